Context: an optimization exercise on an open-source flow, tuned for small area. The choices shown serve that exercise and are no tape-out recipe.
The RTL was checked by simulation tests, not by an equivalence proof against the original design.
The runs stand in the order in which they began. Some may have run side by side, so a run need not build on the results above it, and the first need not be the original design.
Not every run is shown, and edits may drop behaviour that the tests do not exercise.
No driver is modelled on the clock port, so clocking that relies on it looks cheaper here than on a real chip.

--- design/flow/design.v ---
module psx_timebase #(
    parameter CLK_PER_MS = 64
) (
    input  wire        clk,
    input  wire        rst,
    output reg  [31:0] now_ms,
    output wire        ms_advance,
    output reg         tick
);
    localparam PW = $clog2(CLK_PER_MS);
    reg [PW-1:0] presc;
    localparam [PW-1:0] PRESC_LAST = CLK_PER_MS - 1;
    assign ms_advance = (presc == PRESC_LAST);
    always @(posedge clk) begin
        if (rst) begin
            presc  <= {PW{1'b0}};
            now_ms <= 32'd0;
            tick   <= 1'b0;
        end else begin
            tick <= ms_advance;
            if (ms_advance) begin
                presc  <= {PW{1'b0}};
                now_ms <= now_ms + 32'd1;
            end else begin
                presc <= presc + 1'b1;
            end
        end
    end
endmodule
module psx_producer (
    input  wire        clk,
    input  wire        rst,
    input  wire [13:0] pins,
    input  wire [31:0] now_ms,
    output reg  [31:0] seq,
    output wire [63:0] snap
);
    localparam [2:0] P_SAMPLE = 3'd0,
                     P_BUILD  = 3'd1,
                     P_WBEGIN = 3'd2,
                     P_COPY   = 3'd3,
                     P_WEND   = 3'd4,
                     P_WAIT   = 3'd5;
    localparam B0_SELECT = 0, B0_START = 3, B0_UP = 4, B0_RIGHT = 5,
               B0_DOWN = 6, B0_LEFT = 7;
    localparam B1_L2 = 0, B1_R2 = 1, B1_L1 = 2, B1_R1 = 3,
               B1_TRIANGLE = 4, B1_CIRCLE = 5, B1_CROSS = 6, B1_SQUARE = 7;
    reg  [2:0]  p_phase;
    reg  [2:0]  p_idx;       
    reg  [31:0] p_wake;
    reg  [13:0] level;
    reg  [7:0]  stage [0:7];
    reg  [7:0]  snap_r [0:7];
    reg [7:0] b_btn_a, b_btn_b, b_lt, b_rt;
    always @* begin
        b_btn_a = 8'hFF;
        b_btn_b = 8'hFF;
        b_btn_b[B1_CIRCLE]   = level[0];
        b_btn_b[B1_CROSS]    = level[1];
        b_btn_b[B1_TRIANGLE] = level[2];
        b_btn_b[B1_SQUARE]   = level[3];
        b_btn_b[B1_L1]       = level[4];
        b_btn_b[B1_R1]       = level[5];
        b_btn_b[B1_L2]       = level[6];
        b_btn_b[B1_R2]       = level[7];
        b_btn_a[B0_UP]       = level[8];
        b_btn_a[B0_DOWN]     = level[9];
        b_btn_a[B0_LEFT]     = level[10];
        b_btn_a[B0_RIGHT]    = level[11];
        b_btn_a[B0_START]    = level[12];
        b_btn_a[B0_SELECT]   = level[13];
        b_lt = level[6] ? 8'h00 : 8'hFF;
        b_rt = level[7] ? 8'h00 : 8'hFF;
    end
    wire [31:0] wake_diff = now_ms - p_wake;
    integer i;
    always @(posedge clk) begin
        if (rst) begin
            p_phase <= P_SAMPLE;
            p_idx   <= 3'd0;
            p_wake  <= 32'd0;
            seq     <= 32'd0;
            level   <= 14'h3FFF;
            stage[0] <= 8'hFF; stage[1] <= 8'hFF; stage[2] <= 8'h00; stage[3] <= 8'h00;
            stage[4] <= 8'h80; stage[5] <= 8'h80; stage[6] <= 8'h80; stage[7] <= 8'h80;
            snap_r[0] <= 8'hFF; snap_r[1] <= 8'hFF; snap_r[2] <= 8'h00; snap_r[3] <= 8'h00;
            snap_r[4] <= 8'h80; snap_r[5] <= 8'h80; snap_r[6] <= 8'h80; snap_r[7] <= 8'h80;
        end else begin
            case (p_phase)
                P_SAMPLE: begin
                    level   <= pins;
                    p_phase <= P_BUILD;
                end
                P_BUILD: begin
                    stage[0] <= b_btn_a;
                    stage[1] <= b_btn_b;
                    stage[2] <= b_lt;
                    stage[3] <= b_rt;
                    for (i = 4; i < 8; i = i + 1)
                        stage[i] <= 8'h80;
                    p_phase <= P_WBEGIN;
                end
                P_WBEGIN: begin
                    seq     <= seq + 32'd1;
                    p_idx   <= 3'd0;
                    p_phase <= P_COPY;
                end
                P_COPY: begin
                    snap_r[p_idx] <= stage[p_idx];
                    p_idx <= p_idx + 3'd1;
                    if (p_idx == 3'd7)
                        p_phase <= P_WEND;
                end
                P_WEND: begin
                    seq     <= seq + 32'd1;
                    p_wake  <= now_ms + 32'd1;
                    p_phase <= P_WAIT;
                end
                P_WAIT: begin
                    if (!wake_diff[31])
                        p_phase <= P_SAMPLE;
                end
                default: p_phase <= P_SAMPLE;
            endcase
        end
    end
    genvar g;
    generate
        for (g = 0; g < 8; g = g + 1) begin : g_snap
            assign snap[8*g +: 8] = snap_r[g];
        end
    endgenerate
endmodule
module psx_consumer (
    input  wire        clk,
    input  wire        rst,
    input  wire        rd_start,
    input  wire [31:0] seq,
    input  wire [63:0] snap,
    output wire        rd_busy,
    output reg         rd_valid,
    output wire [63:0] rd_data
);
    localparam [1:0] C_IDLE = 2'd0,
                     C_SEQ1 = 2'd1,
                     C_COPY = 2'd2,
                     C_SEQ2 = 2'd3;
    reg [1:0]  c_phase;
    reg [2:0]  c_idx;        
    reg [31:0] v1, v2;
    reg [7:0]  res [0:7];
    reg [7:0]  out [0:7];
    wire [7:0] snap_byte = snap[8*c_idx +: 8];
    integer i;
    always @(posedge clk) begin
        if (rst) begin
            c_phase  <= C_IDLE;
            c_idx    <= 3'd0;
            v1       <= 32'd0;
            v2       <= 32'd0;
            rd_valid <= 1'b0;
            res[0] <= 8'hFF; res[1] <= 8'hFF; res[2] <= 8'h00; res[3] <= 8'h00;
            res[4] <= 8'h80; res[5] <= 8'h80; res[6] <= 8'h80; res[7] <= 8'h80;
            out[0] <= 8'hFF; out[1] <= 8'hFF; out[2] <= 8'h00; out[3] <= 8'h00;
            out[4] <= 8'h80; out[5] <= 8'h80; out[6] <= 8'h80; out[7] <= 8'h80;
        end else begin
            case (c_phase)
                C_IDLE: begin
                    if (rd_start) begin
                        rd_valid <= 1'b0;
                        c_phase  <= C_SEQ1;
                    end
                end
                C_SEQ1: begin
                    v1 <= seq;
                    if (!seq[0]) begin
                        c_idx   <= 3'd0;
                        c_phase <= C_COPY;
                    end
                end
                C_COPY: begin
                    res[c_idx] <= snap_byte;
                    c_idx <= c_idx + 3'd1;
                    if (c_idx == 3'd7)
                        c_phase <= C_SEQ2;
                end
                C_SEQ2: begin
                    v2 <= seq;
                    if (v1 == seq) begin
                        for (i = 0; i < 8; i = i + 1)
                            out[i] <= res[i];
                        rd_valid <= 1'b1;
                        c_phase  <= C_IDLE;
                    end else begin
                        c_phase <= C_SEQ1;
                    end
                end
            endcase
        end
    end
    assign rd_busy = (c_phase != C_IDLE);
    genvar g;
    generate
        for (g = 0; g < 8; g = g + 1) begin : g_out
            assign rd_data[8*g +: 8] = out[g];
        end
    endgenerate
endmodule
module psx_annunciator (
    input  wire        clk,
    input  wire        rst,
    input  wire [31:0] now_ms,
    input  wire        tick,
    input  wire        st_valid,
    input  wire [2:0]  st_code,
    output wire        indicator
);
    localparam [2:0] S_IDLE = 3'd0, S_READY = 3'd1, S_POLLING = 3'd2,
                     S_CONFIG = 3'd3, S_ERROR = 3'd4;
    localparam [31:0] T_READY = 32'd200,
                      T_BLINK = 32'd100,
                      T_PAUSE = 32'd300,
                      T_ERROR = 32'd50;
    reg [2:0]  status;
    reg [31:0] last;
    reg [1:0]  count;
    reg        phase;
    reg        ind;
    wire [31:0] elapsed = now_ms - last;
    wire [1:0]  n_blinks = (status == S_CONFIG) ? 2'd3 : 2'd2;
    wire set_change = st_valid && (st_code <= S_ERROR) && (st_code != status);
    always @(posedge clk) begin
        if (rst) begin
            status <= S_IDLE;
            last   <= 32'd0;
            count  <= 2'd0;
            phase  <= 1'b0;
            ind    <= 1'b0;
        end else if (set_change) begin
            status <= st_code;
            last   <= now_ms;
            count  <= 2'd0;
            phase  <= 1'b0;
            ind    <= 1'b0;
        end else if (tick) begin
            case (status)
                S_READY, S_ERROR: begin
                    if (elapsed >= ((status == S_READY) ? T_READY : T_ERROR)) begin
                        ind  <= ~ind;
                        last <= now_ms;
                    end
                end
                S_POLLING, S_CONFIG: begin
                    if (!phase) begin
                        if (elapsed >= T_BLINK) begin
                            ind  <= ~ind;
                            last <= now_ms;
                            if (ind) begin
                                count <= count + 2'd1;
                                if (count + 2'd1 == n_blinks)
                                    phase <= 1'b1;
                            end
                        end
                    end else begin
                        if (elapsed >= T_PAUSE) begin
                            count <= 2'd0;
                            phase <= 1'b0;
                            last  <= now_ms;
                            ind   <= 1'b1;
                        end
                    end
                end
                default: ind <= 1'b0;    
            endcase
        end
    end
    assign indicator = ind;
endmodule
module psx_snapshot_block (
    input  wire        clk,
    input  wire        rst,
    input  wire [13:0] pins,
    input  wire        rd_start,
    output wire        rd_busy,
    output wire        rd_valid,
    output wire [63:0] rd_data,
    input  wire        st_valid,
    input  wire [2:0]  st_code,
    output wire        indicator,
    output wire [31:0] seq_dbg
);
    wire [31:0] now_ms;
    wire        ms_advance;
    wire        tick;
    wire [31:0] seq;
    wire [63:0] snap;
    psx_timebase #(.CLK_PER_MS(64)) u_timebase (
        .clk        (clk),
        .rst        (rst),
        .now_ms     (now_ms),
        .ms_advance (ms_advance),
        .tick       (tick)
    );
    psx_producer u_producer (
        .clk    (clk),
        .rst    (rst),
        .pins   (pins),
        .now_ms (now_ms),
        .seq    (seq),
        .snap   (snap)
    );
    psx_consumer u_consumer (
        .clk      (clk),
        .rst      (rst),
        .rd_start (rd_start),
        .seq      (seq),
        .snap     (snap),
        .rd_busy  (rd_busy),
        .rd_valid (rd_valid),
        .rd_data  (rd_data)
    );
    psx_annunciator u_annunciator (
        .clk       (clk),
        .rst       (rst),
        .now_ms    (now_ms),
        .tick      (tick),
        .st_valid  (st_valid),
        .st_code   (st_code),
        .indicator (indicator)
    );
    assign seq_dbg = seq;
endmodule
--- design/flow/run.sh ---
#!/bin/bash
# synth_recipe.tcl (not shown) runs the flow's synth.tcl, then flattens the netlist and writes it again
# the make line also repeats each setting of config.mk as NAME=value (left out here)
make -C /OpenROAD-flow-scripts/flow DESIGN_CONFIG=/design/flow/config.mk WORK_HOME=/design/flow/orfs CLKGATE_MAP_FILE= SYNTH_SCRIPT=/design/flow/synth_recipe.tcl finish
--- design/flow/config.mk ---
export PLATFORM = sky130hd
export DESIGN_NAME = psx_snapshot_block
export DESIGN_NICKNAME = psx_snapshot_block
export VERILOG_FILES = /design/flow/design.v
export SDC_FILE = /design/flow/constraint.sdc
export NUM_CORES = 4
export LEC_CHECK = 0
export CAP_MARGIN = 20
export CORE_MARGIN = 2
export CORE_UTILIZATION = 40
export SLEW_MARGIN = 20
--- design/flow/constraint.sdc ---
create_clock -name core_clock -period 10.0 [get_ports {clk}]
set_input_delay 2.0000 -clock core_clock [delete_from_list [all_inputs] [get_ports {clk}]]
set_output_delay 2.0000 -clock core_clock [all_outputs]
set_load 0.01 [all_outputs]
==> summary.txt, run 1 <==
worst-path fanout max=32; CTS resizes=0; worst min-delay path category=flip-flop to flip-flop; Post-Synthesis Cells=2128; largest net degree at the start of global routing=117; Final Hold Viols=0; crit path DAT=5.09 ns; H-tree levels=2; actual slew at the worst max-slew pin=around 1.1 ns; GRT Residual Overflow=0; Clock Pin Slew Worst Setup and Hold Paths=roughly 0.060 ns; Rows=82; Slowest cell on crit path=o21a_2; DR pass1 iterations=6; via density per instance=around 5.2; CP required=10.49 ns; # diodes=0; TritonCTS Sinks=408; YS warnings=6; detailed-route via count=15140; via count of the first global-routing pass=between 10000 and 15000; asr flop ratio synth=0; Top FF cell, synth=dfxtp_1; final setup margin=approximately 5.4 ns; Max Fclk=between 200 and 250 MHz; clock buffer depth=3; initial antenna violation count=0; DP HPWL=32000 um; cell taking the most area after synthesis=dfxtp_1; commonest non-fill, non-tap cells in the layout=313 x nor2_1, 280 x dfxtp_1, 158 x nand2_1, 128 x edfxtp_1, 126 x mux2i_1; Syn Std Cell Area=just over 20000 um^2; CTS Hold Bufs=0; maxcap violations=0; Post-synth EDFFs=roughly 130; Netlist cell types=between 80 and 90; number of setup violations in the final report=0; nets@finish=between 2000 and 2500; synthesis-to-layout area growth=15.7%; RSZ-0062 raised after global routing=no; Final TNS setup=0 ns; crit-path max cell delay=0.83 ns; CTS tree=done; initial drt markers=1000; Setup Fix Bufs, Post-CTS=0; die area=roughly 53000 um^2; status=timing/DRC/antenna clean; fraction of layout cells with a size suffix above 1=0.0651; Final period util=0.461; Die Span Y=around 230 um; final non-filler cell total=about 2900; WL/cell=roughly 16 um; Clk Tree Root Cell=clkbuf_16; dpl cells=~2800; critical path type=flip-flop to flip-flop; Clk Latency, worst-skew pair=0.59 ns; Tmin final=roughly 4.6 ns; Mapped Avg Cell Area=9.58 um^2; sequential element share of the synthesized area=0.464; max-slew violation count=0; Initial Util=0.405; # port buffers=around 120; IO Pins=120; DP Worst Slack=~5 ns; first-pass GRT wire length=roughly 77000 um; Worst setup SP type=flip-flop; die width=roughly 230 um; Design Area, Final=roughly 24000 um^2; leading post-synthesis cells by cell area=dfxtp_1 28%, edfxtp_1 19%, mux2i_1 6.3%; DRC=0; antenna-violating nets left=0; Tot GR Track Use=0.175; Critical Path, Cell by Cell=ha_1 > and4_1 > o2111a_1 > o21ai_2 > o21ai_1 > mux2i_1 > o22ai_1 > nor4b_1 > nand2_2 > o21ai_2 > o21a_2 > mux2i_1; synthesis-stage register bit count=between 400 and 500; GPL Wtd Cong=between 0.8 and 0.9; Slew HR=0.251; clk_skew=around 0.028 ns; crit end category=flip-flop; Inserted Clock Buffers=44; area of placed instances=22000 um^2; FILL cells=~4800; post-synth top area share=0.275; core footprint=50300 um^2; wirelength, routed=between 40000 and 50000 um; commonest non-fill, non-tap cell in the layout=nor2_1
==> per-layer routing <==
metal	up-vias	GRT usage	routed length, um
met2	309	0.274	20400
met4	0	0.0466	976
met3	62	0.0345	2310
li1	7588	-	-
met1	7181	0.248	22400
met5	-	0	0
==> synth_stat cells, drive strengths merged, types with 35 or more instances <==
cell type / count
nand3: 45
a211o: 35
ha: 81
edfxtp: 128
clkbuf: 99
and3: 48
xor2: 94
nor2: 313
dfxtp: 280
mux2i: 128
nand2: 160
a21oi: 85
nand2b: 96
o21ai: 60
inv: 78
==> logic make-up (layout without fill, tap and decap cells) <==
logic type               Yosys count  after routing  synth area share
AND/OR/NAND/NOR                  850            850             0.202
flip-flops                       408            408             0.464
AO/OA/AOI/OAI                    317            317             0.108
buffers and inverters            198            294            0.0400
multiplexers                     146            146            0.0817
XOR/XNOR                         126            126            0.0541
adder cells (fa/ha/maj)           82             82            0.0507
other                              1              4          0.000184
==> sequential cells by signal (all words and copies together) (netlist names), 2 cells and up <==
name,flops
u_consumer.res,64
u_annunciator.status,3
u_annunciator.last,32
u_timebase.presc,6
u_producer.stage,16
rd_data,64
u_producer.p_phase,3
u_timebase.now_ms,32
u_producer.snap_r,64
u_producer.p_wake,32
u_annunciator.count,2
u_consumer.v1,32
u_producer.level,14
u_consumer.c_idx,3
u_producer.seq,32
u_consumer.c_phase,2
u_producer.p_idx,3
==> worst max-delay path: cells and delay by family, from the launching register on <==
kind            cells  cell delay, ns
compound gates      6            2.04
simple gates        3            0.99
mux                 2            0.61
fa+ha+maj           1            0.45
flops               1            0.41
==> path summary, 6_finish.rpt <==
check,to,slack (ns),cells past startpoint,start
setup reg to reg,u_annunciator.last[2]$_SDFFE_PP0P_,5.39,12,u_timebase.now_ms[8]$_SDFFE_PP0P_
hold reg to reg,u_producer.stage[1][7]$_SDFFE_PP1P_,0.46,2,u_producer.level[3]$_SDFFE_PP1P_
hold / removal,u_producer.stage[1][7]$_SDFFE_PP1P_,0.46,2,u_producer.level[3]$_SDFFE_PP1P_
setup / recovery,u_annunciator.last[2]$_SDFFE_PP0P_,5.39,12,u_timebase.now_ms[8]$_SDFFE_PP0P_
==> stage by stage <==
| stage | hold slack (ns) | util |
|---|---|---|
| floorplan | 0.429 | - |
| global placement | 0.443 | 0.438 |
| finish | 0.459 | 0.469 |
| CTS | 0.461 | 0.469 |
| detailed placement | 0.446 | 0.439 |
| global route | 0.489 | 0.469 |
==> final cells by class <==
class	instances	area, um^2	share of cell area
multi-input combinational	1525	10200	0.430
clock inverter	13	209	0.00886
inverter	78	293	0.0124
timing repair buffer	135	1320	0.0558
clock buffer	68	1330	0.0564
tap	672	841	0.0356
sequential	408	9450	0.401
Power of run 1 is not shown: the default activity estimate is doubtful for this run.
==> run 2, diff against run 1 <==
==> design/flow/design.v (replaced) <==
module psx_timebase (
    input  wire        clk,
    input  wire        rst,
    output reg  [5:0]  ph,
    output reg  [30:0] seq_hi,
    output wire        seq_odd,
    output wire        tick
);
    reg first;
    wire hold = first & (ph == 6'd50);
    always @(posedge clk) begin
        if (rst) begin
            ph     <= 6'd52;
            first  <= 1'b1;
            seq_hi <= 31'd0;
        end else begin
            if (hold)
                first <= 1'b0;
            else
                ph <= ph + 6'd1;
            if (ph == 6'd63)
                seq_hi <= seq_hi + 31'd1;
        end
    end
    assign seq_odd = ph[5] & ph[4] & (ph[3] | (ph[2] & ph[1] & ph[0]));
    assign tick    = (ph == 6'd51);
endmodule
module psx_producer (
    input  wire        clk,
    input  wire [13:0] pins,
    input  wire [5:0]  ph,
    output reg  [13:0] level
);
    always @(posedge clk) begin
        if (ph == 6'd52)
            level <= pins;
    end
endmodule
module psx_consumer (
    input  wire        clk,
    input  wire        rst,
    input  wire        rd_start,
    input  wire [5:0]  ph,
    input  wire [13:0] level,
    output wire        rd_busy,
    output reg         rd_valid,
    output reg  [13:0] res
);
    reg [3:0] cnt;    
    wire ph_ok = (ph >= 6'd9) && (ph <= 6'd54);
    always @(posedge clk) begin
        if (rst) begin
            cnt      <= 4'd0;
            rd_valid <= 1'b0;
        end else if (cnt == 4'd0) begin
            if (rd_start) begin
                cnt      <= 4'd1;
                rd_valid <= 1'b0;
            end
        end else if (cnt == 4'd10) begin
            if (ph_ok) begin
                cnt      <= 4'd0;
                rd_valid <= 1'b1;
            end
        end else begin
            cnt <= cnt + 4'd1;
        end
    end
    always @(posedge clk) begin
        if (!rd_valid && !(ph[5] & ph[4]))
            res <= level;
    end
    assign rd_busy = (cnt != 4'd0);
endmodule
module psx_annunciator (
    input  wire       clk,
    input  wire       rst,
    input  wire       tick,
    input  wire       st_valid,
    input  wire [2:0] st_code,
    output reg        indicator
);
    localparam [2:0] S_IDLE = 3'd0, S_READY = 3'd1, S_POLLING = 3'd2,
                     S_CONFIG = 3'd3, S_ERROR = 3'd4;
    reg [2:0] status;
    reg [8:0] el;
    reg [1:0] count;    
    wire set_change = st_valid && (st_code <= S_ERROR) && (st_code != status);
    wire at_50  = el[5] & el[4] & el[0];                    
    wire at_100 = el[6] & el[5] & el[1] & el[0];            
    wire at_200 = el[7] & el[6] & el[2] & el[1] & el[0];    
    wire at_300 = el[8] & el[5] & el[3] & el[1] & el[0];    
    wire paused = (status == S_CONFIG) ? (count == 2'd3) : (count == 2'd2);
    always @(posedge clk) begin
        if (rst) begin
            status    <= S_IDLE;
            el        <= 9'd0;
            count     <= 2'd0;
            indicator <= 1'b0;
        end else if (set_change) begin
            status    <= st_code;
            el        <= 9'd0;
            count     <= 2'd0;
            indicator <= 1'b0;
        end else if (tick) begin
            el <= el + 9'd1;
            case (status)
                S_READY: if (at_200) begin
                    indicator <= ~indicator;
                    el        <= 9'd0;
                end
                S_ERROR: if (at_50) begin
                    indicator <= ~indicator;
                    el        <= 9'd0;
                end
                S_POLLING, S_CONFIG: begin
                    if (!paused) begin
                        if (at_100) begin
                            indicator <= ~indicator;
                            el        <= 9'd0;
                            if (indicator)
                                count <= count + 2'd1;
                        end
                    end else if (at_300) begin
                        count     <= 2'd0;
                        el        <= 9'd0;
                        indicator <= 1'b1;
                    end
                end
                default: ;
            endcase
        end
    end
endmodule
module psx_snapshot_block (
    input  wire        clk,
    input  wire        rst,
    input  wire [13:0] pins,
    input  wire        rd_start,
    output wire        rd_busy,
    output wire        rd_valid,
    output wire [63:0] rd_data,
    input  wire        st_valid,
    input  wire [2:0]  st_code,
    output wire        indicator,
    output wire [31:0] seq_dbg
);
    wire [5:0]  ph;
    wire [30:0] seq_hi;
    wire        seq_odd;
    wire        tick;
    wire [13:0] level;
    wire [13:0] L;
    psx_timebase u_timebase (
        .clk     (clk),
        .rst     (rst),
        .ph      (ph),
        .seq_hi  (seq_hi),
        .seq_odd (seq_odd),
        .tick    (tick)
    );
    psx_producer u_producer (
        .clk   (clk),
        .pins  (pins),
        .ph    (ph),
        .level (level)
    );
    psx_consumer u_consumer (
        .clk      (clk),
        .rst      (rst),
        .rd_start (rd_start),
        .ph       (ph),
        .level    (level),
        .rd_busy  (rd_busy),
        .rd_valid (rd_valid),
        .res      (L)
    );
    psx_annunciator u_annunciator (
        .clk       (clk),
        .rst       (rst),
        .tick      (tick),
        .st_valid  (st_valid),
        .st_code   (st_code),
        .indicator (indicator)
    );
    assign rd_data[7:0]   = {L[10], L[9], L[11], L[8], L[12], 1'b1, 1'b1, L[13]};
    assign rd_data[15:8]  = {L[3], L[1], L[0], L[2], L[5], L[4], L[7], L[6]};
    assign rd_data[23:16] = {8{~L[6]}};
    assign rd_data[31:24] = {8{~L[7]}};
    assign rd_data[63:32] = 32'h80808080;
    assign seq_dbg = {seq_hi, seq_odd};
endmodule
==> run 2 against run 1 <==
Against the previous run: maximum frequency up 19%; first-iteration DRC count is 92% lower; sequential share of layout area fell by 0.71 points; critical endpoint is now rd_busy; area after synthesis fell by 80%; cell count decreased by 78%; routed wire length shrank 83%; clock skew decreased by 0.019 ns; still clean on timing, DRC and antenna; die area shrank 79%; via count down 81%; non-clock buffer count is 49 lower; core utilization up 3.0 points.
==> summary.txt, run 2 <==
status=timing/DRC/antenna clean; # port buffers=85; worst min-delay path category=flip-flop to flip-flop; fraction of layout cells with a size suffix above 1=0.0604; # diodes=0; Post-Synthesis Cells=between 400 and 500; DP HPWL=5440 um; actual slew at the worst max-slew pin=roughly 0.65 ns; CTS tree=done; Final Hold Viols=0; initial drt markers=82; max FFs per register=31; WL/cell=between 10 and 15 um; Initial Util=0.407; core footprint=10200 um^2; GRT Residual Overflow=0; Setup Fix Bufs, Post-CTS=0; die width=approximately 110 um; RR Endpoint=u_timebase.seq_hi[15]$_SDFFE_PP0N_; crit path DAT=~1.9 ns; Netlist cell types=51; Tmin final=3.88 ns; nets@finish=roughly 520; TritonCTS Sinks=86; Inserted Clock Buffers=9; H-tree levels=3; crit-path max cell delay=around 0.50 ns; critical path type=flip-flop to output port; initial antenna violation count=0; max-slew violation count=0; CP Launch Point=u_consumer.cnt[0]$_SDFFE_PP0P_; cell taking the most area after synthesis=dfxtp_1; detailed-route via count=2934; hold path depth=0; clk_skew=between 0.009 and 0.01 ns; Top FF cell, synth=dfxtp_1; Tot GR Track Use=0.137; wirelength, routed=between 7000 and 8000 um; Max Fclk=258 MHz; DR pass1 iterations=4; crit end category=output port; Critical Path, Cell by Cell=inv_1 > ha_1 > nor3b_1 > inv_1 > clkdlybuf4s50_1; maxcap violations=0; most numerous cell in the Yosys netlist=nor2_1; most frequent cells after synthesis=60 x nor2_1, 58 x dfxtp_1, 51 x buf_4, 37 x nand2_1; DRC=0; synthesis-to-layout area growth=22.8%; Mapped Avg Cell Area=just under 10 um^2; Clk Tree Root Cell=clkbuf_8; number of setup violations in the final report=0; worst path bufs/invs=3; antenna-violating nets left=0; commonest non-fill, non-tap cells in the layout=85 x clkdlybuf4s50_1, 59 x nor2_1, 58 x dfxtp_1, 37 x nand2_1, 34 x conb_1; post-synth top area share=0.280; CP top delay family=buffers and inverters; leading post-synthesis cells by cell area=dfxtp_1 28%, edfxtp_1 20%, buf_4 9.2%; Slew HR=0.562; Clk Latency, worst-skew pair=~0.35 ns; min-delay src=u_producer.level[12]$_DFFE_PN_; Rows=37; Largest Register=u_timebase.seq_hi; R2R cell count=7; via density per instance=about 4.6; synthesis-stage register bit count=86; Final TNS setup=0 ns; CTS Hold Bufs=0; YS warnings=4; Worst Hold End=u_consumer.res[12]$_DFFE_PP_; die area=roughly 11000 um^2; Syn Std Cell Area=4140 um^2; first-pass GRT wire length=approximately 13000 um; largest net degree at the start of global routing=46; clock buffer depth=2; critical path's most frequent cell=inv_1; Worst setup SP type=flip-flop; Die Span Y=~110 um; Final period util=0.388; asr flop ratio synth=0; Post-synth EDFFs=28; commonest non-fill, non-tap cell in the layout=clkdlybuf4s50_1; Reg2Reg Launch Point=u_timebase.ph[1]$_SDFFE_PP0N_; reg2reg setup slack=approximately 7.7 ns; Clock Pin Slew Worst Setup and Hold Paths=about 0.09 ns; via count of the first global-routing pass=2742; worst-path fanout max=5; IO Pins=120; GPL Wtd Cong=0.769; CP Depth=5; Slowest cell on crit path=clkdlybuf4s50_1; sequential element share of the synthesized area=0.483; CTS resizes=0; RSZ-0062 raised after global routing=no; CP required=8.00 ns
-- run 2: cell types whose count changed after synthesis, sizes merged, moves of 69 or more --
cell    before  now
a21oi       85   13
clkbuf      99    7
dfxtp      280   58
edfxtp     128   28
ha          81   11
inv         78    9
mux2i      128    2
nand2      160   37
nand2b      96    2
nor2       313   60
-- run 2: cell families (layout without fill, tap and decap cells) --
group                    after synthesis  after routing  share of synthesized area
AND/OR/NAND/NOR                      175            175                      0.220
other                                  2             34                    0.00181
adder cells (fa/ha/maj)               11             11                     0.0332
XOR/XNOR                              44             44                     0.0948
AO/OA/AOI/OAI                         33             33                     0.0495
multiplexers                           3              3                    0.00755
flip-flops                            86             86                      0.483
buffers and inverters                 69            111                      0.109
-- run 2: metal layers --
metal  up-vias  GRT usage  wire length (um)
met2        85      0.224              3620
met3        11     0.0272               389
li1       1492          -                 -
met1      1346      0.179              3520
met4         0     0.0526               115
met5         -          0                 0
-- run 2: final cells by class --
class | instances | area [um^2]
Timing Repair Buffer | 86 | 858
Clock buffer | 9 | 124
Multi-Input combinational cell | 300 | 1820
Fill cell | 948 | 5100
Tap cell | 136 | 170
Sequential cell | 86 | 2000
Inverter | 9 | 33.8
Clock inverter | 7 | 78.8
-- run 2: worst max path at each step --
stage,end,slack [ns]
2_1_floorplan,rd_busy,7.04
3_3_place_gp,u_annunciator.el[5]$_SDFFE_PP0N_,6.35
3_5_place_dp,u_annunciator.el[3]$_SDFFE_PP0N_,6.33
4_1_cts,rd_busy,6.10
5_1_grt,rd_busy,5.99
6_report,rd_busy,6.12
-- run 2: metrics by stage --
| step | util | hold WS [ns] | setup slack, ns | instance area, um^2 | std cells |
|---|---|---|---|---|---|
| 4_1_cts | 0.499 | 0.427 | 6.10 | 5080 | 633 |
| 3_5_place_dp | 0.479 | 0.407 | 6.33 | 4880 | 617 |
| 5_1_grt | 0.500 | 0.432 | 5.99 | 5090 | 633 |
| 2_1_floorplan | - | 0.400 | 7.04 | 4260 | 455 |
| 3_3_place_gp | 0.479 | 0.402 | 6.35 | 4880 | 617 |
| 6_report | 0.500 | 0.425 | 6.12 | 5090 | 633 |
Power of run 2 is not shown: the default activity estimate is doubtful for this run.
==> run 3, diff against run 2 <==
==> design/flow/flow/run.sh (new file) <==
#!/bin/bash
# Own layout flow: the standard ORFS flow (standard.sh) with these changes:
#  - synthesis is the standard script (synth_recipe.tcl) with an area-oriented ABC
#    script for the combinational logic; registers are mapped exactly as in the
#    standard synthesis;
#  - the port buffers buffer_ports inserts are the smallest buffer, buf_1;
#  - tie cells are not duplicated per load;
#  - clock tree: small clock buffers, no dummy loads.
# Every tool's full output goes to the ORFS logs under orfs/logs and to
# own_flow.log in this folder.
set -euo pipefail
W=$(cd "$(dirname "$0")/.." && pwd)
F=$W/flow
cd "$W"
{
  printf 'proc abc {args} { set i [lsearch $args -script]; if {$i >= 0} { lset args [expr {$i+1}] %s }; yosys abc {*}$args }\n' "$F/abc_area.script"
  cat "$W/synth_recipe.tcl"
} > "$W/own_synth.tcl"
bash "$W/standard.sh" \
  SYNTH_SCRIPT="$W/own_synth.tcl" \
  BUFFER_PORTS_ARGS="-buffer_cell sky130_fd_sc_hd__buf_1" \
  SKIP_REPAIR_TIE_FANOUT=1 \
  CTS_ARGS="-sink_clustering_enable -repair_clock_nets -dont_use_dummy_load" \
  finish > "$W/own_flow.log" 2>&1
==> design/flow/flow/abc_area.script (new file) <==
strash
ifraig
dc2
strash
&get -n
&dch -f
&nf -R 1000
&put
topo
==> design/flow/standard.sh (new file) <==
#!/bin/bash
# synth_recipe.tcl (not shown) runs the flow's synth.tcl, then flattens the netlist and writes it again
# the make line also repeats each setting of config.mk as NAME=value (left out here)
make -C /OpenROAD-flow-scripts/flow DESIGN_CONFIG=/design/flow/config.mk WORK_HOME=/design/flow/orfs CLKGATE_MAP_FILE= SYNTH_SCRIPT=/design/flow/synth_recipe.tcl "${@:-finish}"
removed: design/flow/run.sh
==> run 3 against run 2 <==
Against the previous run: flip-flop and latch count is the same; cell count shrank 12%; critical path depth grew 12; maximum frequency shrank 2.4%; worst hold slack lost 0.0056 ns; core utilization shrank 6.0 points; synthesized cell count shrank 9.5%; non-clock buffer count grew 1; critical path type is now flip-flop to flip-flop; highest routed layer unchanged.
==> summary.txt, run 3 <==
synthesis-to-layout area growth=6.71%; Setup Fix Bufs, Post-CTS=0; via density per instance=~5; synthesis-stage register bit count=86; RSZ-0062 raised after global routing=no; DR pass1 iterations=4; Clock Pin Slew Worst Setup and Hold Paths=around 0.07 ns; Critical Path, Cell by Cell=ha_1 > nand3_1 > nor2_1 > and2_0 > and3_1 > and4_1 > nor2b_1 > and3_1 > and4_1 > nand3_1 > nor2_1 > and3_1 > and3_1 > and3_1 > and4_1 > a21oi_1 > a311oi_1; Post-synth EDFFs=28; Syn Std Cell Area=between 3000 and 4000 um^2; via count of the first global-routing pass=between 2000 and 2500; Slew HR=0.537; CTS resizes=0; Final TNS setup=0 ns; fraction of layout cells with a size suffix above 1=0.0302; Final Hold Viols=0; die width=slightly above 100 um; Top FF cell, synth=dfxtp_1; max FFs per register=31; CP top delay family=simple AND/OR/NAND/NOR gates; post-synth top area share=0.305; most numerous cell in the Yosys netlist=dfxtp_1; Rows=35; max-slew violation count=0; antenna-violating nets left=0; crit end category=flip-flop; DRC=0; maxcap violations=0; critical path's most frequent cell=and3_1; core footprint=roughly 9200 um^2; # port buffers=85; crit path DAT=4.22 ns; initial drt markers=88; commonest non-fill, non-tap cells in the layout=84 x buf_1, 58 x dfxtp_1, 38 x a21oi_1, 37 x nor2_1, 30 x nor3_1; largest net degree at the start of global routing=48; asr flop ratio synth=0; R2R cell count=17; Clk Tree Root Cell=clkbuf_8; DP HPWL=between 4000 and 5000 um; first-pass GRT wire length=~11000 um; min-delay src=u_producer.level[9]$_DFFE_PN_; # diodes=0; Clk Latency, worst-skew pair=between 0.3 and 0.4 ns; CP required=a little over 10 ns; status=timing/DRC/antenna clean; worst min-delay path category=flip-flop to flip-flop; RR Endpoint=u_timebase.seq_hi[27]$_SDFFE_PP0N_; commonest non-fill, non-tap cell in the layout=buf_1; DP Worst Slack=about 6 ns; Netlist cell types=31; Mapped Avg Cell Area=around 9.9 um^2; TritonCTS Sinks=between 80 and 90; reg2reg setup slack=6.02 ns; initial antenna violation count=0; Tmin final=a little under 4 ns; leading post-synthesis cells by cell area=dfxtp_1 31%, edfxtp_1 22%, buf_4 9.7%; Slowest cell on crit path=dfxtp_1; GPL Wtd Cong=~0.76; Tot GR Track Use=0.133; worst-path fanout max=5; FILL cells=about 900; worst path bufs/invs=0; Initial Util=0.412; CTS tree=done; hold path depth=0; wirelength, routed=6760 um; Final period util=0.398; Reg2Reg Launch Point=u_timebase.ph[0]$_SDFFE_PP0N_; Worst Hold End=u_consumer.res[9]$_DFFE_PP_; most frequent cells after synthesis=58 x dfxtp_1, 49 x buf_4, 38 x a21oi_1, 38 x nor2_1, 30 x nor3_1; actual slew at the worst max-slew pin=between 0.6 and 0.7 ns; cell taking the most area after synthesis=dfxtp_1; die area=between 10000 and 15000 um^2; Post-Synthesis Cells=between 300 and 400; CTS Hold Bufs=0; nets@finish=around 460; H-tree levels=3; critical path type=flip-flop to flip-flop; IO Pins=120; clock buffer depth=2; WL/cell=12.1 um; Max Fclk=between 200 and 300 MHz; Largest Register=u_timebase.seq_hi; Inserted Clock Buffers=9; crit-path max cell delay=~0.42 ns; sequential element share of the synthesized area=0.526; YS warnings=4; detailed-route via count=approximately 2700; GRT Residual Overflow=0; clk_skew=roughly 0.024 ns; Die Span Y=between 100 and 150 um; Worst setup SP type=flip-flop; number of setup violations in the final report=0; final setup margin=approximately 6 ns
[run 3: layout make-up]
cell class	count	area, um^2	area share
clock buffers	9	124	0.0305
repair buffers	87	335	0.0826
inverters	10	37.5	0.00924
flip-flops and latches	86	2000	0.493
multi-input cells	238	1400	0.345
well taps	129	161	0.0397
[run 3: kinds of logic after synthesis]
logic type,Yosys count,share of synthesized area
buf+inv,59,0.107
compound gates,63,0.0960
fa+ha+maj,11,0.0362
mux,3,0.00789
simple gates,146,0.196
flops,86,0.526
other cells,2,0.00197
xor+xnor,13,0.0299
[run 3: metrics by stage]
step	instance area (um^2)	instances	hold WS (ns)	util
after CTS	4060	559	0.417	0.439
after detailed placement	3940	550	0.405	0.426
final	4060	559	0.420	0.440
after global placement	3940	550	0.402	0.426
after floorplan	3810	383	0.400	-
after global routing	4060	559	0.421	0.440
[run 3: layer usage]
metal / global-route usage / vias up / share of wire
met1: 0.171 / 1227 / 0.48
met4: 0.0593 / 0 / 0.014
met3: 0.0400 / 8 / 0.067
met5: 0 / - / 0
li1: - / 1399 / -
met2: 0.207 / 88 / 0.44
[run 3: worst max path at each step]
stage | startpoint | to | cells after the start
after floorplan | u_timebase.ph[0]$_SDFFE_PP0N_ | u_timebase.seq_hi[27]$_SDFFE_PP0N_ | 17
after global placement | u_timebase.ph[0]$_SDFFE_PP0N_ | u_timebase.seq_hi[27]$_SDFFE_PP0N_ | 17
after detailed placement | u_timebase.ph[0]$_SDFFE_PP0N_ | u_timebase.seq_hi[27]$_SDFFE_PP0N_ | 17
after CTS | u_timebase.ph[0]$_SDFFE_PP0N_ | u_timebase.seq_hi[27]$_SDFFE_PP0N_ | 17
after global routing | u_timebase.ph[0]$_SDFFE_PP0N_ | u_timebase.seq_hi[27]$_SDFFE_PP0N_ | 17
final | u_timebase.ph[0]$_SDFFE_PP0N_ | u_timebase.seq_hi[27]$_SDFFE_PP0N_ | 17
[run 3: worst reg2reg max path, cell delays in order (launching register included)]
cell      delay [ns]
dfxtp_1         0.42
ha_1            0.27
nand3_1         0.14
nor2_1          0.29
and2_0          0.19
and3_1          0.19
and4_1          0.22
nor2b_1         0.22
and3_1          0.20
and4_1          0.26
nand3_1         0.11
nor2_1          0.16
and3_1          0.21
and3_1          0.20
and3_1          0.22
and4_1          0.28
a21oi_1         0.09
a311oi_1        0.23
Power of run 3 is not shown: the default activity estimate is doubtful for this run.
==> run 4, diff against run 3 <==
--- a/design/flow/flow/run.sh
+++ b/design/flow/flow/run.sh
@@ -7,3 +7,3 @@
 #  - tie cells are not duplicated per load;
-#  - clock tree: small clock buffers, no dummy loads.
+#  - clock tree: no dummy loads.
 # Every tool's full output goes to the ORFS logs under orfs/logs and to
==> design/flow/flow/abc_area.script (replaced) <==
strash
ifraig
&get -n
&deepsyn -T 20
&put
strash
&get -n
&dch -f
&nf -R 1000
&put
topo
==> run 4 against run 3 <==
Against the previous run: still clean on timing, DRC and antenna; via count decreased by 3.6%; first-iteration DRC count grew 25%; critical path depth up 2; final area down 2.7%; global-route usage rose by 0.092 points; clock-buffer cell count stayed put.
==> summary.txt, run 4 <==
final non-filler cell total=approximately 520; Slew HR=0.580; Reg2Reg Launch Point=u_timebase.ph[1]$_SDFFE_PP0N_; IO Pins=120; critical path's most frequent cell=and3_1; nets@finish=approximately 440; GPL Wtd Cong=around 0.75; CP required=just over 10 ns; most frequent cells after synthesis=58 x dfxtp_1, 49 x buf_4, 43 x nor3_1, 38 x a21oi_1, 32 x and3_1; Slowest cell on crit path=dfxtp_1; Largest Register=u_timebase.seq_hi; asr flop ratio synth=0; commonest non-fill, non-tap cells in the layout=84 x buf_1, 58 x dfxtp_1, 42 x nor3_1, 38 x a21oi_1, 32 x and3_1; Max Fclk=between 200 and 250 MHz; crit path DAT=about 4.5 ns; final core utilization=0.434; synthesis-to-layout area growth=6.51%; Netlist cell types=37; number of setup violations in the final report=0; first-pass GRT wire length=10800 um; status=timing/DRC/antenna clean; met2 WL=~3000 um; Inserted Clock Buffers=9; R2R cell count=19; via count of the first global-routing pass=between 2000 and 2500; Setup Fix Bufs, Post-CTS=0; H-tree levels=3; sequential element share of the synthesized area=0.539; cell taking the most area after synthesis=dfxtp_1; DR pass1 iterations=4; GRT Residual Overflow=0; Final TNS setup=0 ns; WL/cell=about 13 um; Rows=35; post-synth top area share=0.313; wire length on met1=between 3000 and 4000 um; synthesis-stage register bit count=86; Post-Synthesis Cells=around 360; maxcap violations=0; highest routed layer=met4; Tot GR Track Use=0.134; fraction of layout cells with a size suffix above 1=0.0317; FILL cells=898; clock buffer depth=2; antenna-violating nets left=0; detailed-route via count=2624; area of placed instances=around 3800 um^2; initial drt markers=between 100 and 150; # port buffers=85; DP HPWL=slightly below 5000 um; reg2reg setup slack=between 5 and 6 ns; RR Endpoint=u_timebase.seq_hi[30]$_SDFFE_PP0N_; WL met3=between 400 and 500 um; DRC=0; Clock Pin Slew Worst Setup and Hold Paths=around 0.080 ns; # diodes=0; initial antenna violation count=0; dpl cells=just over 500; Final Hold Viols=0; clk_skew=between 0.02 and 0.025 ns; crit path capture=u_timebase.seq_hi[30]$_SDFFE_PP0N_; Mapped Avg Cell Area=between 10 and 15 um^2; most numerous cell in the Yosys netlist=dfxtp_1; worst-path fanout max=6; RSZ-0062 raised after global routing=no; CTS resizes=0; Clk Latency, worst-skew pair=between 0.3 and 0.4 ns; Final period util=0.428; Worst setup SP type=flip-flop; critical path type=flip-flop to flip-flop; max-slew violation count=0; Tmin final=4.28 ns; worst min-delay path category=flip-flop to flip-flop; TritonCTS Sinks=86; core footprint=9110 um^2; largest net degree at the start of global routing=45; commonest non-fill, non-tap cell in the layout=buf_1; max FFs per register=31; YS warnings=4; die width=roughly 100 um; Design Area, Final=approximately 4000 um^2; Critical Path, Cell by Cell=ha_1 > nand3_1 > nor2_1 > and3_1 > and3_1 > and3_1 > and3_1 > and3_1 > and3_1 > and3_1 > and3_1 > and3_1 > and3_1 > and3_1 > and3_1 > and3_1 > and3_1 > and3_1 > nor3_1; die area=~10000 um^2; Syn Std Cell Area=3710 um^2; actual slew at the worst max-slew pin=0.629 ns; CP Launch Point=u_timebase.ph[1]$_SDFFE_PP0N_; CTS tree=done; crit end category=flip-flop; crit-path max cell delay=about 0.42 ns; Top FF cell, synth=dfxtp_1; Initial Util=0.407; leading post-synthesis cells by cell area=dfxtp_1 31%, edfxtp_1 23%, buf_4 9.9%; Clk Tree Root Cell=clkbuf_8; Die Span Y=between 100 and 150 um; wirelength, routed=approximately 6600 um; via density per instance=5.04; Post-synth EDFFs=28; CTS Hold Bufs=0
==> run 4: changes by cell type in the layout (fill, tap and decap cells not counted), moves of 6 or more <==
cell      delta
nand2_1      -6
o21bai_1     -6
nor2_1      -17
nand3_1      -8
and3_1       +7
nor3_1      +12
==> run 4: worst min path at each step <==
stage | startpoint | endpoint | cells after the start
after CTS | u_producer.level[13]$_DFFE_PN_ | u_consumer.res[13]$_DFFE_PP_ | 0
after global placement | u_producer.level[4]$_DFFE_PN_ | u_consumer.res[4]$_DFFE_PP_ | 0
after global routing | u_producer.level[3]$_DFFE_PN_ | u_consumer.res[3]$_DFFE_PP_ | 0
final | u_producer.level[13]$_DFFE_PN_ | u_consumer.res[13]$_DFFE_PP_ | 0
after floorplan | u_producer.level[0]$_DFFE_PN_ | u_consumer.res[0]$_DFFE_PP_ | 0
after detailed placement | u_producer.level[0]$_DFFE_PN_ | u_consumer.res[0]$_DFFE_PP_ | 0
==> run 4: kinds of logic (layout without fill, tap and decap cells) <==
logic type	Yosys count	after routing	synth area share
AOI/OAI and AO/OA	63	63	0.0978
buffers and inverters	60	107	0.110
muxes	2	2	0.00573
xor gates and xnor gates	7	7	0.0165
other	2	2	0.00202
and+or+nand+nor	132	132	0.191
DFF	86	86	0.539
adders and majority gates	11	11	0.0371
==> run 4: cell type report <==
cell class	count	area (um^2)	area share
Inverter	11	41.3	0.0104
Clock buffer	9	124	0.0313
Sequential cell	86	2000	0.506
Tap cell	111	139	0.0351
Timing Repair Buffer	87	335	0.0848
Multi-Input combinational cell	217	1310	0.332
==> run 4: metal layers <==
| layer | GRT usage | vias up |
|---|---|---|
| li1 | - | 1358 |
| met1 | 0.167 | 1158 |
| met2 | 0.215 | 99 |
| met3 | 0.0494 | 9 |
| met4 | 0.0474 | 0 |
| met5 | 0 | - |
==> run 4: worst max-delay path: cells and delay by family (launching register included) <==
family | cells | cell delay, ns
simple gates | 18 | 3.47
flops | 1 | 0.42
fa+ha+maj | 1 | 0.25
==> run 4: stage by stage <==
stage	setup slack [ns]	hold slack [ns]
4_1_cts	5.74	0.407
2_1_floorplan	6.14	0.400
5_1_grt	5.21	0.411
3_3_place_gp	5.86	0.402
3_5_place_dp	5.74	0.405
6_report	5.72	0.405
Power of run 4 is not shown: the default activity estimate is doubtful for this run.
==> run 5, diff against run 4 <==
--- a/design/flow/design.v
+++ b/design/flow/design.v
@@ -3,4 +3,4 @@
     input  wire        rst,
-    output reg  [5:0]  ph,
-    output reg  [30:0] seq_hi,
+    output wire [5:0]  ph,
+    output wire [30:0] seq_hi,
     output wire        seq_odd,
@@ -8,9 +8,9 @@
 );
-    reg first;
-    wire hold = first & (ph == 6'd50);
+    reg        first;
+    reg [36:0] cnt;
+    wire hold = first & ph[5] & ~ph[4];
     always @(posedge clk) begin
         if (rst) begin
-            ph     <= 6'd52;
-            first  <= 1'b1;
-            seq_hi <= 31'd0;
+            cnt   <= {31'd0, 6'd52};
+            first <= 1'b1;
         end else begin
@@ -19,7 +19,7 @@
             else
-                ph <= ph + 6'd1;
-            if (ph == 6'd63)
-                seq_hi <= seq_hi + 31'd1;
+                cnt <= cnt + 37'd1;
         end
     end
+    assign ph      = cnt[5:0];
+    assign seq_hi  = cnt[36:6];
     assign seq_odd = ph[5] & ph[4] & (ph[3] | (ph[2] & ph[1] & ph[0]));
@@ -43,26 +43,35 @@
     input  wire [5:0]  ph,
+    input  wire        seq_odd,
     input  wire [13:0] level,
     output wire        rd_busy,
-    output reg         rd_valid,
+    output wire        rd_valid,
     output reg  [13:0] res
 );
-    reg [3:0] cnt;    
-    wire ph_ok = (ph >= 6'd9) && (ph <= 6'd54);
-    always @(posedge clk) begin
-        if (rst) begin
-            cnt      <= 4'd0;
-            rd_valid <= 1'b0;
-        end else if (cnt == 4'd0) begin
-            if (rd_start) begin
-                cnt      <= 4'd1;
-                rd_valid <= 1'b0;
-            end
-        end else if (cnt == 4'd10) begin
-            if (ph_ok) begin
-                cnt      <= 4'd0;
-                rd_valid <= 1'b1;
-            end
-        end else begin
-            cnt <= cnt + 4'd1;
-        end
+    localparam [3:0] C_NONE = 4'd0, C_DONE = 4'd1,
+                     C_B1 = 4'd8,  C_B2 = 4'd9,  C_B3 = 4'd10, C_B4 = 4'd11,
+                     C_B5 = 4'd12, C_B6 = 4'd13, C_B7 = 4'd14, C_B8 = 4'd15,
+                     C_B9 = 4'd2,  C_B10 = 4'd3;
+    reg [3:0] st, nx;
+    wire ph_ok = ~seq_odd & (ph[5] | ph[4] | (ph[3] & (ph[2] | ph[1] | ph[0])));
+    always @* begin
+        case (st)
+            C_NONE, C_DONE: nx = rd_start ? C_B1 : st;
+            C_B1:  nx = C_B2;
+            C_B2:  nx = C_B3;
+            C_B3:  nx = C_B4;
+            C_B4:  nx = C_B5;
+            C_B5:  nx = C_B6;
+            C_B6:  nx = C_B7;
+            C_B7:  nx = C_B8;
+            C_B8:  nx = C_B9;
+            C_B9:  nx = C_B10;
+            C_B10: nx = ph_ok ? C_DONE : C_B10;
+            default: nx = C_NONE;
+        endcase
+    end
+    always @(posedge clk) begin
+        if (rst)
+            st <= C_NONE;
+        else
+            st <= nx;
     end
@@ -72,3 +81,4 @@
     end
-    assign rd_busy = (cnt != 4'd0);
+    assign rd_valid = (st == C_DONE);
+    assign rd_busy  = (st != C_NONE) && (st != C_DONE);
 endmodule
@@ -84,5 +94,5 @@
                      S_CONFIG = 3'd3, S_ERROR = 3'd4;
-    reg [2:0] status;
-    reg [8:0] el;
-    reg [1:0] count;    
+    reg  [2:0] status;
+    wire [8:0] el;
+    reg  [1:0] count;    
     wire set_change = st_valid && (st_code <= S_ERROR) && (st_code != status);
@@ -92,3 +102,15 @@
     wire at_300 = el[8] & el[5] & el[3] & el[1] & el[0];    
-    wire paused = (status == S_CONFIG) ? (count == 2'd3) : (count == 2'd2);
+    wire blinky = (status == S_POLLING) || (status == S_CONFIG);
+    wire paused = count[1] & (count[0] | ~status[0]);
+    wire hit = (status == S_READY)  ? at_200 :
+               (status == S_ERROR)  ? at_50  :
+               !blinky              ? 1'b0   :
+               paused               ? at_300 : at_100;
+    wire fire = tick & hit;
+    psx_tick_counter u_el (
+        .clk (clk),
+        .clr (rst | set_change | fire),
+        .en  (tick),
+        .q   (el)
+    );
     always @(posedge clk) begin
@@ -96,3 +118,2 @@
             status    <= S_IDLE;
-            el        <= 9'd0;
             count     <= 2'd0;
@@ -101,33 +122,27 @@
             status    <= st_code;
-            el        <= 9'd0;
             count     <= 2'd0;
             indicator <= 1'b0;
-        end else if (tick) begin
-            el <= el + 9'd1;
-            case (status)
-                S_READY: if (at_200) begin
-                    indicator <= ~indicator;
-                    el        <= 9'd0;
-                end
-                S_ERROR: if (at_50) begin
-                    indicator <= ~indicator;
-                    el        <= 9'd0;
-                end
-                S_POLLING, S_CONFIG: begin
-                    if (!paused) begin
-                        if (at_100) begin
-                            indicator <= ~indicator;
-                            el        <= 9'd0;
-                            if (indicator)
-                                count <= count + 2'd1;
-                        end
-                    end else if (at_300) begin
-                        count     <= 2'd0;
-                        el        <= 9'd0;
-                        indicator <= 1'b1;
-                    end
-                end
-                default: ;
-            endcase
+        end else if (fire) begin
+            if (blinky && paused) begin
+                count     <= 2'd0;
+                indicator <= 1'b1;
+            end else begin
+                indicator <= ~indicator;
+                if (blinky && indicator)
+                    count <= count + 2'd1;
+            end
         end
+    end
+endmodule
+module psx_tick_counter (
+    input  wire       clk,
+    input  wire       clr,
+    input  wire       en,
+    output reg  [8:0] q
+);
+    always @(posedge clk) begin
+        if (clr)
+            q <= 9'd0;
+        else if (en)
+            q <= q + 9'd1;
     end
@@ -172,2 +187,3 @@
         .ph       (ph),
+        .seq_odd  (seq_odd),
         .level    (level),
==> run 5 against run 4 <==
Against the previous run: still clean; worst hold slack improved by 0.0066 ns; first-iteration DRC count decreased by 6.4%; global-route usage increased by 0.60 points; register-to-register slack about the same; area after synthesis decreased by 4.1%.
==> summary.txt, run 5 <==
status=timing/DRC/antenna clean; Worst Hold End=u_consumer.res[5]$_DFFE_PP_; Reg2Reg Launch Point=u_timebase.cnt[1]$_SDFFE_PP0N_; adder-cell area share of the yosys netlist=0.0141; sequential element share of the synthesized area=0.557; Clk Tree Root Cell=clkbuf_8; largest net degree at the start of global routing=37; max-slew violation count=0; antenna-violating nets left=0; min-delay src=u_producer.level[5]$_DFFE_PN_; most numerous cell in the Yosys netlist=dfxtp_1; # diodes=0; fraction of layout cells with a size suffix above 1=0.0303; number of setup violations in the final report=0; Tmin final=4.28 ns; post-synthesis simple-gate area fraction=0.174; R2R cell count=21; crit end category=flip-flop; initial antenna violation count=0; detailed-route via count=around 2600; clock buffer depth=2; Worst setup SP type=flip-flop; worst-path fanout max=6; core footprint=slightly below 9000 um^2; dpl cells=495; DRC=0; Max Fclk=234 MHz; TritonCTS Sinks=85; nets@finish=423; wirelength, routed=roughly 6500 um; Mapped Avg Cell Area=just over 10 um^2; CTS tree=done; Slew HR=0.352; # port buffers=85; Inserted Clock Buffers=9; Final period util=0.428; Setup Fix Bufs, Post-CTS=0; Netlist cell types=40; maxcap violations=0; GPL Wtd Cong=between 0.7 and 0.8; crit path DAT=about 4.6 ns; final non-filler cell total=roughly 500; CTS resizes=0; compound-cell area share of the yosys netlist=0.122; multiplexer area fraction after synthesis=0.00598; largest family of logic cells by synthesized area=simple AND/OR/NAND/NOR gates; via count of the first global-routing pass=around 2400; Final TNS setup=0 ns; Rows=34; critical path type=flip-flop to flip-flop; Largest Register=u_timebase.cnt; commonest non-fill, non-tap cell in the layout=buf_1; Clock Pin Slew Worst Setup and Hold Paths=0.08 ns; RSZ-0062 raised after global routing=no; DR pass1 iterations=4; Initial Util=0.410; synthesis-stage register bit count=85; Post-Synthesis Cells=about 350; synthesis-to-layout area growth=6.47%; IO Pins=120; XOR/XNOR share of the synthesized area=0.00738; asr flop ratio synth=0; initial drt markers=approximately 100; first-pass GRT wire length=around 11000 um; worst min-delay path category=flip-flop to flip-flop; most frequent cells after synthesis=57 x dfxtp_1, 49 x buf_4, 41 x a21oi_1, 37 x nor3_1, 33 x and3_1; YS warnings=5; cell taking the most area after synthesis=dfxtp_1; GRT Residual Overflow=0; Syn Std Cell Area=around 3600 um^2; WL/cell=approximately 13 um; CTS Hold Bufs=0; CP required=just over 10 ns; final core utilization=0.437; Fin Hold WS=0.411 ns; commonest non-fill, non-tap cells in the layout=85 x buf_1, 57 x dfxtp_1, 41 x a21oi_1, 36 x nor3_1, 33 x and3_1; Post-synth EDFFs=28; actual slew at the worst max-slew pin=approximately 0.97 ns; H-tree levels=3; die area=just under 10000 um^2; Top FF cell, synth=dfxtp_1; RR Endpoint=u_timebase.cnt[36]$_SDFFE_PP0N_; Clk Latency, worst-skew pair=0.34 ns; post-synth top area share=0.321; max FFs per register=37; via density per instance=about 5.1; die width=just under 100 um; leading post-synthesis cells by cell area=dfxtp_1 32%, edfxtp_1 24%, buf_4 10%; hold path depth=0; clk_skew=roughly 0.025 ns; Die Span Y=~100 um; Final Hold Viols=0; DP HPWL=between 4000 and 5000 um; Tot GR Track Use=0.140; reg2reg setup slack=between 5 and 6 ns
run 5: cell families (layout without fill, tap and decap cells):
family / Yosys count / count (layout)
and+or+nand+nor: 116 / 116
xor gates and xnor gates: 3 / 3
adders and majority gates: 4 / 4
muxes: 2 / 2
buffers and inverters: 63 / 110
AOI/OAI and AO/OA: 74 / 74
other: 2 / 2
DFF: 85 / 85
run 5: layout make-up:
class / count / area [um^2]
sequential: 85 / 1980
multi-input combinational: 201 / 1160
clock buffer: 9 / 124
inverter: 14 / 52.6
timing repair buffer: 87 / 334
fill: 866 / 4890
tap: 108 / 135
run 5: worst max path at each step:
stage                                    from                               to  slack [ns]  cells after the start
6_report       u_timebase.cnt[1]$_SDFFE_PP0N_  u_timebase.cnt[36]$_SDFFE_PP0N_        5.72                     21
5_1_grt        u_timebase.cnt[1]$_SDFFE_PP0N_  u_timebase.cnt[36]$_SDFFE_PP0N_        5.27                     21
4_1_cts        u_timebase.cnt[0]$_SDFFE_PP0N_  u_timebase.cnt[36]$_SDFFE_PP0N_        5.71                     21
3_5_place_dp   u_timebase.cnt[1]$_SDFFE_PP0N_  u_timebase.cnt[36]$_SDFFE_PP0N_        5.72                     21
3_3_place_gp   u_timebase.cnt[0]$_SDFFE_PP0N_  u_timebase.cnt[36]$_SDFFE_PP0N_        5.81                     21
2_1_floorplan  u_timebase.cnt[0]$_SDFFE_PP0N_  u_timebase.cnt[36]$_SDFFE_PP0N_        5.98                     21
run 5: per-layer routing:
metal  up-vias  wire (um)  GRT usage
met5         -          0          0
met4         0         68     0.0390
met3         5        620     0.0644
met2        99       2830      0.208
met1      1164       2990      0.185
li1       1310          -          -
run 5: critical path, stage by stage (launching register included):
cell	delay, ns
dfxtp_1	0.42
ha_1	0.24
nand3_1	0.13
nor2_1	0.14
and2_0	0.19
and3_1	0.21
and3_1	0.20
and3_1	0.20
and3_1	0.20
and3_1	0.20
and3_1	0.20
and3_1	0.20
and3_1	0.21
and3_1	0.20
and3_1	0.20
and3_1	0.20
and3_1	0.20
and3_1	0.20
and3_1	0.18
and2_0	0.14
o21ai_0	0.08
a21oi_1	0.11
run 5: through the flow:
stage                     worst slack (ns)  cell area [um^2]
final                                 5.72              3790
after global routing                  5.27              3790
after CTS                             5.71              3790
after detailed placement              5.72              3670
after global placement                5.81              3670
after floorplan                       5.98              3560
Power of run 5 is not shown: the default activity estimate is doubtful for this run.
==> run 6, diff against run 5 <==
--- a/design/flow/flow/run.sh
+++ b/design/flow/flow/run.sh
@@ -22,3 +22,4 @@
   SKIP_REPAIR_TIE_FANOUT=1 \
-  CTS_ARGS="-sink_clustering_enable -repair_clock_nets -dont_use_dummy_load" \
+  CTS_ARGS="-sink_clustering_enable -repair_clock_nets -dont_use_dummy_load -buf_list sky130_fd_sc_hd__clkbuf_4" \
+  POST_CTS_TCL="$F/post_cts.tcl" \
   finish > "$W/own_flow.log" 2>&1
==> design/flow/flow/post_cts.tcl (new file) <==
estimate_parasitics -placement
set limit 0.105
set up {}
foreach pin [get_pins -hierarchical */CLK] {
  set worst 0
  foreach a {max min} { foreach e {rise fall} {
    set s [get_property $pin slew_${a}_$e]
    if {$s > $worst} { set worst $s }
  } }
  if {$worst > $limit} {
    set drv [get_pins -of_objects [get_nets -of_objects $pin] -filter "direction == output"]
    foreach d $drv {
      set inst [get_property $d full_name]
      set inst [string range $inst 0 [expr {[string last / $inst] - 1}]]
      if {[lsearch $up $inst] < 0} { lappend up $inst }
    }
  }
}
foreach inst $up {
  set c [get_cells $inst]
  set m [get_property $c ref_name]
  puts "post_cts: $inst ($m) drives a clock pin with slew over [expr {$limit * 1000}] ps"
  if {$m eq "sky130_fd_sc_hd__clkbuf_4"} {
    replace_cell $inst sky130_fd_sc_hd__clkbuf_8
  }
}
if {[llength $up]} {
  detailed_placement
  estimate_parasitics -placement
}
==> run 6 against run 5 <==
Against the previous run: sequential share of layout area up 0.26 points; flip-flop and latch count did not move; clock skew decreased by 0.0050 ns; global-route usage down 0.090 points; routed wire length decreased by 0.61%; area after synthesis is the same; maximum frequency fell by 0.38%.
==> summary.txt, run 6 <==
TritonCTS Sinks=85; detailed-route via count=~2600; most frequent cells after synthesis=57 x dfxtp_1, 49 x buf_4, 41 x a21oi_1, 37 x nor3_1, 33 x and3_1; initial antenna violation count=0; cell taking the most area after synthesis=dfxtp_1; Die Span Y=roughly 98 um; Netlist cell types=40; CP required=10.34 ns; CP top delay family=simple AND/OR/NAND/NOR gates; max-slew violation count=0; Final Hold Viols=0; critical path's most frequent cell=and3_1; Reg2Reg Launch Point=u_timebase.cnt[1]$_SDFFE_PP0N_; core footprint=roughly 8700 um^2; Final period util=0.430; Max Fclk=approximately 230 MHz; WL/cell=about 13 um; GPL Wtd Cong=0.739; clk_skew=approximately 0.020 ns; Top FF cell, synth=dfxtp_1; RSZ-0062 raised after global routing=no; fraction of layout cells with a size suffix above 1=0.0303; nets@finish=about 420; asr flop ratio synth=0; Mapped Avg Cell Area=slightly above 10 um^2; IO Pins=120; critical path type=flip-flop to flip-flop; initial drt markers=110; post-synth top area share=0.321; sequential element share of the synthesized area=0.557; Rows=34; # port buffers=85; DRC=0; Clock Pin Slew Worst Setup and Hold Paths=0.08 ns; FILL cells=867; first-pass GRT wire length=around 11000 um; Tmin final=about 4.3 ns; crit path DAT=about 4.6 ns; largest net degree at the start of global routing=37; YS warnings=5; Tot GR Track Use=0.139; worst path bufs/invs=0; actual slew at the worst max-slew pin=around 0.97 ns; via density per instance=around 5.1; commonest non-fill, non-tap cell in the layout=buf_1; die area=between 9000 and 10000 um^2; leading post-synthesis cells by cell area=dfxtp_1 32%, edfxtp_1 24%, buf_4 10%; # diodes=0; crit-path max cell delay=~0.42 ns; Slew HR=0.352; Slowest cell on crit path=dfxtp_1; Worst setup SP type=flip-flop; min-delay src=u_producer.level[5]$_DFFE_PN_; most numerous cell in the Yosys netlist=dfxtp_1; max FFs per register=37; number of setup violations in the final report=0; Syn Std Cell Area=~3600 um^2; worst min-delay path category=flip-flop to flip-flop; commonest non-fill, non-tap cells in the layout=85 x buf_1, 57 x dfxtp_1, 41 x a21oi_1, 36 x nor3_1, 33 x and3_1; Clk Latency, worst-skew pair=0.41 ns; wirelength, routed=6470 um; DR pass1 iterations=4; Final TNS setup=0 ns; DP HPWL=around 4700 um; crit end category=flip-flop; synthesis-to-layout area growth=5.94%; maxcap violations=0; antenna-violating nets left=0; via count of the first global-routing pass=around 2400; Post-Synthesis Cells=between 300 and 400; GRT Residual Overflow=0; CP Launch Point=u_timebase.cnt[1]$_SDFFE_PP0N_; CTS tree=done; Initial Util=0.410; worst-path fanout max=6; Post-synth EDFFs=28; Largest Register=u_timebase.cnt; status=timing/DRC/antenna clean; die width=between 90 and 100 um; synthesis-stage register bit count=85; Critical Path, Cell by Cell=ha_1 > nand3_1 > nor2_1 > and2_0 > and3_1 > and3_1 > and3_1 > and3_1 > and3_1 > and3_1 > and3_1 > and3_1 > and3_1 > and3_1 > and3_1 > and3_1 > and3_1 > and3_1 > and2_0 > o21ai_0 > a21oi_1
-- run 6: cell types whose count changed in the layout (fill, tap and decap cells not counted) --
cell | before | now
clkbuf_4 | 0 | 3
clkbuf_8 | 9 | 6
-- run 6: final timing paths --
path	slack, ns	cells past startpoint	to
min reg2reg	0.41	0	u_consumer.res[5]$_DFFE_PP_
min	0.41	0	u_consumer.res[5]$_DFFE_PP_
max reg2reg	5.70	21	u_timebase.cnt[36]$_SDFFE_PP0N_
max	5.70	21	u_timebase.cnt[36]$_SDFFE_PP0N_
-- run 6: stage by stage --
step | worst slack [ns] | util | instances | hold WS, ns | area (um^2)
finish | 5.70 | 0.435 | 504 | 0.411 | 3770
global placement | 5.81 | 0.422 | 495 | 0.403 | 3670
detailed placement | 5.72 | 0.422 | 495 | 0.407 | 3670
global route | 5.22 | 0.435 | 504 | 0.421 | 3770
floorplan | 5.98 | - | 349 | 0.400 | 3560
-- run 6: cell families (layout without fill, tap and decap cells) --
family,Yosys count,count (layout),synth area share
simple gates,116,116,0.174
mux,2,2,0.00598
xor+xnor,3,3,0.00738
buf+inv,63,110,0.118
flops,85,85,0.557
other cells,2,2,0.00211
fa+ha+maj,4,4,0.0141
compound gates,74,74,0.122
-- run 6: area by class of cell --
| cell class | instances | area (um^2) | share of cell area |
|---|---|---|---|
| inverter | 14 | 52.6 | 0.0139 |
| clock buffer | 9 | 105 | 0.0279 |
| multi-input combinational | 201 | 1160 | 0.308 |
| tap | 108 | 135 | 0.0358 |
| timing repair buffer | 87 | 334 | 0.0886 |
| sequential | 85 | 1980 | 0.526 |
-- run 6: layer usage --
layer / track usage / vias up / wire, um
met5: 0 / - / 0
met4: 0.0390 / 0 / 41
met3: 0.0601 / 5 / 551
met2: 0.209 / 95 / 2830
met1: 0.185 / 1169 / 3050
li1: - / 1314 / -
Power of run 6 is not shown: the default activity estimate is doubtful for this run.
==> run 7, diff against run 6 <==
--- a/design/flow/design.v
+++ b/design/flow/design.v
@@ -90,3 +90,3 @@
     input  wire [2:0] st_code,
-    output reg        indicator
+    output wire       indicator
 );
@@ -95,55 +95,36 @@
     reg  [2:0] status;
-    wire [8:0] el;
-    reg  [1:0] count;    
+    reg  [5:0] m;
+    reg  [2:0] u;
+    reg  [2:0] k;
     wire set_change = st_valid && (st_code <= S_ERROR) && (st_code != status);
-    wire at_50  = el[5] & el[4] & el[0];                    
-    wire at_100 = el[6] & el[5] & el[1] & el[0];            
-    wire at_200 = el[7] & el[6] & el[2] & el[1] & el[0];    
-    wire at_300 = el[8] & el[5] & el[3] & el[1] & el[0];    
+    wire m_end  = m[5] & m[4] & m[0];                  
     wire blinky = (status == S_POLLING) || (status == S_CONFIG);
-    wire paused = count[1] & (count[0] | ~status[0]);
-    wire hit = (status == S_READY)  ? at_200 :
-               (status == S_ERROR)  ? at_50  :
-               !blinky              ? 1'b0   :
-               paused               ? at_300 : at_100;
-    wire fire = tick & hit;
-    psx_tick_counter u_el (
-        .clk (clk),
-        .clr (rst | set_change | fire),
-        .en  (tick),
-        .q   (el)
-    );
+    wire paused = k[2] & (k[1] | ~status[0]);          
+    wire u_hit  = (status == S_READY) ? (u[1] & u[0]) :    
+                  (status == S_ERROR) ? 1'b1 :             
+                  !blinky             ? 1'b0 :             
+                  paused              ? (u[2] & u[0])      
+                                      : u[0];              
+    wire fire = tick & m_end & u_hit;
     always @(posedge clk) begin
-        if (rst) begin
-            status    <= S_IDLE;
-            count     <= 2'd0;
-            indicator <= 1'b0;
-        end else if (set_change) begin
-            status    <= st_code;
-            count     <= 2'd0;
-            indicator <= 1'b0;
-        end else if (fire) begin
-            if (blinky && paused) begin
-                count     <= 2'd0;
-                indicator <= 1'b1;
-            end else begin
-                indicator <= ~indicator;
-                if (blinky && indicator)
-                    count <= count + 2'd1;
-            end
-        end
+        if (rst | set_change | (tick & m_end))
+            m <= 6'd0;
+        else if (tick)
+            m <= m + 6'd1;
+        if (rst | set_change | fire)
+            u <= 3'd0;
+        else if (tick & m_end)
+            u <= u + 3'd1;
+        if (rst | set_change)
+            k <= 3'd0;
+        else if (fire)
+            k <= (blinky & paused) ? 3'd1 : k + 3'd1;
     end
-endmodule
-module psx_tick_counter (
-    input  wire       clk,
-    input  wire       clr,
-    input  wire       en,
-    output reg  [8:0] q
-);
     always @(posedge clk) begin
-        if (clr)
-            q <= 9'd0;
-        else if (en)
-            q <= q + 9'd1;
+        if (rst)
+            status <= S_IDLE;
+        else if (set_change)
+            status <= st_code;
     end
+    assign indicator = k[0];
 endmodule
--- a/design/flow/flow/run.sh
+++ b/design/flow/flow/run.sh
@@ -7,3 +7,4 @@
 #  - tie cells are not duplicated per load;
-#  - clock tree: no dummy loads.
+#  - clock tree: no dummy loads; built from clkbuf_4, then the buffers whose
+#    flip-flop clock pins would see a high slew are upsized (post_cts.tcl).
 # Every tool's full output goes to the ORFS logs under orfs/logs and to
--- a/design/flow/flow/post_cts.tcl
+++ b/design/flow/flow/post_cts.tcl
@@ -1,3 +1,3 @@
 estimate_parasitics -placement
-set limit 0.105
+set limit 0.112
 set up {}
==> run 7 against run 6 <==
Against the previous run: clock skew increased by 0.012 ns; still clean on timing, DRC and antenna; highest routed layer unchanged; critical endpoint unchanged; via count decreased by 2.5%; first-iteration DRC count decreased by 42%; core utilization decreased by 0.13 points.
==> summary.txt, run 7 <==
commonest non-fill, non-tap cells in the layout=84 x buf_1, 57 x dfxtp_1, 40 x nor3_1, 38 x a21oi_1, 34 x and3_1; WL/cell=around 12 um; Top FF cell, synth=dfxtp_1; leading post-synthesis cells by cell area=dfxtp_1 32%, edfxtp_1 24%, buf_4 10%; Mapped Avg Cell Area=approximately 10 um^2; wirelength, routed=6120 um; cell taking the most area after synthesis=dfxtp_1; Rows=34; Max Fclk=roughly 230 MHz; reg2reg setup slack=approximately 5.7 ns; YS warnings=4; CP required=around 10 ns; asr flop ratio synth=0; fraction of layout cells with a size suffix above 1=0.0329; synthesis-to-layout area growth=5.62%; IO Pins=120; DR pass1 iterations=4; highest routed layer=met4; Final period util=0.427; first-pass GRT wire length=between 10000 and 15000 um; TritonCTS Sinks=85; Clock Pin Slew Worst Setup and Hold Paths=roughly 0.1 ns; crit path capture=u_timebase.cnt[36]$_SDFFE_PP0N_; sequential element share of the synthesized area=0.557; crit path DAT=4.52 ns; Largest Register=u_timebase.cnt; area of the multi-input gates=1180 um^2; worst-path fanout max=10; RSZ-0062 raised after global routing=no; initial antenna violation count=0; Die Span Y=a little under 100 um; FILL cells=~870; detailed-route via count=roughly 2500; GRT Residual Overflow=0; Worst setup SP type=flip-flop; worst min-delay path category=flip-flop to flip-flop; synthesis-stage register bit count=85; Final TNS setup=0 ns; # diodes=0; Reg2Reg Launch Point=u_timebase.cnt[4]$_SDFFE_PP1N_; max-slew violation count=0; min-delay src=u_producer.level[8]$_DFFE_PN_; die area=9670 um^2; most numerous cell in the Yosys netlist=dfxtp_1; DP Worst Slack=5.82 ns; wire length on met1=between 2000 and 3000 um; Netlist cell types=35; DP HPWL=between 4000 and 5000 um; Initial Util=0.410; crit end category=flip-flop; RR Endpoint=u_timebase.cnt[36]$_SDFFE_PP0N_; nets@finish=about 420; status=timing/DRC/antenna clean; # port buffers=85; WL met3=~430 um; Post-Synthesis Cells=roughly 350; DRC=0; most frequent cells after synthesis=57 x dfxtp_1, 49 x buf_4, 41 x nor3_1, 38 x a21oi_1, 34 x and3_1; core footprint=slightly below 9000 um^2; Seq. cell area=between 1500 and 2000 um^2; Syn Std Cell Area=3560 um^2; Post-synth EDFFs=28; actual slew at the worst max-slew pin=roughly 0.83 ns; initial drt markers=64; max FFs per register=37; Slew HR=0.437; via count of the first global-routing pass=2381; critical path type=flip-flop to flip-flop; final setup margin=5.73 ns; via density per instance=between 5 and 6; R2R cell count=19; largest net degree at the start of global routing=44; Tot GR Track Use=0.134; met2 WL=2640 um; die width=a little under 100 um; Final Hold Viols=0; antenna-violating nets left=0; clk_skew=around 0.032 ns; CTS tree=done; maxcap violations=0; number of setup violations in the final report=0; Clk Latency, worst-skew pair=0.40 ns; post-synth top area share=0.321; commonest non-fill, non-tap cell in the layout=buf_1; Tmin final=roughly 4.3 ns; GPL Wtd Cong=between 0.7 and 0.8; CP Launch Point=u_timebase.cnt[4]$_SDFFE_PP1N_
## run 7: cell types whose count changed after synthesis, sizes merged, moves of 3 or more
cell,before,now
clkinv,14,11
nor2,18,25
xnor2,1,5
a31oi,6,3
and2,6,3
a21oi,41,38
nor3,37,41
o21ai,9,5
## run 7: cell families (layout without fill, tap and decap cells)
group,after synthesis,after routing,synth area share
flip-flops,85,85,0.557
multiplexers,2,2,0.00598
buffers and inverters,60,107,0.115
adder cells (fa/ha/maj),6,6,0.0211
other,2,2,0.00211
AO/OA/AOI/OAI,61,61,0.101
AND/OR/NAND/NOR,126,126,0.183
XOR/XNOR,6,6,0.0148
## run 7: worst min-delay path by stage
stage,to,slack [ns],cells past startpoint
final,u_consumer.res[8]$_DFFE_PP_,0.42,0
after detailed placement,u_consumer.res[1]$_DFFE_PP_,0.40,0
after floorplan,u_consumer.res[0]$_DFFE_PP_,0.40,0
after global routing,u_consumer.res[11]$_DFFE_PP_,0.45,0
after global placement,u_consumer.res[13]$_DFFE_PP_,0.40,0
## run 7: metal layers
layer,vias to the layer above,global-route usage
met5,-,0
met4,0,0.0474
met3,9,0.0379
met2,86,0.209
met1,1126,0.180
li1,1297,-
## run 7: critical path: stages (launching register included)
cell and delay (ns):
dfxtp_1 0.51, nand2_1 0.23, nor2_1 0.18, and2_0 0.19, and3_1 0.21, and3_1 0.20
and3_1 0.20, and3_1 0.20, and3_1 0.20, and3_1 0.20, and3_1 0.20, and3_1 0.20
and3_1 0.20, and3_1 0.20, and3_1 0.20, and3_1 0.20, and3_1 0.20, and3_1 0.20
and3_1 0.16, nor3_1 0.05
## run 7: layout make-up
type,instances,share of cell area
Clock buffer,9,0.0230
Inverter,11,0.0110
Multi-Input combinational cell,203,0.314
Sequential cell,85,0.527
Tap cell,108,0.0359
Timing Repair Buffer,87,0.0892
## run 7: stage by stage
step | hold WS [ns] | area [um^2] | utilization | std cells
floorplan | 0.400 | 3560 | - | 348
global placement | 0.401 | 3670 | 0.423 | 494
detailed placement | 0.405 | 3670 | 0.423 | 494
global route | 0.445 | 3760 | 0.433 | 503
finish | 0.422 | 3760 | 0.433 | 503
Power of run 7 is not shown: the default activity estimate is doubtful for this run.
==> run 8, diff against run 7 <==
--- a/design/flow/flow/run.sh
+++ b/design/flow/flow/run.sh
@@ -23,2 +23,4 @@
   SKIP_REPAIR_TIE_FANOUT=1 \
+  CORE_UTILIZATION=65 \
+  GPL_TIMING_DRIVEN=0 \
   CTS_ARGS="-sink_clustering_enable -repair_clock_nets -dont_use_dummy_load -buf_list sky130_fd_sc_hd__clkbuf_4" \
==> run 8 against run 7 <==
Against the previous run: still clean on timing, DRC and antenna; worst hold slack about the same; flip-flop and latch count unchanged; via count up 9.6%; final area up 8.3%; area after synthesis unchanged; register-to-register slack worse by 0.16 ns; cell count up 2.0%; non-clock buffer count up 48; clock-buffer cell count unchanged; first-iteration DRC count up 52%; worst setup slack worse by 0.16 ns; maximum frequency down 3.6%; critical endpoint unchanged; highest routed layer unchanged.
==> summary.txt, run 8 <==
nets@finish=roughly 470; most numerous cell in the Yosys netlist=dfxtp_1; worst-path fanout max=5; GPL Wtd Cong=0.763; Top FF cell, synth=dfxtp_1; final setup margin=about 5.6 ns; Max Fclk=around 230 MHz; Initial Util=0.684; CP required=just over 10 ns; # port buffers=85; Clock Pin Slew Worst Setup and Hold Paths=0.08 ns; synthesis-to-layout area growth=14.3%; DP HPWL=5120 um; wirelength, routed=a little under 7000 um; Post-synth EDFFs=28; Tmin final=roughly 4.4 ns; initial drt markers=just under 100; via density per instance=approximately 5.4; Syn Std Cell Area=3560 um^2; Final period util=0.442; Design Area, Final=4070 um^2; post-synth top area share=0.321; cell taking the most area after synthesis=dfxtp_1; asr flop ratio synth=0; area of placed instances=3980 um^2; Slew HR=0.484; max-slew violation count=0; actual slew at the worst max-slew pin=between 0.7 and 0.8 ns; leading post-synthesis cells by cell area=dfxtp_1 32%, edfxtp_1 24%, buf_4 10%; via count of the first global-routing pass=roughly 2500; commonest non-fill, non-tap cell in the layout=buf_1; DP Worst Slack=about 5.7 ns; maxcap violations=0; synthesis-stage register bit count=85; first-pass GRT wire length=between 10000 and 15000 um; Final TNS setup=0 ns; Die Span Y=between 70 and 80 um; Tot GR Track Use=0.232; crit end category=flip-flop; detailed-route via count=2760; core footprint=between 5000 and 6000 um^2; Mapped Avg Cell Area=10.2 um^2; most frequent cells after synthesis=57 x dfxtp_1, 49 x buf_4, 41 x nor3_1, 38 x a21oi_1, 34 x and3_1; WL/cell=approximately 14 um; GRT Residual Overflow=0; Clk Latency, worst-skew pair=between 0.4 and 0.5 ns; die width=roughly 78 um; fraction of layout cells with a size suffix above 1=0.140; RSZ-0062 raised after global routing=no; worst min-delay path category=flip-flop to flip-flop; YS warnings=4; status=timing/DRC/antenna clean; Largest Register=u_timebase.cnt; die area=around 6100 um^2; commonest non-fill, non-tap cells in the layout=84 x buf_1, 57 x dfxtp_1, 50 x buf_4, 40 x nor3_1, 37 x a21oi_1; antenna-violating nets left=0; clk_skew=roughly 0.024 ns; number of setup violations in the final report=0; initial antenna violation count=0; Rows=26; Worst setup SP type=flip-flop; CTS tree=done; largest net degree at the start of global routing=44; sequential element share of the synthesized area=0.557; crit path DAT=~4.7 ns; TritonCTS Sinks=85; Post-Synthesis Cells=about 350; DR pass1 iterations=4; critical path type=flip-flop to flip-flop; Final Hold Viols=0; IO Pins=between 100 and 150; max FFs per register=37; DRC=0; # diodes=0; Netlist cell types=35
==> run 8: cell counts after synthesis <==
No cell type changed its count.
==> run 8: path summary, 6_finish.rpt <==
| kind | start | cells after the start | endpoint | slack, ns |
|---|---|---|---|---|
| worst max-delay path | u_timebase.cnt[1]$_SDFFE_PP0N_ | 20 | u_timebase.cnt[36]$_SDFFE_PP0N_ | 5.58 |
| worst min-delay path | u_producer.level[9]$_DFFE_PN_ | 0 | u_consumer.res[9]$_DFFE_PP_ | 0.42 |
| worst min register to register | u_producer.level[9]$_DFFE_PN_ | 0 | u_consumer.res[9]$_DFFE_PP_ | 0.42 |
| worst max register to register | u_timebase.cnt[1]$_SDFFE_PP0N_ | 20 | u_timebase.cnt[36]$_SDFFE_PP0N_ | 5.58 |
==> run 8: metal layers <==
layer	track usage	wire [um]	vias up
li1	-	-	1390
met1	0.267	2990	1246
met2	0.404	3330	105
met3	0.0477	454	19
met4	0.126	168	0
met5	0	0	-
==> run 8: cell type report <==
type                       instances  area, um^2
buffer                            49         368
clock buffer                       9        86.3
fill                             356        1130
inverter                          11        41.3
multi-input combinational        203        1180
sequential                        85        1980
tap                               70        87.6
timing repair buffer              86         328
==> run 8: through the flow <==
step                      instances  hold slack, ns   util
after floorplan                 348           0.400      -
after global placement          503           0.401  0.762
after detailed placement        504           0.405  0.765
after global routing            513           0.440  0.782
final                           513           0.423  0.782
==> run 8: logic make-up after synthesis <==
logic type,count (synthesis),share of synthesized area
adder cells (fa/ha/maj),6,0.0211
flip-flops,85,0.557
multiplexers,2,0.00598
XOR/XNOR,6,0.0148
buffers and inverters,60,0.115
other,2,0.00211
AO/OA/AOI/OAI,61,0.101
AND/OR/NAND/NOR,126,0.183
==> run 8: worst max-delay path, cell delays in order (launching register included) <==
cell and delay (ns):
dfxtp_1 0.42, ha_1 0.23, nand3_1 0.13, nor2_1 0.14, and2_0 0.19, and3_1 0.21
and3_1 0.22, and3_1 0.21, and3_1 0.20, and3_1 0.21, and3_1 0.21, and3_1 0.20
and3_1 0.21, and3_1 0.20, and3_1 0.21, and3_1 0.23, and3_1 0.23, and3_1 0.21
and3_1 0.20, and3_1 0.16, nor3_1 0.05
Power of run 8 is not shown: the default activity estimate is doubtful for this run.
==> run 9, diff against run 8 <==
--- a/design/flow/flow/run.sh
+++ b/design/flow/flow/run.sh
@@ -23,3 +23,3 @@
   SKIP_REPAIR_TIE_FANOUT=1 \
-  CORE_UTILIZATION=65 \
+  REMOVE_ABC_BUFFERS=1 \
   GPL_TIMING_DRIVEN=0 \
==> run 9 against run 8 <==
Against the previous run: final area is 6.9% lower; clock skew shrank 0.0016 ns; maximum frequency grew 0.11%; routed wire length shrank 8.8%; worst setup slack improved by 0.0050 ns; non-clock buffer count is 48 lower; still clean on timing, DRC and antenna; cell count is 1.9% lower; global-route usage decreased by 10 points; area after synthesis unchanged.
==> summary.txt, run 9 <==
hold path depth=0; Reg2Reg Launch Point=u_timebase.cnt[1]$_SDFFE_PP0N_; YS warnings=4; critical path type=flip-flop to flip-flop; R2R cell count=20; WL/cell=between 10 and 15 um; sequential element share of the synthesized area=0.557; commonest non-fill, non-tap cells in the layout=84 x buf_1, 57 x dfxtp_1, 40 x nor3_1, 37 x a21oi_1, 34 x and3_1; initial drt markers=73; # port buffers=85; crit path DAT=roughly 4.7 ns; Final period util=0.442; Worst Hold End=u_consumer.res[6]$_DFFE_PP_; highest routed layer=met4; core footprint=8680 um^2; GPL Wtd Cong=between 0.7 and 0.8; Syn Std Cell Area=approximately 3600 um^2; CTS tree=done; crit end category=flip-flop; synthesis-stage register bit count=between 80 and 90; synthesis-to-layout area growth=6.47%; cell taking the most area after synthesis=dfxtp_1; TritonCTS Sinks=85; actual slew at the worst max-slew pin=roughly 0.84 ns; worst min-delay path category=flip-flop to flip-flop; DP HPWL=roughly 4700 um; initial antenna violation count=0; Final TNS setup=0 ns; Final Hold Viols=0; met2 WL=2860 um; most numerous cell in the Yosys netlist=dfxtp_1; Critical Path, Cell by Cell=ha_1 > nand3_1 > nor2_1 > and2_0 > and3_1 > and3_1 > and3_1 > and3_1 > and3_1 > and3_1 > and3_1 > and3_1 > and3_1 > and3_1 > and3_1 > and3_1 > and3_1 > and3_1 > and3_1 > nor3_1; # diodes=0; Tot GR Track Use=0.132; commonest non-fill, non-tap cell in the layout=buf_1; worst-path fanout max=5; CP required=around 10 ns; Largest Register=u_timebase.cnt; asr flop ratio synth=0; antenna-violating nets left=0; via density per instance=5.12; maxcap violations=0; Slowest cell on crit path=dfxtp_1; max-slew violation count=0; number of setup violations in the final report=0; first-pass GRT wire length=around 10000 um; Post-synth EDFFs=28; Die Span Y=a little under 100 um; clk_skew=~0.022 ns; FILL cells=approximately 890; critical path's most frequent cell=and3_1; IO Pins=120; die width=98.3 um; leading post-synthesis cells by cell area=dfxtp_1 32%, edfxtp_1 24%, buf_4 10%; RR Endpoint=u_timebase.cnt[36]$_SDFFE_PP0N_; status=timing/DRC/antenna clean; Post-Synthesis Cells=roughly 350; wirelength, routed=6330 um; Clk Latency, worst-skew pair=0.41 ns; WL met3=approximately 450 um; die area=approximately 9700 um^2; detailed-route via count=about 2600; nets@finish=424; Mapped Avg Cell Area=just over 10 um^2; fraction of layout cells with a size suffix above 1=0.0354; max FFs per register=37; crit-path max cell delay=0.41 ns; Rows=34; DRC=0; Top FF cell, synth=dfxtp_1; largest net degree at the start of global routing=32; Slew HR=0.431; Tmin final=roughly 4.4 ns; Max Fclk=approximately 230 MHz; post-synth top area share=0.321; via count of the first global-routing pass=about 2300; GRT Residual Overflow=0; Netlist cell types=35; min-delay src=u_producer.level[6]$_DFFE_PN_; wire length on met1=approximately 2900 um; RSZ-0062 raised after global routing=no; most frequent cells after synthesis=57 x dfxtp_1, 49 x buf_4, 41 x nor3_1, 38 x a21oi_1, 34 x and3_1; Worst setup SP type=flip-flop; reg2reg setup slack=between 5 and 6 ns; Initial Util=0.410; DR pass1 iterations=4; Clock Pin Slew Worst Setup and Hold Paths=0.09 ns
==> run 9: area by class of cell <==
cell class / count / area, um^2 / share of cell area
inverter: 11 / 41.3 / 0.0109
timing repair buffer: 87 / 355 / 0.0938
clock buffer: 9 / 98.8 / 0.0261
sequential: 85 / 1980 / 0.523
multi-input combinational: 203 / 1180 / 0.311
tap: 108 / 135 / 0.0357
==> run 9: how the worst max path moves through the flow <==
| stage | from | end | slack (ns) | depth (start not counted) |
|---|---|---|---|---|
| after floorplan | u_timebase.cnt[0]$_SDFFE_PP0N_ | u_timebase.cnt[36]$_SDFFE_PP0N_ | 6.05 | 20 |
| after global placement | rst | u_annunciator.k[1]$_SDFFE_PP0P_ | 5.49 | 5 |
| after detailed placement | u_timebase.cnt[1]$_SDFFE_PP0N_ | u_timebase.cnt[36]$_SDFFE_PP0N_ | 5.64 | 20 |
| after global routing | u_timebase.cnt[1]$_SDFFE_PP0N_ | u_timebase.cnt[36]$_SDFFE_PP0N_ | 5.17 | 20 |
| final | u_timebase.cnt[1]$_SDFFE_PP0N_ | u_timebase.cnt[36]$_SDFFE_PP0N_ | 5.58 | 20 |
==> run 9: critical path: cells and delay by family (launching register included) <==
kind                     cells  cell delay, ns
adder cells (fa/ha/maj)      1            0.23
flip-flops                   1            0.41
AND/OR/NAND/NOR             19            3.65
==> run 9: metal layers <==
layer | global-route usage | up-vias
met4 | 0.0474 | 0
met2 | 0.211 | 80
met5 | 0 | -
met3 | 0.0487 | 9
li1 | - | 1295
met1 | 0.165 | 1190
==> run 9: kinds of logic (layout without fill, tap and decap cells) <==
| family | Yosys count | in the layout | synth area share |
|---|---|---|---|
| xor+xnor | 6 | 6 | 0.0148 |
| mux | 2 | 2 | 0.00598 |
| simple gates | 126 | 126 | 0.183 |
| other cells | 2 | 2 | 0.00211 |
| buf+inv | 60 | 107 | 0.115 |
| compound gates | 61 | 61 | 0.101 |
| flops | 85 | 85 | 0.557 |
| fa+ha+maj | 6 | 6 | 0.0211 |
==> run 9: through the flow <==
step           hold slack, ns  area [um^2]  utilization  setup slack [ns]  instances
5_1_grt                 0.425         3790        0.437              5.17        503
3_3_place_gp            0.401         3650        0.420              5.49        492
6_report                0.419         3790        0.437              5.58        503
2_1_floorplan           0.400         3190            -              6.05        299
3_5_place_dp            0.405         3690        0.425              5.64        494
Power of run 9 is not shown: the default activity estimate is doubtful for this run.
==> run 10, diff against run 9 <==
--- a/design/flow/design.v
+++ b/design/flow/design.v
@@ -109,3 +109,3 @@
     always @(posedge clk) begin
-        if (rst | set_change | (tick & m_end))
+        if (set_change | (tick & m_end))
             m <= 6'd0;
@@ -113,3 +113,3 @@
             m <= m + 6'd1;
-        if (rst | set_change | fire)
+        if (set_change | fire)
             u <= 3'd0;
--- a/design/flow/flow/run.sh
+++ b/design/flow/flow/run.sh
@@ -23,4 +23,2 @@
   SKIP_REPAIR_TIE_FANOUT=1 \
-  REMOVE_ABC_BUFFERS=1 \
-  GPL_TIMING_DRIVEN=0 \
   CTS_ARGS="-sink_clustering_enable -repair_clock_nets -dont_use_dummy_load -buf_list sky130_fd_sc_hd__clkbuf_4" \
==> run 10 against run 9 <==
Against the previous run: first-iteration DRC count shrank 6.8%; final area shrank 1.3%; maximum frequency grew 2.8%; worst setup slack gained 0.12 ns; clock-buffer cell count is the same; clock skew grew 0.0080 ns.
==> summary.txt, run 10 <==
die area=9620 um^2; Post-Synthesis Cells=342; commonest non-fill, non-tap cell in the layout=buf_1; CTS tree=done; Tot GR Track Use=0.129; maxcap violations=0; # port buffers=85; Reg2Reg Launch Point=u_timebase.cnt[1]$_SDFFE_PP0N_; crit end category=flip-flop; clk_skew=between 0.03 and 0.04 ns; Slew HR=0.603; Max Fclk=about 230 MHz; GPL Wtd Cong=slightly below 0.8; asr flop ratio synth=0; cell taking the most area after synthesis=dfxtp_1; max FFs per register=37; RSZ-0062 raised after global routing=no; worst min-delay path category=flip-flop to flip-flop; wirelength, routed=6150 um; WL/cell=~12 um; Rows=34; actual slew at the worst max-slew pin=a little under 0.6 ns; Post-synth EDFFs=28; most numerous cell in the Yosys netlist=dfxtp_1; Clock Pin Slew Worst Setup and Hold Paths=~0.1 ns; Tmin final=4.30 ns; first-pass GRT wire length=about 10000 um; via count of the first global-routing pass=approximately 2300; Top FF cell, synth=dfxtp_1; RR Endpoint=u_timebase.cnt[36]$_SDFFE_PP0N_; GRT Residual Overflow=0; FILL cells=between 800 and 900; TritonCTS Sinks=85; CP required=a little over 10 ns; detailed-route via count=roughly 2500; DP HPWL=approximately 4400 um; synthesis-stage register bit count=85; Worst setup SP type=flip-flop; fraction of layout cells with a size suffix above 1=0.0308; largest net degree at the start of global routing=43; YS warnings=4; initial drt markers=between 60 and 70; Fin Hold WS=around 0.41 ns; worst-path fanout max=5; max-slew violation count=0; most frequent cells after synthesis=57 x dfxtp_1, 49 x buf_4, 38 x a21oi_1, 35 x and3_1, 35 x nor3_1; status=timing/DRC/antenna clean; commonest non-fill, non-tap cells in the layout=84 x buf_1, 57 x dfxtp_1, 38 x a21oi_1, 35 x and3_1, 35 x nor3_1; leading post-synthesis cells by cell area=dfxtp_1 32%, edfxtp_1 24%, buf_4 10%; hold path depth=0; Mapped Avg Cell Area=a little over 10 um^2; # diodes=0; die width=98.1 um; Worst Hold End=u_consumer.res[6]$_DFFE_PP_; Initial Util=0.410; post-synth top area share=0.322; R2R cell count=20; initial antenna violation count=0; Syn Std Cell Area=3540 um^2; Final Hold Viols=0; antenna-violating nets left=0; Clk Latency, worst-skew pair=0.43 ns; min-delay src=u_producer.level[6]$_DFFE_PN_; core footprint=8640 um^2; Netlist cell types=36; via density per instance=about 5.1; crit path DAT=approximately 4.6 ns; DRC=0; number of setup violations in the final report=0; Final period util=0.430; sequential element share of the synthesized area=0.560; Final TNS setup=0 ns; critical path type=flip-flop to flip-flop; IO Pins=120; Die Span Y=~98 um; Largest Register=u_timebase.cnt; nets@finish=between 400 and 500; synthesis-to-layout area growth=5.69%; reg2reg setup slack=about 5.7 ns; DR pass1 iterations=5
[run 10: cell count changes in the layout (fill, tap and decap cells not counted), moves of 2 or more]
| cell | change |
|---|---|
| a211oi_1 | +3 |
| a31o_1 | +2 |
| nand2_1 | -3 |
| nand3_1 | -2 |
| nand3b_1 | +2 |
| nor3_1 | -5 |
| xnor2_1 | -4 |
[run 10: area by class of cell]
cell class,instances,area [um^2],area share
multi-input combinational,198,1150,0.308
tap,108,135,0.0361
sequential,85,1980,0.530
clock buffer,9,98.8,0.0264
timing repair buffer,87,335,0.0896
inverter,10,37.5,0.0100
[run 10: how the worst max path moves through the flow]
stage / start / slack [ns] / end
after floorplan: u_timebase.cnt[0]$_SDFFE_PP0N_ / 6.04 / u_timebase.cnt[36]$_SDFFE_PP0N_
after global placement: u_timebase.cnt[0]$_SDFFE_PP0N_ / 5.89 / u_timebase.cnt[36]$_SDFFE_PP0N_
after detailed placement: u_timebase.cnt[1]$_SDFFE_PP0N_ / 5.79 / u_timebase.cnt[36]$_SDFFE_PP0N_
final: u_timebase.cnt[1]$_SDFFE_PP0N_ / 5.70 / u_timebase.cnt[36]$_SDFFE_PP0N_
after global routing: u_timebase.cnt[1]$_SDFFE_PP0N_ / 5.27 / u_timebase.cnt[36]$_SDFFE_PP0N_
[run 10: logic make-up after synthesis]
kind of cell,after synthesis,share of synthesized area
adder cells (fa/ha/maj),6,0.0212
other,2,0.00212
flip-flops,85,0.560
AND/OR/NAND/NOR,117,0.173
multiplexers,3,0.00883
buffers and inverters,59,0.114
AO/OA/AOI/OAI,67,0.113
XOR/XNOR,3,0.00742
[run 10: through the flow]
step | util | area [um^2] | setup WS (ns) | instances
after floorplan | - | 3540 | 6.04 | 342
after global placement | 0.422 | 3640 | 5.89 | 488
after detailed placement | 0.422 | 3640 | 5.79 | 488
after global routing | 0.433 | 3740 | 5.27 | 497
final | 0.433 | 3740 | 5.70 | 497
[run 10: critical path, cell delays in order (launching register included)]
cell and delay [ns]:
dfxtp_1 0.40, ha_1 0.24, nand3_1 0.14, nor2_1 0.14, and2_0 0.19, and3_1 0.21
and3_1 0.20, and3_1 0.20, and3_1 0.20, and3_1 0.20, and3_1 0.20, and3_1 0.21
and3_1 0.20, and3_1 0.20, and3_1 0.21, and3_1 0.20, and3_1 0.20, and3_1 0.20
and3_1 0.20, and3_1 0.16, nor3_1 0.04
[run 10: layer usage]
layer  track usage  vias to the layer above  wire length (um)
met3        0.0444                       11               452
met2         0.209                       84              2730
li1              -                     1287                 -
met5             0                        -                 0
met1         0.162                     1141              2890
met4        0.0427                        0                73
Power of run 10 is not shown: the default activity estimate is doubtful for this run.
==> run 11, diff against run 10 <==
--- a/design/flow/design.v
+++ b/design/flow/design.v
@@ -10,13 +10,21 @@
     reg [36:0] cnt;
+    wire [37:0] c;
+    wire [36:0] d;
     wire hold = first & ph[5] & ~ph[4];
-    always @(posedge clk) begin
-        if (rst) begin
-            cnt   <= {31'd0, 6'd52};
+    assign c[0] = ~hold;
+    genvar i;
+    generate
+        for (i = 0; i < 37; i = i + 1) begin : g_bit
+            if (i == 2 || i == 4 || i == 5)
+                psx_cnt_bit1 u_bit (.rst(rst), .q(cnt[i]), .ci(c[i]), .d(d[i]), .co(c[i+1]));
+            else
+                psx_cnt_bit0 u_bit (.rst(rst), .q(cnt[i]), .ci(c[i]), .d(d[i]), .co(c[i+1]));
+        end
+    endgenerate
+    always @(posedge clk) begin
+        cnt <= d;
+        if (rst)
             first <= 1'b1;
-        end else begin
-            if (hold)
-                first <= 1'b0;
-            else
-                cnt <= cnt + 37'd1;
-        end
+        else if (hold)
+            first <= 1'b0;
     end
@@ -26,2 +34,22 @@
     assign tick    = (ph == 6'd51);
+endmodule
+module psx_cnt_bit0 (
+    input  wire rst,
+    input  wire q,
+    input  wire ci,
+    output wire d,
+    output wire co
+);
+    assign co = q & ci;
+    assign d  = ~(rst | co | ~(q | ci));
+endmodule
+module psx_cnt_bit1 (
+    input  wire rst,
+    input  wire q,
+    input  wire ci,
+    output wire d,
+    output wire co
+);
+    assign co = q & ci;
+    assign d  = ~((~rst & co) | (~rst & ~(q | ci)));
 endmodule
@@ -108,11 +136,22 @@
     wire fire = tick & m_end & u_hit;
-    always @(posedge clk) begin
-        if (set_change | (tick & m_end))
-            m <= 6'd0;
-        else if (tick)
-            m <= m + 6'd1;
-        if (set_change | fire)
-            u <= 3'd0;
-        else if (tick & m_end)
-            u <= u + 3'd1;
+    wire       m_clr = set_change | (tick & m_end);
+    wire       u_clr = set_change | fire;
+    wire [6:0] mc;
+    wire [3:0] uc;
+    wire [5:0] m_nx;
+    wire [2:0] u_nx;
+    assign mc[0] = tick;
+    assign uc[0] = tick & m_end;
+    genvar i;
+    generate
+        for (i = 0; i < 6; i = i + 1) begin : g_m
+            psx_cnt_bit0 u_bit (.rst(m_clr), .q(m[i]), .ci(mc[i]), .d(m_nx[i]), .co(mc[i+1]));
+        end
+        for (i = 0; i < 3; i = i + 1) begin : g_u
+            psx_cnt_bit0 u_bit (.rst(u_clr), .q(u[i]), .ci(uc[i]), .d(u_nx[i]), .co(uc[i+1]));
+        end
+    endgenerate
+    always @(posedge clk) begin
+        m <= m_nx;
+        u <= u_nx;
         if (rst | set_change)
--- a/design/flow/config.mk
+++ b/design/flow/config.mk
@@ -11 +11,2 @@
 export SLEW_MARGIN = 20
+export SYNTH_HIERARCHICAL = 1
==> run 11 against run 10 <==
Against the previous run: critical path depth is 19 higher; clock-buffer cell count is the same; core utilization grew 0.51 points; die area fell by 2.5%; cell count stayed put; maximum frequency fell by 46%; sequential share of layout area up 1.5 points; routed wire length down 9.6%; area after synthesis decreased by 2.6%; via count is 7.9% lower; register-to-register slack worse by 3.6 ns.
==> summary.txt, run 11 <==
most numerous cell in the Yosys netlist=dfxtp_1; CTS tree=done; Clk Latency, worst-skew pair=0.41 ns; Post-synth EDFFs=28; largest family of logic cells by synthesized area=simple AND/OR/NAND/NOR gates; Max Fclk=roughly 130 MHz; Final period util=0.791; via count of the first global-routing pass=between 2000 and 2500; crit path DAT=slightly above 8 ns; # port buffers=85; worst min-delay path category=flip-flop to flip-flop; critical path's most frequent cell=and2_0; most frequent cells after synthesis=57 x dfxtp_1, 53 x nor2_1, 49 x buf_4, 47 x and2_0, 46 x nor3_1; reg2reg setup slack=between 2 and 2.5 ns; max FFs per register=37; via density per instance=~4.7; initial antenna violation count=0; met1 usage=0.155; detailed-route via count=between 2000 and 2500; synthesis-stage register bit count=85; largest net degree at the start of global routing=43; post-synthesis simple-gate area fraction=0.241; core footprint=8300 um^2; status=timing/DRC/antenna clean; commonest non-fill, non-tap cells in the layout=84 x buf_1, 57 x dfxtp_1, 53 x nor2_1, 47 x and2_0, 45 x nor3_1; area of the multi-input gates=approximately 1100 um^2; Top FF cell, synth=dfxtp_1; crit end category=flip-flop; DRC=0; cell taking the most area after synthesis=dfxtp_1; synthesis-to-layout area growth=5.52%; worst-path fanout max=7; Clock Pin Slew Worst Setup and Hold Paths=0.10 ns; YS warnings=10; IO Pins=120; # diodes=0; multiplexer area fraction after synthesis=0; XOR/XNOR share of the synthesized area=0.00508; Slowest cell on crit path=dfxtp_1; met3 usage=0.0361; CP required=between 10 and 15 ns; R2R cell count=39; wirelength, routed=between 5000 and 6000 um; Netlist cell types=34; Rows=33; FILL cells=800; WL/cell=11.2 um; hold path depth=0; met2 Resource Use GR=0.197; Final TNS setup=0 ns; antenna-violating nets left=0; GPL Wtd Cong=between 0.7 and 0.8; Initial Util=0.415; min-delay src=u_producer.level[12]$_DFFE_PN_; actual slew at the worst max-slew pin=about 1.0 ns; TritonCTS Sinks=85; maxcap violations=0; RSZ-0062 raised after global routing=no; Die Span Y=roughly 97 um; CP Launch Point=u_timebase.cnt[4]$_DFF_P_; max-slew violation count=0; die width=~97 um; Tmin final=about 8 ns; crit-path max cell delay=~0.45 ns; clk_skew=0.0259 ns; post-synth top area share=0.331; Slew HR=0.320; fraction of layout cells with a size suffix above 1=0.0332; nets@finish=between 400 and 500; GRT Residual Overflow=0; first-pass GRT wire length=just under 10000 um; gr busiest metal=met2; sequential element share of the synthesized area=0.575; DP HPWL=3910 um; asr flop ratio synth=0; compound-cell area share of the yosys netlist=0.0555; commonest non-fill, non-tap cell in the layout=buf_1; Final Hold Viols=0; final core utilization=0.438; critical path type=flip-flop to flip-flop; Tot GR Track Use=0.125; Worst setup SP type=flip-flop; initial drt markers=~90; Syn Std Cell Area=between 3000 and 4000 um^2; leading post-synthesis cells by cell area=dfxtp_1 33%, edfxtp_1 24%, buf_4 11%; die area=9380 um^2; Largest Register=u_timebase.cnt; Mapped Avg Cell Area=about 10 um^2; Reg2Reg Launch Point=u_timebase.cnt[4]$_DFF_P_; number of setup violations in the final report=0; Seq. cell area=approximately 2000 um^2; adder-cell area share of the yosys netlist=0.00363; DR pass1 iterations=4; Post-Synthesis Cells=about 350
run 11: cell types whose count changed after synthesis, moves of 2 or more:
cell / change
o21ai_0: +2
ha_1: -5
a21oi_1: -31
and2_0: +44
o21bai_1: +2
nor2_1: +28
nor3_1: +11
a311oi_1: -2
a22o_1: -2
and3_1: -34
a31o_1: -2
nand2_1: +2
a211oi_1: -3
mux2i_1: -2
run 11: per-stage QoR:
step / worst slack, ns / hold WS [ns] / instance area, um^2 / std cells
2_1_floorplan: 3.09 / 0.400 / 3450 / 345
3_3_place_gp: 2.51 / 0.401 / 3550 / 488
3_5_place_dp: 2.20 / 0.405 / 3550 / 488
5_1_grt: 0.975 / 0.424 / 3640 / 497
6_report: 2.09 / 0.413 / 3640 / 497
run 11: routing by layer:
metal,vias to the layer above,wire (um)
met3,9,423
met5,-,0
met1,1017,2710
met2,75,2320
li1,1223,-
met4,0,109
run 11: critical path, delay by kind of cell (launching register included):
family / cells / cell delay [ns]
flip-flops: 1 / 0.45
AND/OR/NAND/NOR: 39 / 7.33
run 11: layout make-up:
class	instances	area share
inverters	10	0.0103
multi-input cells	201	0.293
repair buffers	87	0.0922
well taps	105	0.0361
clock buffers	9	0.0237
flip-flops and latches	85	0.545
run 11: cells by family (layout without fill, tap and decap cells):
group           after synthesis  in the layout
flops                        85             85
fa+ha+maj                     1              1
xor+xnor                      2              2
compound gates               30             30
buf+inv                      59            106
other cells                   2              2
simple gates                166            166
run 11: final timing paths:
check | endpoint
worst max-delay path | u_timebase.cnt[36]$_DFF_P_
worst min-delay path | u_consumer.res[12]$_DFFE_PP_
worst max register to register | u_timebase.cnt[36]$_DFF_P_
worst min register to register | u_consumer.res[12]$_DFFE_PP_
run 11: modules after synthesis, one instance, submodules excluded:
module,cells,area (um^2)
psx_annunciator,55,520
psx_cnt_bit0,3,15.0
psx_cnt_bit1,3,17.5
psx_consumer,38,613
psx_producer,16,434
psx_snapshot_block,53,383
psx_timebase,45,800
Power of run 11 is not shown: the default activity estimate is doubtful for this run.
==> run 12, diff against run 11 <==
--- a/design/flow/design.v
+++ b/design/flow/design.v
@@ -16,9 +16,13 @@
     generate
-        for (i = 0; i < 37; i = i + 1) begin : g_bit
-            if (i == 2 || i == 4 || i == 5)
-                psx_cnt_bit1 u_bit (.rst(rst), .q(cnt[i]), .ci(c[i]), .d(d[i]), .co(c[i+1]));
-            else
-                psx_cnt_bit0 u_bit (.rst(rst), .q(cnt[i]), .ci(c[i]), .d(d[i]), .co(c[i+1]));
+        for (i = 0; i < 36; i = i + 2) begin : g_pair
+            psx_cnt_pair #(.RV((i == 4) ? 2'b11 : (i == 2) ? 2'b01 : 2'b00)) u_pair (
+                .rst (rst),
+                .q   (cnt[i+1:i]),
+                .ci  (c[i]),
+                .d   (d[i+1:i]),
+                .co  (c[i+2])
+            );
         end
     endgenerate
+    psx_cnt_bit0 u_top (.rst(rst), .q(cnt[36]), .ci(c[36]), .d(d[36]), .co(c[37]));
     always @(posedge clk) begin
@@ -45,11 +49,17 @@
 endmodule
-module psx_cnt_bit1 (
-    input  wire rst,
-    input  wire q,
-    input  wire ci,
-    output wire d,
-    output wire co
-);
-    assign co = q & ci;
-    assign d  = ~((~rst & co) | (~rst & ~(q | ci)));
+module psx_cnt_pair #(
+    parameter [1:0] RV = 2'b00
+) (
+    input  wire       rst,
+    input  wire [1:0] q,
+    input  wire       ci,
+    output wire [1:0] d,
+    output wire       co
+);
+    wire c1 = q[0] & ci;
+    assign co = q[1] & c1;
+    assign d[0] = RV[0] ? ~((~rst & c1) | (~rst & ~(q[0] | ci)))
+                        : ~(rst | c1 | ~(q[0] | ci));
+    assign d[1] = RV[1] ? ~((~rst & co) | (~rst & ~(q[1] | c1)))
+                        : ~(rst | co | ~(q[1] | c1));
 endmodule
@@ -146,9 +156,8 @@
     generate
-        for (i = 0; i < 6; i = i + 1) begin : g_m
-            psx_cnt_bit0 u_bit (.rst(m_clr), .q(m[i]), .ci(mc[i]), .d(m_nx[i]), .co(mc[i+1]));
-        end
-        for (i = 0; i < 3; i = i + 1) begin : g_u
-            psx_cnt_bit0 u_bit (.rst(u_clr), .q(u[i]), .ci(uc[i]), .d(u_nx[i]), .co(uc[i+1]));
+        for (i = 0; i < 6; i = i + 2) begin : g_m
+            psx_cnt_pair u_pair (.rst(m_clr), .q(m[i+1:i]), .ci(mc[i]), .d(m_nx[i+1:i]), .co(mc[i+2]));
         end
     endgenerate
+    psx_cnt_pair u_u0 (.rst(u_clr), .q(u[1:0]), .ci(uc[0]), .d(u_nx[1:0]), .co(uc[2]));
+    psx_cnt_bit0 u_u2 (.rst(u_clr), .q(u[2]), .ci(uc[2]), .d(u_nx[2]), .co(uc[3]));
     always @(posedge clk) begin
==> run 12 against run 11 <==
Against the previous run: worst hold slack worse by 0.0077 ns; worst setup slack better by 2.3 ns; sequential share of layout area is 0.36 points higher; core utilization fell by 0.069 points; clock-buffer cell count did not move; first-iteration DRC count up 33%; non-clock buffer count stayed put; critical path depth is 18 lower; routed wire length grew 0.74%.
==> summary.txt, run 12 <==
Slew HR=0.476; critical path type=flip-flop to flip-flop; IO Pins=120; largest net degree at the start of global routing=between 40 and 50; crit path DAT=between 5 and 6 ns; Final Hold Viols=0; RSZ-0062 raised after global routing=no; area of the multi-input gates=1040 um^2; GPL Wtd Cong=0.732; Clock Pin Slew Worst Setup and Hold Paths=between 0.1 and 0.15 ns; core footprint=between 8000 and 9000 um^2; post-synth top area share=0.334; maxcap violations=0; Final period util=0.559; # diodes=0; commonest non-fill, non-tap cell in the layout=buf_1; initial antenna violation count=0; Clk Latency, worst-skew pair=between 0.4 and 0.5 ns; Syn Std Cell Area=~3400 um^2; TritonCTS Sinks=85; R2R cell count=21; Initial Util=0.414; max FFs per register=37; status=timing/DRC/antenna clean; via count of the first global-routing pass=~2000; FILL cells=816; leading post-synthesis cells by cell area=dfxtp_1 33%, edfxtp_1 25%, buf_4 11%; sequential element share of the synthesized area=0.579; GRT Residual Overflow=0; Netlist cell types=34; DP HPWL=around 3900 um; Post-Synthesis Cells=roughly 320; most frequent cells after synthesis=57 x dfxtp_1, 49 x a21oi_1, 49 x buf_4, 28 x edfxtp_1, 26 x nor3_1; DRC=0; synthesis-stage register bit count=85; CTS tree=done; first-pass GRT wire length=a little under 9000 um; die width=96.5 um; antenna-violating nets left=0; nets@finish=approximately 390; CP required=10.23 ns; WL/cell=11.8 um; initial drt markers=approximately 120; Die Span Y=96.5 um; wirelength, routed=5600 um; DR pass1 iterations=4; worst min-delay path category=flip-flop to flip-flop; actual slew at the worst max-slew pin=0.786 ns; Max Fclk=179 MHz; number of setup violations in the final report=0; Largest Register=u_timebase.cnt; crit end category=flip-flop; Seq. cell area=roughly 2000 um^2; Mapped Avg Cell Area=10.6 um^2; via density per instance=5.00; cell taking the most area after synthesis=dfxtp_1; clk_skew=0.0337 ns; hold path depth=0; detailed-route via count=between 2000 and 2500; most numerous cell in the Yosys netlist=dfxtp_1; worst-path fanout max=8; YS warnings=10; Final TNS setup=0 ns; synthesis-to-layout area growth=5.67%; fraction of layout cells with a size suffix above 1=0.0351; Worst setup SP type=flip-flop; die area=9310 um^2; Tot GR Track Use=0.123; # port buffers=85; commonest non-fill, non-tap cells in the layout=84 x buf_1, 57 x dfxtp_1, 49 x a21oi_1, 28 x edfxtp_1, 25 x nor3_1; max-slew violation count=0; asr flop ratio synth=0; Post-synth EDFFs=28; Top FF cell, synth=dfxtp_1; Rows=33; Tmin final=5.59 ns
## run 12: changes by cell type in the layout (fill, tap and decap cells not counted), sizes merged, moves of 20 or more
cell,before,now
nor3,46,26
a21oi,7,49
nor2,53,9
o21a,1,21
and2,47,3
and3,1,23
## run 12: cell families (layout without fill, tap and decap cells)
group	count (synthesis)	count (layout)	synth area share
AOI/OAI and AO/OA	90	90	0.157
DFF	85	85	0.579
and+or+nand+nor	82	82	0.129
buffers and inverters	59	106	0.119
xor gates and xnor gates	4	4	0.0102
other	2	2	0.00220
adders and majority gates	1	1	0.00366
## run 12: stage by stage
step | hold WS [ns] | area (um^2) | setup slack, ns | std cells | util
floorplan | 0.400 | 3420 | 5.09 | 323 | -
global placement | 0.401 | 3520 | 4.68 | 465 | 0.426
detailed placement | 0.405 | 3520 | 4.52 | 465 | 0.426
global route | 0.428 | 3610 | 3.97 | 475 | 0.438
finish | 0.405 | 3610 | 4.41 | 475 | 0.438
## run 12: metal layers
metal,track usage,up-vias,part of all wire
li1,-,1210,-
met1,0.155,1068,0.45
met2,0.186,89,0.44
met3,0.0597,6,0.10
met4,0.0364,0,0.0086
met5,0,-,0
## run 12: path summary, 6_finish.rpt
kind / startpoint / to / slack, ns
setup / recovery: u_timebase.cnt[4]$_DFF_P_ / u_timebase.cnt[36]$_DFF_P_ / 4.41
hold / removal: u_producer.level[2]$_DFFE_PN_ / u_consumer.res[2]$_DFFE_PP_ / 0.41
setup reg to reg: u_timebase.cnt[4]$_DFF_P_ / u_timebase.cnt[36]$_DFF_P_ / 4.41
hold reg to reg: u_producer.level[2]$_DFFE_PN_ / u_consumer.res[2]$_DFFE_PP_ / 0.41
## run 12: critical path, cell delays in order, from the launching register on
cell and delay [ns]:
dfxtp_1 0.48, nand3b_1 0.23, and3_1 0.25, and3_1 0.25
and3_1 0.25, and3_1 0.25, and3_1 0.25, and3_1 0.25
and3_1 0.26, and3_1 0.26, and3_1 0.26, and3_1 0.26
and3_1 0.25, and3_1 0.26, and3_1 0.25, and3_1 0.25
and3_1 0.25, and3_1 0.25, and3_1 0.25, and3_1 0.21
and2_0 0.13, nor3_1 0.05
## run 12: area by class of cell
type / count / share of cell area
inverter: 10 / 0.0104
clock buffer: 9 / 0.0239
tap: 105 / 0.0363
multi-input combinational: 179 / 0.287
timing repair buffer: 87 / 0.0938
sequential: 85 / 0.548
## run 12: modules after synthesis, one instance, submodules excluded, excerpt
module | cell area [um^2] | cells | copies in the design | flip-flops and latches
psx_annunciator | 520 | 55 | 1 | 15
psx_consumer | 613 | 38 | 1 | 18
psx_timebase | 800 | 45 | 1 | 38
psx_producer | 434 | 16 | 1 | 14
psx_cnt_bit0 | 15.0 | 3 | 2 | 0
psx_snapshot_block | 383 | 53 | 1 | 0
psx_cnt_pair | 28.8 | 5 | 4 | 0
Power of run 12 is not shown: the default activity estimate is doubtful for this run.
==> run 13, diff against run 12 <==
--- a/design/flow/config.mk
+++ b/design/flow/config.mk
@@ -10,2 +10,3 @@
 export CORE_UTILIZATION = 40
+export PLACE_DENSITY = 0.8
 export SLEW_MARGIN = 20
==> run 13 against run 12 <==
Against the previous run: critical path type unchanged; first-iteration DRC count decreased by 14%; worst hold slack improved by 0.0048 ns; routed wire length increased by 3.3%; highest routed layer unchanged; sequential share of layout area increased by 0.17 points; still clean on timing, DRC and antenna; via count increased by 0.76%; flip-flop and latch count unchanged; core utilization decreased by 0.14 points.
==> summary.txt, run 13 <==
reg2reg setup slack=around 4.4 ns; TritonCTS Sinks=85; RSZ-0062 raised after global routing=no; antenna-violating nets left=0; GRT Residual Overflow=0; critical path type=flip-flop to flip-flop; via count of the first global-routing pass=2104; DR pass1 iterations=4; nets@finish=about 400; Die Span Y=approximately 96 um; R2R cell count=21; detailed-route via count=~2400; synthesis-stage register bit count=85; first-pass GRT wire length=8990 um; Critical Path, Cell by Cell=nand3b_1 > and3_1 > and3_1 > and3_1 > and3_1 > and3_1 > and3_1 > and3_1 > and3_1 > and3_1 > and3_1 > and3_1 > and3_1 > and3_1 > and3_1 > and3_1 > and3_1 > and3_1 > and3_1 > and2_0 > nor3_1; min-delay src=u_producer.level[3]$_DFFE_PN_; Clk Latency, worst-skew pair=0.40 ns; crit-path max cell delay=around 0.47 ns; FILL cells=around 820; Max Fclk=179 MHz; initial drt markers=~100; Rows=33; fraction of layout cells with a size suffix above 1=0.0325; Post-Synthesis Cells=323; status=timing/DRC/antenna clean; RR Endpoint=u_timebase.cnt[36]$_DFF_P_; crit end category=flip-flop; GPL Wtd Cong=between 0.7 and 0.8; YS warnings=10; commonest non-fill, non-tap cell in the layout=buf_1; commonest non-fill, non-tap cells in the layout=84 x buf_1, 57 x dfxtp_1, 49 x a21oi_1, 28 x edfxtp_1, 25 x nor3_1; Slew HR=0.338; Final Hold Viols=0; synthesis-to-layout area growth=5.34%; # port buffers=85; post-synth top area share=0.334; Final period util=0.558; CP top delay family=simple AND/OR/NAND/NOR gates; clk_skew=approximately 0.029 ns; maxcap violations=0; Largest Register=u_timebase.cnt; leading post-synthesis cells by cell area=dfxtp_1 33%, edfxtp_1 25%, buf_4 11%; Top FF cell, synth=dfxtp_1; die area=roughly 9300 um^2; worst min-delay path category=flip-flop to flip-flop; Syn Std Cell Area=~3400 um^2; crit path DAT=5.81 ns; worst path bufs/invs=0; WL/cell=approximately 12 um; largest net degree at the start of global routing=between 40 and 50; via density per instance=about 5; Tot GR Track Use=0.124; die width=between 90 and 100 um; worst-path fanout max=8; critical path's most frequent cell=and3_1; Initial Util=0.414; sequential element share of the synthesized area=0.579; CP required=between 10 and 15 ns; Slowest cell on crit path=dfxtp_1; initial antenna violation count=0; most numerous cell in the Yosys netlist=dfxtp_1; DP HPWL=4240 um; Reg2Reg Launch Point=u_timebase.cnt[4]$_DFF_P_; Worst setup SP type=flip-flop; Final TNS setup=0 ns; core footprint=8260 um^2; wirelength, routed=~5800 um; hold path depth=0; Mapped Avg Cell Area=approximately 11 um^2; DRC=0; max FFs per register=37; max-slew violation count=0; cell taking the most area after synthesis=dfxtp_1; Netlist cell types=34; Tmin final=about 5.6 ns; IO Pins=120; CTS tree=done; Worst Hold End=u_consumer.res[3]$_DFFE_PP_; most frequent cells after synthesis=57 x dfxtp_1, 49 x a21oi_1, 49 x buf_4, 28 x edfxtp_1, 26 x nor3_1; Clock Pin Slew Worst Setup and Hold Paths=around 0.10 ns; Post-synth EDFFs=28; actual slew at the worst max-slew pin=around 0.99 ns; # diodes=0; asr flop ratio synth=0; number of setup violations in the final report=0
run 13: cell count changes in the layout (fill, tap and decap cells not counted):
| cell | delta |
|---|---|
| buf_6 | -1 |
run 13: per-module statistics from Yosys, one instance, submodules excluded, a selection:
| module | cell area, um^2 | times used | flip-flops and latches | cells inside |
|---|---|---|---|---|
| psx_timebase | 800 | 1 | 38 | 45 |
| psx_cnt_pair | 28.8 | 4 | 0 | 5 |
| psx_consumer | 613 | 1 | 18 | 38 |
| psx_cnt_bit0 | 15.0 | 2 | 0 | 3 |
| psx_snapshot_block | 383 | 1 | 0 | 53 |
| psx_annunciator | 520 | 1 | 15 | 55 |
| psx_producer | 434 | 1 | 14 | 16 |
run 13: layout make-up:
| class | count | area (um^2) | share of cell area |
|---|---|---|---|
| inverters | 10 | 37.5 | 0.0104 |
| repair buffers | 86 | 328 | 0.0910 |
| multi-input cells | 179 | 1040 | 0.288 |
| well taps | 105 | 131 | 0.0365 |
| clock buffers | 9 | 86.3 | 0.0240 |
| flip-flops and latches | 85 | 1980 | 0.550 |
run 13: logic make-up (layout without fill, tap and decap cells):
family	after synthesis	count (layout)	share of synthesized area
AOI/OAI and AO/OA	90	90	0.157
xor gates and xnor gates	4	4	0.0102
adders and majority gates	1	1	0.00366
buffers and inverters	59	105	0.119
DFF	85	85	0.579
other	2	2	0.00220
and+or+nand+nor	82	82	0.129
run 13: worst max path at each step:
| stage | slack, ns | end | from | cells after the start |
|---|---|---|---|---|
| after floorplan | 5.09 | u_timebase.cnt[36]$_DFF_P_ | u_timebase.cnt[4]$_DFF_P_ | 21 |
| after global placement | 4.73 | u_timebase.cnt[36]$_DFF_P_ | u_timebase.cnt[4]$_DFF_P_ | 21 |
| after detailed placement | 4.54 | u_timebase.cnt[36]$_DFF_P_ | u_timebase.cnt[4]$_DFF_P_ | 21 |
| after global routing | 3.88 | u_timebase.cnt[36]$_DFF_P_ | u_timebase.cnt[4]$_DFF_P_ | 21 |
| final | 4.42 | u_timebase.cnt[36]$_DFF_P_ | u_timebase.cnt[4]$_DFF_P_ | 21 |
run 13: metal layers:
| layer | global-route usage | share of wire |
|---|---|---|
| met1 | 0.139 | 0.42 |
| met2 | 0.215 | 0.47 |
| met3 | 0.0566 | 0.10 |
| met4 | 0.0317 | 0.0031 |
| met5 | 0 | 0 |
run 13: through the flow:
stage / util / instance area, um^2 / setup slack (ns) / std cells / hold slack (ns)
finish: 0.436 / 3600 / 4.42 / 474 / 0.410
global route: 0.436 / 3600 / 3.88 / 474 / 0.414
detailed placement: 0.426 / 3520 / 4.54 / 465 / 0.405
global placement: 0.426 / 3520 / 4.73 / 465 / 0.401
floorplan: - / 3420 / 5.09 / 323 / 0.400
Power of run 13 is not shown: the default activity estimate is doubtful for this run.
==> run 14, diff against run 13 <==
--- a/design/flow/design.v
+++ b/design/flow/design.v
@@ -138,9 +138,10 @@
     wire m_end  = m[5] & m[4] & m[0];                  
-    wire blinky = (status == S_POLLING) || (status == S_CONFIG);
+    wire is_err   = status[2];                         
+    wire blinky   = status[1];                         
+    wire is_ready = ~status[1] & status[0];            
     wire paused = k[2] & (k[1] | ~status[0]);          
-    wire u_hit  = (status == S_READY) ? (u[1] & u[0]) :    
-                  (status == S_ERROR) ? 1'b1 :             
-                  !blinky             ? 1'b0 :             
-                  paused              ? (u[2] & u[0])      
-                                      : u[0];              
+    wire u_hit  = is_err   ? 1'b1 :                    
+                  blinky   ? (paused ? (u[2] & u[0])   
+                                     : u[0])           
+                           : (is_ready & u[1] & u[0]); 
     wire fire = tick & m_end & u_hit;
==> run 14 against run 13 <==
Against the previous run: still clean; worst hold slack better by 0.0023 ns; clock-buffer cell count stayed put; global-route usage is 0.16 points higher; critical endpoint unchanged.
==> summary.txt, run 14 <==
Netlist cell types=36; commonest non-fill, non-tap cell in the layout=buf_1; Worst setup SP type=flip-flop; first-pass GRT wire length=9060 um; Max Fclk=177 MHz; Die Span Y=96.4 um; largest family of logic cells by synthesized area=compound AO/OA/AOI/OAI gates; core footprint=8260 um^2; Rows=33; max-slew violation count=0; asr flop ratio synth=0; Post-synth EDFFs=28; # diodes=0; post-synth top area share=0.334; crit path DAT=~5.9 ns; adder-cell area share of the yosys netlist=0.00366; Final TNS setup=0 ns; cell taking the most area after synthesis=dfxtp_1; Critical Path, Cell by Cell=nand3b_1 > and3_1 > and3_1 > and3_1 > and3_1 > and3_1 > and3_1 > and3_1 > and3_1 > and3_1 > and3_1 > and3_1 > and3_1 > and3_1 > and3_1 > and3_1 > and3_1 > and3_1 > and3_1 > and2_0 > nor3_1; RSZ-0062 raised after global routing=no; Slew HR=0.460; synthesis-stage register bit count=85; die width=96.4 um; DR pass1 iterations=4; Clock Pin Slew Worst Setup and Hold Paths=0.09 ns; number of setup violations in the final report=0; max FFs per register=37; YS warnings=10; largest net degree at the start of global routing=44; crit end category=flip-flop; via count of the first global-routing pass=about 2100; worst-path fanout max=8; worst min-delay path category=flip-flop to flip-flop; clk_skew=0.0301 ns; IO Pins=between 100 and 150; Slowest cell on crit path=dfxtp_1; Final period util=0.564; GPL Wtd Cong=0.822; sequential element share of the synthesized area=0.580; Tot GR Track Use=0.126; critical path's most frequent cell=and3_1; XOR/XNOR share of the synthesized area=0.0103; DP HPWL=4250 um; antenna-violating nets left=0; maxcap violations=0; Post-Synthesis Cells=321; Syn Std Cell Area=about 3400 um^2; GRT Residual Overflow=0; TritonCTS Sinks=85; status=timing/DRC/antenna clean; initial antenna violation count=0; commonest non-fill, non-tap cells in the layout=84 x buf_1, 57 x dfxtp_1, 48 x a21oi_1, 28 x edfxtp_1, 26 x nor3_1; Top FF cell, synth=dfxtp_1; Initial Util=0.414; FILL cells=around 800; nets@finish=~390; worst path bufs/invs=0; DRC=0; CP top delay family=simple AND/OR/NAND/NOR gates; dpl cells=463; WL/cell=12.4 um; wirelength, routed=between 5000 and 6000 um; CTS tree=done; actual slew at the worst max-slew pin=0.810 ns; synthesis-to-layout area growth=5.71%; most numerous cell in the Yosys netlist=dfxtp_1; # port buffers=85; compound-cell area share of the yosys netlist=0.154; die area=around 9300 um^2; post-synthesis simple-gate area fraction=0.132; via density per instance=~5.0; crit-path max cell delay=between 0.4 and 0.5 ns; Final Hold Viols=0; Clk Latency, worst-skew pair=0.42 ns; multiplexer area fraction after synthesis=0; final non-filler cell total=472; leading post-synthesis cells by cell area=dfxtp_1 33%, edfxtp_1 25%, buf_4 11%; CP required=10.25 ns; most frequent cells after synthesis=57 x dfxtp_1, 49 x buf_4, 48 x a21oi_1, 28 x edfxtp_1, 27 x nor3_1; detailed-route via count=2378; Largest Register=u_timebase.cnt; Mapped Avg Cell Area=about 11 um^2; fraction of layout cells with a size suffix above 1=0.0327; critical path type=flip-flop to flip-flop; initial drt markers=60; Tmin final=approximately 5.6 ns
run 14: cell types whose count changed in the layout (fill, tap and decap cells not counted), sizes merged:
cell	before	now
o211a	0	1
clkinv	10	9
nand2b	3	4
o21a	21	20
a21boi	0	1
o21ai	8	5
a21oi	49	48
and2	3	2
nand2	8	9
nor3	26	27
run 14: stage by stage:
step,utilization,setup slack (ns),hold WS [ns],area [um^2]
floorplan,-,5.09,0.400,3420
global placement,0.425,4.73,0.401,3510
detailed placement,0.425,4.50,0.405,3510
global route,0.437,3.85,0.427,3610
finish,0.437,4.36,0.412,3610
run 14: layer usage:
layer	part of all wire	vias up	track usage
li1	-	1210	-
met1	0.42	1079	0.140
met2	0.49	82	0.220
met3	0.083	7	0.0473
met4	0.0096	0	0.0458
met5	0	-	0
run 14: cells by family after synthesis:
group                      Yosys count
other                                2
AOI/OAI and AO/OA                   87
and+or+nand+nor                     84
xor gates and xnor gates             4
buffers and inverters               58
adders and majority gates            1
DFF                                 85
run 14: final timing paths:
kind                             startpoint                           end  slack (ns)  cells past startpoint
max               u_timebase.cnt[4]$_DFF_P_    u_timebase.cnt[36]$_DFF_P_        4.36                     21
min          u_producer.level[12]$_DFFE_PN_  u_consumer.res[12]$_DFFE_PP_        0.41                      0
min reg2reg  u_producer.level[12]$_DFFE_PN_  u_consumer.res[12]$_DFFE_PP_        0.41                      0
max reg2reg       u_timebase.cnt[4]$_DFF_P_    u_timebase.cnt[36]$_DFF_P_        4.36                     21
run 14: worst register-to-register path: cells and delay by family (launching register included):
kind          cells  cell delay (ns)
simple gates     21             5.05
flops             1             0.46
run 14: layout make-up:
class                   instances  area (um^2)  share of cell area
repair buffers                 86          328              0.0908
inverters                       9         33.8             0.00936
multi-input cells             178         1040               0.289
flip-flops and latches         85         1980               0.549
well taps                     105          131              0.0364
clock buffers                   9         92.6              0.0256
run 14: modules after synthesis (local to each module, per instance), excerpt:
module	copies in the design	flops+latches	cell area [um^2]
psx_timebase	1	38	800
psx_annunciator	1	15	515
psx_producer	1	14	434
psx_snapshot_block	1	0	383
psx_cnt_pair	4	0	28.8
psx_cnt_bit0	2	0	15.0
Power of run 14 is not shown: the default activity estimate is doubtful for this run.
==> run 15, diff against run 14 <==
--- a/design/flow/config.mk
+++ b/design/flow/config.mk
@@ -10,3 +10,3 @@
 export CORE_UTILIZATION = 40
-export PLACE_DENSITY = 0.8
+export PLACE_DENSITY = 0.92
 export SLEW_MARGIN = 20
==> run 15 against run 14 <==
Against the previous run: global-route usage up 0.18 points; still clean; via count rose by 0.76%; clock-buffer cell count stayed put; final area rose by 0.24%; flip-flop and latch count unchanged; first-iteration DRC count is 20% lower; routed wire length decreased by 0.24%; area after synthesis is the same; clock skew rose by 0.0011 ns.
==> summary.txt, run 15 <==
Post-synth EDFFs=28; worst path bufs/invs=0; CTS tree=done; initial antenna violation count=0; Final Hold Viols=0; clk_skew=around 0.031 ns; via count of the first global-routing pass=~2200; Tot GR Track Use=0.128; fraction of layout cells with a size suffix above 1=0.0379; Syn Std Cell Area=around 3400 um^2; antenna-violating nets left=0; Slew HR=0.479; Max Fclk=between 150 and 200 MHz; XOR/XNOR share of the synthesized area=0.0103; CP required=~10 ns; Reg2Reg Launch Point=u_timebase.cnt[4]$_DFF_P_; WL/cell=between 10 and 15 um; GRT Residual Overflow=0; CP Launch Point=u_timebase.cnt[4]$_DFF_P_; # port buffers=85; Post-Synthesis Cells=~320; IO Pins=between 100 and 150; Mapped Avg Cell Area=10.6 um^2; commonest non-fill, non-tap cells in the layout=84 x buf_1, 57 x dfxtp_1, 48 x a21oi_1, 28 x edfxtp_1, 26 x nor3_1; wirelength, routed=just under 6000 um; Initial Util=0.414; RSZ-0062 raised after global routing=no; Clk Latency, worst-skew pair=around 0.42 ns; YS warnings=10; commonest non-fill, non-tap cell in the layout=buf_1; number of setup violations in the final report=0; via density per instance=5.05; Final period util=0.566; multiplexer area fraction after synthesis=0; worst min-delay path category=flip-flop to flip-flop; die width=96.4 um; leading post-synthesis cells by cell area=dfxtp_1 33%, edfxtp_1 25%, buf_4 11%; status=timing/DRC/antenna clean; synthesis-stage register bit count=between 80 and 90; largest net degree at the start of global routing=44; DP HPWL=4320 um; compound-cell area share of the yosys netlist=0.154; cell taking the most area after synthesis=dfxtp_1; dpl cells=464; # diodes=0; CP top delay family=simple AND/OR/NAND/NOR gates; critical path's most frequent cell=and3_1; Netlist cell types=36; Tmin final=5.66 ns; max-slew violation count=0; nets@finish=between 300 and 400; DR pass1 iterations=4; synthesis-to-layout area growth=5.97%; actual slew at the worst max-slew pin=roughly 0.77 ns; min-delay src=u_producer.level[11]$_DFFE_PN_; DRC=0; crit end category=flip-flop; final non-filler cell total=about 470; adder-cell area share of the yosys netlist=0.00366; die area=just over 9000 um^2; Die Span Y=a little under 100 um; crit path DAT=about 5.9 ns; Clock Pin Slew Worst Setup and Hold Paths=~0.10 ns; GPL Wtd Cong=~0.73; Slowest cell on crit path=dfxtp_1; max FFs per register=37; first-pass GRT wire length=~9000 um; detailed-route via count=2396; Largest Register=u_timebase.cnt; sequential element share of the synthesized area=0.580; initial drt markers=48; asr flop ratio synth=0; Fin Hold WS=about 0.42 ns; crit-path max cell delay=between 0.4 and 0.5 ns; TritonCTS Sinks=between 80 and 90; Rows=33; most frequent cells after synthesis=57 x dfxtp_1, 49 x buf_4, 48 x a21oi_1, 28 x edfxtp_1, 27 x nor3_1; Top FF cell, synth=dfxtp_1; critical path type=flip-flop to flip-flop; Worst setup SP type=flip-flop; worst-path fanout max=8; most numerous cell in the Yosys netlist=dfxtp_1; largest family of logic cells by synthesized area=compound AO/OA/AOI/OAI gates; post-synthesis simple-gate area fraction=0.132; Critical Path, Cell by Cell=nand3b_1 > and3_1 > and3_1 > and3_1 > and3_1 > and3_1 > and3_1 > and3_1 > and3_1 > and3_1 > and3_1 > and3_1 > and3_1 > and3_1 > and3_1 > and3_1 > and3_1 > and3_1 > and3_1 > and2_0 > nor3_1; post-synth top area share=0.334; maxcap violations=0; Final TNS setup=0 ns; core footprint=about 8300 um^2
run 15: cell counts after synthesis:
Identical to the previous run, type by type.
run 15: logic make-up after synthesis:
family | Yosys count
other | 2
AO/OA/AOI/OAI | 87
adder cells (fa/ha/maj) | 1
XOR/XNOR | 4
AND/OR/NAND/NOR | 84
flip-flops | 85
buffers and inverters | 58
run 15: cell type report:
cell class	instances	area [um^2]
clock buffers	9	92.6
multi-input cells	178	1040
inverters	9	33.8
flip-flops and latches	85	1980
well taps	105	131
fillers	811	4640
repair buffers	88	343
run 15: per-layer routing:
metal | part of all wire | global-route usage | routed length [um]
met1 | 0.42 | 0.137 | 2460
met2 | 0.48 | 0.226 | 2820
met3 | 0.085 | 0.0512 | 496
met4 | 0.014 | 0.0469 | 80
met5 | 0 | 0 | 0
run 15: per-stage QoR:
stage,setup slack (ns),instance area [um^2],util
floorplan,5.09,3420,-
global placement,4.77,3520,0.426
detailed placement,4.50,3520,0.426
global route,3.81,3620,0.438
finish,4.34,3620,0.438
run 15: final timing paths:
| path | to | slack, ns | cells past startpoint |
|---|---|---|---|
| worst min-delay path | u_consumer.res[11]$_DFFE_PP_ | 0.42 | 0 |
| worst max-delay path | u_timebase.cnt[36]$_DFF_P_ | 4.34 | 21 |
| worst max register to register | u_timebase.cnt[36]$_DFF_P_ | 4.34 | 21 |
| worst min register to register | u_consumer.res[11]$_DFFE_PP_ | 0.42 | 0 |
run 15: worst reg2reg max path: cells and delay by family (launching register included):
family | cells | cell delay, ns
AND/OR/NAND/NOR | 21 | 5.01
flip-flops | 1 | 0.48
run 15: modules after synthesis, one instance, submodules excluded, a selection:
module	flops+latches	cells inside	cell area, um^2	times used
psx_annunciator	15	53	515	1
psx_consumer	18	38	613	1
psx_producer	14	16	434	1
psx_snapshot_block	0	53	383	1
psx_cnt_bit0	0	3	15.0	2
psx_cnt_pair	0	5	28.8	4
psx_timebase	38	45	800	1
Power of run 15 is not shown: the default activity estimate is doubtful for this run.
==> run 16, diff against run 15 <==
--- a/design/flow/design.v
+++ b/design/flow/design.v
@@ -134,23 +134,22 @@
     reg  [5:0] m;
-    reg  [2:0] u;
-    reg  [2:0] k;
+    reg  [4:0] p;
     wire set_change = st_valid && (st_code <= S_ERROR) && (st_code != status);
-    wire m_end  = m[5] & m[4] & m[0];                  
-    wire is_err   = status[2];                         
+    wire m_end = m[5] & m[4] & m[0];                   
+    wire unit  = tick & m_end;                         
+    wire is_err   = status[2];
     wire blinky   = status[1];                         
-    wire is_ready = ~status[1] & status[0];            
-    wire paused = k[2] & (k[1] | ~status[0]);          
-    wire u_hit  = is_err   ? 1'b1 :                    
-                  blinky   ? (paused ? (u[2] & u[0])   
-                                     : u[0])           
-                           : (is_ready & u[1] & u[0]); 
-    wire fire = tick & m_end & u_hit;
-    wire       m_clr = set_change | (tick & m_end);
-    wire       u_clr = set_change | fire;
+    wire is_conf  = status[1] & status[0];
+    wire is_ready = ~status[1] & status[0];
+    wire p_last = is_err   ? p[0] :                             
+                  is_ready ? (p[2] & p[1] & p[0]) :             
+                  is_conf  ? (p[4] & p[0]) :                    
+                  blinky   ? (p[3] & p[2] & p[0]) : 1'b0;       
+    wire       m_clr = set_change | unit;
+    wire       p_clr = set_change | (unit & p_last);
     wire [6:0] mc;
-    wire [3:0] uc;
+    wire [5:0] pc;
     wire [5:0] m_nx;
-    wire [2:0] u_nx;
+    wire [4:0] p_nx;
     assign mc[0] = tick;
-    assign uc[0] = tick & m_end;
+    assign pc[0] = unit & ~p_last;
     genvar i;
@@ -161,11 +160,9 @@
     endgenerate
-    psx_cnt_pair u_u0 (.rst(u_clr), .q(u[1:0]), .ci(uc[0]), .d(u_nx[1:0]), .co(uc[2]));
-    psx_cnt_bit0 u_u2 (.rst(u_clr), .q(u[2]), .ci(uc[2]), .d(u_nx[2]), .co(uc[3]));
+    psx_cnt_pair u_p0 (.rst(p_clr), .q(p[1:0]), .ci(pc[0]), .d(p_nx[1:0]), .co(pc[2]));
+    psx_cnt_pair u_p2 (.rst(p_clr), .q(p[3:2]), .ci(pc[2]), .d(p_nx[3:2]), .co(pc[4]));
+    psx_cnt_bit0 u_p4 (.rst(p_clr), .q(p[4]),   .ci(pc[4]), .d(p_nx[4]),   .co(pc[5]));
+    wire p_restart = unit & p_last & blinky & ~set_change;
     always @(posedge clk) begin
         m <= m_nx;
-        u <= u_nx;
-        if (rst | set_change)
-            k <= 3'd0;
-        else if (fire)
-            k <= (blinky & paused) ? 3'd1 : k + 3'd1;
+        p <= {p_nx[4:2], p_nx[1] | p_restart, p_nx[0]};
     end
@@ -177,3 +174,6 @@
     end
-    assign indicator = k[0];
+    assign indicator = is_err   ? p[0] :
+                       is_ready ? p[2] :
+                       is_conf  ? (p[1] & ~(p[3] & p[2])) :
+                       blinky   ? (p[1] & ~p[3]) : 1'b0;
 endmodule
--- a/design/flow/config.mk
+++ b/design/flow/config.mk
@@ -10,3 +10,3 @@
 export CORE_UTILIZATION = 40
-export PLACE_DENSITY = 0.92
+export PLACE_DENSITY = 0.8
 export SLEW_MARGIN = 20
==> run 16 against run 15 <==
Against the previous run: global-route usage is 0.37 points lower; core utilization is 0.40 points lower; critical path depth stayed put; die area is 0.85% lower; maximum frequency is 0.82% higher; worst hold slack better by 0.00073 ns; critical path type unchanged; worst setup slack better by 0.046 ns; still clean.
==> summary.txt, run 16 <==
Tmin final=around 5.6 ns; Slew HR=0.334; multiplexer area fraction after synthesis=0.00591; # port buffers=85; R2R cell count=21; IO Pins=120; crit path DAT=slightly below 6 ns; Post-synth EDFFs=28; worst-path fanout max=8; CP Depth=21; die width=about 96 um; initial drt markers=just under 60; Tot GR Track Use=0.124; clk_skew=around 0.029 ns; RSZ-0062 raised after global routing=no; crit path capture=u_timebase.cnt[36]$_DFF_P_; commonest non-fill, non-tap cells in the layout=84 x buf_1, 56 x dfxtp_1, 47 x a21oi_1, 28 x edfxtp_1, 25 x nor3_1; Mapped Avg Cell Area=between 10 and 15 um^2; post-synth top area share=0.331; Final Hold Viols=0; most numerous cell in the Yosys netlist=dfxtp_1; DP HPWL=4180 um; XOR/XNOR share of the synthesized area=0.0103; largest family of logic cells by synthesized area=compound AO/OA/AOI/OAI gates; most frequent cells after synthesis=56 x dfxtp_1, 49 x buf_4, 47 x a21oi_1, 28 x edfxtp_1, 26 x nor3_1; Final TNS setup=0 ns; number of setup violations in the final report=0; # diodes=0; CP top delay family=simple AND/OR/NAND/NOR gates; antenna-violating nets left=0; wirelength, routed=~5500 um; Rows=33; die area=around 9200 um^2; Final period util=0.561; via density per instance=approximately 5.1; Reg2Reg Launch Point=u_timebase.cnt[4]$_DFF_P_; cell taking the most area after synthesis=dfxtp_1; synthesis-stage register bit count=84; largest net degree at the start of global routing=43; via count of the first global-routing pass=2100; DR pass1 iterations=4; maxcap violations=0; max FFs per register=37; Slowest cell on crit path=dfxtp_1; CP required=a little over 10 ns; Worst setup SP type=flip-flop; critical path type=flip-flop to flip-flop; GPL Wtd Cong=0.794; WL/cell=approximately 12 um; Clk Latency, worst-skew pair=about 0.4 ns; synthesis-to-layout area growth=5.40%; fraction of layout cells with a size suffix above 1=0.0329; leading post-synthesis cells by cell area=dfxtp_1 33%, edfxtp_1 25%, buf_4 11%; Largest Register=u_timebase.cnt; adder-cell area share of the yosys netlist=0; TritonCTS Sinks=84; core footprint=8220 um^2; worst path bufs/invs=0; status=timing/DRC/antenna clean; Netlist cell types=34; Max Fclk=between 150 and 200 MHz; DP Worst Slack=about 4.5 ns; DRC=0; first-pass GRT wire length=8960 um; sequential element share of the synthesized area=0.579; actual slew at the worst max-slew pin=a little under 1 ns; Critical Path, Cell by Cell=nand3b_1 > and3_1 > and3_1 > and3_1 > and3_1 > and3_1 > and3_1 > and3_1 > and3_1 > and3_1 > and3_1 > and3_1 > and3_1 > and3_1 > and3_1 > and3_1 > and3_1 > and3_1 > and3_1 > and2_0 > nor3_1; Syn Std Cell Area=around 3400 um^2; RR Endpoint=u_timebase.cnt[36]$_DFF_P_; YS warnings=10; initial antenna violation count=0; post-synthesis simple-gate area fraction=0.133; GRT Residual Overflow=0; CTS tree=done; reg2reg setup slack=~4.4 ns; CP Launch Point=u_timebase.cnt[4]$_DFF_P_; final setup margin=4.39 ns; max-slew violation count=0; commonest non-fill, non-tap cell in the layout=buf_1; Die Span Y=about 96 um; Clock Pin Slew Worst Setup and Hold Paths=approximately 0.1 ns; Top FF cell, synth=dfxtp_1; nets@finish=slightly below 400; asr flop ratio synth=0; crit-path max cell delay=~0.46 ns; crit end category=flip-flop; Post-Synthesis Cells=319; compound-cell area share of the yosys netlist=0.153; worst min-delay path category=flip-flop to flip-flop; Initial Util=0.412; detailed-route via count=2400; critical path's most frequent cell=and3_1
[run 16: layout make-up]
class / instances / area, um^2
Timing Repair Buffer: 86 / 328
Inverter: 7 / 26.3
Sequential cell: 84 / 1960
Clock buffer: 9 / 86.3
Tap cell: 105 / 131
Multi-Input combinational cell: 179 / 1030
Fill cell: 805 / 4650
[run 16: layer usage]
metal / global-route usage / up-vias / part of all wire / wire length, um
met2: 0.209 / 75 / 0.49 / 2720
met5: 0 / - / 0 / 0
met1: 0.143 / 1107 / 0.43 / 2400
li1: - / 1210 / - / -
met4: 0.0405 / 0 / 0.0092 / 51
met3: 0.0501 / 8 / 0.069 / 380
[run 16: cell families (layout without fill, tap and decap cells)]
| family | count (synthesis) | count (layout) |
|---|---|---|
| AO/OA/AOI/OAI | 85 | 85 |
| XOR/XNOR | 4 | 4 |
| buffers and inverters | 56 | 102 |
| flip-flops | 84 | 84 |
| multiplexers | 2 | 2 |
| other | 2 | 2 |
| AND/OR/NAND/NOR | 86 | 86 |
[run 16: modules after synthesis, one instance, submodules excluded, a selection]
module | times used | cell area (um^2) | cells inside | flip-flops and latches
psx_annunciator | 1 | 457 | 46 | 14
psx_cnt_bit0 | 2 | 15.0 | 3 | 0
psx_cnt_pair | 5 | 28.8 | 5 | 0
psx_consumer | 1 | 613 | 38 | 18
psx_producer | 1 | 434 | 16 | 14
psx_snapshot_block | 1 | 383 | 53 | 0
psx_timebase | 1 | 800 | 45 | 38
[run 16: worst reg2reg max path, delay by kind of cell (launching register included)]
kind / cells / cell delay (ns)
flops: 1 / 0.46
simple gates: 21 / 4.99
[run 16: worst min-delay path by stage]
stage,cells after the start,start,end
2_1_floorplan,0,u_producer.level[0]$_DFFE_PN_,u_consumer.res[0]$_DFFE_PP_
3_3_place_gp,0,u_producer.level[9]$_DFFE_PN_,u_consumer.res[9]$_DFFE_PP_
3_5_place_dp,0,u_producer.level[11]$_DFFE_PN_,u_consumer.res[11]$_DFFE_PP_
5_1_grt,0,u_producer.level[13]$_DFFE_PN_,u_consumer.res[13]$_DFFE_PP_
6_report,0,u_producer.level[11]$_DFFE_PN_,u_consumer.res[11]$_DFFE_PP_
[run 16: through the flow]
stage	hold slack, ns	util	cells	area, um^2
3_3_place_gp	0.402	0.424	461	3480
5_1_grt	0.432	0.434	470	3570
2_1_floorplan	0.400	-	319	3390
3_5_place_dp	0.405	0.424	461	3480
6_report	0.422	0.434	470	3570
Power of run 16 is not shown: the default activity estimate is doubtful for this run.
==> run 17, diff against run 16 <==
--- a/design/flow/config.mk
+++ b/design/flow/config.mk
@@ -9,3 +9,3 @@
 export CORE_MARGIN = 2
-export CORE_UTILIZATION = 40
+export CORE_UTILIZATION = 60
 export PLACE_DENSITY = 0.8
==> run 17 against run 16 <==
Against the previous run: clock-buffer cell count did not move; routed wire length is 1.3% lower; largest cell class unchanged; final area down 1.2%; critical path type unchanged; global-route usage grew 6.0 points; sequential share of layout area rose by 0.64 points; maximum frequency is 0.73% lower; register-to-register slack got worse by 0.04 ns.
==> summary.txt, run 17 <==
detailed-route via count=2336; die width=about 79 um; Clock Pin Slew Worst Setup and Hold Paths=0.10 ns; commonest non-fill, non-tap cell in the layout=buf_1; post-synth top area share=0.331; Worst setup SP type=flip-flop; maxcap violations=0; Final TNS setup=0 ns; initial antenna violation count=0; antenna-violating nets left=0; asr flop ratio synth=0; core footprint=5470 um^2; worst min-delay path category=flip-flop to flip-flop; via count of the first global-routing pass=around 2100; die area=approximately 6300 um^2; GPL Wtd Cong=0.780; GRT Residual Overflow=0; DP HPWL=just under 4000 um; WL/cell=12.5 um; CP required=between 10 and 15 ns; CTS tree=done; Final Hold Viols=0; largest net degree at the start of global routing=between 40 and 50; Syn Std Cell Area=about 3400 um^2; Largest Register=u_timebase.cnt; Final period util=0.565; RSZ-0062 raised after global routing=no; number of setup violations in the final report=0; final setup margin=~4.3 ns; IO Pins=120; Clk Latency, worst-skew pair=~0.41 ns; TritonCTS Sinks=between 80 and 90; fraction of layout cells with a size suffix above 1=0.0328; crit path DAT=a little under 6 ns; nets@finish=a little under 400; Post-Synthesis Cells=between 300 and 400; synthesis-to-layout area growth=4.18%; Tmin final=5.65 ns; most frequent cells after synthesis=56 x dfxtp_1, 49 x buf_4, 47 x a21oi_1, 28 x edfxtp_1, 26 x nor3_1; initial drt markers=around 110; Rows=27; Top FF cell, synth=dfxtp_1; Mapped Avg Cell Area=10.6 um^2; commonest non-fill, non-tap cells in the layout=85 x buf_1, 56 x dfxtp_1, 47 x a21oi_1, 28 x edfxtp_1, 25 x nor3_1; crit end category=flip-flop; cell taking the most area after synthesis=dfxtp_1; first-pass GRT wire length=8840 um; Initial Util=0.619; leading post-synthesis cells by cell area=dfxtp_1 33%, edfxtp_1 25%, buf_4 11%; status=timing/DRC/antenna clean; # port buffers=between 80 and 90; Die Span Y=approximately 79 um; DR pass1 iterations=5; Tot GR Track Use=0.184; worst-path fanout max=8; most numerous cell in the Yosys netlist=dfxtp_1; # diodes=0; clk_skew=about 0.025 ns; actual slew at the worst max-slew pin=between 0.9 and 1 ns; YS warnings=10; max FFs per register=37; critical path type=flip-flop to flip-flop; Netlist cell types=34; DP Worst Slack=roughly 4.5 ns; max-slew violation count=0; wirelength, routed=around 5500 um; via density per instance=about 5.3; synthesis-stage register bit count=84; Slew HR=0.337; DRC=0; Post-synth EDFFs=28; Max Fclk=approximately 180 MHz; sequential element share of the synthesized area=0.579
-- run 17: cells by family after synthesis --
kind of cell / share of synthesized area
other: 0.00222
AO/OA/AOI/OAI: 0.153
buffers and inverters: 0.116
AND/OR/NAND/NOR: 0.133
multiplexers: 0.00591
XOR/XNOR: 0.0103
flip-flops: 0.579
-- run 17: metal layers --
metal	up-vias	global-route usage	part of all wire
met3	8	0.0625	0.077
li1	1208	-	-
met2	89	0.303	0.46
met4	0	0.109	0.021
met1	1031	0.207	0.45
met5	-	0	0
-- run 17: cell type report --
class                      count  area, um^2
sequential                    84        1960
clock buffer                   9        80.1
fill                         439        1950
multi-input combinational    179        1030
timing repair buffer          87         334
inverter                       7        26.3
tap                           72        90.1
-- run 17: worst max-delay path, stage by stage (launching register included) --
cell and delay (ns):
dfxtp_1 0.47, nand3b_1 0.23, and3_1 0.27, and3_1 0.25, and3_1 0.25, and3_1 0.25
and3_1 0.28, and3_1 0.29, and3_1 0.27, and3_1 0.27, and3_1 0.26, and3_1 0.25
and3_1 0.25, and3_1 0.25, and3_1 0.25, and3_1 0.25, and3_1 0.26, and3_1 0.25
and3_1 0.25, and3_1 0.21, and2_0 0.13, nor3_1 0.05
-- run 17: worst paths after layout --
path / endpoint / slack (ns) / cells past startpoint / startpoint
min reg2reg: u_consumer.res[3]$_DFFE_PP_ / 0.42 / 0 / u_producer.level[3]$_DFFE_PN_
max: u_timebase.cnt[36]$_DFF_P_ / 4.35 / 21 / u_timebase.cnt[4]$_DFF_P_
min: u_consumer.res[3]$_DFFE_PP_ / 0.42 / 0 / u_producer.level[3]$_DFFE_PN_
max reg2reg: u_timebase.cnt[36]$_DFF_P_ / 4.35 / 21 / u_timebase.cnt[4]$_DFF_P_
-- run 17: modules after synthesis, one instance, submodules excluded, excerpt --
| module | cell area (um^2) | copies in the design |
|---|---|---|
| psx_timebase | 800 | 1 |
| psx_producer | 434 | 1 |
| psx_annunciator | 457 | 1 |
| psx_consumer | 613 | 1 |
| psx_snapshot_block | 383 | 1 |
| psx_cnt_pair | 28.8 | 5 |
-- run 17: per-stage QoR --
stage	util	cell area, um^2	cells	hold slack [ns]
after floorplan	-	3390	319	0.400
after global placement	0.630	3450	429	0.400
after detailed placement	0.630	3450	429	0.405
after global routing	0.644	3530	438	0.429
final	0.644	3530	438	0.421
Power of run 17 is not shown: the default activity estimate is doubtful for this run.

==> re-timing with driven ports <==
Ports are ideal in the flow. The routed layouts listed here were re-timed in OpenROAD. Step 1 assumes that a clkbuf_16 drives the clock port and a buf_2 every other input. Step 2 times the ports against the registers' clock, not the clock port: input delays grow and output delays shrink by t, the midpoint of the rising clock arrivals with the driver on. Three values: ideal, step 1, step 2; two values: the first two.
run | t (ns) | setup slack, ns | worst setup path after step 2 | slew at the worst register clock pin (ns) | cell pins on the clock port's net
run 1 | 0.636 | 5.395 / 5.395 / 4.944 | input to register | 0.06 / 0.06 | 1
run 2 | 0.369 | 6.119 / 6.090 / 6.358 | input to register | 0.09 / 0.09 | 1
run 3 | 0.371 | 6.022 / 6.022 / 6.022 | register to register | 0.09 / 0.09 | 1
run 4 | 0.366 | 5.723 / 5.723 / 5.723 | register to register | 0.09 / 0.09 | 1
run 5 | 0.359 | 5.719 / 5.719 / 5.719 | register to register | 0.08 / 0.08 | 1
run 6 | 0.425 | 5.703 / 5.703 / 5.703 | register to register | 0.09 / 0.09 | 1
run 7 | 0.409 | 5.733 / 5.733 / 5.733 | register to register | 0.10 / 0.10 | 1
run 8 | 0.422 | 5.575 / 5.575 / 5.575 | register to register | 0.10 / 0.10 | 1
run 9 | 0.428 | 5.580 / 5.580 / 5.580 | register to register | 0.09 / 0.09 | 1
run 10 | 0.440 | 5.701 / 5.701 / 5.701 | register to register | 0.10 / 0.10 | 1
run 11 | 0.423 | 2.088 / 2.088 / 2.088 | register to register | 0.10 / 0.10 | 1
run 12 | 0.418 | 4.409 / 4.409 / 4.409 | register to register | 0.11 / 0.11 | 1
run 13 | 0.415 | 4.420 / 4.420 / 4.420 | register to register | 0.10 / 0.10 | 1
run 14 | 0.430 | 4.363 / 4.364 / 4.364 | register to register | 0.10 / 0.10 | 1
run 15 | 0.424 | 4.344 / 4.344 / 4.344 | register to register | 0.10 / 0.10 | 1
run 16 | 0.411 | 4.390 / 4.390 / 4.390 | register to register | 0.10 / 0.10 | 1
run 17 | 0.422 | 4.349 / 4.349 / 4.349 | register to register | 0.10 / 0.10 | 1
After both steps every run listed still meets setup and hold. The setup slack of run 1, which loses most, moves by 0.000 ns with the drivers and by -0.451 ns with both steps.
